Context: an optimization exercise on an open-source flow, tuned for small area, a short achievable clock period and few clock cycles per item. The choices shown serve that exercise and are no tape-out recipe. At most, simulation tests tie the RTL to the original design; equivalence was not proved. Runs are listed by start time; runs that overlapped did not see each other's results, and the first one shown may already differ from the original design. Not every run is shown, and edits may drop behaviour that the tests do not exercise. Function not checked in runs 2 to 5: the RTL went through the layout flow alone.

### config.mk
export PLATFORM = sky130hd
export DESIGN_NAME = sab_comp
export DESIGN_NICKNAME = sab_comp
export VERILOG_FILES = /design/flow/design.v
export SDC_FILE = /design/flow/constraint.sdc
export NUM_CORES = 8
export LEC_CHECK = 0
export CAP_MARGIN = 20
export CORE_MARGIN = 2
export CORE_UTILIZATION = 35
export SLEW_MARGIN = 20
### constraint.sdc
create_clock -name core_clock -period 20.0 [get_ports {clk}]
set_input_delay 4.0000 -clock core_clock [delete_from_list [all_inputs] [get_ports {clk}]]
set_output_delay 4.0000 -clock core_clock [all_outputs]
set_load 0.01 [all_outputs]
### design.v
module sab_comp (
    input  wire         clk,
    input  wire         rst,
    input  wire         start,
    input  wire [1:0]   op,
    input  wire [1:0]   oss,
    input  wire [31:0]  raw,
    input  wire [31:0]  tin,
    input  wire [175:0] cal_a,
    input  wire [191:0] cal_b,
    output reg          done,
    output reg          err,
    output reg  [31:0]  result,
    output reg  [31:0]  tout
);
    wire signed [31:0] AC1 = {{16{cal_a[ 15]}}, cal_a[ 15:  0]};
    wire signed [31:0] AC2 = {{16{cal_a[ 31]}}, cal_a[ 31: 16]};
    wire signed [31:0] AC3 = {{16{cal_a[ 47]}}, cal_a[ 47: 32]};
    wire signed [31:0] AC4 = {16'd0,            cal_a[ 63: 48]};
    wire signed [31:0] AC5 = {16'd0,            cal_a[ 79: 64]};
    wire signed [31:0] AC6 = {16'd0,            cal_a[ 95: 80]};
    wire signed [31:0] B1  = {{16{cal_a[111]}}, cal_a[111: 96]};
    wire signed [31:0] B2  = {{16{cal_a[127]}}, cal_a[127:112]};
    wire signed [31:0] MC  = {{16{cal_a[159]}}, cal_a[159:144]};
    wire signed [31:0] MD  = {{16{cal_a[175]}}, cal_a[175:160]};
    wire signed [31:0] T1  = {16'd0,            cal_b[ 15:  0]};
    wire signed [31:0] T2  = {{16{cal_b[ 31]}}, cal_b[ 31: 16]};
    wire signed [31:0] T3  = {{16{cal_b[ 47]}}, cal_b[ 47: 32]};
    wire signed [31:0] P1  = {16'd0,            cal_b[ 63: 48]};
    wire signed [31:0] P2  = {{16{cal_b[ 79]}}, cal_b[ 79: 64]};
    wire signed [31:0] P3  = {{16{cal_b[ 95]}}, cal_b[ 95: 80]};
    wire signed [31:0] P4  = {{16{cal_b[111]}}, cal_b[111: 96]};
    wire signed [31:0] P5  = {{16{cal_b[127]}}, cal_b[127:112]};
    wire signed [31:0] P6  = {{16{cal_b[143]}}, cal_b[143:128]};
    wire signed [31:0] P7  = {{16{cal_b[159]}}, cal_b[159:144]};
    wire signed [31:0] P8  = {{16{cal_b[175]}}, cal_b[175:160]};
    wire signed [31:0] P9  = {{16{cal_b[191]}}, cal_b[191:176]};
    localparam [5:0]
        S_IDLE = 6'd0,
        S_DIV  = 6'd1,
        S_TA1  = 6'd2,  S_TA2  = 6'd3,  S_TA3  = 6'd4,  S_TA4  = 6'd5,
        S_PA1  = 6'd6,  S_PA2  = 6'd7,  S_PA3  = 6'd8,  S_PA4  = 6'd9,
        S_PA5  = 6'd10, S_PA6  = 6'd11, S_PA7  = 6'd12, S_PA8  = 6'd13,
        S_PA9  = 6'd14, S_PA10 = 6'd15, S_PA11 = 6'd16, S_PA12 = 6'd17,
        S_PA13 = 6'd18, S_PA14 = 6'd19, S_PA15 = 6'd20,
        S_TB1  = 6'd21, S_TB2  = 6'd22, S_TB3  = 6'd23, S_TB4  = 6'd24,
        S_PB1  = 6'd25, S_PB2  = 6'd26, S_PB3  = 6'd27, S_PB4  = 6'd28,
        S_PB5  = 6'd29, S_PB6  = 6'd30, S_PB7  = 6'd31, S_PB8  = 6'd32,
        S_PB9  = 6'd33, S_PB10 = 6'd34, S_PB11 = 6'd35, S_PB12 = 6'd36,
        S_PB13 = 6'd37;
    reg [5:0] state;
    reg [1:0]          oss_r;
    reg signed [31:0]  raw_r;
    reg signed [31:0]  tin_r;
    reg signed [31:0]  ra, rb, rc, rd;
    reg [31:0] div_q;       
    reg [31:0] div_r;       
    reg [31:0] div_d;       
    reg [4:0]  div_cnt;
    reg [5:0]  div_ret;     
    reg        div_neg;     
    reg        div_dbl;     
    wire [32:0] div_sh  = {div_r, div_q[31]};
    wire [32:0] div_sub = div_sh - {1'b0, div_d};
    wire        div_ge  = ~div_sub[32];
    wire [31:0] quo_u   = div_dbl ? {div_q[30:0], 1'b0} : div_q;
    wire [31:0] quo     = div_neg ? (32'd0 - quo_u) : quo_u;
    reg  [31:0] mul_a, mul_b;
    wire [31:0] prod = mul_a * mul_b;
    wire signed [31:0] b6   = ra;                           
    wire signed [31:0] pb_q = ra >>> 2;                     
    wire signed [31:0] tb_d = (raw_r >>> 4) - T1;           
    wire [31:0]        p_u  = ra;                           
    always @(*) begin
        mul_a = 32'd0;
        mul_b = 32'd0;
        case (state)
            S_TA1:  begin mul_a = raw_r - AC6;            mul_b = AC5;            end
            S_TA4:  begin mul_a = (rb + 32'sd8) >>> 4;    mul_b = 32'd10;         end
            S_PA2:  begin mul_a = b6;                     mul_b = b6;             end
            S_PA3:  begin mul_a = B2;                     mul_b = rb;             end
            S_PA4:  begin mul_a = AC2;                    mul_b = b6;             end
            S_PA6:  begin mul_a = AC3;                    mul_b = b6;             end
            S_PA7:  begin mul_a = B1;                     mul_b = rb;             end
            S_PA8:  begin mul_a = AC4;                    mul_b = rd;             end
            S_PA9:  begin mul_a = raw_r - rc;             mul_b = 32'd50000 >> oss_r; end
            S_PA12: begin mul_a = ra >>> 8;               mul_b = ra >>> 8;       end
            S_PA13: begin mul_a = rb;                     mul_b = 32'd3038;       end
            S_PA14: begin mul_a = -32'sd7357;             mul_b = ra;             end
            S_TB1:  begin mul_a = (raw_r >>> 3) - (T1 <<< 1); mul_b = T2;         end
            S_TB2:  begin mul_a = tb_d;                   mul_b = tb_d;           end
            S_TB3:  begin mul_a = rb;                     mul_b = T3;             end
            S_TB4:  begin mul_a = ra + rb;                mul_b = 32'd5;          end
            S_PB2:  begin mul_a = pb_q;                   mul_b = pb_q;           end
            S_PB3:  begin mul_a = rb >>> 11;              mul_b = P6;             end
            S_PB4:  begin mul_a = ra;                     mul_b = P5;             end
            S_PB5:  begin mul_a = P3;                     mul_b = rb >>> 13;      end
            S_PB6:  begin mul_a = P2;                     mul_b = ra;             end
            S_PB7:  begin mul_a = rd + 32'sd32768;        mul_b = P1;             end
            S_PB8:  begin mul_a = (32'sd1048576 - raw_r) - (rc >>> 12); mul_b = 32'd3125; end
            S_PB10: begin mul_a = p_u >> 3;               mul_b = p_u >> 3;       end
            S_PB11: begin mul_a = P9;                     mul_b = rb;             end
            S_PB12: begin mul_a = p_u >> 2;               mul_b = P8;             end
            default: ;
        endcase
    end
    wire signed [31:0] prod_s = prod;
    function [31:0] tdiv4;
        input [31:0] v;
        begin
            tdiv4 = $signed(v + (v[31] ? 32'd3 : 32'd0)) >>> 2;
        end
    endfunction
    wire signed [31:0] ta_d    = ra + MD;                            
    wire signed [31:0] ta_num  = MC <<< 11;                          
    wire signed [31:0] pa_b3in = (((AC1 <<< 2) + rc + rd) <<< oss_r) + 32'sd2;
    wire signed [31:0] pa_x3   = tdiv4(rd + (prod_s >>> 16) + 32'sd2);
    always @(posedge clk) begin
        if (rst) begin
            state  <= S_IDLE;
            done   <= 1'b0;
        end else begin
            done <= 1'b0;
            case (state)
                S_IDLE: begin
                    if (start) begin
                        oss_r <= oss;
                        raw_r <= raw;
                        tin_r <= tin;
                        err   <= 1'b0;
                        case (op)
                            2'd0: state <= S_TA1;
                            2'd1: state <= S_PA1;
                            2'd2: state <= S_TB1;
                            default: state <= S_PB1;
                        endcase
                    end
                end
                S_DIV: begin
                    div_r <= div_ge ? div_sub[31:0] : div_sh[31:0];
                    div_q <= {div_q[30:0], div_ge};
                    div_cnt <= div_cnt + 5'd1;
                    if (div_cnt == 5'd31)
                        state <= div_ret;
                end
                S_TA1: begin                         
                    ra    <= prod_s >>> 15;
                    state <= S_TA2;
                end
                S_TA2: begin                         
                    if (ta_d == 0) begin
                        err   <= 1'b1;
                        done  <= 1'b1;
                        state <= S_IDLE;
                    end else begin
                        div_q   <= ta_num[31] ? (32'd0 - ta_num) : ta_num;
                        div_d   <= ta_d[31]   ? (32'd0 - ta_d)   : ta_d;
                        div_r   <= 32'd0;
                        div_cnt <= 5'd0;
                        div_neg <= ta_num[31] ^ ta_d[31];
                        div_dbl <= 1'b0;
                        div_ret <= S_TA3;
                        state   <= S_DIV;
                    end
                end
                S_TA3: begin rb <= ra + quo;                   state <= S_TA4; end   
                S_TA4: begin                         
                    tout   <= rb;
                    result <= prod;
                    done   <= 1'b1;
                    state  <= S_IDLE;
                end
                S_PA1: begin ra <= tin_r - 32'sd4000;          state <= S_PA2; end   
                S_PA2: begin rb <= prod_s >>> 12;              state <= S_PA3; end   
                S_PA3: begin rc <= prod_s >>> 11;              state <= S_PA4; end   
                S_PA4: begin rd <= prod_s >>> 11;              state <= S_PA5; end   
                S_PA5: begin rc <= tdiv4(pa_b3in);             state <= S_PA6; end   
                S_PA6: begin rd <= prod_s >>> 13;              state <= S_PA7; end   
                S_PA7: begin rd <= pa_x3 + 32'sd32768;         state <= S_PA8; end   
                S_PA8: begin rb <= prod >> 15;                 state <= S_PA9; end   
                S_PA9: begin                                                          
                    if (rb == 32'sd0) begin
                        err   <= 1'b1;
                        done  <= 1'b1;
                        state <= S_IDLE;
                    end else begin
                        ra    <= prod;
                        state <= S_PA10;
                    end
                end
                S_PA10: begin                        
                    div_q   <= ra[31] ? ra : {ra[30:0], 1'b0};
                    div_d   <= rb;
                    div_r   <= 32'd0;
                    div_cnt <= 5'd0;
                    div_neg <= 1'b0;
                    div_dbl <= ra[31];
                    div_ret <= S_PA11;
                    state   <= S_DIV;
                end
                S_PA11: begin ra <= quo;                       state <= S_PA12; end  
                S_PA12: begin rb <= prod;                      state <= S_PA13; end  
                S_PA13: begin rb <= prod_s >>> 16;             state <= S_PA14; end  
                S_PA14: begin rc <= prod_s >>> 16;             state <= S_PA15; end  
                S_PA15: begin
                    result <= ra + ((rb + rc + 32'sd3791) >>> 4);
                    done   <= 1'b1;
                    state  <= S_IDLE;
                end
                S_TB1: begin ra <= prod_s >>> 11;              state <= S_TB2; end   
                S_TB2: begin rb <= prod_s >>> 12;              state <= S_TB3; end   
                S_TB3: begin rb <= prod_s >>> 14;              state <= S_TB4; end   
                S_TB4: begin
                    tout   <= ra + rb;                                                
                    result <= (prod_s + 32'sd128) >>> 8;
                    done   <= 1'b1;
                    state  <= S_IDLE;
                end
                S_PB1: begin ra <= (tin_r >>> 1) - 32'sd64000; state <= S_PB2; end   
                S_PB2: begin rb <= prod;                       state <= S_PB3; end   
                S_PB3: begin rc <= prod;                       state <= S_PB4; end   
                S_PB4: begin rc <= rc + (prod_s <<< 1);        state <= S_PB5; end
                S_PB5: begin
                    rc    <= (rc >>> 2) + (P4 <<< 16);
                    rd    <= prod_s >>> 3;
                    state <= S_PB6;
                end
                S_PB6: begin rd <= (rd + (prod_s >>> 1)) >>> 18; state <= S_PB7; end
                S_PB7: begin rd <= prod_s >>> 15;              state <= S_PB8; end   
                S_PB8: begin
                    if (rd == 32'sd0) begin
                        result <= 32'd0;
                        err    <= 1'b1;
                        done   <= 1'b1;
                        state  <= S_IDLE;
                    end else begin
                        div_q   <= prod[31] ? prod : {prod[30:0], 1'b0};
                        div_d   <= rd;
                        div_r   <= 32'd0;
                        div_cnt <= 5'd0;
                        div_neg <= 1'b0;
                        div_dbl <= prod[31];
                        div_ret <= S_PB9;
                        state   <= S_DIV;
                    end
                end
                S_PB9:  begin ra <= quo;                       state <= S_PB10; end  
                S_PB10: begin rb <= prod >> 13;                state <= S_PB11; end
                S_PB11: begin rb <= prod_s >>> 12;             state <= S_PB12; end  
                S_PB12: begin rc <= prod_s >>> 13;             state <= S_PB13; end  
                S_PB13: begin
                    result <= ra + ((rb + rc + P7) >>> 4);
                    done   <= 1'b1;
                    state  <= S_IDLE;
                end
                default: state <= S_IDLE;
            endcase
        end
    end
endmodule
### run.sh
#!/bin/bash
# synth_recipe.tcl (not shown) runs the flow's synth.tcl, then flattens the netlist and writes it again
# the make line also repeats each setting of config.mk as NAME=value (left out here)
make -C /OpenROAD-flow-scripts/flow DESIGN_CONFIG=/design/flow/config.mk WORK_HOME=/design/flow/orfs CLKGATE_MAP_FILE= SYNTH_SCRIPT=/design/flow/synth_recipe.tcl finish
==> results.tsv, run 1 <==
stage	metric	value	unit
logic_synthesis	syn_avg_cell_area	8.02	um2
cts	cts_inserted_buffers	51	
worst_hold_path	min_path_type	register to register	
cts	cts_tree	built	
routing	drc	0	
routing	dr.pass1.iters	13	
layout	regArea	11100	um2
cts	clock-root-buffer	clkbuf_16	
critical_path	cp_slowest_cell	xor2_1	
layout	mostFrequentLayoutCells	845 x inv_1, 823 x nor2_1, 779 x buf_4, 683 x nand2_1, 639 x ha_1	
logic_synthesis	ys.flop_type	edfxtp_1	
floorplanning	core	200000	um2
cts	cts_buffer_depth	3	
cts	clk_pin_slew_worst_paths	60	ps
routing	wire_per_inst	36.0	um
sta	finalCritPeriodShare	96.7	%
sta	slew_viol_final	0	
critical_path	setup.worst_path.class	primary input to register	
layout	multi_input_area	54900	um2
layout	synthToLayoutAreaGrowth	21.5	%
global_route	grt_pass1_vias	74931	
floorplanning	num_rows	164	
logic_synthesis	synthArstFlopShare	0	%
critical_path	crit_required	20460	ps
floorplanning	die_h	453	um
sta	tightest_slew	1320	ps
sta	period_minus_slack	19350	ps
global_route	grt_pass1_wl	604000	um
logic_synthesis	yosysTopAreaCellShare	15.5	%
routing	vias	79361	
logic_synthesis	synth-seq-cells	371	
flow_run	max-cap-violations	0	
critical_path	crit_path_start_kind	primary input	
layout	drive_gt1_share	11.5	%
critical_path	cp_top_family	adder cells	
critical_path	crit_buf_inv	15	
logic_synthesis	seq_area_frac_synth	15.7	%
routing	drtIter0Drc	11471	
placed_design	gp_congestion	1.10	
sta	slew_headroom	11.6	%
critical_path	crit_arrival	19800	ps
routing	viasPerCell	6.41	
global_route	antenna_found_initial	69	
cts	cts_htree_levels	2	
placed_design	pre_cts_ws	-551	ps
sta	fin_worst_skew	122	ps
routing	wl	446000	um
routing	antenna_left	0	
layout	final_common_cell	inv_1	
logic_synthesis	synth_edf_count	364	
layout	fill_cells	20195	
critical_path	endpoint_kind	register	
global_route	overflow	0	
logic_synthesis	synthTopCellsByArea	edfxtp_1 16%, fa_1 13%, ha_1 11%, xnor2_1 5.3%, inv_1 4.5%	
logic_synthesis	synth.distinct_cells	99	
critical_path	cp_slowest_stage_delay	780	ps
logic_synthesis	yosysTopAreaCell	edfxtp_1	
logic_synthesis	yosys_warnings	1	
critical_path	crit_fanout	9	
floorplanning	die_w	453	um
cts	worstSkewPairLatency	760	ps
floorplanning	initial_core_util	35.2	%
placed_design	io_buffers	488	
logic_synthesis	syn_area	70400	um2
logic_synthesis	synthCells	8781	
floorplanning	die_area	205000	um2
logic_synthesis	syn_nets	10309	
outcome	outcome	no timing/DRC/antenna violations	
placed_design	dpl.hpwl	350000	um
cts	postCtsHoldBufs	0	
cts	cts_sinks	371	
sta	hold_viol	0	
global_route	grt_max_degree	78	
sta	layout_setup_ws	654	ps
global_route	grt_usage	42.2	%
sta	fmax	51.7	MHz
sta	setup_viol	0	
layout	final_nets	11149	
floorplanning	io_pins	505	
[cells in the mapped netlist, drive strengths merged (167+ instances only)]
cell and n:
inv 850, nor2 845, nand2 687, ha 639, a21oi 531, fa 450
clkbuf 445, o21ai 443, xnor2 429, edfxtp 364, nand3 242, xor2 194
a22oi 169, nor3 167
[state kept, by name, summed over array words and instances, names as in the netlist, 3 cells and up]
register  cells
tout         32
tin_r        32
raw_r        32
div_q        32
rb           32
ra           32
rd           31
div_d        32
result       32
div_cnt       5
rc           32
state         6
div_r        32
div_ret       3
[per-stage QoR]
step	setup TNS, ps	hold WS, ps	instance area (um2)	util [%]	std cells
global placement	-9090	578	83500	41.8	12219
global route	-292	628	85400	42.8	12338
floorplan	0	521	70400	-	8781
finish	0	610	85500	42.8	12374
CTS	0	607	85300	42.7	12316
detailed placement	-9290	592	83500	41.8	12222
[metal layers]
| layer | GRT usage [%] | share of wire [%] | wire (um) |
|---|---|---|---|
| met1 | 49.3 | 36 | 162000 |
| met2 | 60.9 | 41 | 182000 |
| met3 | 14.8 | 12 | 52600 |
| met4 | 37.1 | 11 | 48300 |
| met5 | 1.75 | 0.13 | 584 |
[worst paths after layout]
path,slack (ps),start,cells after the start,end
hold reg to reg,610,div_r[24],2,div_r[25]
setup reg to reg,1770,state[1],60,rd[23]
hold / removal,610,div_r[24],2,div_r[25]
setup / recovery,650,cal_a[80],68,rd[23]
[final cells by class]
type / count / share of cell area [%]
diodes: 56 / 0.164
clock buffers: 59 / 1.54
clock inverters: 35 / 0.489
inverters: 856 / 3.76
multi-input cells: 7051 / 64.2
flip-flops and latches: 371 / 12.9
well taps: 2656 / 3.89
repair buffers: 1290 / 13.1
[worst reg2reg max path: cells and delay by family, from the launching register on]
| kind | cells | cell delay, ps |
|---|---|---|
| flops | 1 | 830 |
| simple gates | 15 | 3530 |
| fa+ha+maj | 12 | 4900 |
| compound gates | 14 | 3680 |
| xor+xnor | 14 | 3500 |
| buf+inv | 5 | 1500 |
[cells by family (layout without fill, tap and decap cells)]
group | count (synthesis) | in the layout | share of synthesized area (%)
simple gates | 2802 | 2802 | 19.4
compound gates | 2378 | 2378 | 23.2
buf+inv | 1359 | 2240 | 7.27
fa+ha+maj | 1090 | 1090 | 24.2
xor+xnor | 631 | 631 | 8.03
flops | 371 | 371 | 15.7
mux | 150 | 150 | 2.30
other cells | 0 | 56 | 0
[timing repair]
action,4_1_cts,5_1_grt
setup buffers,0,1
gates resized for setup,0,24
endpoints found under the setup margin,0,30
Testbench counts, summed over its fixed seeds: cycles 64,770, items 1,920.
Power of run 1 is not shown: the default activity estimate is doubtful for this run.
==> run 2, diff against run 1 <==
==> design.v (replaced) <==
module sab_comp (
    input  wire         clk,
    input  wire         rst,
    input  wire         start,
    input  wire [1:0]   op,
    input  wire [1:0]   oss,
    input  wire [31:0]  raw,
    input  wire [31:0]  tin,
    input  wire [175:0] cal_a,
    input  wire [191:0] cal_b,
    output wire         done,
    output reg          err,
    output reg  [31:0]  result,
    output reg  [31:0]  tout
);
    wire [15:0] AC1 = cal_a[ 15:  0];
    wire [15:0] AC2 = cal_a[ 31: 16];
    wire [15:0] AC3 = cal_a[ 47: 32];
    wire [15:0] AC4 = cal_a[ 63: 48];
    wire [15:0] AC5 = cal_a[ 79: 64];
    wire [15:0] AC6 = cal_a[ 95: 80];
    wire [15:0] B1  = cal_a[111: 96];
    wire [15:0] B2  = cal_a[127:112];
    wire [15:0] MC  = cal_a[159:144];
    wire [15:0] MD  = cal_a[175:160];
    wire [15:0] T1  = cal_b[ 15:  0];
    wire [15:0] T2  = cal_b[ 31: 16];
    wire [15:0] T3  = cal_b[ 47: 32];
    wire [15:0] P1  = cal_b[ 63: 48];
    wire [15:0] P2  = cal_b[ 79: 64];
    wire [15:0] P3  = cal_b[ 95: 80];
    wire [15:0] P4  = cal_b[111: 96];
    wire [15:0] P5  = cal_b[127:112];
    wire [15:0] P6  = cal_b[143:128];
    wire [15:0] P7  = cal_b[159:144];
    wire [15:0] P8  = cal_b[175:160];
    wire [15:0] P9  = cal_b[191:176];
    function [16:0] s17; input [15:0] v; s17 = {v[15], v}; endfunction
    function [16:0] u17; input [15:0] v; u17 = {1'b0, v}; endfunction
    function [31:0] s32; input [15:0] v; s32 = {{16{v[15]}}, v}; endfunction
    function [31:0] sqw; input [31:0] v; sqw = {v[30:16], 1'b0, v[15:0]}; endfunction
    localparam [5:0]
        S_IDLE = 6'd0,  S_FIN  = 6'd1,  S_DIV  = 6'd2,
        S_TA1  = 6'd3,  S_TA2  = 6'd4,  S_TA3  = 6'd5,  S_TA4  = 6'd6,
        S_PA1  = 6'd7,  S_PA2  = 6'd8,  S_PA3  = 6'd9,  S_PA4  = 6'd10,
        S_PA5  = 6'd11, S_PA6  = 6'd12, S_PA7  = 6'd13, S_PA8  = 6'd14,
        S_PA9  = 6'd15, S_PA10 = 6'd16, S_PA11 = 6'd17, S_PA12 = 6'd18,
        S_PA13 = 6'd19,
        S_TB1  = 6'd20, S_TB2  = 6'd21, S_TB3  = 6'd22, S_TB4  = 6'd23,
        S_TB5  = 6'd24,
        S_PB1  = 6'd25, S_PB2  = 6'd26, S_PB3  = 6'd27, S_PB4  = 6'd28,
        S_PB5  = 6'd29, S_PB6  = 6'd30, S_PB7  = 6'd31, S_PB8  = 6'd32,
        S_PB9  = 6'd33, S_PB10 = 6'd34, S_PB11 = 6'd35, S_PB12 = 6'd36,
        S_PB13 = 6'd37, S_TA2B = 6'd38;
    reg [5:0]  st;
    reg [1:0]  opr;                  
    reg [31:0] X;                    
    reg [16:0] Y;                    
    reg [31:0] A, B, C;              
    reg [31:0] Q, R, Dv;             
    reg [3:0]  cnt;                  
    reg        neg;                  
    reg        dbl;                  
    assign done = (st == S_FIN);
    reg [31:0] prod;
    always @(*) begin : booth
        integer i, j;
        reg [17:0] yx;
        reg [2:0]  t;
        reg        one, two, ng;
        reg [32:0] xs;
        reg [31:0] row;
        prod = 32'd0;
        yx = {Y, 1'b0};
        xs = {X, 1'b0};
        for (i = 0; i < 9; i = i + 1) begin
            t   = (i == 8) ? {Y[16], Y[16], Y[15]} : yx[2*i +: 3];
            one = t[0] ^ t[1];
            two = (t == 3'b011) | (t == 3'b100);
            ng  = t[2] & ~(t[1] & t[0]);
            for (j = 0; j < 32; j = j + 1)
                row[j] = ((one & xs[j+1]) | (two & xs[j])) ^ ng;
            prod = prod + (row << (2*i)) + ({31'd0, ng} << (2*i));
        end
    end
    reg [3:0] shs;
    reg [31:0] ms;
    always @(*) begin
        case (shs)
            4'd0:  ms = prod;
            4'd1:  ms = $signed(prod) >>> 1;
            4'd2:  ms = $signed(prod) >>> 3;
            4'd3:  ms = $signed(prod) >>> 11;
            4'd4:  ms = $signed(prod) >>> 12;
            4'd5:  ms = $signed(prod) >>> 13;
            4'd6:  ms = $signed(prod) >>> 14;
            4'd7:  ms = $signed(prod) >>> 15;
            4'd8:  ms = $signed(prod) >>> 16;
            4'd9:  ms = prod >> 15;
            default: ms = prod >> 13;
        endcase
    end
    reg [31:0] ua, ub, uc, va, vb;
    reg        vc;
    wire [31:0] u = ua + ub + uc;           
    wire [31:0] v = va + vb + {31'd0, vc};   
    wire [32:0] d1  = {R, Q[31]} - {1'b0, Dv};
    wire [31:0] r1  = d1[32] ? {R[30:0], Q[31]} : d1[31:0];
    wire [32:0] d2  = {r1, Q[30]} - {1'b0, Dv};
    wire [31:0] r2  = d2[32] ? {r1[30:0], Q[30]} : d2[31:0];
    wire [31:0] q2  = {Q[29:0], ~d1[32], ~d2[32]};
    reg  [31:0] sN, sD;
    wire        sz   = (sD == 32'd0);
    wire        m14  = (sD[31:18] != 14'd0) | (sN[31:14] < sD[17:0]);
    wire        m18  = (sD[31:14] != 18'd0) | (sN[31:18] < sD[13:0]);
    wire [31:0] pq = dbl ? {Q[30:0], 1'b0} : Q;
    reg [5:0]  st_n;
    reg [31:0] X_n, A_n, B_n, C_n, Q_n, R_n, Dv_n, res_n, tout_n;
    reg [16:0] Y_n;
    reg [3:0]  cnt_n;
    reg [1:0]  opr_n;
    reg        neg_n, dbl_n, err_n;
    reg        dsetup;               
    always @(*) begin
        st_n = st; X_n = X; Y_n = Y; A_n = A; B_n = B; C_n = C;
        Q_n = Q; R_n = R; Dv_n = Dv; res_n = result; tout_n = tout;
        cnt_n = cnt; opr_n = opr; neg_n = neg; dbl_n = dbl; err_n = err;
        shs = 4'd0;
        ua = 32'd0; ub = 32'd0; uc = 32'd0; va = 32'd0; vb = 32'd0; vc = 1'b0;
        sN = Q; sD = Dv; dsetup = 1'b0;
        case (st)
            S_IDLE, S_FIN: begin
                st_n = S_IDLE;
                if (start) begin
                    opr_n = op;
                    err_n = 1'b0;
                    case (op)
                        2'd0: begin          
                            va = raw; vb = ~{16'd0, AC6}; vc = 1'b1;
                            X_n = v; Y_n = u17(AC5);
                            Q_n = s32(MC);
                            C_n = s32(MD);
                            st_n = S_TA1;
                        end
                        2'd1: begin          
                            va = tin; vb = ~32'd4000; vc = 1'b1;
                            A_n = v; X_n = sqw(v); Y_n = u17(v[15:0]);
                            res_n = s32(AC1) << 2;
                            st_n = S_PA1;
                        end
                        2'd2: begin          
                            va = $signed(raw) >>> 4; vb = ~{16'd0, T1}; vc = 1'b1;
                            A_n = v; X_n = {v[30:0], raw[3]}; Y_n = s17(T2);
                            st_n = S_TB1;
                        end
                        default: begin       
                            va = $signed(tin) >>> 1; vb = ~32'd64000; vc = 1'b1;
                            A_n = v; X_n = sqw($signed(v) >>> 2);
                            Y_n = u17(v[17:2]);
                            st_n = S_PB1;
                        end
                    endcase
                end
            end
            S_DIV: begin
                R_n = r2; Q_n = q2; cnt_n = cnt - 4'd1;
                if (cnt == 4'd1)
                    st_n = (opr == 2'd0) ? S_TA3 : (opr == 2'd1) ? S_PA9 : S_PB9;
            end
            S_TA1: begin                                                 
                shs = 4'd7; A_n = ms;
                ua = Q ^ {32{Q[31]}}; ub = {31'd0, Q[31]};
                Q_n = u << 11; neg_n = Q[31];
                st_n = S_TA2;
            end
            S_TA2: begin                                                 
                ua = A; ub = C;
                Dv_n = u; neg_n = neg ^ u[31];
                if (u == 32'd0) begin err_n = 1'b1; st_n = S_FIN; end
                else st_n = S_TA2B;
            end
            S_TA2B: begin                                                
                ua = Dv ^ {32{Dv[31]}}; ub = {31'd0, Dv[31]};
                sD = u;
                dsetup = 1'b1;
            end
            S_TA3: begin                                                 
                ua = A; ub = Q ^ {32{neg}}; uc = {31'd0, neg};
                tout_n = u; st_n = S_TA4;
            end
            S_TA4: begin                                                 
                ua = tout; ub = 32'd8;
                va = {u[31], u[31:4], 3'd0}; vb = {{3{u[31]}}, u[31:4], 1'b0};
                res_n = v; st_n = S_FIN;
            end
            S_PA1: begin shs = 4'd4; X_n = ms; B_n = ms; Y_n = s17(B2);  st_n = S_PA2; end  
            S_PA2: begin shs = 4'd3; C_n = ms; X_n = A; Y_n = s17(AC2);  st_n = S_PA3; end  
            S_PA3: begin shs = 4'd3; Dv_n = ms; X_n = A; Y_n = s17(AC3); st_n = S_PA4; end  
            S_PA4: begin                                                 
                shs = 4'd5; A_n = ms; X_n = B; Y_n = s17(B1);
                ua = result; ub = C; uc = Dv;
                va = u << oss; vb = 32'd2;
                C_n = v;                                                 
                st_n = S_PA5;
            end
            S_PA5: begin                                                 
                shs = 4'd8; R_n = ms;
                va = raw; vb = ~($signed(C) >>> 2); vc = ~(C[31] & (|C[1:0]));
                X_n = v; Y_n = u17(16'd50000 >> oss);
                st_n = S_PA6;
            end
            S_PA6: begin                                                 
                shs = 4'd0;
                Q_n = ms[31] ? ms : {ms[30:0], 1'b0}; dbl_n = ms[31];
                ua = A; ub = R; uc = 32'd2;
                va = $signed(u) >>> 2; vb = 32'd32768; vc = u[31] & (|u[1:0]);
                X_n = v; Y_n = u17(AC4);
                st_n = S_PA7;
            end
            S_PA7: begin shs = 4'd9; Dv_n = ms; st_n = S_PA8; end       
            S_PA8: begin dsetup = 1'b1; end
            S_PA9: begin                                                 
                A_n = pq; X_n = pq; Y_n = s17(16'hE343);                 
                st_n = S_PA10;
            end
            S_PA10: begin
                shs = 4'd8; C_n = ms;                                    
                X_n = sqw($signed(A) >>> 8); Y_n = u17(A[23:8]);
                st_n = S_PA11;
            end
            S_PA11: begin shs = 4'd0; X_n = ms; Y_n = u17(16'd3038); st_n = S_PA12; end
            S_PA12: begin shs = 4'd8; B_n = ms; st_n = S_PA13; end      
            S_PA13: begin
                ua = B; ub = C; uc = 32'd3791;
                va = $signed(u) >>> 4; vb = A;
                res_n = v; st_n = S_FIN;
            end
            S_TB1: begin
                shs = 4'd3; B_n = ms;                                    
                X_n = sqw(A); Y_n = u17(A[15:0]);
                st_n = S_TB2;
            end
            S_TB2: begin shs = 4'd4; X_n = ms; Y_n = s17(T3); st_n = S_TB3; end
            S_TB3: begin shs = 4'd6; C_n = ms; st_n = S_TB4; end        
            S_TB4: begin ua = B; ub = C; tout_n = u; st_n = S_TB5; end   
            S_TB5: begin
                ua = tout << 2; ub = tout; uc = 32'd128;
                res_n = $signed(u) >>> 8; st_n = S_FIN;
            end
            S_PB1: begin shs = 4'd0; B_n = ms; X_n = $signed(ms) >>> 11; Y_n = s17(P6); st_n = S_PB2; end
            S_PB2: begin shs = 4'd0; C_n = ms; X_n = A; Y_n = {P5, 1'b0}; st_n = S_PB3; end
            S_PB3: begin shs = 4'd0; Dv_n = ms; X_n = $signed(B) >>> 13; Y_n = s17(P3); st_n = S_PB4; end
            S_PB4: begin
                shs = 4'd2; B_n = ms; X_n = A; Y_n = s17(P2);
                ua = C; ub = Dv;
                va = $signed(u) >>> 2; vb = {P4, 16'd0};
                C_n = v;
                st_n = S_PB5;
            end
            S_PB5: begin
                shs = 4'd1; R_n = ms;
                ua = ~($signed(C) >>> 12); ub = 32'd1048578;
                va = ~raw; vb = u;
                X_n = v; Y_n = u17(16'd3125);
                st_n = S_PB6;
            end
            S_PB6: begin
                shs = 4'd0;
                Q_n = ms[31] ? ms : {ms[30:0], 1'b0}; dbl_n = ms[31];
                ua = B; ub = R;
                va = $signed(u) >>> 18; vb = 32'd32768;
                X_n = v; Y_n = u17(P1);
                st_n = S_PB7;
            end
            S_PB7: begin shs = 4'd7; Dv_n = ms; st_n = S_PB8; end
            S_PB8: begin
                dsetup = 1'b1;
                if (sz) res_n = 32'd0;
            end
            S_PB9: begin
                A_n = pq; X_n = sqw(pq >> 3); Y_n = u17(pq[18:3]);
                st_n = S_PB10;
            end
            S_PB10: begin shs = 4'd10; X_n = ms; Y_n = s17(P9); st_n = S_PB11; end
            S_PB11: begin shs = 4'd4; B_n = ms; X_n = A >> 2; Y_n = s17(P8); st_n = S_PB12; end
            S_PB12: begin shs = 4'd5; C_n = ms; Y_n = s17(P7); st_n = S_PB13; end
            S_PB13: begin
                ua = B; ub = C; uc = {{15{Y[16]}}, Y};
                va = $signed(u) >>> 4; vb = A;
                res_n = v; st_n = S_FIN;
            end
            default: st_n = S_IDLE;
        endcase
        if (dsetup) begin
            Dv_n = sD;
            if (sz) begin
                err_n = 1'b1;
                st_n  = S_FIN;
            end else begin
                st_n = S_DIV;
                if (m14) begin
                    R_n = sN >> 14; Q_n = sN << 18; cnt_n = 4'd7;
                end else if (m18) begin
                    R_n = sN >> 18; Q_n = sN << 14; cnt_n = 4'd9;
                end else begin
                    R_n = 32'd0;    Q_n = sN;       cnt_n = 4'd0;    
                end
            end
        end
    end
    always @(posedge clk) begin
        if (rst) st <= S_IDLE;
        else     st <= st_n;
        X <= X_n; Y <= Y_n; A <= A_n; B <= B_n; C <= C_n;
        Q <= Q_n; R <= R_n; Dv <= Dv_n; result <= res_n; tout <= tout_n;
        cnt <= cnt_n; opr <= opr_n; neg <= neg_n; dbl <= dbl_n; err <= err_n;
    end
endmodule
==> run 2 against run 1 <==
  * Still clean on timing, DRC and antenna
  * Sequential share of layout area grew 3.3 points
  * Routed wire length is 26% lower
  * Cell area fell by 34%
  * Worst hold slack lost 120 ps
  * Register-to-register slack better by 5300 ps
  * Count of clock-buffer cells in the layout is 7 lower
  * Via count down 28%
  * Die area fell by 33%
  * Non-clock buffer count decreased by 536
  * Cell count decreased by 35%
  * Core utilization fell by 0.62 points
==> results.tsv, run 2 <==
stage	metric	value	unit	change
critical_path	crit_buf_inv	4		was 15
layout	drive_gt1_share	8.58	%	was 11.5%
floorplanning	core	134000	um2	was 200000 um2
critical_path	cp_slowest_stage_delay	1090	ps	was 780 ps
worst_hold_path	min_path_type	register to register		unchanged
sta	tightest_slew	1390	ps	was 1320 ps
logic_synthesis	synthTopCellsByArea	edfxtp_1 18%, fa_1 7.8%, ha_1 6.7%, a22oi_1 5.6%, xnor2_1 5.3%		was edfxtp_1 16%, fa_1 13%, ha_1 11%, xnor2_1 5.3%, inv_1 4.5%
global_route	grt_pass1_wl	442000	um	was 604000 um
logic_synthesis	ys.flop_type	edfxtp_1		unchanged
cts	postCtsHoldBufs	0		unchanged
logic_synthesis	syn_avg_cell_area	8.03	um2	was 8.02 um2
routing	viasPerCell	7.12		was 6.41
sta	fin_worst_skew	76.1	ps	was 122 ps
layout	mostFrequentLayoutCells	553 x nand2_1, 486 x clkdlybuf4s50_1, 428 x a21oi_1, 401 x o21ai_0, 349 x a22oi_1		was 845 x inv_1, 823 x nor2_1, 779 x buf_4, 683 x nand2_1, 639 x ha_1
cts	cts_htree_levels	2		unchanged
logic_synthesis	synth_edf_count	277		was 364
cts	cts_tree	built		unchanged
critical_path	crit_arrival	13300	ps	was 19800 ps
layout	final_common_cell	nand2_1		was inv_1
placed_design	pre_cts_ws	7630	ps	was -551 ps
cts	cts_buffer_depth	3		unchanged
logic_synthesis	yosysTopAreaCellShare	17.6	%	was 15.5%
critical_path	endpoint_kind	register		unchanged
sta	hold_viol	0		unchanged
floorplanning	die_area	138000	um2	was 205000 um2
cts	cts_sinks	320		was 371
global_route	grt_pass1_vias	52681		was 74931
sta	slew_viol_final	0		unchanged
sta	setup_viol	0		unchanged
layout	final_nets	7028		was 11149
sta	finalCritPeriodShare	64.5	%	was 96.7%
sta	layout_setup_ws	7100	ps	was 654 ps
sta	fmax	77.5	MHz	was 51.7 MHz
logic_synthesis	yosysMostFrequentCell	nand2_1		was inv_1
critical_path	crit_top_cell	a21oi_1		
cts	clk_pin_slew_worst_paths	90	ps	was 60 ps
critical_path	crit_fanout	68		was 9
logic_synthesis	yosysTopAreaCell	edfxtp_1		unchanged
logic_synthesis	synth-seq-cells	320		was 371
routing	wire_per_inst	41.5	um	was 36.0 um
sta	finalSetupTns	0	ps	unchanged
layout	synthToLayoutAreaGrowth	19.3	%	was 21.5%
cts	post_cts_resized	0		unchanged
global_route	antenna_found_initial	42		was 69
cts	post_cts_buffers	0		unchanged
critical_path	cp_slowest_cell	a2111oi_0		was xor2_1
logic_synthesis	seq_area_frac_synth	19.4	%	was 15.7%
logic_synthesis	yosys_warnings	1		unchanged
routing	vias	56857		was 79361
sta	rsz0062_at_grt	false		
floorplanning	io_pins	505		unchanged
floorplanning	die_h	371	um	was 453 um
placed_design	io_buffers	488		unchanged
critical_path	crit_path_start_kind	register		was primary input
cts	cts_inserted_buffers	45		was 51
routing	dr.pass1.iters	9		was 13
placed_design	gp_congestion	1.08		was 1.10
logic_synthesis	synthTopCellsByCount	556 x nand2_1, 430 x a21oi_1, 402 x o21ai_0		was 847 x inv_1, 845 x nor2_1, 687 x nand2_1
routing	drtIter0Drc	9586		was 11471
cts	worstSkewPairLatency	730	ps	was 760 ps
cts	clock-root-buffer	clkbuf_16		unchanged
floorplanning	initial_core_util	35.4	%	was 35.2%
sta	slew_headroom	7.00	%	was 11.6%
critical_path	setup.worst_path.class	register to register		was primary input to register
logic_synthesis	synthArstFlopShare	0	%	unchanged
floorplanning	die_w	371	um	was 453 um
flow_run	max-cap-violations	0		unchanged
outcome	outcome	no timing/DRC/antenna violations		unchanged
critical_path	cp_top_family	compound AO/OA/AOI/OAI gates		was adder cells
sta	period_minus_slack	12900	ps	was 19350 ps
routing	drc	0		unchanged
logic_synthesis	synthCells	5881		was 8781
global_route	overflow	0		unchanged
placed_design	dpl.hpwl	251000	um	was 350000 um
global_route	grt_usage	46.0	%	was 42.2%
logic_synthesis	syn_area	47200	um2	was 70400 um2
logic_synthesis	synth.distinct_cells	106		was 99
routing	antenna_left	0		unchanged
floorplanning	num_rows	134		was 164
global_route	grt_max_degree	87		was 78
critical_path	crit_required	20400	ps	was 20460 ps
logic_synthesis	syn_nets	6757		was 10309
routing	wl	331000	um	was 446000 um
run 2: cell types whose count changed after synthesis, moves of 101 or more:
cell and delta:
inv_1 -548, nor2_1 -546, ha_1 -386, fa_1 -266
a22oi_1 +181, xnor2_1 -143, nand2_1 -131, nand3_1 -129
a21oi_1 -101
run 2: cell families after synthesis:
family                     synth area share [%]
AOI/OAI and AO/OA                          35.0
and+or+nand+nor                            14.0
buffers and inverters                      6.85
adders and majority gates                  14.5
xor gates and xnor gates                   8.16
DFF                                        19.4
muxes                                      2.10
run 2: layer usage:
metal,GRT usage [%],routed length [um],vias up
met3,16.0,42900,1103
met2,66.6,139000,4603
li1,-,-,23006
met1,57.0,123000,28121
met4,31.3,26400,24
met5,0.455,161,-
run 2: area by class of cell:
cell class                      count  area, um2
Multi-Input combinational cell   4719      35200
Clock inverter                     31        384
Inverter                          312       1170
Tap cell                         1768       2210
Antenna cell                       35       87.6
Timing Repair Buffer              754       6900
Clock buffer                       52       1190
Sequential cell                   320       9180
Fill cell                       13657      77300
run 2: worst register-to-register path: cells and delay by family (launching register included):
kind	cells	cell delay [ps]
AOI/OAI and AO/OA	15	4720
xor gates and xnor gates	2	1190
adders and majority gates	4	1750
buffers and inverters	4	1640
DFF	1	300
and+or+nand+nor	10	3000
run 2: path summary, 6_finish.rpt:
check,start,end,slack [ps],cells after the start
max reg2reg,st[1],X[25],7100,35
min,err,err,490,1
max,st[1],X[25],7100,35
min reg2reg,err,err,490,1
run 2: stage by stage:
stage	hold WS (ps)	util [%]	area, um2	cells
floorplan	497	-	47200	5881
global placement	466	40.9	54600	7871
detailed placement	477	40.9	54700	7871
CTS	497	42.1	56200	7954
global route	528	42.1	56300	7966
finish	487	42.2	56400	7991
Power of run 2 is not shown: default switching activity piles up to over one toggle a cycle in this logic, so the estimate is an artifact.
==> run 3, diff against run 2 <==
==> design.v (replaced) <==
module sab_comp (
    input  wire         clk,
    input  wire         rst,
    input  wire         start,
    input  wire [1:0]   op,
    input  wire [1:0]   oss,
    input  wire [31:0]  raw,
    input  wire [31:0]  tin,
    input  wire [175:0] cal_a,
    input  wire [191:0] cal_b,
    output wire         done,
    output reg          err,
    output reg  [31:0]  result,
    output reg  [31:0]  tout
);
    wire [15:0] AC1 = cal_a[ 15:  0];
    wire [15:0] AC2 = cal_a[ 31: 16];
    wire [15:0] AC3 = cal_a[ 47: 32];
    wire [15:0] AC4 = cal_a[ 63: 48];
    wire [15:0] AC5 = cal_a[ 79: 64];
    wire [15:0] AC6 = cal_a[ 95: 80];
    wire [15:0] B1  = cal_a[111: 96];
    wire [15:0] B2  = cal_a[127:112];
    wire [15:0] MC  = cal_a[159:144];
    wire [15:0] MD  = cal_a[175:160];
    wire [15:0] T1  = cal_b[ 15:  0];
    wire [15:0] T2  = cal_b[ 31: 16];
    wire [15:0] T3  = cal_b[ 47: 32];
    wire [15:0] P1  = cal_b[ 63: 48];
    wire [15:0] P2  = cal_b[ 79: 64];
    wire [15:0] P3  = cal_b[ 95: 80];
    wire [15:0] P4  = cal_b[111: 96];
    wire [15:0] P5  = cal_b[127:112];
    wire [15:0] P6  = cal_b[143:128];
    wire [15:0] P7  = cal_b[159:144];
    wire [15:0] P8  = cal_b[175:160];
    wire [15:0] P9  = cal_b[191:176];
    function [16:0] s17; input [15:0] x; s17 = {x[15], x}; endfunction
    function [16:0] u17; input [15:0] x; u17 = {1'b0, x}; endfunction
    function [31:0] s32; input [15:0] x; s32 = {{16{x[15]}}, x}; endfunction
    function [31:0] sqw; input [31:0] x; sqw = {x[30:16], 1'b0, x[15:0]}; endfunction
    function [31:0] asr; input [31:0] x; input integer k; asr = $signed(x) >>> k; endfunction
    localparam integer
        I_IDLE = 0,  I_FIN  = 1,  I_DVTA = 2,  I_DVPA = 3,  I_DVPB = 4,
        I_TA1  = 5,  I_TA2  = 6,  I_TA4  = 7,  I_TA5  = 8,
        I_PA1  = 9,  I_PA2  = 10, I_PA3  = 11, I_PA4  = 12, I_PA5  = 13,
        I_PA6  = 14, I_PA7  = 15, I_PA10 = 16, I_PA11 = 17, I_PA12 = 18,
        I_PA13 = 19,
        I_TB1  = 20, I_TB2  = 21, I_TB3  = 22, I_TB4  = 23, I_TB5  = 24,
        I_PB1  = 25, I_PB2  = 26, I_PB3  = 27, I_PB4  = 28, I_PB5  = 29,
        I_PB6  = 30, I_PB7  = 31, I_PB10 = 32, I_PB11 = 33, I_PB12 = 34,
        I_PB13 = 35,
        NS     = 36;
    reg [NS-1:0] st;
    wire IDLE = st[I_IDLE], FIN  = st[I_FIN];
    wire DVTA = st[I_DVTA], DVPA = st[I_DVPA], DVPB = st[I_DVPB];
    wire TA1 = st[I_TA1], TA2 = st[I_TA2], TA4 = st[I_TA4], TA5 = st[I_TA5];
    wire PA1 = st[I_PA1], PA2 = st[I_PA2], PA3 = st[I_PA3], PA4 = st[I_PA4], PA5 = st[I_PA5];
    wire PA6 = st[I_PA6], PA7 = st[I_PA7], PA10 = st[I_PA10];
    wire PA11 = st[I_PA11], PA12 = st[I_PA12], PA13 = st[I_PA13];
    wire TB1 = st[I_TB1], TB2 = st[I_TB2], TB3 = st[I_TB3], TB4 = st[I_TB4], TB5 = st[I_TB5];
    wire PB1 = st[I_PB1], PB2 = st[I_PB2], PB3 = st[I_PB3], PB4 = st[I_PB4], PB5 = st[I_PB5];
    wire PB6 = st[I_PB6], PB7 = st[I_PB7], PB10 = st[I_PB10];
    wire PB11 = st[I_PB11], PB12 = st[I_PB12], PB13 = st[I_PB13];
    wire rdy = IDLE | FIN;
    wire go   = rdy & start;
    wire go0  = go & (op == 2'd0);
    wire go1  = go & (op == 2'd1);
    wire go2  = go & (op == 2'd2);
    wire go3  = go & (op == 2'd3);
    wire dvs   = DVTA | DVPA | DVPB;
    assign done = FIN;
    reg [31:0] X;                    
    reg [26:0] Yb;                   
    reg [31:0] A, B, C;              
    reg [31:0] Q, R, Dv;             
    reg [3:0]  cnt;                  
    reg [1:0]  lvl;                  
    reg        dfirst;               
    reg        neg;                  
    reg        dbl;                  
    function [26:0] benc; input [16:0] y;
        integer i; reg [17:0] yx; reg [2:0] t;
        begin
            yx = {y, 1'b0};
            for (i = 0; i < 9; i = i + 1) begin
                t = (i == 8) ? {y[16], y[16], y[15]} : yx[2*i +: 3];
                benc[3*i]   = t[0] ^ t[1];                           
                benc[3*i+1] = (t == 3'b011) | (t == 3'b100);         
                benc[3*i+2] = t[2] & ~(t[1] & t[0]);                 
            end
        end
    endfunction
    reg [31:0] prod;
    always @(*) begin : booth
        integer i, j;
        reg [32:0] xs;
        reg [31:0] row;
        prod = 32'd0;
        xs = {X, 1'b0};
        for (i = 0; i < 9; i = i + 1) begin
            for (j = 0; j < 32; j = j + 1)
                row[j] = ((Yb[3*i] & xs[j+1]) | (Yb[3*i+1] & xs[j])) ^ Yb[3*i+2];
            prod = prod + (row << (2*i)) + ({31'd0, Yb[3*i+2]} << (2*i));
        end
    end
    reg [31:0] ms;
    always @(*) begin
        ms = 32'd0;
        if (PB5)                      ms = ms | asr(prod, 1);
        if (PB4)                      ms = ms | asr(prod, 3);
        if (PA1 | PA3 | TB1 | PB2)    ms = ms | asr(prod, 11);
        if (PA2 | TB2 | PB12)         ms = ms | asr(prod, 12);
        if (PA4 | PB10)               ms = ms | asr(prod, 13);
        if (TB3)                      ms = ms | asr(prod, 14);
        if (TA1 | PB7)                ms = ms | asr(prod, 15);
        if (PA5 | PA10 | PA12)        ms = ms | asr(prod, 16);
        if (PB11)                     ms = ms | (prod >> 13);
        if (PA7)                      ms = ms | (prod >> 15);
    end
    reg [31:0] ua, ub, uc;
    always @(*) begin
        ua = 32'd0; ub = 32'd0; uc = 32'd0;
        if (TA2 | TA4 | PA6)          ua = ua | A;
        if (TA5)                      ua = ua | tout;
        if (PA4)                      ua = ua | result;
        if (PA13 | TB4 | PB6 | PB13)  ua = ua | B;
        if (TB5)                      ua = ua | (tout << 2);
        if (PB4)                      ua = ua | C;
        if (PB5)                      ua = ua | ~asr(C, 12);
        if (TA2 | PA4 | PA13 | TB4 | PB13) ub = ub | C;
        if (TA4)                      ub = ub | (Q ^ {32{neg}});
        if (TA5)                      ub = ub | 32'd8;
        if (PA6 | PB6)                ub = ub | R;
        if (TB5)                      ub = ub | tout;
        if (PB4)                      ub = ub | Dv;
        if (PB5)                      ub = ub | 32'd1048578;
        if (TA4)                      uc = uc | {31'd0, neg};
        if (PA4)                      uc = uc | Dv;
        if (PA6)                      uc = uc | 32'd2;
        if (PA13)                     uc = uc | 32'd3791;
        if (TB5)                      uc = uc | 32'd128;
        if (PB13)                     uc = uc | tout;
    end
    wire [31:0] u = ua + ub + uc;
    reg [31:0] va, vb, va0, vb0;
    reg        vc;
    always @(*) begin
        case (op)                        
            2'd0:    begin va0 = raw;          vb0 = ~{16'd0, AC6}; end
            2'd1:    begin va0 = tin;          vb0 = ~32'd4000;     end
            2'd2:    begin va0 = asr(raw, 4);  vb0 = ~{16'd0, T1};  end
            default: begin va0 = asr(tin, 1);  vb0 = ~32'd64000;    end
        endcase
        va = 32'd0; vb = 32'd0; vc = 1'b0;
        if (rdy)        begin va = va | va0; vb = vb | vb0; vc = 1'b1; end
        if (TA2)         begin va = va | ~u; vc = 1'b1; end
        if (TA5)         begin va = va | {u[31], u[31:4], 3'd0}; vb = vb | {{3{u[31]}}, u[31:4], 1'b0}; end
        if (PA4)         begin va = va | (u << oss); vb = vb | 32'd2; end
        if (PA5)         begin va = va | raw; vb = vb | ~asr(C, 2); vc = ~(C[31] & (|C[1:0])); end
        if (PA6)         begin va = va | asr(u, 2); vb = vb | 32'd32768; vc = u[31] & (|u[1:0]); end
        if (PA13 | PB13) begin va = va | asr(u, 4); vb = vb | A; end
        if (PB4)         begin va = va | asr(u, 2); vb = vb | {P4, 16'd0}; end
        if (PB5)         begin va = va | ~raw; vb = vb | u; end
        if (PB6)         begin va = va | asr(u, 18); vb = vb | 32'd32768; end
    end
    wire [31:0] v = va + vb + {31'd0, vc};
    wire [32:0] d1 = {R, Q[31]} - {1'b0, Dv};
    wire [31:0] r1 = d1[32] ? {R[30:0], Q[31]} : d1[31:0];
    wire [32:0] d2 = {r1, Q[30]} - {1'b0, Dv};
    wire [31:0] r2 = d2[32] ? {r1[30:0], Q[30]} : d2[31:0];
    wire [31:0] q2 = {Q[29:0], ~d1[32], ~d2[32]};
    wire        dz   = (Dv == 32'd0);                    
    wire        dbad = dfirst & (lvl != 2'd2) & ~(R < Dv);
    wire        dst  = dvs & ~dbad;                      
    wire        last = dst & (cnt == 4'd1);
    wire        dzf  = dfirst & dz & (DVPA | DVPB);      
    wire [31:0] pq = dbl ? {q2[30:0], 1'b0} : q2;
    wire        tz = (u == 32'd0);                       
    wire [31:0] tad = u[31] ? v : u;                     
    reg [31:0] X_m, A_m, B_m, C_m, Q_m, R_m, D_m, RS_m, TO_m, xc0;
    reg [16:0] Y_m, yc0;
    always @(*) begin
        case (op)
            2'd0:    begin xc0 = v;                  yc0 = u17(AC5);     end
            2'd1:    begin xc0 = v;                  yc0 = s17(AC2);     end
            2'd2:    begin xc0 = {v[30:0], raw[3]};  yc0 = s17(T2);      end
            default: begin xc0 = v;                  yc0 = {P5, 1'b0};   end
        endcase
        X_m = 32'd0;
        if (rdy)                      X_m = X_m | xc0;
        if (TA1)                       X_m = X_m | s32(MC);
        if (PA2 | TB2 | PB2 | PB11)    X_m = X_m | ms;
        if (PA3 | PB4)                 X_m = X_m | A;
        if (PA1)                       X_m = X_m | sqw(A);
        if (PB1)                       X_m = X_m | sqw(asr(A, 2));
        if (PA4)                       X_m = X_m | B;
        if (PA5 | PA6 | PB5 | PB6)     X_m = X_m | v;
        if (DVPA)                      X_m = X_m | pq;
        if (PA10)                      X_m = X_m | sqw(asr(A, 8));
        if (PA11)                      X_m = X_m | prod;
        if (TB1)                       X_m = X_m | sqw(A);
        if (PB3)                       X_m = X_m | asr(B, 13);
        if (DVPB)                      X_m = X_m | (pq >> 2);
        if (PB10)                      X_m = X_m | sqw(A >> 3);
        Y_m = 17'd0;
        if (rdy)  Y_m = Y_m | yc0;
        if (TA1)   Y_m = Y_m | (MC[15] ? 17'h1F800 : 17'h00800);    
        if (PA1)   Y_m = Y_m | u17(A[15:0]);
        if (PA2)   Y_m = Y_m | s17(B2);
        if (PA3)   Y_m = Y_m | s17(AC3);
        if (PA4)   Y_m = Y_m | s17(B1);
        if (PA5)   Y_m = Y_m | u17(16'd50000 >> oss);
        if (PA6)   Y_m = Y_m | u17(AC4);
        if (DVPA)  Y_m = Y_m | s17(16'hE343);                       
        if (PA10)  Y_m = Y_m | u17(A[23:8]);
        if (PA11)  Y_m = Y_m | u17(16'd3038);
        if (TB1)   Y_m = Y_m | u17(A[15:0]);
        if (TB2)   Y_m = Y_m | s17(T3);
        if (PB1)   Y_m = Y_m | u17(A[17:2]);
        if (PB2)   Y_m = Y_m | s17(P6);
        if (PB3)   Y_m = Y_m | s17(P3);
        if (PB4)   Y_m = Y_m | s17(P2);
        if (PB5)   Y_m = Y_m | u17(16'd3125);
        if (PB6)   Y_m = Y_m | u17(P1);
        if (DVPB)  Y_m = Y_m | s17(P8);
        if (PB10)  Y_m = Y_m | u17(A[18:3]);
        if (PB11)  Y_m = Y_m | s17(P9);
        A_m = 32'd0;
        if (rdy)                      A_m = A_m | v;
        if (TA1 | PA4)                 A_m = A_m | ms;
        if (DVPA | DVPB)               A_m = A_m | pq;
        B_m = 32'd0;
        if (PA2 | TB1 | PA12 | PB4 | PB12) B_m = B_m | ms;
        if (PB2)                       B_m = B_m | prod;
        C_m = 32'd0;
        if (rdy)                      C_m = C_m | s32(MD);
        if (PA3 | PA10 | TB3 | PB10)   C_m = C_m | ms;
        if (PA4 | PB4)                 C_m = C_m | v;
        if (PB3)                       C_m = C_m | prod;
        Q_m = 32'd0;
        R_m = 32'd0;
        if (TA2) begin                  
            R_m = R_m | (prod >> 14);  Q_m = Q_m | (prod << 18);
        end
        if (PA6 | PB6) begin            
            if (prod[31]) begin R_m = R_m | (prod >> 18); Q_m = Q_m | (prod << 14); end
            else          begin R_m = R_m | (prod >> 17); Q_m = Q_m | (prod << 15); end
        end
        if (dst)    begin R_m = R_m | r2; Q_m = Q_m | q2; end
        if (dbad & (lvl == 2'd0)) begin    
            R_m = R_m | (R >> 4);      Q_m = Q_m | {R[3:0], Q[31:18], 14'd0};
        end
        if (dbad & (lvl == 2'd1)) begin    
            Q_m = Q_m | {R[13:0], Q[31:14]};
        end
        if (PA5 | PB5)                 R_m = R_m | ms;
        D_m = 32'd0;
        if (PA1 | PA7 | PB7)           D_m = D_m | ms;
        if (TA2)                       D_m = D_m | tad;
        if (PB1)                       D_m = D_m | prod;
        RS_m = 32'd0;
        if (rdy)                      RS_m = RS_m | (s32(AC1) << 2);
        if (TA5 | PA13 | PB13)         RS_m = RS_m | v;
        if (TB5)                       RS_m = RS_m | asr(u, 8);
        TO_m = 32'd0;
        if (TA4 | TB4)                 TO_m = TO_m | u;
        if (PB12)                      TO_m = TO_m | s32(P7);
    end
    wire lpp  = last & (DVPA | DVPB);
    wire X_e  = go | TA1 | PA1 | TB2 | PB1 | PB11 | PA2 | PA3 | PB2 | PB4 | PA4 |
                PA5 | PA6 | PB5 | PB6 | lpp | PA10 | PA11 | TB1 | PB3 | PB10;
    wire Y_e  = X_e | PB12;
    wire A_e  = go | TA1 | PA4 | lpp;
    wire B_e  = PA2 | TB1 | PA12 | PB4 | PB12 | PB2;
    wire C_e  = go0 | PA3 | PA10 | TB3 | PB10 | PA4 | PB4 | PB3;
    wire Q_e  = TA2 | PA6 | PB6 | dvs;
    wire R_e  = PA5 | PB5 | TA2 | PA6 | PB6 | dvs;
    wire D_e  = PA1 | PA7 | PB7 | TA2 | PB1;
    wire RS_e = go1 | TA5 | PA13 | PB13 | TB5 | (dzf & DVPB);
    wire TO_e = TA4 | TB4 | PB12;
    reg [NS-1:0] st_n;
    always @(*) begin
        st_n = {NS{1'b0}};
        st_n[I_IDLE] = rdy & ~start;
        st_n[I_TA1]  = go0;
        st_n[I_PA1]  = go1;
        st_n[I_TB1]  = go2;
        st_n[I_PB1]  = go3;
        st_n[I_TA2]  = TA1;
        st_n[I_DVTA] = (TA2 & ~tz) | (DVTA & ~last);
        st_n[I_TA4]  = DVTA & last;
        st_n[I_TA5]  = TA4;
        st_n[I_PA2]  = PA1;  st_n[I_PA3] = PA2;  st_n[I_PA4] = PA3;  st_n[I_PA5] = PA4;
        st_n[I_PA6]  = PA5;  st_n[I_PA7] = PA6;
        st_n[I_DVPA] = PA7 | (DVPA & ~last & ~dzf);
        st_n[I_PA10] = DVPA & last;
        st_n[I_PA11] = PA10; st_n[I_PA12] = PA11; st_n[I_PA13] = PA12;
        st_n[I_TB2]  = TB1;  st_n[I_TB3] = TB2;  st_n[I_TB4] = TB3;  st_n[I_TB5] = TB4;
        st_n[I_PB2]  = PB1;  st_n[I_PB3] = PB2;  st_n[I_PB4] = PB3;  st_n[I_PB5] = PB4;
        st_n[I_PB6]  = PB5;  st_n[I_PB7] = PB6;
        st_n[I_DVPB] = PB7 | (DVPB & ~last & ~dzf);
        st_n[I_PB10] = DVPB & last;
        st_n[I_PB11] = PB10; st_n[I_PB12] = PB11; st_n[I_PB13] = PB12;
        st_n[I_FIN]  = (TA2 & tz) | dzf | TA5 | PA13 | TB5 | PB13;
    end
    always @(posedge clk) begin
        if (rst) st <= {{(NS-1){1'b0}}, 1'b1};
        else     st <= st_n;
        if (X_e)  X  <= X_m;
        if (Y_e)  Yb <= benc(Y_m);
        if (A_e)  A  <= A_m;
        if (B_e)  B  <= B_m;
        if (C_e)  C  <= C_m;
        if (Q_e)  Q  <= Q_m;
        if (R_e)  R  <= R_m;
        if (D_e)  Dv <= D_m;
        if (RS_e) result <= RS_m;
        if (TO_e) tout <= TO_m;
        if (TA2)              begin cnt <= 4'd7; lvl <= 2'd0; dfirst <= 1'b1; end
        else if (PA7 | PB7)   begin cnt <= 4'd9; lvl <= 2'd1; dfirst <= 1'b1; end
        else if (dbad)        begin
            cnt <= (lvl == 2'd0) ? 4'd9 : 4'd0;             
            lvl <= lvl + 2'd1;
        end
        else if (dvs)         begin cnt <= cnt - 4'd1; dfirst <= 1'b0; end
        if (go)   err <= 1'b0;
        else if ((TA2 & tz) | dzf) err <= 1'b1;
        if (TA2)  neg <= u[31] ^ MC[15];
        if (PA6 | PB6) dbl <= prod[31];
    end
endmodule
==> flow/run.sh (new file) <==
#!/bin/bash
# The standard layout, with timing repair aiming at a positive setup
# slack margin (the clock and constraints are unchanged).
bash standard.sh SETUP_SLACK_MARGIN=11 finish > standard.log 2>&1
==> standard.sh (new file) <==
#!/bin/bash
# synth_recipe.tcl (not shown) runs the flow's synth.tcl, then flattens the netlist and writes it again
# the make line also repeats each setting of config.mk as NAME=value (left out here)
make -C /OpenROAD-flow-scripts/flow DESIGN_CONFIG=/design/flow/config.mk WORK_HOME=/design/flow/orfs CLKGATE_MAP_FILE= SYNTH_SCRIPT=/design/flow/synth_recipe.tcl "${@:-finish}"
removed: run.sh
==> run 3 against run 2 <==
  * Setup slack gained 3900 ps
  * Critical endpoint is now X[31]
  * Register-to-register slack better by 3900 ps
  * Critical path type unchanged
  * Core utilization is 0.42 points higher
  * Die area fell by 2.9%
  * Count of clock-buffer cells in the layout is 8 higher
  * Routed wire length fell by 17%
  * Synthesized cell count decreased by 10%
  * Sequential cell count is 40 higher
  * Worst hold slack gained 15 ps
  * Still clean on timing, DRC and antenna
  * Largest cell class unchanged
==> results.tsv, run 3 <==
stage	metric	value	unit	change
logic_synthesis	seq_area_frac_synth	22.6	%	was 19.4%
floorplanning	core	130000	um2	was 134000 um2
critical_path	setup.worst_path.class	register to register		unchanged
logic_synthesis	yosysTopAreaCell	edfxtp_1		unchanged
layout	regArea	10400	um2	was 9180 um2
layout	drive_gt1_share	10.1	%	was 8.58%
logic_synthesis	ys.flop_type	edfxtp_1		unchanged
flow_run	max-cap-violations	0		unchanged
layout	mostFrequentLayoutCells	513 x nand2_1, 486 x clkdlybuf4s50_1, 430 x a22oi_1, 316 x edfxtp_1, 290 x inv_1		was 553 x nand2_1, 486 x clkdlybuf4s50_1, 428 x a21oi_1, 401 x o21ai_0, 349 x a22oi_1
cts	postCtsHoldBufs	0		unchanged
critical_path	cp_slowest_cell	a222oi_1		was a2111oi_0
logic_synthesis	syn_avg_cell_area	8.66	um2	was 8.03 um2
layout	fill_cells	12997		was 13657
sta	fmax	111	MHz	was 77.5 MHz
placed_design	gp_congestion	1.08		about the same
placed_design	dpl.hpwl	200000	um	was 251000 um
floorplanning	die_w	366	um	was 371 um
critical_path	crit_buf_inv	5		was 4
cts	worstSkewPairLatency	650	ps	was 730 ps
critical_path	crit_fanout	68		unchanged
floorplanning	io_pins	505		unchanged
logic_synthesis	yosys_warnings	1		unchanged
sta	finalCritPeriodShare	45.0	%	was 64.5%
logic_synthesis	synth.distinct_cells	93		was 106
global_route	overflow	0		unchanged
sta	rsz0062_at_grt	true		was false
sta	hold_viol	0		unchanged
layout	synthToLayoutAreaGrowth	20.6	%	was 19.3%
critical_path	cp_top_family	compound AO/OA/AOI/OAI gates		unchanged
layout	largest_reg_flops	36		
cts	clock-root-buffer	clkbuf_16		unchanged
cts	cts_htree_levels	2		unchanged
global_route	grt_pass1_vias	48387		was 52681
critical_path	endpoint_kind	register		unchanged
global_route	grt_pass1_wl	377000	um	was 442000 um
cts	cts_tree	built		unchanged
global_route	antenna_found_initial	14		was 42
placed_design	io_buffers	488		unchanged
logic_synthesis	synthTopCellsByCount	515 x nand2_1, 430 x a22oi_1, 411 x clkbuf_1		was 556 x nand2_1, 430 x a21oi_1, 402 x o21ai_0
layout	final_nets	6465		was 7028
logic_synthesis	yosysMostFrequentCell	nand2_1		unchanged
worst_hold_path	min_path_type	register to register		unchanged
logic_synthesis	synthTopCellsByArea	edfxtp_1 21%, fa_1 8.1%, a22oi_1 7.0%, ha_1 7.0%, xnor2_1 4.2%		was edfxtp_1 18%, fa_1 7.8%, ha_1 6.7%, a22oi_1 5.6%, xnor2_1 5.3%
outcome	outcome	no timing/DRC/antenna violations		unchanged
layout	final_common_cell	nand2_1		unchanged
sta	slew_headroom	15.3	%	was 7.00%
sta	period_minus_slack	8990	ps	was 12900 ps
logic_synthesis	synth_edf_count	316		was 277
sta	tightest_slew	1270	ps	was 1390 ps
routing	vias	52227		was 56857
sta	finalSetupTns	0	ps	unchanged
critical_path	cp_slowest_stage_delay	850	ps	was 1090 ps
logic_synthesis	synthArstFlopShare	0	%	unchanged
cts	cts_buffer_depth	3		unchanged
floorplanning	num_rows	132		was 134
floorplanning	die_h	366	um	was 371 um
cts	cts_sinks	360		was 320
floorplanning	initial_core_util	35.3	%	was 35.4%
layout	max_flop_register	st		
logic_synthesis	syn_area	45900	um2	was 47200 um2
cts	clk_pin_slew_worst_paths	60	ps	was 90 ps
logic_synthesis	yosysTopAreaCellShare	20.7	%	was 17.6%
critical_path	crit_top_cell	buf_4		was a21oi_1
sta	slew_viol_final	0		unchanged
sta	setup_viol	0		unchanged
routing	viasPerCell	7.08		was 7.12
critical_path	crit_arrival	9280	ps	was 13300 ps
routing	dr.pass1.iters	11		was 9
routing	drc	0		unchanged
routing	antenna_left	0		unchanged
logic_synthesis	synth-seq-cells	360		was 320
critical_path	crit_required	20290	ps	was 20400 ps
routing	wire_per_inst	37.2	um	was 41.5 um
global_route	grt_usage	38.7	%	was 46.0%
global_route	grt_max_degree	69		was 87
cts	cts_inserted_buffers	46		was 45
logic_synthesis	synthCells	5294		was 5881
layout	multi_input_area	33100	um2	was 35200 um2
logic_synthesis	syn_nets	6174		was 6757
critical_path	crit_path_start_kind	register		unchanged
routing	drtIter0Drc	10761		was 9586
sta	fin_worst_skew	35.4	ps	was 76.1 ps
floorplanning	die_area	134000	um2	was 138000 um2
routing	wl	275000	um	was 331000 um
[run 3: cell types whose count changed in the layout (fill, tap and decap cells not counted), sizes merged, moves of 57 or more]
cell | previous run | this run
a22oi | 350 | 430
a221oi | 205 | 148
a222oi | 53 | 161
a21oi | 431 | 288
o221ai | 130 | 67
nor2 | 303 | 239
o22ai | 82 | 15
o21ai | 428 | 297
xnor2 | 296 | 223
[run 3: kinds of logic (layout without fill, tap and decap cells)]
family / after synthesis / after routing / share of synthesized area, %
AO/OA/AOI/OAI: 1939 / 1939 / 31.0
XOR/XNOR: 412 / 412 / 7.94
adder cells (fa/ha/maj): 441 / 441 / 15.1
buffers and inverters: 793 / 1118 / 6.53
flip-flops: 360 / 360 / 22.6
multiplexers: 190 / 190 / 5.37
other: 0 / 10 / 0
AND/OR/NAND/NOR: 1159 / 1160 / 11.5
[run 3: what timing repair did]
item                       CTS  global route
setup endpoints to repair   89            85
resized for setup           43            44
setup buffers               13            19
gates cloned                 1             2
pin swaps                    8            14
[run 3: final cells by class]
class	count	area share [%]
Clock buffer	60	2.29
Clock inverter	23	0.450
Tap cell	1742	3.94
Inverter	295	2.02
Antenna cell	10	0.0453
Sequential cell	360	18.8
Multi-Input combinational cell	4142	59.8
Timing Repair Buffer	740	12.6
[run 3: worst paths after layout]
check	start	to	slack, ps	depth (start not counted)
setup reg to reg	st[28]	X[31]	11010	30
setup / recovery	st[28]	X[31]	11010	30
hold / removal	err	err	500	1
hold reg to reg	err	err	500	1
[run 3: stage by stage]
stage	area, um2	utilization [%]	worst slack [ps]	std cells	hold WS (ps)
2_1_floorplan	45900	-	11000	5294	426
3_3_place_gp	53000	40.8	8940	7244	489
3_5_place_dp	53000	40.8	8890	7244	487
4_1_cts	54900	42.3	10990	7341	498
5_1_grt	55300	42.6	10980	7362	507
6_report	55300	42.6	11010	7372	501
[run 3: routing by layer]
| layer | GRT usage, % | part of all wire, % |
|---|---|---|
| met5 | 0.641 | 0.068 |
| met4 | 24.2 | 8.2 |
| met3 | 14.6 | 15 |
| met2 | 54.6 | 40 |
| met1 | 49.5 | 36 |
Power of run 3 is left out for the same reason.
==> run 4, diff against run 3 <==
==> run.sh (new file) <==
#!/bin/bash
# synth_recipe.tcl (not shown) runs the flow's synth.tcl, then flattens the netlist and writes it again
# the make line also repeats each setting of config.mk as NAME=value (left out here)
make -C /OpenROAD-flow-scripts/flow DESIGN_CONFIG=/design/flow/config.mk WORK_HOME=/design/flow/orfs CLKGATE_MAP_FILE= SYNTH_SCRIPT=/design/flow/synth_recipe.tcl finish
removed: flow/run.sh
removed: standard.sh
==> run 4 against run 3 <==
  * Setup slack got worse by 3300 ps
  * Routed wire length grew 3.0%
  * Sequential cell count unchanged
  * Core utilization down 0.37 points
  * Cell area is 0.86% lower
  * Sequential share of layout area grew 0.16 points
  * Count of clock-buffer cells in the layout fell by 3
  * Synthesized area did not move
  * Cell count is essentially flat
  * Die area stayed put
  * First-iteration DRC count shrank 3.4%
  * Critical path type unchanged
  * Largest cell class unchanged
==> results.tsv, run 4 <==
stage	metric	value	unit	change
cts	clk_pin_slew_worst_paths	60	ps	about the same
logic_synthesis	syn_area	45900	um2	unchanged
critical_path	cp_slowest_cell	a222oi_1		unchanged
placed_design	io_buffers	488		unchanged
cts	worstSkewPairLatency	650	ps	about the same
floorplanning	die_w	366	um	unchanged
floorplanning	io_pins	505		unchanged
logic_synthesis	syn_avg_cell_area	8.66	um2	unchanged
cts	post_cts_resized	0		was 43
placed_design	dpl.hpwl	207000	um	was 200000 um
sta	hold_viol	0		unchanged
logic_synthesis	synthTopCellsByCount	515 x nand2_1, 430 x a22oi_1, 411 x clkbuf_1		unchanged
sta	setup_viol	0		unchanged
sta	finalCritPeriodShare	61.3	%	was 45.0%
critical_path	crit_path_start_kind	register		unchanged
logic_synthesis	seq_area_frac_synth	22.6	%	unchanged
logic_synthesis	synthCells	5294		unchanged
logic_synthesis	ys.flop_type	edfxtp_1		unchanged
critical_path	crit_required	20330	ps	was 20290 ps
cts	post_cts_buffers	0		was 13
logic_synthesis	yosysTopAreaCellShare	20.7	%	unchanged
global_route	grt_usage	40.1	%	was 38.7%
global_route	grt_max_degree	104		was 69
critical_path	reg2reg_from	st[30]		was st[28]
sta	fmax	81.6	MHz	was 111 MHz
layout	final_util	42.2	%	was 42.6%
placed_design	pre_cts_ws	8470	ps	was 8890 ps
layout	drive_gt1_share	9.42	%	was 10.1%
critical_path	setup.worst_path.class	register to register		unchanged
logic_synthesis	yosys_warnings	1		unchanged
routing	viasPerCell	7.06		was 7.08
floorplanning	core	130000	um2	unchanged
outcome	outcome	no timing/DRC/antenna violations		unchanged
logic_synthesis	yosysTopAreaCell	edfxtp_1		unchanged
layout	largest_reg_flops	36		unchanged
cts	cts_inserted_buffers	45		was 46
layout	fill_cells	13119		was 12997
critical_path	r2r_slack	7750	ps	was 11010 ps
sta	rsz0062_at_grt	false		was true
cts	cts_tree	built		unchanged
logic_synthesis	synth-seq-cells	360		unchanged
routing	wire_per_inst	38.3	um	was 37.2 um
global_route	overflow	0		unchanged
global_route	grt_pass1_vias	48789		was 48387
sta	slew_viol_final	0		unchanged
cts	postCtsHoldBufs	0		unchanged
logic_synthesis	yosysMostFrequentCell	nand2_1		unchanged
layout	mostFrequentLayoutCells	515 x nand2_1, 486 x clkdlybuf4s50_1, 430 x a22oi_1, 316 x edfxtp_1		was 513 x nand2_1, 486 x clkdlybuf4s50_1, 430 x a22oi_1, 316 x edfxtp_1, 290 x inv_1
cts	cts_sinks	360		unchanged
layout	max_flop_register	st		unchanged
cts	cts_htree_levels	2		unchanged
layout	final_nets	6448		was 6465
routing	dr.pass1.iters	14		was 11
layout	synthToLayoutAreaGrowth	19.5	%	was 20.6%
layout	fin_area	54800	um2	was 55300 um2
logic_synthesis	syn_nets	6174		unchanged
critical_path	crit_fanout	36		was 68
floorplanning	die_area	134000	um2	unchanged
global_route	grt_pass1_wl	388000	um	was 377000 um
placed_design	gp_congestion	1.08		about the same
sta	period_minus_slack	12250	ps	was 8990 ps
placed_design	placed_area	53200	um2	was 53000 um2
logic_synthesis	synth.distinct_cells	93		unchanged
sta	slew_headroom	13.6	%	was 15.3%
routing	wl	283000	um	was 275000 um
critical_path	cp_slowest_stage_delay	1170	ps	was 850 ps
cts	cts_buffer_depth	3		unchanged
critical_path	startpoint	st[30]		was st[28]
flow_run	max-cap-violations	0		unchanged
layout	final_common_cell	nand2_1		unchanged
floorplanning	num_rows	132		unchanged
critical_path	crit_arrival	12580	ps	was 9280 ps
global_route	antenna_found_initial	37		was 14
sta	fin_worst_skew	36.9	ps	was 35.4 ps
floorplanning	die_h	366	um	unchanged
routing	vias	52053		was 52227
cts	clock-root-buffer	clkbuf_16		unchanged
sta	finalSetupTns	0	ps	unchanged
routing	antenna_left	0		unchanged
logic_synthesis	synth_edf_count	316		unchanged
logic_synthesis	synthArstFlopShare	0	%	unchanged
floorplanning	initial_core_util	35.3	%	unchanged
sta	tightest_slew	1300	ps	was 1270 ps
routing	drtIter0Drc	10391		was 10761
worst_hold_path	hp-start	dfirst		was err
worst_hold_path	min_path_type	register to register		unchanged
critical_path	endpoint_kind	register		unchanged
routing	drc	0		unchanged
logic_synthesis	synthTopCellsByArea	edfxtp_1 21%, fa_1 8.1%, a22oi_1 7.0%, ha_1 7.0%, xnor2_1 4.2%		unchanged
sta	layout_setup_ws	7750	ps	was 11010 ps
run 4: cell counts after synthesis:
No cell type changed its count.
run 4: worst max-delay path, delay by kind of cell, from the launching register on:
| family | cells | cell delay, ps |
|---|---|---|
| compound gates | 15 | 5800 |
| fa+ha+maj | 4 | 970 |
| xor+xnor | 3 | 1540 |
| flops | 1 | 300 |
| buf+inv | 7 | 2060 |
| simple gates | 5 | 1200 |
run 4: worst paths after layout:
kind,end,depth (start not counted)
min reg2reg,dfirst,1
min,dfirst,1
max reg2reg,A[31],34
max,A[31],34
run 4: per-stage QoR:
| stage | std cells | hold slack (ps) |
|---|---|---|
| final | 7374 | 464 |
| after global routing | 7347 | 495 |
| after CTS | 7346 | 461 |
| after detailed placement | 7262 | 440 |
| after global placement | 7262 | 438 |
| after floorplan | 5294 | 426 |
run 4: kinds of logic after synthesis:
family | after synthesis | synth area share, %
AND/OR/NAND/NOR | 1159 | 11.5
buffers and inverters | 793 | 6.53
XOR/XNOR | 412 | 7.94
multiplexers | 190 | 5.37
adder cells (fa/ha/maj) | 441 | 15.1
AO/OA/AOI/OAI | 1939 | 31.0
flip-flops | 360 | 22.6
run 4: area by class of cell:
| cell class | count | area (um2) | share of cell area (%) |
|---|---|---|---|
| diodes | 27 | 67.6 | 0.123 |
| clock buffers | 57 | 1240 | 2.26 |
| clock inverters | 27 | 294 | 0.536 |
| inverters | 295 | 1110 | 2.02 |
| multi-input cells | 4141 | 32900 | 60.0 |
| flip-flops and latches | 360 | 10400 | 19.0 |
| well taps | 1742 | 2180 | 3.98 |
| repair buffers | 725 | 6670 | 12.2 |
run 4: metal layers:
layer	wire length, um	up-vias	part of all wire, %	GRT usage [%]
li1	-	20872	-	-
met1	104000	25467	37	50.9
met2	116000	4572	41	57.7
met3	40800	1110	14	14.6
met4	21800	32	7.7	24.6
met5	434	-	0.15	0.890
Power of run 4 is left out for the same reason.
==> run 5, diff against run 4 <==
==> design.v (replaced) <==
module sab_comp (
    input  wire         clk,
    input  wire         rst,
    input  wire         start,
    input  wire [1:0]   op,
    input  wire [1:0]   oss,
    input  wire [31:0]  raw,
    input  wire [31:0]  tin,
    input  wire [175:0] cal_a,
    input  wire [191:0] cal_b,
    output wire         done,
    output reg          err,
    output reg  [31:0]  result,
    output reg  [31:0]  tout
);
    wire [15:0] AC1 = cal_a[ 15:  0];
    wire [15:0] AC2 = cal_a[ 31: 16];
    wire [15:0] AC3 = cal_a[ 47: 32];
    wire [15:0] AC4 = cal_a[ 63: 48];
    wire [15:0] AC5 = cal_a[ 79: 64];
    wire [15:0] AC6 = cal_a[ 95: 80];
    wire [15:0] B1  = cal_a[111: 96];
    wire [15:0] B2  = cal_a[127:112];
    wire [15:0] MC  = cal_a[159:144];
    wire [15:0] MD  = cal_a[175:160];
    wire [15:0] T1  = cal_b[ 15:  0];
    wire [15:0] T2  = cal_b[ 31: 16];
    wire [15:0] T3  = cal_b[ 47: 32];
    wire [15:0] P1  = cal_b[ 63: 48];
    wire [15:0] P2  = cal_b[ 79: 64];
    wire [15:0] P3  = cal_b[ 95: 80];
    wire [15:0] P4  = cal_b[111: 96];
    wire [15:0] P5  = cal_b[127:112];
    wire [15:0] P6  = cal_b[143:128];
    wire [15:0] P7  = cal_b[159:144];
    wire [15:0] P8  = cal_b[175:160];
    wire [15:0] P9  = cal_b[191:176];
    function [16:0] s17; input [15:0] x; s17 = {x[15], x}; endfunction
    function [16:0] u17; input [15:0] x; u17 = {1'b0, x}; endfunction
    function [31:0] s32; input [15:0] x; s32 = {{16{x[15]}}, x}; endfunction
    function [31:0] sqw; input [31:0] x; sqw = {x[30:16], 1'b0, x[15:0]}; endfunction
    function [31:0] asr; input [31:0] x; input integer k; asr = $signed(x) >>> k; endfunction
    localparam integer
        I_IDLE = 0,  I_FIN  = 1,  I_DVTA = 2,  I_DVPA = 3,  I_DVPB = 4,
        I_TA1  = 5,  I_TA2  = 6,  I_TA4  = 7,  I_TA5  = 8,
        I_PA1  = 9,  I_PA2  = 10, I_PA3  = 11, I_PA4  = 12, I_PA5  = 13,
        I_PA6  = 14, I_PA7  = 15, I_PA10 = 16, I_PA11 = 17, I_PA12 = 18,
        I_PA13 = 19,
        I_TB1  = 20, I_TB2  = 21, I_TB3  = 22, I_TB4  = 23, I_TB5  = 24,
        I_PB1  = 25, I_PB2  = 26, I_PB3  = 27, I_PB4  = 28, I_PB5  = 29,
        I_PB6  = 30, I_PB7  = 31, I_PB8  = 32, I_PB10 = 33, I_PB11 = 34,
        I_PB12 = 35, I_PB13 = 36, I_PA8  = 37,
        NS     = 38;
    reg [NS-1:0] st;
    wire IDLE = st[I_IDLE], FIN  = st[I_FIN];
    wire DVTA = st[I_DVTA], DVPA = st[I_DVPA], DVPB = st[I_DVPB];
    wire TA1 = st[I_TA1], TA2 = st[I_TA2], TA4 = st[I_TA4], TA5 = st[I_TA5];
    wire PA1 = st[I_PA1], PA2 = st[I_PA2], PA3 = st[I_PA3], PA4 = st[I_PA4], PA5 = st[I_PA5];
    wire PA6 = st[I_PA6], PA7 = st[I_PA7], PA8 = st[I_PA8], PA10 = st[I_PA10];
    wire PA11 = st[I_PA11], PA12 = st[I_PA12], PA13 = st[I_PA13];
    wire TB1 = st[I_TB1], TB2 = st[I_TB2], TB3 = st[I_TB3], TB4 = st[I_TB4], TB5 = st[I_TB5];
    wire PB1 = st[I_PB1], PB2 = st[I_PB2], PB3 = st[I_PB3], PB4 = st[I_PB4], PB5 = st[I_PB5];
    wire PB6 = st[I_PB6], PB7 = st[I_PB7], PB8 = st[I_PB8], PB10 = st[I_PB10];
    wire PB11 = st[I_PB11], PB12 = st[I_PB12], PB13 = st[I_PB13];
    wire rdy = IDLE | FIN;
    wire go  = rdy & start;
    wire go0 = go & (op == 2'd0);
    wire go1 = go & (op == 2'd1);
    wire go2 = go & (op == 2'd2);
    wire go3 = go & (op == 2'd3);
    wire dvs = DVTA | DVPA | DVPB;
    assign done = FIN;
    reg [31:0] X;                    
    reg [26:0] Yb;                   
    reg [31:0] A, B, C;              
    reg [31:0] Q, R;                 
    reg [31:0] Dv;                   
    reg        dcin;                 
    reg [3:0]  cnt;                  
    reg [1:0]  lvl;                  
    reg        dfirst;               
    reg        neg;                  
    reg        dbl;                  
    function [26:0] benc; input [16:0] y;
        integer i; reg [17:0] yx; reg [2:0] t;
        begin
            yx = {y, 1'b0};
            for (i = 0; i < 9; i = i + 1) begin
                t = (i == 8) ? {y[16], y[16], y[15]} : yx[2*i +: 3];
                benc[3*i]   = t[0] ^ t[1];                           
                benc[3*i+1] = (t == 3'b011) | (t == 3'b100);         
                benc[3*i+2] = t[2] & ~(t[1] & t[0]);                 
            end
        end
    endfunction
    reg [31:0] prod;
    always @(*) begin : booth
        integer i, j;
        reg [32:0] xs;
        reg [31:0] row;
        prod = 32'd0;
        xs = {X, 1'b0};
        for (i = 0; i < 9; i = i + 1) begin
            for (j = 0; j < 32; j = j + 1)
                row[j] = ((Yb[3*i] & xs[j+1]) | (Yb[3*i+1] & xs[j])) ^ Yb[3*i+2];
            prod = prod + (row << (2*i)) + ({31'd0, Yb[3*i+2]} << (2*i));
        end
    end
    reg [31:0] ms;
    always @(*) begin
        ms = 32'd0;
        if (TA2 | PA6 | PA11 | PB1 | PB3 | PB7 | TA5) ms = ms | prod;
        if (PB5)                      ms = ms | asr(prod, 1);
        if (PB4)                      ms = ms | asr(prod, 3);
        if (PA1 | PA3 | TB1 | PB2)    ms = ms | asr(prod, 11);
        if (PA2 | TB2 | PB12)         ms = ms | asr(prod, 12);
        if (PA4 | PB10)               ms = ms | asr(prod, 13);
        if (TB3)                      ms = ms | asr(prod, 14);
        if (TA1 | PB8)                ms = ms | asr(prod, 15);
        if (PA5 | PA10 | PA12)        ms = ms | asr(prod, 16);
        if (PB11)                     ms = ms | (prod >> 13);
        if (PA8)                      ms = ms | (prod >> 15);
    end
    wire [31:0] qs   = Q ^ {32{neg}};                        
    wire        cy4  = ({1'b0, B[3:0]} + {1'b0, C[3:0]}) > 5'd15;
    reg  [31:0] ua, ub, uc;
    reg         ui;
    always @(*) begin
        ua = 32'd0; ub = 32'd0; uc = 32'd0; ui = 1'b0;
        if (TA2 | TA4 | PA6 | PA13 | PB13) ua = ua | A;
        if (dvs)                      ua = ua | Dv;              
        if (PA4)                      ua = ua | result;
        if (TB4)                      ua = ua | B;
        if (TB5)                      ua = ua | (tout << 2);
        if (PB4)                      ua = ua | C;
        if (PB6)                      ua = ua | tout;
        if (TA2 | TB4)                ub = ub | C;
        if (TA4)                      ub = ub | qs;
        if (PA4)                      ub = ub | (C << oss);
        if (PA6 | dvs)                ub = ub | R;
        if (TB5)                      ub = ub | tout;
        if (PB4)                      ub = ub | Dv;
        if (PB6)                      ub = ub | ~C;
        if (PA13 | PB13)              ub = ub | asr(B, 4);
        if (TA4)                      uc = uc | {28'd0, 1'b1, 2'd0, neg};    
        if (PA4)                      uc = uc | (Dv << oss);
        if (PA6)                      uc = uc | 32'd131074;                  
        if (TB5)                      uc = uc | 32'd128;
        if (PA13 | PB13)              uc = uc | asr(C, 4);
        if (PB6)                      ui = 1'b1;
        if (dvs)                      ui = dcin;
        if (PA13 | PB13)              ui = cy4;
    end
    wire [32:0] u33 = {1'b0, ua} + {1'b0, ub} + {1'b0, uc} + {32'd0, ui};
    wire [31:0] u   = u33[31:0];
    reg [31:0] va, vb, va0, vb0;
    reg        vc;
    always @(*) begin
        case (op)                        
            2'd0:    begin va0 = raw;          vb0 = ~{16'd0, AC6}; end
            2'd1:    begin va0 = tin;          vb0 = ~32'd4000;     end
            2'd2:    begin va0 = asr(raw, 4);  vb0 = ~{16'd0, T1};  end
            default: begin va0 = asr(tin, 1);  vb0 = ~32'd64000;    end
        endcase
        va = 32'd0; vb = 32'd0; vc = 1'b0;
        if (rdy)         begin va = va | va0; vb = vb | vb0; vc = 1'b1; end
        if (TA4)         begin va = va | A; vb = vb | qs; vc = neg; end
        if (PA5)         begin va = va | raw; vb = vb | ~asr(C, 2); vc = ~(C[31] & (|C[1:0])); end
        if (PA11)        begin va = va | C; vb = vb | 32'd3791; end
        if (PB1)         begin va = va | ~raw; vb = vb | 32'd1048577; end
        if (PB5)         begin va = va | {{18{C[31]}}, C[31:18]}; vb = vb | s32(P4); end
        if (PB6)         begin va = va | B; vb = vb | R; end
        if (PA3 | PB4)   begin va = va | A; end
        if (PA4)         begin va = va | B; end
        if (PA7)         begin va = va | asr(Dv, 2); vc = x3c; end
        if (PB11)        begin va = va | C; vb = vb | s32(P7); end
    end
    wire [31:0] v = va + vb + {31'd0, vc};
    wire        x3c  = (Dv[31] | (Dv[30:17] == 14'd0)) & (|Dv[1:0]);
    wire [32:0] d1 = {R, Q[31]} + {1'b1, Dv} + {32'd0, dcin};
    wire [31:0] r1 = d1[32] ? {R[30:0], Q[31]} : d1[31:0];
    wire [32:0] d2 = {r1, Q[30]} + {1'b1, Dv} + {32'd0, dcin};
    wire [31:0] r2 = d2[32] ? {r1[30:0], Q[30]} : d2[31:0];
    wire [31:0] q2 = {Q[29:0], ~d1[32], ~d2[32]};
    wire        dz   = (&Dv) & dcin;                    
    wire        dbad = dvs & dfirst & (lvl != 2'd2) & u33[32];    
    wire        dst  = dvs & ~dbad;                      
    wire        last = dvs & (cnt == 4'd1);              
    wire        dzf  = dvs & dfirst & dz;                
    wire [31:0] pq = dbl ? {q2[30:0], 1'b0} : q2;
    reg [31:0] X_m, A_m, B_m, C_m, Q_m, R_m, D_m, RS_m, TO_m, xc0;
    reg [16:0] Y_m, yc0;
    always @(*) begin
        case (op)
            2'd0:    yc0 = u17(AC5);
            2'd1:    yc0 = s17(AC2);
            2'd2:    yc0 = s17(T2);
            default: yc0 = {P5, 1'b0};
        endcase
        xc0 = (op == 2'd2) ? {v[30:0], raw[3]} : v;
        X_m = 32'd0;
        if (rdy)                       X_m = X_m | xc0;
        if (TA1)                       X_m = X_m | s32(MC);
        if (TA4)                       X_m = X_m | asr(u, 4);
        if (PA1 | TB1)                 X_m = X_m | sqw(A);
        if (PA2 | TB2 | PB2 | PB11 | PA11) X_m = X_m | ms;
        if (PA3 | PA4 | PA5 | PA7 | PB4) X_m = X_m | v;
        if (DVPA)                      X_m = X_m | pq;
        if (PA10)                      X_m = X_m | sqw(asr(A, 8));
        if (PB1)                       X_m = X_m | sqw(asr(A, 2));
        if (PB3)                       X_m = X_m | asr(B, 13);
        if (PB6)                       X_m = X_m | u;
        if (PB7)                       X_m = X_m | {16'd0, ~Dv[31], Dv[31], Dv[31:18]};
        if (DVPB)                      X_m = X_m | (pq >> 2);
        if (PB10)                      X_m = X_m | sqw(A >> 3);
        Y_m = 17'd0;
        if (rdy)   Y_m = Y_m | yc0;
        if (TA1)   Y_m = Y_m | (MC[15] ? 17'h1F800 : 17'h00800);    
        if (TA4)   Y_m = Y_m | u17(16'd10);
        if (PA1 | TB1) Y_m = Y_m | u17(A[15:0]);
        if (PA2)   Y_m = Y_m | s17(B2);
        if (PA3)   Y_m = Y_m | s17(AC3);
        if (PA4)   Y_m = Y_m | s17(B1);
        if (PA5)   Y_m = Y_m | u17(16'd50000 >> oss);
        if (PA7)   Y_m = Y_m | u17(AC4);
        if (DVPA)  Y_m = Y_m | s17(16'hE343);                       
        if (PA10)  Y_m = Y_m | u17(A[23:8]);
        if (PA11)  Y_m = Y_m | u17(16'd3038);
        if (TB2)   Y_m = Y_m | s17(T3);
        if (PB1)   Y_m = Y_m | u17(A[17:2]);
        if (PB2)   Y_m = Y_m | s17(P6);
        if (PB3)   Y_m = Y_m | s17(P3);
        if (PB4)   Y_m = Y_m | s17(P2);
        if (PB6)   Y_m = Y_m | u17(16'd3125);
        if (PB7)   Y_m = Y_m | u17(P1);
        if (DVPB)  Y_m = Y_m | s17(P8);
        if (PB10)  Y_m = Y_m | u17(A[18:3]);
        if (PB11)  Y_m = Y_m | s17(P9);
        A_m = 32'd0;
        if (rdy)                       A_m = A_m | v;
        if (TA1 | PA4)                 A_m = A_m | ms;
        if (DVPA | DVPB)               A_m = A_m | pq;
        B_m = 32'd0;
        if (PA2 | TB1 | PA12 | PB4 | PB12) B_m = B_m | ms;
        if (PB2)                       B_m = B_m | prod;
        C_m = 32'd0;
        if (rdy)                       C_m = C_m | s32(MD);
        if (PA3 | PA10 | TB3 | PB3 | PB10) C_m = C_m | ms;
        if (PA4 | PB4)                 C_m = C_m | u;
        if (PA11 | PB5 | PB11)         C_m = C_m | ((PB5) ? {{12{v[15]}}, v[15:0], C[17:14]} : v);
        Q_m = 32'd0;
        R_m = 32'd0;
        if (TA2) begin                  
            R_m = R_m | (ms >> 14);  Q_m = Q_m | (ms << 18);
        end
        if (PA6 | PB7) begin            
            if (ms[31]) begin R_m = R_m | (ms >> 18); Q_m = Q_m | (ms << 14); end
            else        begin R_m = R_m | (ms >> 17); Q_m = Q_m | (ms << 15); end
        end
        if (dst)    begin R_m = R_m | r2; Q_m = Q_m | q2; end
        if (dbad & (lvl == 2'd0)) begin    
            R_m = R_m | (R >> 4);      Q_m = Q_m | {R[3:0], Q[31:18], 14'd0};
        end
        if (dbad & (lvl == 2'd1)) begin    
            Q_m = Q_m | {R[13:0], Q[31:14]};
        end
        if (PA5 | PB5)                 R_m = R_m | ms;
        D_m = 32'd0;
        if (PA1 | PB1)                 D_m = D_m | ms;
        if (PA8 | PB8)                 D_m = D_m | ~ms;
        if (PA6)                       D_m = D_m | u;
        if (TA2)                       D_m = D_m | (u ^ {32{~u[31]}});
        if (PB6)                       D_m = D_m | v;
        RS_m = 32'd0;
        if (rdy)                       RS_m = RS_m | (((s32(AC1) << 2) << oss) | 32'd2);
        if (TA5)                       RS_m = RS_m | ms;
        if (PA13 | PB13)               RS_m = RS_m | u;
        if (TB5)                       RS_m = RS_m | asr(u, 8);
        TO_m = 32'd0;
        if (TA4 | PB1)                 TO_m = TO_m | v;
        if (TB4)                       TO_m = TO_m | u;
    end
    wire lpp  = last & (DVPA | DVPB);
    wire X_e  = go | TA1 | TA4 | PA1 | TB1 | PA2 | TB2 | PB2 | PB11 | PA11 | PA3 | PB4 |
                PA4 | PA5 | PA7 | lpp | PA10 | PB1 | PB3 | PB6 | PB7 | PB10;
    wire Y_e  = X_e;
    wire A_e  = go | TA1 | PA4 | lpp;
    wire B_e  = PA2 | TB1 | PA12 | PB2 | PB4 | PB12;
    wire C_e  = go0 | PA3 | PA10 | TB3 | PB3 | PB10 | PA4 | PB4 | PA11 | PB5 | PB11;
    wire Q_e  = TA2 | PA6 | PB7 | dvs;
    wire R_e  = PA5 | PB5 | TA2 | PA6 | PB7 | dvs;
    wire D_e  = PA1 | PB1 | PA6 | PA8 | PB8 | TA2 | PB6;
    wire RS_e = go1 | TA5 | PA13 | PB13 | TB5 | (dzf & DVPB);
    wire TO_e = TA4 | PB1 | TB4;
    reg [NS-1:0] st_n;
    always @(*) begin
        st_n = {NS{1'b0}};
        st_n[I_IDLE] = rdy & ~start;
        st_n[I_TA1]  = go0;
        st_n[I_PA1]  = go1;
        st_n[I_TB1]  = go2;
        st_n[I_PB1]  = go3;
        st_n[I_TA2]  = TA1;
        st_n[I_DVTA] = TA2 | (DVTA & ~last & ~dzf);
        st_n[I_TA4]  = DVTA & last;
        st_n[I_TA5]  = TA4;
        st_n[I_PA2]  = PA1;  st_n[I_PA3] = PA2;  st_n[I_PA4] = PA3;  st_n[I_PA5] = PA4;
        st_n[I_PA6]  = PA5;  st_n[I_PA7] = PA6;  st_n[I_PA8] = PA7;
        st_n[I_DVPA] = PA8 | (DVPA & ~last & ~dzf);
        st_n[I_PA10] = DVPA & last;
        st_n[I_PA11] = PA10; st_n[I_PA12] = PA11; st_n[I_PA13] = PA12;
        st_n[I_TB2]  = TB1;  st_n[I_TB3] = TB2;  st_n[I_TB4] = TB3;  st_n[I_TB5] = TB4;
        st_n[I_PB2]  = PB1;  st_n[I_PB3] = PB2;  st_n[I_PB4] = PB3;  st_n[I_PB5] = PB4;
        st_n[I_PB6]  = PB5;  st_n[I_PB7] = PB6;  st_n[I_PB8] = PB7;
        st_n[I_DVPB] = PB8 | (DVPB & ~last & ~dzf);
        st_n[I_PB10] = DVPB & last;
        st_n[I_PB11] = PB10; st_n[I_PB12] = PB11; st_n[I_PB13] = PB12;
        st_n[I_FIN]  = dzf | TA5 | PA13 | TB5 | PB13;
    end
    always @(posedge clk) begin
        if (rst) st <= {{(NS-1){1'b0}}, 1'b1};
        else     st <= st_n;
        if (X_e)  X  <= X_m;
        if (Y_e)  Yb <= benc(Y_m);
        if (A_e)  A  <= A_m;
        if (B_e)  B  <= B_m;
        if (C_e)  C  <= C_m;
        if (Q_e)  Q  <= Q_m;
        if (R_e)  R  <= R_m;
        if (D_e)  Dv <= D_m;
        if (RS_e) result <= RS_m;
        if (TO_e) tout <= TO_m;
        if (TA2)              begin cnt <= 4'd7; lvl <= 2'd0; dfirst <= 1'b1; end
        else if (PA8 | PB8)   begin cnt <= 4'd9; lvl <= 2'd1; dfirst <= 1'b1; end
        else if (dbad)        begin
            cnt <= (lvl == 2'd0) ? 4'd9 : 4'd0;             
            lvl <= lvl + 2'd1;
        end
        else if (dvs)         begin cnt <= cnt - 4'd1; dfirst <= 1'b0; end
        if (TA2)              dcin <= ~u[31];
        else if (PA8 | PB8)   dcin <= 1'b1;
        if (go)   err <= 1'b0;
        else if (dzf) err <= 1'b1;
        if (TA2)  neg <= u[31] ^ MC[15];
        if (PA6 | PB7) dbl <= ms[31];
    end
endmodule
==> flow/run.sh (new file) <==
#!/bin/bash
# The standard layout, with timing repair aiming at a positive setup
# slack margin (the clock and constraints are unchanged).
bash standard.sh SETUP_SLACK_MARGIN=11 finish > standard.log 2>&1
==> standard.sh (new file) <==
#!/bin/bash
# synth_recipe.tcl (not shown) runs the flow's synth.tcl, then flattens the netlist and writes it again
# the make line also repeats each setting of config.mk as NAME=value (left out here)
make -C /OpenROAD-flow-scripts/flow DESIGN_CONFIG=/design/flow/config.mk WORK_HOME=/design/flow/orfs CLKGATE_MAP_FILE= SYNTH_SCRIPT=/design/flow/synth_recipe.tcl "${@:-finish}"
removed: run.sh
==> run 5 against run 4 <==
  * Synthesized area grew 3.0%
  * Maximum frequency is 35% higher
  * Largest cell class unchanged
  * Worst hold slack better by 25 ps
  * Cell area is 4.0% higher
  * Synthesized cell count grew 0.87%
==> results.tsv, run 5 <==
stage	metric	value	unit	change
floorplanning	die_w	371	um	was 366 um
layout	mostFrequentLayoutCells	538 x nand2_1, 483 x clkdlybuf4s50_1, 375 x a22oi_1, 317 x edfxtp_1, 281 x buf_4		was 515 x nand2_1, 486 x clkdlybuf4s50_1, 430 x a22oi_1, 316 x edfxtp_1
layout	drive_gt1_share	11.6	%	was 9.42%
placed_design	gp_congestion	1.09		was 1.08
logic_synthesis	yosys_warnings	1		unchanged
critical_path	crit_buf_inv	2		was 7
cts	cts_sinks	363		was 360
routing	dr.pass1.iters	15		was 14
logic_synthesis	syn_area	47200	um2	was 45900 um2
critical_path	setup.worst_path.class	primary input to register		was register to register
cts	postCtsHoldBufs	0		unchanged
sta	finalCritPeriodShare	45.3	%	was 61.3%
sta	finalSetupTns	0	ps	unchanged
logic_synthesis	syn_nets	6196		was 6174
layout	final_util	42.7	%	was 42.2%
sta	slew_viol_final	0		unchanged
cts	cts_inserted_buffers	48		was 45
global_route	grt_pass1_wl	422000	um	was 388000 um
routing	wire_per_inst	42.0	um	was 38.3 um
layout	final_nets	6491		was 6448
layout	largest_reg_flops	38		was 36
routing	drc	0		unchanged
placed_design	dp_cells	7321		was 7262
layout	final_common_cell	nand2_1		unchanged
global_route	antenna_found_initial	69		was 37
routing	vias	55585		was 52053
layout	regArea	10500	um2	was 10400 um2
layout	synthToLayoutAreaGrowth	20.7	%	was 19.5%
critical_path	cp_num_cells	17		was 34
sta	rsz0062_at_grt	true		was false
cts	cts_buffer_depth	3		unchanged
logic_synthesis	ys.flop_type	edfxtp_1		unchanged
floorplanning	core	134000	um2	was 130000 um2
critical_path	reg2reg_to	X[22]		was A[31]
routing	drtIter0Drc	12424		was 10391
layout	fill_cells	13175		was 13119
sta	tightest_slew	1330	ps	was 1300 ps
sta	setup_viol	0		unchanged
global_route	grt_max_degree	73		was 104
critical_path	reg2reg_from	Yb[8]		was st[30]
critical_path	cp_cell_sequence	buf_6 -> mux2i_1 -> o21ai_0 -> nand4_1 -> ha_1 -> a21o_1 -> a21oi_1 -> o21ai_1 -> nand2_1 -> o21ai_2 -> a31oi_1 -> o21ai_0 -> xnor2_2 -> buf_4 -> a221o_1 -> a221oi_1 -> o21ai_1		
cts	cts_htree_levels	2		unchanged
logic_synthesis	yosysTopAreaCellShare	20.2	%	was 20.7%
critical_path	crit_path_start_kind	primary input		was register
critical_path	crit_arrival	9330	ps	was 12580 ps
logic_synthesis	synthTopCellsByCount	543 x nand2_1, 436 x clkbuf_1, 377 x a22oi_1		was 515 x nand2_1, 430 x a22oi_1, 411 x clkbuf_1
critical_path	cp_top_family	compound AO/OA/AOI/OAI gates		unchanged
layout	layout.cells.non_filler	7482		was 7374
critical_path	r2r_slack	11280	ps	was 7750 ps
logic_synthesis	synthArstFlopShare	0	%	unchanged
placed_design	dpl.hpwl	228000	um	was 207000 um
logic_synthesis	synth_edf_count	317		was 316
sta	period_minus_slack	9050	ps	was 12250 ps
floorplanning	die_area	138000	um2	was 134000 um2
logic_synthesis	yosysMostFrequentCell	nand2_1		unchanged
routing	viasPerCell	7.43		was 7.06
routing	wl	314000	um	was 283000 um
floorplanning	die_h	371	um	was 366 um
sta	hold_viol	0		unchanged
layout	multi_input_area	34200	um2	was 32900 um2
critical_path	crit_fanout	42		was 36
cts	cts_tree	built		unchanged
sta	slew_headroom	10.7	%	was 13.6%
logic_synthesis	synth.distinct_cells	93		unchanged
worst_hold_path	min_path_type	register to register		unchanged
critical_path	startpoint	op[1]		was st[30]
critical_path	cp_slowest_stage_delay	570	ps	was 1170 ps
cts	worstSkewPairLatency	680	ps	was 650 ps
sta	fmax	110	MHz	was 81.6 MHz
cts	clock-root-buffer	clkbuf_16		unchanged
routing	antenna_left	0		unchanged
floorplanning	io_pins	505		unchanged
cts	clk_pin_slew_worst_paths	60	ps	about the same
logic_synthesis	synthTopCellsByArea	edfxtp_1 20%, fa_1 8.1%, ha_1 6.0%, a22oi_1 6.0%, a222oi_1 4.7%		was edfxtp_1 21%, fa_1 8.1%, a22oi_1 7.0%, ha_1 7.0%, xnor2_1 4.2%
global_route	grt_usage	43.6	%	was 40.1%
logic_synthesis	syn_avg_cell_area	8.84	um2	was 8.66 um2
global_route	grt_pass1_vias	51060		was 48789
logic_synthesis	synthCells	5340		was 5294
outcome	outcome	no timing/DRC/antenna violations		unchanged
flow_run	max-cap-violations	0		unchanged
floorplanning	num_rows	134		was 132
logic_synthesis	yosysTopAreaCell	edfxtp_1		unchanged
critical_path	endpoint_kind	register		unchanged
critical_path	endpoint	X[21]		was A[31]
critical_path	crit_required	20280	ps	was 20330 ps
layout	max_flop_register	st		unchanged
logic_synthesis	synth-seq-cells	363		was 360
critical_path	r2r_cells	19		was 34
global_route	overflow	0		unchanged
critical_path	cp_slowest_cell	o21ai_1		was a222oi_1
sta	fin_worst_skew	46.5	ps	was 36.9 ps
placed_design	io_buffers	488		unchanged
logic_synthesis	seq_area_frac_synth	22.1	%	was 22.6%
floorplanning	initial_core_util	35.3	%	about the same
-- run 5: timing repair --
action / CTS / global route
gates cloned: 3 / 1
hold endpoints to repair: 0 / 0
setup endpoints to repair: 177 / 114
resized for setup: 56 / 44
pin swaps: 6 / 12
setup buffers: 9 / 18
-- run 5: kinds of logic (layout without fill, tap and decap cells) --
kind of cell	count (synthesis)	count (layout)	share of synthesized area, %
AO/OA/AOI/OAI	1876	1877	29.8
AND/OR/NAND/NOR	1197	1197	11.9
buffers and inverters	813	1147	6.55
adder cells (fa/ha/maj)	417	417	14.1
XOR/XNOR	394	394	7.34
flip-flops	363	363	22.1
multiplexers	280	280	8.20
other	0	39	0
-- run 5: stage by stage --
step	instance area (um2)	hold WS [ps]	setup slack (ps)
5_1_grt	56900	508	10850
6_report	57000	489	10950
3_5_place_dp	54500	477	8570
4_1_cts	56500	484	10930
3_3_place_gp	54500	449	8520
2_1_floorplan	47300	440	11000
-- run 5: area by class of cell --
| class | count | area share [%] |
|---|---|---|
| well taps | 1768 | 3.88 |
| inverters | 271 | 1.80 |
| multi-input cells | 4165 | 60.0 |
| diodes | 39 | 0.171 |
| clock buffers | 55 | 2.17 |
| repair buffers | 786 | 12.9 |
| clock inverters | 35 | 0.682 |
| flip-flops and latches | 363 | 18.4 |
-- run 5: worst reg2reg max path, stage by stage (launching register included) --
cell and delay, ps:
edfxtp_1 930, inv_1 170, buf_4 330, xnor2_1 260, fa_1 460, fa_1 510, fa_1 500, inv_1 70
fa_1 470, ha_1 290, ha_1 480, nand2_1 130, o21ai_0 410, nor3_1 90, a21oi_1 570, or4b_2 250
nand3_1 470, a222oi_1 900, nand2_2 510, a221o_1 600
-- run 5: routing by layer --
metal,up-vias,track usage [%],share of wire [%]
li1,21371,-,-
met1,26980,52.0,35
met2,5566,58.5,39
met3,1614,23.5,17
met4,54,32.1,9.6
met5,-,0,0.13
-- run 5: worst min-delay path by stage --
stage          startpoint     end  cells past startpoint
2_1_floorplan      dfirst  dfirst                      1
3_3_place_gp       dfirst  dfirst                      1
3_5_place_dp       st[20]  st[21]                      1
4_1_cts            st[20]  st[21]                      1
5_1_grt             st[9]  st[10]                      1
6_report           st[20]  st[21]                      1
Power of run 5 is left out for the same reason.
==> run 6, diff against run 5 <==
--- a/design.v
+++ b/design.v
@@ -49,12 +49,12 @@
         I_TB1  = 20, I_TB2  = 21, I_TB3  = 22, I_TB4  = 23, I_TB5  = 24,
         I_PB1  = 25, I_PB2  = 26, I_PB3  = 27, I_PB4  = 28, I_PB5  = 29,
         I_PB6  = 30, I_PB7  = 31, I_PB8  = 32, I_PB10 = 33, I_PB11 = 34,
-        I_PB12 = 35, I_PB13 = 36, I_PA8  = 37,
-        NS     = 38;
+        I_PB12 = 35, I_PB13 = 36, I_PA8  = 37, I_TA6  = 38,
+        NS     = 39;
     reg [NS-1:0] st;
     wire IDLE = st[I_IDLE], FIN  = st[I_FIN];
     wire DVTA = st[I_DVTA], DVPA = st[I_DVPA], DVPB = st[I_DVPB];
-    wire TA1 = st[I_TA1], TA2 = st[I_TA2], TA4 = st[I_TA4], TA5 = st[I_TA5];
+    wire TA1 = st[I_TA1], TA2 = st[I_TA2], TA4 = st[I_TA4], TA5 = st[I_TA5], TA6 = st[I_TA6];
     wire PA1 = st[I_PA1], PA2 = st[I_PA2], PA3 = st[I_PA3], PA4 = st[I_PA4], PA5 = st[I_PA5];
     wire PA6 = st[I_PA6], PA7 = st[I_PA7], PA8 = st[I_PA8], PA10 = st[I_PA10];
     wire PA11 = st[I_PA11], PA12 = st[I_PA12], PA13 = st[I_PA13];
@@ -81,6 +81,7 @@
     reg        dfirst;               
     reg        neg;                  
     reg        dbl;                  
+    reg [1:0]  osr;                  
     function [26:0] benc; input [16:0] y;
         integer i; reg [17:0] yx; reg [2:0] t;
         begin
@@ -109,7 +110,7 @@
     reg [31:0] ms;
     always @(*) begin
         ms = 32'd0;
-        if (TA2 | PA6 | PA11 | PB1 | PB3 | PB7 | TA5) ms = ms | prod;
+        if (TA2 | PA6 | PA11 | PB1 | PB3 | PB7 | TA6) ms = ms | prod;
         if (PB5)                      ms = ms | asr(prod, 1);
         if (PB4)                      ms = ms | asr(prod, 3);
         if (PA1 | PA3 | TB1 | PB2)    ms = ms | asr(prod, 11);
@@ -123,59 +124,52 @@
     end
     wire [31:0] qs   = Q ^ {32{neg}};                        
     wire        cy4  = ({1'b0, B[3:0]} + {1'b0, C[3:0]}) > 5'd15;
-    reg  [31:0] ua, ub, uc;
+    wire        c2   = ~(C[31] & (|C[1:0]));                 
+    reg  [31:0] ua, ub, uc, ua0, ub0;
     reg         ui;
     always @(*) begin
+        case (op)                        
+            2'd0:    begin ua0 = raw;          ub0 = ~{16'd0, AC6}; end
+            2'd1:    begin ua0 = tin;          ub0 = ~32'd4000;     end
+            2'd2:    begin ua0 = asr(raw, 4);  ub0 = ~{16'd0, T1};  end
+            default: begin ua0 = asr(tin, 1);  ub0 = ~32'd64000;    end
+        endcase
         ua = 32'd0; ub = 32'd0; uc = 32'd0; ui = 1'b0;
         if (TA2 | TA4 | PA6 | PA13 | PB13) ua = ua | A;
-        if (dvs)                      ua = ua | Dv;              
         if (PA4)                      ua = ua | result;
-        if (TB4)                      ua = ua | B;
+        if (dvs)                      ua = ua | Dv;              
+        if (TB4 | PB7)                ua = ua | B;
         if (TB5)                      ua = ua | (tout << 2);
-        if (PB4)                      ua = ua | C;
-        if (PB6)                      ua = ua | tout;
+        if (PB4 | PA11 | PB11)        ua = ua | C;
+        if (PB6 | PA5 | TA5)          ua = ua | tout;
+        if (PA7)                      ua = ua | asr(Dv, 2);
+        if (PB5)                      ua = ua | {{18{C[31]}}, C[31:18]};
         if (TA2 | TB4)                ub = ub | C;
         if (TA4)                      ub = ub | qs;
-        if (PA4)                      ub = ub | (C << oss);
-        if (PA6 | dvs)                ub = ub | R;
-        if (TB5)                      ub = ub | tout;
+        if (TA5)                      ub = ub | 32'd8;
+        if (PA4)                      ub = ub | (C << osr);
+        if (PA5)                      ub = ub | ~asr(C, 2);
+        if (PA6 | dvs | PB7)          ub = ub | R;
+        if (PA11)                     ub = ub | 32'd3791;
+        if (TB5 | PB11)               ub = ub | tout;
         if (PB4)                      ub = ub | Dv;
+        if (PB5)                      ub = ub | result;
         if (PB6)                      ub = ub | ~C;
         if (PA13 | PB13)              ub = ub | asr(B, 4);
-        if (TA4)                      uc = uc | {28'd0, 1'b1, 2'd0, neg};    
-        if (PA4)                      uc = uc | (Dv << oss);
+        if (PA4)                      uc = uc | (Dv << osr);
         if (PA6)                      uc = uc | 32'd131074;                  
         if (TB5)                      uc = uc | 32'd128;
+        if (PB6)                      uc = uc | 32'd1048578;
         if (PA13 | PB13)              uc = uc | asr(C, 4);
-        if (PB6)                      ui = 1'b1;
+        if (TA4)                      ui = neg;
         if (dvs)                      ui = dcin;
         if (PA13 | PB13)              ui = cy4;
+        if (PA5)                      ui = c2;
+        if (PA7)                      ui = x3c;
     end
     wire [32:0] u33 = {1'b0, ua} + {1'b0, ub} + {1'b0, uc} + {32'd0, ui};
     wire [31:0] u   = u33[31:0];
-    reg [31:0] va, vb, va0, vb0;
-    reg        vc;
-    always @(*) begin
-        case (op)                        
-            2'd0:    begin va0 = raw;          vb0 = ~{16'd0, AC6}; end
-            2'd1:    begin va0 = tin;          vb0 = ~32'd4000;     end
-            2'd2:    begin va0 = asr(raw, 4);  vb0 = ~{16'd0, T1};  end
-            default: begin va0 = asr(tin, 1);  vb0 = ~32'd64000;    end
-        endcase
-        va = 32'd0; vb = 32'd0; vc = 1'b0;
-        if (rdy)         begin va = va | va0; vb = vb | vb0; vc = 1'b1; end
-        if (TA4)         begin va = va | A; vb = vb | qs; vc = neg; end
-        if (PA5)         begin va = va | raw; vb = vb | ~asr(C, 2); vc = ~(C[31] & (|C[1:0])); end
-        if (PA11)        begin va = va | C; vb = vb | 32'd3791; end
-        if (PB1)         begin va = va | ~raw; vb = vb | 32'd1048577; end
-        if (PB5)         begin va = va | {{18{C[31]}}, C[31:18]}; vb = vb | s32(P4); end
-        if (PB6)         begin va = va | B; vb = vb | R; end
-        if (PA3 | PB4)   begin va = va | A; end
-        if (PA4)         begin va = va | B; end
-        if (PA7)         begin va = va | asr(Dv, 2); vc = x3c; end
-        if (PB11)        begin va = va | C; vb = vb | s32(P7); end
-    end
-    wire [31:0] v = va + vb + {31'd0, vc};
+    wire [31:0] s0  = ua0 + ub0 + 32'd1;
     wire        x3c  = (Dv[31] | (Dv[30:17] == 14'd0)) & (|Dv[1:0]);
     wire [32:0] d1 = {R, Q[31]} + {1'b1, Dv} + {32'd0, dcin};
     wire [31:0] r1 = d1[32] ? {R[30:0], Q[31]} : d1[31:0];
@@ -197,31 +191,32 @@
             2'd2:    yc0 = s17(T2);
             default: yc0 = {P5, 1'b0};
         endcase
-        xc0 = (op == 2'd2) ? {v[30:0], raw[3]} : v;
+        xc0 = (op == 2'd2) ? {s0[30:0], raw[3]} : s0;
         X_m = 32'd0;
         if (rdy)                       X_m = X_m | xc0;
         if (TA1)                       X_m = X_m | s32(MC);
-        if (TA4)                       X_m = X_m | asr(u, 4);
+        if (TA5)                       X_m = X_m | asr(u, 4);
         if (PA1 | TB1)                 X_m = X_m | sqw(A);
         if (PA2 | TB2 | PB2 | PB11 | PA11) X_m = X_m | ms;
-        if (PA3 | PA4 | PA5 | PA7 | PB4) X_m = X_m | v;
+        if (PA3 | PB4)                 X_m = X_m | A;
+        if (PA4)                       X_m = X_m | B;
+        if (PA5 | PA7 | PB6)           X_m = X_m | u;
         if (DVPA)                      X_m = X_m | pq;
         if (PA10)                      X_m = X_m | sqw(asr(A, 8));
         if (PB1)                       X_m = X_m | sqw(asr(A, 2));
         if (PB3)                       X_m = X_m | asr(B, 13);
-        if (PB6)                       X_m = X_m | u;
-        if (PB7)                       X_m = X_m | {16'd0, ~Dv[31], Dv[31], Dv[31:18]};
+        if (PB7)                       X_m = X_m | {16'd0, ~u[31], u[31], u[31:18]};
         if (DVPB)                      X_m = X_m | (pq >> 2);
         if (PB10)                      X_m = X_m | sqw(A >> 3);
         Y_m = 17'd0;
         if (rdy)   Y_m = Y_m | yc0;
         if (TA1)   Y_m = Y_m | (MC[15] ? 17'h1F800 : 17'h00800);    
-        if (TA4)   Y_m = Y_m | u17(16'd10);
+        if (TA5)   Y_m = Y_m | u17(16'd10);
         if (PA1 | TB1) Y_m = Y_m | u17(A[15:0]);
         if (PA2)   Y_m = Y_m | s17(B2);
         if (PA3)   Y_m = Y_m | s17(AC3);
         if (PA4)   Y_m = Y_m | s17(B1);
-        if (PA5)   Y_m = Y_m | u17(16'd50000 >> oss);
+        if (PA5)   Y_m = Y_m | u17(16'd50000 >> osr);
         if (PA7)   Y_m = Y_m | u17(AC4);
         if (DVPA)  Y_m = Y_m | s17(16'hE343);                       
         if (PA10)  Y_m = Y_m | u17(A[23:8]);
@@ -237,7 +232,7 @@
         if (PB10)  Y_m = Y_m | u17(A[18:3]);
         if (PB11)  Y_m = Y_m | s17(P9);
         A_m = 32'd0;
-        if (rdy)                       A_m = A_m | v;
+        if (rdy)                       A_m = A_m | s0;
         if (TA1 | PA4)                 A_m = A_m | ms;
         if (DVPA | DVPB)               A_m = A_m | pq;
         B_m = 32'd0;
@@ -247,7 +242,8 @@
         if (rdy)                       C_m = C_m | s32(MD);
         if (PA3 | PA10 | TB3 | PB3 | PB10) C_m = C_m | ms;
         if (PA4 | PB4)                 C_m = C_m | u;
-        if (PA11 | PB5 | PB11)         C_m = C_m | ((PB5) ? {{12{v[15]}}, v[15:0], C[17:14]} : v);
+        if (PA11 | PB11)               C_m = C_m | u;
+        if (PB5)                       C_m = C_m | {{12{u[15]}}, u[15:0], C[17:14]};
         Q_m = 32'd0;
         R_m = 32'd0;
         if (TA2) begin                  
@@ -270,18 +266,18 @@
         if (PA8 | PB8)                 D_m = D_m | ~ms;
         if (PA6)                       D_m = D_m | u;
         if (TA2)                       D_m = D_m | (u ^ {32{~u[31]}});
-        if (PB6)                       D_m = D_m | v;
         RS_m = 32'd0;
-        if (rdy)                       RS_m = RS_m | (((s32(AC1) << 2) << oss) | 32'd2);
-        if (TA5)                       RS_m = RS_m | ms;
+        if (rdy)                       RS_m = RS_m | (op[1] ? s32(P4) : (((s32(AC1) << 2) << oss) | 32'd2));
+        if (TA6)                       RS_m = RS_m | ms;
         if (PA13 | PB13)               RS_m = RS_m | u;
         if (TB5)                       RS_m = RS_m | asr(u, 8);
         TO_m = 32'd0;
-        if (TA4 | PB1)                 TO_m = TO_m | v;
-        if (TB4)                       TO_m = TO_m | u;
+        if (rdy)                       TO_m = TO_m | (op[1] ? ~raw : raw);
+        if (TA4 | TB4)                 TO_m = TO_m | u;
+        if (PB8)                       TO_m = TO_m | s32(P7);
     end
     wire lpp  = last & (DVPA | DVPB);
-    wire X_e  = go | TA1 | TA4 | PA1 | TB1 | PA2 | TB2 | PB2 | PB11 | PA11 | PA3 | PB4 |
+    wire X_e  = go | TA1 | TA5 | PA1 | TB1 | PA2 | TB2 | PB2 | PB11 | PA11 | PA3 | PB4 |
                 PA4 | PA5 | PA7 | lpp | PA10 | PB1 | PB3 | PB6 | PB7 | PB10;
     wire Y_e  = X_e;
     wire A_e  = go | TA1 | PA4 | lpp;
@@ -289,9 +285,9 @@
     wire C_e  = go0 | PA3 | PA10 | TB3 | PB3 | PB10 | PA4 | PB4 | PA11 | PB5 | PB11;
     wire Q_e  = TA2 | PA6 | PB7 | dvs;
     wire R_e  = PA5 | PB5 | TA2 | PA6 | PB7 | dvs;
-    wire D_e  = PA1 | PB1 | PA6 | PA8 | PB8 | TA2 | PB6;
-    wire RS_e = go1 | TA5 | PA13 | PB13 | TB5 | (dzf & DVPB);
-    wire TO_e = TA4 | PB1 | TB4;
+    wire D_e  = PA1 | PB1 | PA6 | PA8 | PB8 | TA2;
+    wire RS_e = go1 | go3 | TA6 | PA13 | PB13 | TB5 | (dzf & DVPB);
+    wire TO_e = go1 | go3 | TA4 | TB4 | PB8;
     reg [NS-1:0] st_n;
     always @(*) begin
         st_n = {NS{1'b0}};
@@ -303,7 +299,7 @@
         st_n[I_TA2]  = TA1;
         st_n[I_DVTA] = TA2 | (DVTA & ~last & ~dzf);
         st_n[I_TA4]  = DVTA & last;
-        st_n[I_TA5]  = TA4;
+        st_n[I_TA5]  = TA4;  st_n[I_TA6] = TA5;
         st_n[I_PA2]  = PA1;  st_n[I_PA3] = PA2;  st_n[I_PA4] = PA3;  st_n[I_PA5] = PA4;
         st_n[I_PA6]  = PA5;  st_n[I_PA7] = PA6;  st_n[I_PA8] = PA7;
         st_n[I_DVPA] = PA8 | (DVPA & ~last & ~dzf);
@@ -315,7 +311,7 @@
         st_n[I_DVPB] = PB8 | (DVPB & ~last & ~dzf);
         st_n[I_PB10] = DVPB & last;
         st_n[I_PB11] = PB10; st_n[I_PB12] = PB11; st_n[I_PB13] = PB12;
-        st_n[I_FIN]  = dzf | TA5 | PA13 | TB5 | PB13;
+        st_n[I_FIN]  = dzf | TA6 | PA13 | TB5 | PB13;
     end
     always @(posedge clk) begin
         if (rst) st <= {{(NS-1){1'b0}}, 1'b1};
@@ -339,7 +335,7 @@
         else if (dvs)         begin cnt <= cnt - 4'd1; dfirst <= 1'b0; end
         if (TA2)              dcin <= ~u[31];
         else if (PA8 | PB8)   dcin <= 1'b1;
-        if (go)   err <= 1'b0;
+        if (go)   begin err <= 1'b0; osr <= oss; end
         else if (dzf) err <= 1'b1;
         if (TA2)  neg <= u[31] ^ MC[15];
         if (PA6 | PB7) dbl <= ms[31];
==> flow/run.sh (replaced) <==
#!/bin/bash
# The standard layout (standard.sh runs ORFS unchanged), with timing
# repair aiming at a positive setup slack margin. The clock, the SDC and the
# rest of the flow are unchanged; each tool's output goes to standard.log.
bash standard.sh SETUP_SLACK_MARGIN=13 finish > standard.log 2>&1
==> run 6 against run 5 <==
  * Critical path depth increased by 10
  * Maximum frequency increased by 25%
  * First-iteration DRC count decreased by 9.9%
  * Core utilization increased by 2.7 points
  * Die area decreased by 2.4%
  * Non-clock buffer count increased by 177
  * Synthesized area decreased by 2.4%
  * Count of clock-buffer cells in the layout decreased by 1
==> results.tsv, run 6 <==
stage	metric	value	unit	change
outcome	outcome	no timing/DRC/antenna violations		unchanged
routing	wl_met3	45300	um	was 53400 um
routing	wl_met1	104000	um	was 109000 um
critical_path	r2r_cells	27		was 19
logic_synthesis	synth_edf_count	319		was 317
cts	cts_sinks	366		was 363
logic_synthesis	yosys_warnings	1		unchanged
logic_synthesis	synthArstFlopShare	0	%	unchanged
global_route	grt_pass1_vias	49464		was 51060
routing	wire_per_inst	38.6	um	was 42.0 um
routing	dr_wl_met2	116000	um	was 121000 um
cts	cts_tree	built		unchanged
sta	rsz0062_at_grt	true		unchanged
cts	postCtsHoldBufs	0		unchanged
worst_hold_path	hp-start	st[35]		was st[20]
floorplanning	io_pins	505		unchanged
sta	hold_viol	0		unchanged
cts	cts_inserted_buffers	44		was 48
routing	top_layer_used	met5		unchanged
logic_synthesis	syn_avg_cell_area	8.75	um2	was 8.84 um2
critical_path	endpoint_kind	register		unchanged
layout	drive_gt1_share	17.1	%	was 11.6%
layout	max_flop_register	st		unchanged
floorplanning	die_w	367	um	was 371 um
logic_synthesis	ys.flop_type	edfxtp_1		unchanged
sta	tightest_slew	1320	ps	was 1330 ps
routing	dr.pass1.iters	15		unchanged
routing	vias	53906		was 55585
logic_synthesis	synthCells	5268		was 5340
flow_run	max-cap-violations	0		unchanged
logic_synthesis	syn_nets	6109		was 6196
cts	worstSkewPairLatency	650	ps	was 680 ps
sta	period_minus_slack	7230	ps	was 9050 ps
global_route	grt_pass1_wl	395000	um	was 422000 um
global_route	antenna_found_initial	33		was 69
logic_synthesis	synth.distinct_cells	90		was 93
critical_path	reg2reg_to	R[13]		was X[22]
critical_path	setup.worst_path.class	register to register		was primary input to register
placed_design	dpl.hpwl	205000	um	was 228000 um
sta	finalCritPeriodShare	36.1	%	was 45.3%
critical_path	r2r_slack	12770	ps	was 11280 ps
placed_design	gp_congestion	1.04		was 1.09
floorplanning	initial_core_util	35.2	%	was 35.3%
layout	synthToLayoutAreaGrowth	29.0	%	was 20.7%
routing	antenna_left	0		unchanged
cts	clock-root-buffer	clkbuf_16		unchanged
layout	mostFrequentLayoutCells	571 x nand2_1, 460 x clkdlybuf4s50_1, 364 x a22oi_1, 341 x buf_4, 319 x edfxtp_1		was 538 x nand2_1, 483 x clkdlybuf4s50_1, 375 x a22oi_1, 317 x edfxtp_1, 281 x buf_4
worst_hold_path	whs_path_depth	1		unchanged
worst_hold_path	min_path_type	register to register		unchanged
sta	fmax	138	MHz	was 110 MHz
cts	cts_buffer_depth	3		unchanged
layout	final_common_cell	nand2_1		unchanged
logic_synthesis	yosysTopAreaCell	edfxtp_1		unchanged
sta	holdWs	474	ps	was 489 ps
logic_synthesis	synthTopCellsByCount	594 x nand2_1, 403 x clkbuf_1, 382 x a22oi_1		was 543 x nand2_1, 436 x clkbuf_1, 377 x a22oi_1
critical_path	reg2reg_from	X[14]		was Yb[8]
placed_design	io_buffers	488		unchanged
routing	drtIter0Drc	11190		was 12424
logic_synthesis	yosysTopAreaCellShare	20.8	%	was 20.2%
layout	largest_reg_flops	39		was 38
cts	cts_htree_levels	2		unchanged
critical_path	crit_fanout	7		was 42
critical_path	startpoint	X[14]		was op[1]
floorplanning	die_area	135000	um2	was 138000 um2
global_route	overflow	0		unchanged
routing	drc	0		unchanged
sta	setup_viol	0		unchanged
floorplanning	num_rows	133		was 134
sta	finalSetupTns	0	ps	unchanged
global_route	grt_usage	40.9	%	was 43.6%
layout	final_nets	6605		was 6491
global_route	grt_max_degree	86		was 73
logic_synthesis	syn_area	46100	um2	was 47200 um2
critical_path	crit_arrival	7610	ps	was 9330 ps
logic_synthesis	synthTopCellsByArea	edfxtp_1 21%, fa_1 8.2%, a22oi_1 6.2%, ha_1 5.8%, a222oi_1 4.8%		was edfxtp_1 20%, fa_1 8.1%, ha_1 6.0%, a22oi_1 6.0%, a222oi_1 4.7%
routing	wl	292000	um	was 314000 um
logic_synthesis	seq_area_frac_synth	22.8	%	was 22.1%
worst_hold_path	min_to	st[36]		was st[21]
routing	viasPerCell	7.11		was 7.43
cts	clk_pin_slew_worst_paths	60	ps	about the same
floorplanning	die_h	367	um	was 371 um
floorplanning	core	131000	um2	was 134000 um2
sta	slew_viol_final	0		unchanged
critical_path	crit_required	20380	ps	was 20280 ps
sta	fin_worst_skew	44.4	ps	was 46.5 ps
critical_path	crit_path_start_kind	register		was primary input
logic_synthesis	synth-seq-cells	366		was 363
sta	slew_headroom	12.2	%	was 10.7%
logic_synthesis	yosysMostFrequentCell	nand2_1		unchanged
==> run 6: logic make-up after synthesis <==
kind of cell / share of synthesized area (%)
fa+ha+maj: 14.0
compound gates: 28.8
xor+xnor: 8.34
mux: 6.82
simple gates: 12.9
buf+inv: 6.38
flops: 22.8
==> run 6: worst max-delay path by stage <==
stage,cells after the start,to,slack (ps)
after floorplan,21,X[31],12510
after global placement,15,X[16],11120
after detailed placement,15,X[16],11100
after CTS,14,X[25],12950
after global routing,27,R[9],12500
final,27,R[13],12770
==> run 6: cell type report <==
cell class                 instances  area (um2)
fill                           12832       71700
multi-input combinational       4132       34600
sequential                       366       10500
timing repair buffer             963        9680
tap                             1755        2200
clock buffer                      54        1160
inverter                         257         987
clock inverter                    26         255
antenna                           28        70.1
==> run 6: stage by stage <==
| step | std cells | setup WS (ps) | utilization, % | instance area (um2) |
|---|---|---|---|---|
| floorplan | 5268 | 12510 | - | 46500 |
| global placement | 7215 | 11120 | 40.6 | 53300 |
| detailed placement | 7216 | 11100 | 40.6 | 53300 |
| CTS | 7419 | 12950 | 43.3 | 56800 |
| global route | 7563 | 12500 | 45.3 | 59400 |
| finish | 7581 | 12770 | 45.3 | 59500 |
==> run 6: per-layer routing <==
layer / track usage [%] / up-vias
met1: 50.3 / 26313
met3: 17.8 / 1308
met5: 0.463 / -
met4: 28.8 / 16
met2: 56.7 / 5053
li1: - / 21216
==> run 6: worst max-delay path, stage by stage (launching register included) <==
cell and delay [ps]:
edfxtp_1 450, buf_12 190, a22oi_2 220, xor2_2 110, fa_1 590, inv_2 50, fa_1 530, inv_1 50
fa_1 490, inv_1 50, fa_1 500, inv_2 50, fa_2 530, inv_2 50, ha_4 270, nand4_1 170
nor4b_4 310, a22oi_2 160, a21oi_4 280, nor2_2 70, a211o_4 360, a222oi_1 390, buf_4 200, nand2_4 60
buf_12 160, a221o_1 390, a21oi_2 180, o211ai_1 110
==> run 6: timing repair <==
| action | 4_1_cts | 5_1_grt |
|---|---|---|
| setup buffers | 117 | 124 |
| resized for setup | 197 | 323 |
| gates cloned | 6 | 9 |
| endpoints found under the setup margin | 261 | 222 |
| pin swaps | 38 | 128 |
Testbench counts for the RTL of run 6, summed over its fixed seeds: cycles 30,185, items 1,920.
Power of run 6 is left out for the same reason.
==> run 7, diff against run 6 <==
==> design.v (replaced) <==
module sab_comp (
    input  wire         clk,
    input  wire         rst,
    input  wire         start,
    input  wire [1:0]   op,
    input  wire [1:0]   oss,
    input  wire [31:0]  raw,
    input  wire [31:0]  tin,
    input  wire [175:0] cal_a,
    input  wire [191:0] cal_b,
    output wire         done,
    output reg          err,
    output wire [31:0]  result,
    output wire [31:0]  tout
);
    wire [15:0] AC1 = cal_a[ 15:  0];
    wire [15:0] AC2 = cal_a[ 31: 16];
    wire [15:0] AC3 = cal_a[ 47: 32];
    wire [15:0] AC4 = cal_a[ 63: 48];
    wire [15:0] AC5 = cal_a[ 79: 64];
    wire [15:0] AC6 = cal_a[ 95: 80];
    wire [15:0] B1  = cal_a[111: 96];
    wire [15:0] B2  = cal_a[127:112];
    wire [15:0] MC  = cal_a[159:144];
    wire [15:0] MD  = cal_a[175:160];
    wire [15:0] T1  = cal_b[ 15:  0];
    wire [15:0] T2  = cal_b[ 31: 16];
    wire [15:0] T3  = cal_b[ 47: 32];
    wire [15:0] P1  = cal_b[ 63: 48];
    wire [15:0] P2  = cal_b[ 79: 64];
    wire [15:0] P3  = cal_b[ 95: 80];
    wire [15:0] P4  = cal_b[111: 96];
    wire [15:0] P5  = cal_b[127:112];
    wire [15:0] P6  = cal_b[143:128];
    wire [15:0] P7  = cal_b[159:144];
    wire [15:0] P8  = cal_b[175:160];
    wire [15:0] P9  = cal_b[191:176];
    function [16:0] s17; input [15:0] x; s17 = {x[15], x}; endfunction
    function [16:0] u17; input [15:0] x; u17 = {1'b0, x}; endfunction
    function [31:0] s32; input [15:0] x; s32 = {{16{x[15]}}, x}; endfunction
    function [31:0] sqw; input [31:0] x; sqw = {x[30:16], 1'b0, x[15:0]}; endfunction
    function [31:0] asr; input [31:0] x; input integer k; asr = $signed(x) >>> k; endfunction
    localparam integer
        I_IDLE = 0,  I_FIN  = 1,  I_DVTA = 2,  I_DVPA = 3,  I_DVPB = 4,
        I_TA1  = 5,  I_TA2  = 6,  I_TA4  = 7,  I_TA5  = 8,
        I_PA1  = 9,  I_PA2  = 10, I_PA3  = 11, I_PA4  = 12, I_PA5  = 13,
        I_PA6  = 14, I_PA7  = 15, I_PA10 = 16, I_PA11 = 17, I_PA12 = 18,
        I_PA13 = 19,
        I_TB1  = 20, I_TB2  = 21, I_TB3  = 22, I_TB4  = 23, I_TB5  = 24,
        I_PB1  = 25, I_PB2  = 26, I_PB3  = 27, I_PB4  = 28, I_PB5  = 29,
        I_PB6  = 30, I_PB7  = 31, I_PB8  = 32, I_PB10 = 33, I_PB11 = 34,
        I_PB12 = 35, I_PB13 = 36, I_PA8  = 37,
        NS     = 38;
    reg [NS-1:0] st;
    wire IDLE = st[I_IDLE], FIN  = st[I_FIN];
    wire DVTA = st[I_DVTA], DVPA = st[I_DVPA], DVPB = st[I_DVPB];
    wire TA1 = st[I_TA1], TA2 = st[I_TA2], TA4 = st[I_TA4], TA5 = st[I_TA5];
    wire PA1 = st[I_PA1], PA2 = st[I_PA2], PA3 = st[I_PA3], PA4 = st[I_PA4], PA5 = st[I_PA5];
    wire PA6 = st[I_PA6], PA7 = st[I_PA7], PA8 = st[I_PA8], PA10 = st[I_PA10];
    wire PA11 = st[I_PA11], PA12 = st[I_PA12], PA13 = st[I_PA13];
    wire TB1 = st[I_TB1], TB2 = st[I_TB2], TB3 = st[I_TB3], TB4 = st[I_TB4], TB5 = st[I_TB5];
    wire PB1 = st[I_PB1], PB2 = st[I_PB2], PB3 = st[I_PB3], PB4 = st[I_PB4], PB5 = st[I_PB5];
    wire PB6 = st[I_PB6], PB7 = st[I_PB7], PB8 = st[I_PB8], PB10 = st[I_PB10];
    wire PB11 = st[I_PB11], PB12 = st[I_PB12], PB13 = st[I_PB13];
    wire rdy = IDLE | FIN;
    wire go  = rdy & start;
    wire go0 = go & (op == 2'd0);
    wire go1 = go & (op == 2'd1);
    wire go2 = go & (op == 2'd2);
    wire go3 = go & (op == 2'd3);
    wire dvs = DVTA | DVPA | DVPB;
    assign done = FIN;
    reg [31:0] X;                    
    reg [24:0] Yb;                   
    reg [31:0] A, B, C;              
    reg [31:0] Q, R;                 
    reg [31:0] Dv;                   
    reg        dcin;                 
    reg [3:0]  cnt;                  
    reg [1:0]  lvl;                  
    reg        dfirst;               
    reg        neg;                  
    reg        dbl;                  
    reg [1:0]  osr;                  
    function [24:0] benc; input [16:0] y;
        integer i; reg [17:0] yx; reg [2:0] t;
        begin
            yx = {y, 1'b0};
            for (i = 0; i < 8; i = i + 1) begin
                t = yx[2*i +: 3];
                benc[3*i]   = t[0] ^ t[1];                           
                benc[3*i+1] = (t == 3'b011) | (t == 3'b100);         
                benc[3*i+2] = t[2] & ~(t[1] & t[0]);                 
            end
            benc[24] = y[15] & ~y[16];                               
        end
    endfunction
    reg [31:0] prod;
    always @(*) begin : booth
        integer i, j;
        reg [32:0] xs;
        reg [31:0] row, acc;
        xs = {X, 1'b0};
        acc = 32'd0;
        for (i = 0; i < 9; i = i + 1) begin
            for (j = 0; j < 32; j = j + 1)
                if (i < 8)
                    row[j] = ((Yb[3*i] & xs[j+1]) | (Yb[3*i+1] & xs[j])) ^ Yb[3*i+2];
                else
                    row[j] = Yb[24] & xs[j+1];
            row = row << (2*i);
            if (i > 0) row[2*i-2] = Yb[3*i-1];               
            acc = acc + row;
        end
        prod = acc;
    end
    wire [31:0] qs   = Q ^ {32{neg}};                        
    assign result = C;
    assign tout   = A;
    wire        cy4  = ({1'b0, B[3:0]} + {1'b0, C[3:0]}) > 5'd15;
    wire        c2   = ~(C[31] & (|C[1:0]));                 
    reg  [31:0] ua, ub, uc, ua0, ub0;
    reg         ui;
    always @(*) begin
        case (op)                        
            2'd0:    begin ua0 = raw;          ub0 = ~{16'd0, AC6}; end
            2'd1:    begin ua0 = tin;          ub0 = ~32'd4000;     end
            2'd2:    begin ua0 = asr(raw, 4);  ub0 = ~{16'd0, T1};  end
            default: begin ua0 = asr(tin, 1);  ub0 = ~32'd64000;    end
        endcase
        ua = 32'd0; ub = 32'd0; uc = 32'd0; ui = 1'b0;
        if (TA2 | TA4 | TA5 | PA6 | PA13 | PB13 | TB5) ua = ua | A;
        if (PA4)                      ua = ua | (C << osr);
        if (dvs)                      ua = ua | Dv;              
        if (TB4 | PB7)                ua = ua | B;
        if (PB4 | PA11 | PB11)        ua = ua | C;
        if (PA5)                      ua = ua | ~asr(C, 2);
        if (PB6)                      ua = ua | ~C;
        if (PA7)                      ua = ua | asr(Dv, 2);
        if (TA1)                      ua = ua | (R ^ {32{R[31]}});    
        if (PB5)                      ua = ua | {{18{C[31]}}, C[31:18]};
        if (TA2 | TB4)                ub = ub | C;
        if (TA4 | PA5 | PB6 | PB11)   ub = ub | qs;              
        if (TA5)                      ub = ub | 32'hFFFFFFF8;    
        if (PA4 | PA6 | dvs | PB5 | PB7) ub = ub | R;
        if (PA11)                     ub = ub | 32'd3791;
        if (TB5)                      ub = ub | 32'd128;
        if (PB4)                      ub = ub | Dv;
        if (PA13 | PB13)              ub = ub | asr(B, 4);
        if (PA4)                      uc = uc | (Dv << osr);
        if (TA4)                      uc = uc | 32'd8;
        if (PA6)                      uc = uc | 32'd131074;                  
        if (TB5)                      uc = uc | (A << 2);
        if (PB6)                      uc = uc | 32'd1048578;
        if (PA13 | PB13)              uc = uc | asr(C, 4);
        if (TA4)                      ui = neg;
        if (TA1)                      ui = R[31];
        if (dvs)                      ui = dcin;
        if (PA13 | PB13)              ui = cy4;
        if (PA5)                      ui = c2;
        if (PA7)                      ui = x3c;
    end
    wire [33:0] u34 = {1'b0, ua, ui} + {1'b0, ub, ui} + {1'b0, uc, 1'b0};
    wire [32:0] u33 = u34[33:1];
    wire [31:0] u   = u33[31:0];
    wire [32:0] s0w = {ua0, 1'b1} + {ub0, 1'b1};
    wire [31:0] s0  = s0w[32:1];
    wire        x3c  = (Dv[31] | (Dv[30:17] == 14'd0)) & (|Dv[1:0]);
    wire [33:0] d1w = {R, Q[31], 1'b1} + {1'b1, Dv, dcin};
    wire [32:0] d1 = d1w[33:1];
    wire [31:0] r1 = d1[32] ? {R[30:0], Q[31]} : d1[31:0];
    wire [33:0] d2w = {r1, Q[30], 1'b1} + {1'b1, Dv, dcin};
    wire [32:0] d2 = d2w[33:1];
    wire [31:0] r2 = d2[32] ? {r1[30:0], Q[30]} : d2[31:0];
    wire [31:0] q2 = {Q[29:0], ~d1[32], ~d2[32]};
    wire        dz   = (&Dv) & dcin;                    
    wire        dbad = dvs & dfirst & (lvl != 2'd2) & u33[32];    
    wire        dst  = dvs & ~dbad;                      
    wire        last = dvs & (cnt == 4'd1);              
    wire        dzf  = dvs & dfirst & dz;                
    wire [31:0] pq = dbl ? {q2[30:0], 1'b0} : q2;
    reg [31:0] X_m, A_m, B_m, C_m, Q_m, R_m, D_m, xc0;
    reg [16:0] Y_m, yc0;
    always @(*) begin
        case (op)
            2'd0:    yc0 = u17(AC5);
            2'd1:    yc0 = s17(AC2);
            2'd2:    yc0 = s17(T2);
            default: yc0 = s17(P5);
        endcase
        xc0 = op[1] ? {s0[30:0], op[0] ? 1'b0 : raw[3]} : s0;    
        X_m = 32'd0;
        if (rdy)                       X_m = X_m | xc0;
        if (TA4)                       X_m = X_m | asr(u, 4);
        if (PA1 | TB1)                 X_m = X_m | sqw(A);
        if (PA2 | TB2)                 X_m = X_m | asr(prod, 12);
        if (PB2)                       X_m = X_m | asr(prod, 11);
        if (PB11)                      X_m = X_m | (prod >> 13);
        if (PA11)                      X_m = X_m | prod;
        if (PA3 | PB4)                 X_m = X_m | A;
        if (PA4)                       X_m = X_m | B;
        if (PA5 | PA7 | PB6)           X_m = X_m | u;
        if (DVPA)                      X_m = X_m | pq;
        if (PA10)                      X_m = X_m | sqw(asr(A, 8));
        if (PB1)                       X_m = X_m | sqw(asr(A, 2));
        if (PB3)                       X_m = X_m | asr(B, 13);
        if (PB7)                       X_m = X_m | {16'd0, ~u[31], u[31], u[31:18]};
        if (DVPB)                      X_m = X_m | (pq >> 2);
        if (PB10)                      X_m = X_m | sqw(A >> 3);
        Y_m = 17'd0;
        if (rdy)   Y_m = Y_m | yc0;
        if (TA4)   Y_m = Y_m | u17(16'd10);
        if (PA1 | TB1) Y_m = Y_m | u17(A[15:0]);
        if (PA2)   Y_m = Y_m | s17(B2);
        if (PA3)   Y_m = Y_m | s17(AC3);
        if (PA4)   Y_m = Y_m | s17(B1);
        if (PA5)   Y_m = Y_m | u17(16'd50000 >> osr);
        if (PA7)   Y_m = Y_m | u17(AC4);
        if (DVPA)  Y_m = Y_m | s17(16'hE343);                       
        if (PA10)  Y_m = Y_m | u17(A[23:8]);
        if (PA11)  Y_m = Y_m | u17(16'd3038);
        if (TB2)   Y_m = Y_m | s17(T3);
        if (PB1)   Y_m = Y_m | u17(A[17:2]);
        if (PB2)   Y_m = Y_m | s17(P6);
        if (PB3)   Y_m = Y_m | s17(P3);
        if (PB4)   Y_m = Y_m | s17(P2);
        if (PB6)   Y_m = Y_m | u17(16'd3125);
        if (PB7)   Y_m = Y_m | u17(P1);
        if (DVPB)  Y_m = Y_m | s17(P8);
        if (PB10)  Y_m = Y_m | u17(A[18:3]);
        if (PB11)  Y_m = Y_m | s17(P9);
        A_m = 32'd0;
        if (rdy)                       A_m = A_m | s0;
        if (TA1)                       A_m = A_m | asr(prod, 15);
        if (PA4)                       A_m = A_m | asr(prod, 13);
        if (DVPA | DVPB)               A_m = A_m | pq;
        if (TA4 | TA5 | TB4)           A_m = A_m | u;              
        B_m = 32'd0;
        if (PA2 | PB12)                B_m = B_m | asr(prod, 12);
        if (TB1)                       B_m = B_m | asr(prod, 11);
        if (PA12)                      B_m = B_m | asr(prod, 16);
        if (PB4)                       B_m = B_m | asr(prod, 3);
        if (PB2)                       B_m = B_m | prod;
        C_m = 32'd0;
        if (rdy)                       C_m = C_m | s32(MD);
        if (PA3)                       C_m = C_m | asr(prod, 11);
        if (PA10)                      C_m = C_m | asr(prod, 16);
        if (TB3)                       C_m = C_m | asr(prod, 14);
        if (PB3 | TA5)                 C_m = C_m | prod;
        if (PB10)                      C_m = C_m | asr(prod, 13);
        if (PA4 | PB4)                 C_m = C_m | u;
        if (PA11 | PB11 | PA13 | PB13) C_m = C_m | u;
        if (TB5)                       C_m = C_m | asr(u, 8);
        if (PB5)                       C_m = C_m | {{12{u[15]}}, u[15:0], C[17:14]};
        Q_m = 32'd0;
        R_m = 32'd0;
        if (rdy) begin                  
            R_m = R_m | (op[1] ? s32(P4) : op[0] ? (((s32(AC1) << 2) << oss) | 32'd2) : s32(MC));
            Q_m = Q_m | (op[1] ? ~raw : raw);
        end
        if (PB10)                      Q_m = Q_m | s32(P7);
        if (TA1) begin                  
            R_m = R_m | (u >> 3);      Q_m = Q_m | (u << 29);
        end
        if (PA6 | PB7)                 Q_m = Q_m | prod;            
        if (PA7 | PB8) begin            
            if (dbl) begin R_m = R_m | (Q >> 18); Q_m = Q_m | (Q << 14); end
            else     begin R_m = R_m | (Q >> 17); Q_m = Q_m | (Q << 15); end
        end
        if (dst)    begin R_m = R_m | r2; Q_m = Q_m | q2; end
        if (dbad & (lvl == 2'd0)) begin    
            R_m = R_m | (R >> 4);      Q_m = Q_m | {R[3:0], Q[31:18], 14'd0};
        end
        if (dbad & (lvl == 2'd1)) begin    
            Q_m = Q_m | {R[13:0], Q[31:14]};
        end
        if (PA5)                       R_m = R_m | asr(prod, 16);
        if (PB5)                       R_m = R_m | asr(prod, 1);
        D_m = 32'd0;
        if (PA1)                       D_m = D_m | asr(prod, 11);
        if (PB1)                       D_m = D_m | prod;
        if (PA8)                       D_m = D_m | ~(prod >> 15);
        if (PB8)                       D_m = D_m | ~asr(prod, 15);
        if (PA6)                       D_m = D_m | u;
        if (TA2)                       D_m = D_m | (u ^ {32{~u[31]}});
    end
    wire lpp  = last & (DVPA | DVPB);
    wire X_e  = go | TA4 | PA1 | TB1 | PA2 | TB2 | PB2 | PB11 | PA11 | PA3 | PB4 |
                PA4 | PA5 | PA7 | lpp | PA10 | PB1 | PB3 | PB6 | PB7 | PB10;
    wire Y_e  = X_e;
    wire A_e  = go | TA1 | PA4 | lpp | TA4 | TA5 | TB4;
    wire B_e  = PA2 | TB1 | PA12 | PB2 | PB4 | PB12;
    wire C_e  = go0 | PA3 | PA10 | TB3 | PB3 | PB10 | PA4 | PB4 | PA11 | PB5 | PB11 |
                TA5 | PA13 | PB13 | TB5 | (dzf & DVPB);
    wire Q_e  = go1 | go3 | TA1 | PA6 | PB7 | PA7 | PB8 | dvs | PB10;
    wire R_e  = go | PA5 | PB5 | TA1 | PA7 | PB8 | dvs;
    wire D_e  = PA1 | PB1 | PA6 | PA8 | PB8 | TA2;
    reg [NS-1:0] st_n;
    always @(*) begin
        st_n = {NS{1'b0}};
        st_n[I_IDLE] = rdy & ~start;
        st_n[I_TA1]  = go0;
        st_n[I_PA1]  = go1;
        st_n[I_TB1]  = go2;
        st_n[I_PB1]  = go3;
        st_n[I_TA2]  = TA1;
        st_n[I_DVTA] = TA2 | (DVTA & ~last & ~dzf);
        st_n[I_TA4]  = DVTA & last;
        st_n[I_TA5]  = TA4;
        st_n[I_PA2]  = PA1;  st_n[I_PA3] = PA2;  st_n[I_PA4] = PA3;  st_n[I_PA5] = PA4;
        st_n[I_PA6]  = PA5;  st_n[I_PA7] = PA6;  st_n[I_PA8] = PA7;
        st_n[I_DVPA] = PA8 | (DVPA & ~last & ~dzf);
        st_n[I_PA10] = DVPA & last;
        st_n[I_PA11] = PA10; st_n[I_PA12] = PA11; st_n[I_PA13] = PA12;
        st_n[I_TB2]  = TB1;  st_n[I_TB3] = TB2;  st_n[I_TB4] = TB3;  st_n[I_TB5] = TB4;
        st_n[I_PB2]  = PB1;  st_n[I_PB3] = PB2;  st_n[I_PB4] = PB3;  st_n[I_PB5] = PB4;
        st_n[I_PB6]  = PB5;  st_n[I_PB7] = PB6;  st_n[I_PB8] = PB7;
        st_n[I_DVPB] = PB8 | (DVPB & ~last & ~dzf);
        st_n[I_PB10] = DVPB & last;
        st_n[I_PB11] = PB10; st_n[I_PB12] = PB11; st_n[I_PB13] = PB12;
        st_n[I_FIN]  = dzf | TA5 | PA13 | TB5 | PB13;
    end
    always @(posedge clk) begin
        if (rst) st <= {{(NS-1){1'b0}}, 1'b1};
        else     st <= st_n;
        if (X_e)  X  <= X_m;
        if (Y_e)  Yb <= benc(Y_m);
        if (A_e)  A  <= A_m;
        if (B_e)  B  <= B_m;
        if (C_e)  C  <= C_m;
        if (Q_e)  Q  <= Q_m;
        if (R_e)  R  <= R_m;
        if (D_e)  Dv <= D_m;
        if (TA2)              begin cnt <= 4'd7; lvl <= 2'd0; dfirst <= 1'b1; end
        else if (PA8 | PB8)   begin cnt <= 4'd9; lvl <= 2'd1; dfirst <= 1'b1; end
        else if (dbad)        begin
            cnt <= (lvl == 2'd0) ? 4'd9 : 4'd0;             
            lvl <= lvl + 2'd1;
        end
        else if (dvs)         begin cnt <= cnt - 4'd1; dfirst <= 1'b0; end
        if (TA2)              dcin <= ~u[31];
        else if (PA8 | PB8)   dcin <= 1'b1;
        if (go)   begin err <= 1'b0; osr <= oss; end
        else if (dzf) err <= 1'b1;
        if (go)   neg <= 1'b0;
        else if (TA2) neg <= u[31] ^ MC[15];
        if (PA6 | PB7) dbl <= prod[31];
    end
endmodule
==> flow/run.sh (replaced) <==
#!/bin/bash
# The standard layout: standard.sh runs the ORFS make flow unchanged, with
# two knobs set on its command line: timing repair aims at a positive setup
# slack margin, and the port buffers (every input and output still gets one)
# are buf_2 cells. The clock, the SDC and the rest of the flow are unchanged;
# the tools' output goes to standard.log.
bash standard.sh SETUP_SLACK_MARGIN=13 "BUFFER_PORTS_ARGS=-buffer_cell sky130_fd_sc_hd__buf_2" finish > standard.log 2>&1
==> run 7 against run 6 <==
  * Sequential share of layout area decreased by 1.2 points
  * Setup slack worse by 2.9 ps
  * Count of clock-buffer cells in the layout unchanged
  * Cell area is 13% lower
  * Critical path depth is 11 lower
  * Synthesized area fell by 6.7%
  * Worst hold slack worse by 17 ps
  * First-iteration DRC count fell by 8.4%
  * Die area down 6.7%
  * Cell count down 6.3%
  * Non-clock buffer count decreased by 132
  * Still clean on timing, DRC and antenna
  * Routed wire length down 8.4%
==> results.tsv, run 7 <==
stage	metric	value	unit	change
outcome	outcome	no timing/DRC/antenna violations		unchanged
routing	vias	50339		was 53906
global_route	antenna_found_initial	34		was 33
sta	slew_headroom	16.8	%	was 12.2%
routing	antenna_left	0		unchanged
critical_path	crit_required	20370	ps	was 20380 ps
logic_synthesis	synth_edf_count	253		was 319
logic_synthesis	synthCells	5057		was 5268
cts	postCtsHoldBufs	0		unchanged
sta	fin_worst_skew	37.9	ps	was 44.4 ps
routing	drtIter0Drc	10251		was 11190
cts	clk_pin_slew_worst_paths	60	ps	about the same
layout	mostFrequentLayoutCells	510 x nand2_1, 486 x buf_2, 377 x a22oi_1, 295 x buf_4, 286 x a21oi_1		was 571 x nand2_1, 460 x clkdlybuf4s50_1, 364 x a22oi_1, 341 x buf_4, 319 x edfxtp_1
sta	finalSetupTns	0	ps	unchanged
global_route	grt_usage	40.7	%	was 40.9%
logic_synthesis	synthTopCellsByCount	517 x nand2_1, 408 x clkbuf_1, 377 x a22oi_1		was 594 x nand2_1, 403 x clkbuf_1, 382 x a22oi_1
sta	setup_viol	0		unchanged
routing	dr.pass1.iters	15		unchanged
logic_synthesis	yosys_warnings	1		unchanged
routing	wire_per_inst	37.7	um	was 38.6 um
floorplanning	io_pins	505		unchanged
floorplanning	die_area	126000	um2	was 135000 um2
global_route	overflow	0		unchanged
layout	fill_cells	12088		was 12832
critical_path	setup.worst_path.class	primary input to register		was register to register
critical_path	crit_top_cell	buf_16		was fa_1
cts	cts_sinks	300		was 366
critical_path	endpoint_kind	register		unchanged
logic_synthesis	synthTopCellsByArea	edfxtp_1 18%, fa_1 8.7%, a22oi_1 6.6%, xnor2_1 5.9%, ha_1 5.5%		was edfxtp_1 21%, fa_1 8.2%, a22oi_1 6.2%, ha_1 5.8%, a222oi_1 4.8%
logic_synthesis	syn_nets	5872		was 6109
logic_synthesis	ys.flop_type	edfxtp_1		unchanged
layout	synthToLayoutAreaGrowth	20.2	%	was 29.0%
critical_path	cp_top_family	compound AO/OA/AOI/OAI gates		was adder cells
critical_path	reg2reg_to	R[24]		was R[13]
placed_design	dpl.hpwl	185000	um	was 205000 um
worst_hold_path	hp-start	err		was st[35]
floorplanning	num_rows	128		was 133
cts	cts_tree	built		unchanged
critical_path	cp_cell_sequence	buf_16 -> buf_16 -> buf_8 -> mux4_2 -> ha_4 -> or3_4 -> o221a_4 -> a31oi_4 -> o211ai_1 -> buf_4 -> nor4_4 -> xnor2_2 -> mux2_4 -> o2111ai_2 -> a221o_1 -> a211o_1		
cts	cts_inserted_buffers	39		was 44
cts	cts_buffer_depth	3		unchanged
global_route	grt_pass1_vias	45967		was 49464
logic_synthesis	yosysMostFrequentCell	nand2_1		unchanged
critical_path	crit_fanout	8		was 7
layout	drive_gt1_share	23.5	%	was 17.1%
sta	fmax	138	MHz	about the same
layout	largest_reg_flops	38		was 39
cts	worstSkewPairLatency	620	ps	was 650 ps
floorplanning	die_h	355	um	was 367 um
logic_synthesis	seq_area_frac_synth	19.9	%	was 22.8%
routing	drc	0		unchanged
critical_path	crit_path_start_kind	primary input		was register
sta	rsz0062_at_grt	true		unchanged
layout	final_common_cell	nand2_1		unchanged
placed_design	placed_area	47400	um2	was 53300 um2
worst_hold_path	whs_path_depth	2		was 1
logic_synthesis	syn_avg_cell_area	8.50	um2	was 8.75 um2
critical_path	r2r_cells	21		was 27
sta	layout_setup_ws	12770	ps	about the same
logic_synthesis	synth-seq-cells	300		was 366
logic_synthesis	yosysTopAreaCellShare	17.7	%	was 20.8%
worst_hold_path	min_to	err		was st[36]
layout	max_flop_register	st		unchanged
cts	clock-root-buffer	clkbuf_16		unchanged
placed_design	io_buffers	488		unchanged
critical_path	cp_slowest_cell	mux4_2		was fa_1
critical_path	crit_buf_inv	4		was 8
logic_synthesis	syn_area	43000	um2	was 46100 um2
sta	hold_viol	0		unchanged
critical_path	r2r_slack	13000	ps	was 12770 ps
critical_path	crit_arrival	7600	ps	was 7610 ps
routing	wl	268000	um	was 292000 um
critical_path	reg2reg_from	st[30]		was X[14]
routing	viasPerCell	7.09		was 7.11
layout	final_nets	6232		was 6605
placed_design	pre_cts_ws	10580	ps	was 11100 ps
layout	regArea	8560	um2	was 10500 um2
sta	slew_viol_final	0		unchanged
global_route	grt_pass1_wl	368000	um	was 395000 um
layout	fin_area	51700	um2	was 59500 um2
global_route	grt_max_degree	67		was 86
sta	tightest_slew	1250	ps	was 1320 ps
cts	cts_htree_levels	2		unchanged
layout	multi_input_area	33000	um2	was 34600 um2
floorplanning	die_w	355	um	was 367 um
critical_path	cp_slowest_stage_delay	560	ps	was 590 ps
placed_design	gp_congestion	1.05		was 1.04
logic_synthesis	synth.distinct_cells	84		was 90
sta	period_minus_slack	7230	ps	about the same
logic_synthesis	yosysTopAreaCell	edfxtp_1		unchanged
sta	finalCritPeriodShare	36.2	%	was 36.1%
flow_run	max-cap-violations	0		unchanged
floorplanning	initial_core_util	35.3	%	was 35.2%
worst_hold_path	min_path_type	register to register		unchanged
floorplanning	core	122000	um2	was 131000 um2
logic_synthesis	synthArstFlopShare	0	%	unchanged
==> run 7: cell count changes after synthesis, moves of 31 or more <==
| cell | previous run | this run |
|---|---|---|
| nand2_1 | 594 | 517 |
| mux2i_1 | 81 | 155 |
| edfxtp_1 | 319 | 253 |
| o21ai_0 | 251 | 185 |
| a222oi_1 | 223 | 162 |
| xnor2_1 | 236 | 291 |
| a221oi_1 | 119 | 163 |
| o211ai_1 | 88 | 53 |
| a22o_1 | 49 | 15 |
| nor3_1 | 67 | 34 |
| nor2_1 | 215 | 184 |
==> run 7: how the worst max path moves through the flow <==
| stage | from | end | slack [ps] | cells after the start |
|---|---|---|---|---|
| floorplan | op[1] | X[25] | 11760 | 23 |
| global placement | op[0] | X[21] | 10600 | 16 |
| detailed placement | op[0] | X[21] | 10580 | 18 |
| CTS | op[0] | X[28] | 12720 | 20 |
| global route | op[0] | X[25] | 12670 | 19 |
| finish | op[0] | X[25] | 12770 | 16 |
==> run 7: metrics by stage <==
step | utilization, % | hold slack, ps | instances
2_1_floorplan | - | 429 | 5057
3_3_place_gp | 38.9 | 445 | 6842
3_5_place_dp | 38.9 | 451 | 6842
4_1_cts | 41.4 | 461 | 7021
5_1_grt | 42.4 | 486 | 7075
6_report | 42.4 | 456 | 7100
==> run 7: per-layer routing <==
metal	part of all wire [%]	GRT usage, %
met5	0.21	2.45
met1	37	51.6
met2	39	55.1
met4	8.3	24.4
met3	16	19.5
==> run 7: tightest hold or removal path, delay by kind of cell (launching register included) <==
family	cells	cell delay (ps)
flip-flops	1	310
AO/OA/AOI/OAI	1	50
buffers and inverters	1	50
==> run 7: logic make-up after synthesis <==
family / Yosys count / share of synthesized area (%)
buffers and inverters: 795 / 7.09
XOR/XNOR: 454 / 9.26
AO/OA/AOI/OAI: 1701 / 29.4
adder cells (fa/ha/maj): 376 / 14.2
AND/OR/NAND/NOR: 1173 / 12.6
multiplexers: 258 / 7.64
flip-flops: 300 / 19.9
==> run 7: cell type report <==
| class | count | share of cell area, % |
|---|---|---|
| Inverter | 281 | 2.06 |
| Antenna cell | 28 | 0.136 |
| Sequential cell | 300 | 16.6 |
| Multi-Input combinational cell | 3964 | 63.9 |
| Clock buffer | 54 | 2.22 |
| Clock inverter | 17 | 0.273 |
| Tap cell | 1625 | 3.93 |
| Timing Repair Buffer | 831 | 10.9 |
==> run 7: timing repair <==
action,in CTS,in global routing
setup endpoints to repair,171,148
setup buffers,96,45
pin swaps,42,68
resized for setup,139,116
cloned,12,5
Testbench counts for the RTL of run 7, summed over its fixed seeds: cycles 29,720, items 1,920.
Power of run 7 is left out for the same reason.
==> run 8, diff against run 7 <==
--- a/design.v
+++ b/design.v
@@ -131,7 +131,6 @@
         ua = 32'd0; ub = 32'd0; uc = 32'd0; ui = 1'b0;
         if (TA2 | TA4 | TA5 | PA6 | PA13 | PB13 | TB5) ua = ua | A;
         if (PA4)                      ua = ua | (C << osr);
-        if (dvs)                      ua = ua | Dv;              
         if (TB4 | PB7)                ua = ua | B;
         if (PB4 | PA11 | PB11)        ua = ua | C;
         if (PA5)                      ua = ua | ~asr(C, 2);
@@ -142,7 +141,7 @@
         if (TA2 | TB4)                ub = ub | C;
         if (TA4 | PA5 | PB6 | PB11)   ub = ub | qs;              
         if (TA5)                      ub = ub | 32'hFFFFFFF8;    
-        if (PA4 | PA6 | dvs | PB5 | PB7) ub = ub | R;
+        if (PA4 | PA6 | PB5 | PB7)    ub = ub | R;
         if (PA11)                     ub = ub | 32'd3791;
         if (TB5)                      ub = ub | 32'd128;
         if (PB4)                      ub = ub | Dv;
@@ -155,7 +154,6 @@
         if (PA13 | PB13)              uc = uc | asr(C, 4);
         if (TA4)                      ui = neg;
         if (TA1)                      ui = R[31];
-        if (dvs)                      ui = dcin;
         if (PA13 | PB13)              ui = cy4;
         if (PA5)                      ui = c2;
         if (PA7)                      ui = x3c;
@@ -174,7 +172,8 @@
     wire [31:0] r2 = d2[32] ? {r1[30:0], Q[30]} : d2[31:0];
     wire [31:0] q2 = {Q[29:0], ~d1[32], ~d2[32]};
     wire        dz   = (&Dv) & dcin;                    
-    wire        dbad = dvs & dfirst & (lvl != 2'd2) & u33[32];    
+    wire [33:0] d0w  = {1'b0, R, 1'b1} + {1'b0, Dv, dcin};           
+    wire        dbad = dvs & dfirst & (lvl != 2'd2) & d0w[33];
     wire        dst  = dvs & ~dbad;                      
     wire        last = dvs & (cnt == 4'd1);              
     wire        dzf  = dvs & dfirst & dz;                
@@ -285,9 +284,6 @@
         if (TA2)                       D_m = D_m | (u ^ {32{~u[31]}});
     end
     wire lpp  = last & (DVPA | DVPB);
-    wire X_e  = go | TA4 | PA1 | TB1 | PA2 | TB2 | PB2 | PB11 | PA11 | PA3 | PB4 |
-                PA4 | PA5 | PA7 | lpp | PA10 | PB1 | PB3 | PB6 | PB7 | PB10;
-    wire Y_e  = X_e;
     wire A_e  = go | TA1 | PA4 | lpp | TA4 | TA5 | TB4;
     wire B_e  = PA2 | TB1 | PA12 | PB2 | PB4 | PB12;
     wire C_e  = go0 | PA3 | PA10 | TB3 | PB3 | PB10 | PA4 | PB4 | PA11 | PB5 | PB11 |
@@ -323,8 +319,8 @@
     always @(posedge clk) begin
         if (rst) st <= {{(NS-1){1'b0}}, 1'b1};
         else     st <= st_n;
-        if (X_e)  X  <= X_m;
-        if (Y_e)  Yb <= benc(Y_m);
+        X  <= X_m;                      
+        Yb <= benc(Y_m);                
         if (A_e)  A  <= A_m;
         if (B_e)  B  <= B_m;
         if (C_e)  C  <= C_m;
==> run 8 against run 7 <==
  * Cell count grew 1.6%
  * Critical path depth grew 6
  * Worst hold slack gained 5.3 ps
  * Synthesized cell count grew 3.8%
  * Global-route usage shrank 0.30 points
  * Die area grew 1.8%
  * Cell area shrank 1.8%
  * Non-clock buffer count shrank 101
  * Critical path type is now register to register
==> results.tsv, run 8 <==
stage	metric	value	unit	change
floorplanning	core	124000	um2	was 122000 um2
routing	drtIter0Drc	10332		was 10251
cts	clock-root-buffer	clkbuf_16		unchanged
logic_synthesis	syn_avg_cell_area	8.34	um2	was 8.50 um2
critical_path	crit_path_start_kind	register		was primary input
floorplanning	die_w	358	um	was 355 um
routing	vias	50897		was 50339
critical_path	cp_slowest_cell	edfxtp_1		was mux4_2
routing	antenna_left	0		unchanged
global_route	antenna_found_initial	45		was 34
layout	max_flop_register	st		unchanged
layout	regArea	8090	um2	was 8560 um2
logic_synthesis	yosysMostFrequentCell	nand2_1		unchanged
logic_synthesis	synthCells	5250		was 5057
layout	drive_gt1_share	19.9	%	was 23.5%
outcome	outcome	no timing/DRC/antenna violations		unchanged
sta	slew_headroom	18.9	%	was 16.8%
critical_path	crit_buf_inv	2		was 4
logic_synthesis	synth.distinct_cells	89		was 84
floorplanning	num_rows	129		was 128
cts	cts_sinks	300		unchanged
critical_path	crit_fanout	56		was 8
layout	fill_cells	12523		was 12088
placed_design	gp_congestion	1.06		was 1.05
sta	finalSetupTns	0	ps	unchanged
sta	period_minus_slack	6940	ps	was 7230 ps
sta	rsz0062_at_grt	true		unchanged
floorplanning	initial_core_util	35.3	%	about the same
logic_synthesis	synth_edf_count	196		was 253
worst_hold_path	whs_path_depth	2		unchanged
logic_synthesis	syn_nets	6095		was 5872
floorplanning	die_area	128000	um2	was 126000 um2
critical_path	cp_cell_sequence	ha_1 -> a21oi_1 -> nor2b_1 -> a31oi_2 -> o311a_1 -> o311ai_2 -> and3_2 -> buf_12 -> a31oi_1 -> a21o_1 -> ha_1 -> and4_1 -> and3_1 -> nand4_1 -> nand4b_1 -> nand3_1 -> a21oi_1 -> o22ai_2 -> xor2_4 -> buf_12 -> a21oi_1 -> o2111ai_1		was buf_16 -> buf_16 -> buf_8 -> mux4_2 -> ha_4 -> or3_4 -> o221a_4 -> a31oi_4 -> o211ai_1 -> buf_4 -> nor4_4 -> xnor2_2 -> mux2_4 -> o2111ai_2 -> a221o_1 -> a211o_1
sta	setup_viol	0		unchanged
sta	tightest_slew	1200	ps	was 1250 ps
placed_design	dpl.hpwl	191000	um	was 185000 um
critical_path	crit_required	20330	ps	was 20370 ps
critical_path	cp_slowest_stage_delay	790	ps	was 560 ps
routing	wl	272000	um	was 268000 um
critical_path	cp_num_cells	22		was 16
floorplanning	io_pins	505		unchanged
logic_synthesis	seq_area_frac_synth	18.2	%	was 19.9%
worst_hold_path	min_path_type	register to register		unchanged
floorplanning	die_h	358	um	was 355 um
cts	clk_pin_slew_worst_paths	60	ps	about the same
sta	slew_viol_final	0		unchanged
layout	mostFrequentLayoutCells	567 x nand2_1, 488 x buf_2, 391 x a22oi_1, 292 x inv_1, 276 x a21oi_1		was 510 x nand2_1, 486 x buf_2, 377 x a22oi_1, 295 x buf_4, 286 x a21oi_1
logic_synthesis	synth-seq-cells	300		unchanged
global_route	grt_pass1_vias	46924		was 45967
critical_path	crit_top_cell	a21oi_1		was buf_16
layout	final_nets	6352		was 6232
cts	postCtsHoldBufs	0		unchanged
critical_path	endpoint_kind	register		unchanged
logic_synthesis	yosys_warnings	1		unchanged
placed_design	placed_area	48300	um2	was 47400 um2
critical_path	crit_arrival	7260	ps	was 7600 ps
flow_run	max-cap-violations	0		unchanged
global_route	overflow	0		unchanged
routing	viasPerCell	7.06		was 7.09
global_route	grt_usage	40.4	%	was 40.7%
logic_synthesis	synthTopCellsByCount	568 x nand2_1, 410 x clkbuf_1, 391 x a22oi_1		was 517 x nand2_1, 408 x clkbuf_1, 377 x a22oi_1
sta	hold_viol	0		unchanged
global_route	grt_pass1_wl	370000	um	was 368000 um
cts	cts_buffer_depth	3		unchanged
routing	dr.pass1.iters	20		was 15
critical_path	cp_top_family	compound AO/OA/AOI/OAI gates		unchanged
cts	cts_htree_levels	2		unchanged
sta	fin_worst_skew	27.1	ps	was 37.9 ps
routing	wire_per_inst	37.7	um	about the same
critical_path	r2r_cells	22		was 21
logic_synthesis	synthTopCellsByArea	edfxtp_1 13%, fa_1 8.5%, a22oi_1 6.7%, ha_1 6.3%, xnor2_1 5.3%		was edfxtp_1 18%, fa_1 8.7%, a22oi_1 6.6%, xnor2_1 5.9%, ha_1 5.5%
layout	largest_reg_flops	38		unchanged
logic_synthesis	yosysTopAreaCellShare	13.4	%	was 17.7%
logic_synthesis	ys.flop_type	edfxtp_1		unchanged
cts	worstSkewPairLatency	610	ps	was 620 ps
logic_synthesis	syn_area	43800	um2	was 43000 um2
sta	fmax	144	MHz	was 138 MHz
sta	finalCritPeriodShare	34.7	%	was 36.2%
layout	fin_area	50700	um2	was 51700 um2
critical_path	setup.worst_path.class	register to register		was primary input to register
placed_design	io_buffers	488		unchanged
logic_synthesis	yosysTopAreaCell	edfxtp_1		unchanged
layout	final_common_cell	nand2_1		unchanged
layout	synthToLayoutAreaGrowth	16.0	%	was 20.2%
global_route	grt_max_degree	78		was 67
logic_synthesis	synthArstFlopShare	0	%	unchanged
layout	multi_input_area	33600	um2	was 33000 um2
cts	cts_inserted_buffers	40		was 39
cts	cts_tree	built		unchanged
routing	drc	0		unchanged
==> run 8: layer usage <==
metal / routed length [um] / share of wire [%] / track usage [%]
met4: 22700 / 8.4 / 27.1
met3: 41100 / 15 / 18.7
met1: 98900 / 36 / 49.6
met5: 506 / 0.19 / 1.93
met2: 108000 / 40 / 55.9
==> run 8: repair_timing <==
| action | CTS | global route |
|---|---|---|
| endpoints found under the setup margin | 150 | 110 |
| pin swaps | 4 | 10 |
| setup buffers | 21 | 20 |
| gates resized for setup | 75 | 68 |
| cloned | 3 | 4 |
==> run 8: final timing paths <==
kind / from / to / slack [ps]
max: Dv[6] / A[1] / 13060
min: err / err / 460
max reg2reg: Dv[6] / A[1] / 13060
min reg2reg: err / err / 460
==> run 8: worst min-delay path: stages (launching register included) <==
cell     delay, ps
dfxtp_1        310
inv_1           50
a21oi_1         50
==> run 8: kinds of logic (layout without fill, tap and decap cells) <==
group	Yosys count	in the layout	share of synthesized area, %
AOI/OAI and AO/OA	1779	1779	30.4
xor gates and xnor gates	459	459	9.23
adders and majority gates	406	406	14.8
buffers and inverters	813	1102	7.10
DFF	300	300	18.2
muxes	226	226	6.92
other	0	36	0
and+or+nand+nor	1267	1267	13.4
==> run 8: area by class of cell <==
class | count | area share [%]
inverters | 297 | 2.21
clock buffers | 52 | 2.25
repair inverters | 1 | 0.00986
clock inverters | 22 | 0.372
flip-flops and latches | 300 | 15.9
diodes | 36 | 0.178
well taps | 1637 | 4.04
multi-input cells | 4137 | 66.1
repair buffers | 730 | 8.89
==> run 8: stage by stage <==
step	std cells	setup WS [ps]	hold WS, ps	utilization (%)
finish	7212	13060	462	40.9
floorplan	5250	12400	429	-
CTS	7149	12960	461	40.4
global route	7180	12960	485	40.9
detailed placement	7051	11460	445	38.9
global placement	7051	11480	435	38.9
Testbench counts for the RTL of run 8, summed over its fixed seeds: cycles 29,720, items 1,920.
Power of run 8 is left out for the same reason.
==> run 9, diff against run 8 <==
==> run.sh (new file) <==
#!/bin/bash
# synth_recipe.tcl (not shown) runs the flow's synth.tcl, then flattens the netlist and writes it again
# the make line also repeats each setting of config.mk as NAME=value (left out here)
make -C /OpenROAD-flow-scripts/flow DESIGN_CONFIG=/design/flow/config.mk WORK_HOME=/design/flow/orfs CLKGATE_MAP_FILE= SYNTH_SCRIPT=/design/flow/synth_recipe.tcl finish
removed: flow/run.sh
removed: standard.sh
==> run 9 against run 8 <==
  * Still clean
  * Worst hold slack lost 14 ps
  * First-iteration DRC count down 1.0%
  * Count of clock-buffer cells in the layout increased by 6
  * Clock skew is 8.7 ps higher
  * Critical path depth fell by 1
  * Maximum frequency is 15% lower
  * Via count about the same
==> results.tsv, run 9 <==
stage	metric	value	unit	change
routing	drc	0		unchanged
worst_hold_path	min_path_type	register to register		unchanged
critical_path	endpoint_kind	register		unchanged
floorplanning	io_pins	505		unchanged
logic_synthesis	synth_compound_area_share	30.4	%	unchanged
logic_synthesis	yosys_warnings	1		unchanged
logic_synthesis	synthCells	5250		unchanged
layout	final_util	41.9	%	was 40.9%
logic_synthesis	ys.flop_type	edfxtp_1		unchanged
layout	layout.cells.non_filler	7149		was 7212
floorplanning	die_h	358	um	unchanged
logic_synthesis	synth_edf_count	196		unchanged
critical_path	reg2reg_from	Dv[1]		was Dv[6]
logic_synthesis	yosysTopAreaCellShare	13.4	%	unchanged
routing	viasPerCell	7.12		was 7.06
sta	fin_worst_skew	35.8	ps	was 27.1 ps
flow_run	max-cap-violations	0		unchanged
cts	worstSkewPairLatency	640	ps	was 610 ps
floorplanning	die_w	358	um	unchanged
layout	final_common_cell	nand2_1		unchanged
routing	wire_per_inst	37.7	um	about the same
critical_path	setup.worst_path.class	register to register		unchanged
critical_path	reg2reg_to	A[1]		unchanged
placed_design	io_buffers	488		unchanged
cts	cts_inserted_buffers	41		was 40
floorplanning	initial_core_util	35.3	%	unchanged
sta	fmax	123	MHz	was 144 MHz
outcome	outcome	no timing/DRC/antenna violations		unchanged
floorplanning	num_rows	129		unchanged
placed_design	gp_congestion	1.10		was 1.06
logic_synthesis	syn_nets	6095		unchanged
sta	slew_viol_final	0		unchanged
global_route	grt_max_degree	93		was 78
worst_hold_path	whs_path_depth	2		unchanged
cts	post_cts_resized	0		was 75
cts	postCtsHoldBufs	0		unchanged
cts	post_cts_buffers	0		was 21
critical_path	r2r_slack	11880	ps	was 13060 ps
worst_hold_path	min_to	err		unchanged
sta	tightest_slew	1320	ps	was 1200 ps
layout	synthToLayoutAreaGrowth	18.7	%	was 16.0%
logic_synthesis	synth-simple-area-share	13.4	%	unchanged
sta	setup_viol	0		unchanged
floorplanning	core	124000	um2	unchanged
cts	cts_buffer_depth	3		unchanged
critical_path	crit_path_start_kind	register		unchanged
critical_path	crit_top_cell	o21ai_0		was a21oi_1
logic_synthesis	syn_avg_cell_area	8.34	um2	unchanged
layout	drive_gt1_share	8.57	%	was 19.9%
sta	rsz0062_at_grt	false		was true
logic_synthesis	synth-seq-cells	300		unchanged
cts	clock-root-buffer	clkbuf_16		unchanged
placed_design	dp_cells	7042		was 7051
cts	cts_tree	built		unchanged
floorplanning	die_area	128000	um2	unchanged
logic_synthesis	seq_area_frac_synth	18.2	%	unchanged
routing	dr.pass1.iters	17		was 20
sta	layout_setup_ws	11880	ps	was 13060 ps
logic_synthesis	syn_area	43800	um2	unchanged
critical_path	startpoint	Dv[1]		was Dv[6]
placed_design	pre_cts_ws	11230	ps	was 11460 ps
cts	clk_pin_slew_worst_paths	70	ps	was 60 ps
global_route	grt_usage	40.1	%	was 40.4%
layout	mostFrequentLayoutCells	568 x nand2_1, 484 x clkdlybuf4s50_1, 391 x a22oi_1, 294 x inv_1, 283 x a21oi_1		was 567 x nand2_1, 488 x buf_2, 391 x a22oi_1, 292 x inv_1, 276 x a21oi_1
layout	largest_reg_flops	38		unchanged
critical_path	cp_slowest_stage_delay	830	ps	was 790 ps
routing	wl	270000	um	was 272000 um
critical_path	crit_fanout	56		unchanged
global_route	antenna_found_initial	35		was 45
placed_design	dpl.hpwl	192000	um	was 191000 um
logic_synthesis	synthMuxAreaShare	6.92	%	unchanged
sta	finalCritPeriodShare	40.6	%	was 34.7%
logic_synthesis	synth_xor_area_share	9.23	%	unchanged
routing	drtIter0Drc	10227		was 10332
critical_path	r2r_cells	21		was 22
critical_path	cp_slowest_cell	a21oi_1		was edfxtp_1
cts	cts_htree_levels	2		unchanged
logic_synthesis	synth_fa_ha_area_share	14.8	%	unchanged
logic_synthesis	yosysMostFrequentCell	nand2_1		unchanged
sta	finalSetupTns	0	ps	unchanged
routing	antenna_left	0		unchanged
logic_synthesis	synth.distinct_cells	89		unchanged
critical_path	cp_cell_sequence	ha_1 -> o21ai_0 -> o21ai_1 -> a31oi_1 -> o311a_1 -> o311ai_1 -> and3_2 -> buf_4 -> o21ai_0 -> ha_1 -> a2111oi_0 -> o21ai_0 -> nand4_1 -> nand4b_1 -> nand3_1 -> a21oi_1 -> o22ai_1 -> xor2_4 -> buf_4 -> a21oi_1 -> o2111ai_1		was ha_1 -> a21oi_1 -> nor2b_1 -> a31oi_2 -> o311a_1 -> o311ai_2 -> and3_2 -> buf_12 -> a31oi_1 -> a21o_1 -> ha_1 -> and4_1 -> and3_1 -> nand4_1 -> nand4b_1 -> nand3_1 -> a21oi_1 -> o22ai_2 -> xor2_4 -> buf_12 -> a21oi_1 -> o2111ai_1
layout	max_flop_register	st		unchanged
sta	hold_viol	0		unchanged
global_route	overflow	0		unchanged
sta	period_minus_slack	8120	ps	was 6940 ps
logic_synthesis	synthTopCellsByCount	568 x nand2_1, 410 x clkbuf_1, 391 x a22oi_1		unchanged
logic_synthesis	synthTopCellsByArea	edfxtp_1 13%, fa_1 8.5%, a22oi_1 6.7%, ha_1 6.3%, xnor2_1 5.3%		unchanged
sta	slew_headroom	11.6	%	was 18.9%
logic_synthesis	synth_comb_area_leader	compound AO/OA/AOI/OAI gates		unchanged
cts	cts_sinks	300		unchanged
critical_path	crit_required	20350	ps	was 20330 ps
critical_path	crit_arrival	8470	ps	was 7260 ps
layout	final_nets	6294		was 6352
global_route	grt_pass1_wl	368000	um	was 370000 um
global_route	grt_pass1_vias	46533		was 46924
logic_synthesis	synthArstFlopShare	0	%	unchanged
worst_hold_path	hp-start	err		unchanged
logic_synthesis	yosysTopAreaCell	edfxtp_1		unchanged
routing	vias	50903		was 50897
==> run 9: cell counts after synthesis <==
Identical to the previous run, type by type.
==> run 9: how the worst max path moves through the flow <==
stage,to,slack [ps],cells past startpoint
2_1_floorplan,X[29],10790,19
3_3_place_gp,X[24],11200,14
3_5_place_dp,X[28],11230,12
4_1_cts,X[29],11890,12
5_1_grt,X[29],11470,12
6_report,A[1],11880,21
==> run 9: worst max-delay path: cells and delay by family, from the launching register on <==
family                     cells  cell delay [ps]
and+or+nand+nor                4             1030
DFF                            1              660
adders and majority gates      2              900
AOI/OAI and AO/OA             12             4210
xor gates and xnor gates       1              100
buffers and inverters          2              780
==> run 9: cell families (layout without fill, tap and decap cells) <==
group                    after synthesis  count (layout)
flip-flops                           300             300
AND/OR/NAND/NOR                     1267            1267
adder cells (fa/ha/maj)              406             406
XOR/XNOR                             459             459
AO/OA/AOI/OAI                       1779            1779
other                                  0              30
multiplexers                         226             226
buffers and inverters                813            1045
==> run 9: metrics by stage <==
step	cell area (um2)	hold slack [ps]
2_1_floorplan	43800	429
3_3_place_gp	50400	439
3_5_place_dp	50400	445
4_1_cts	51800	454
5_1_grt	51900	485
6_report	51900	447
==> run 9: metal layers <==
layer	global-route usage, %	part of all wire [%]	routed length [um]
met4	25.6	8.2	22000
met3	17.9	15	41400
met5	0.519	0.11	287
met2	56.0	40	108000
met1	49.8	36	98000
==> run 9: area by class of cell <==
type | count | area [um2]
inverter | 297 | 1110
timing repair buffer | 672 | 6260
tap | 1637 | 2050
antenna | 30 | 75.1
multi-input combinational | 4137 | 33000
clock inverter | 18 | 195
clock buffer | 58 | 1210
fill | 12557 | 72000
sequential | 300 | 8000
Power of run 9 is left out for the same reason.

==> separate check: timing with driven ports <==
The results above use ideal ports. As a check the final layouts listed here were re-extracted and re-timed, cells and wires unchanged. Step 1 (the two cells are an assumption about what drives the block):
set clk [get_ports {clk}]
set_driving_cell -lib_cell sky130_fd_sc_hd__clkbuf_16 $clk
set_driving_cell -lib_cell sky130_fd_sc_hd__buf_2 [delete_from_list [all_inputs] $clk]
Step 2 adds t to the input delays and takes it off the output delays; t is the mean of the earliest and latest rising clock arrival at the registers after step 1. Input paths then give back, and output paths get back, about the clock's delay inside the block. Three values: no drivers, after step 1, after step 2; two values: the first two.
run | t, ns | setup WS [ns] | hold WS [ns] | worst data-port slew with drivers (ns)
run 1 | 0.804 | 0.654 / 0.726 / -0.078 | 0.610 / 0.610 / 0.610 | 0.12
run 2 | 0.781 | 7.101 / 7.101 / 7.101 | 0.487 / 0.487 / 0.487 | 0.25
run 3 | 0.706 | 11.008 / 11.008 / 10.502 | 0.501 / 0.501 / 0.501 | 0.18
run 4 | 0.706 | 7.747 / 7.747 / 7.747 | 0.464 / 0.464 / 0.464 | 0.22
run 5 | 0.740 | 10.947 / 10.981 / 10.241 | 0.489 / 0.489 / 0.489 | 0.23
run 6 | 0.694 | 12.773 / 12.773 / 12.207 | 0.474 / 0.474 / 0.474 | 0.22
run 7 | 0.682 | 12.770 / 12.631 / 11.949 | 0.456 / 0.456 / 0.456 | 0.22
run 8 | 0.671 | 13.061 / 12.930 / 12.258 | 0.462 / 0.462 / 0.462 | 0.28
run 9 | 0.694 | 11.882 / 11.882 / 11.242 | 0.447 / 0.447 / 0.447 | 0.10
With both steps, setup timing fails in run 1, where it was met with ideal ports. The setup slack of run 7, which loses most, moves by -0.139 ns with the drivers and by -0.821 ns with both steps.
